What follows belongs to an exercise in optimizing a design on an open flow for small area; a production flow would make more cautious choices. The RTL was checked by simulation tests, not by an equivalence proof against the original design. The runs stand in the order in which they began. Some may have run side by side, so a run need not build on the results above it, and the first need not be the original design. The series may have gaps, and a smaller design here may also do less where the tests do not look. Power and IR drop assume default switching activity.

--- flow/run.sh ---
#!/bin/bash
# synth_recipe.tcl (not shown) runs the flow's synth.tcl, then flattens the netlist and writes it again
# the make line also repeats each setting of config.mk as NAME=value (left out here)
make -C /OpenROAD-flow-scripts/flow DESIGN_CONFIG=/design/flow/config.mk WORK_HOME=/design/flow/orfs CLKGATE_MAP_FILE= SYNTH_SCRIPT=/design/flow/synth_recipe.tcl finish
--- flow/constraint.sdc ---
create_clock -name core_clock -period 28.0 [get_ports {clk}]
set_input_delay 5.6000 -clock core_clock [delete_from_list [all_inputs] [get_ports {clk}]]
set_output_delay 5.6000 -clock core_clock [all_outputs]
set_load 0.01 [all_outputs]
--- flow/config.mk ---
export PLATFORM = sky130hd
export DESIGN_NAME = apu
export DESIGN_NICKNAME = apu
export VERILOG_FILES = /design/flow/design.v
export SDC_FILE = /design/flow/constraint.sdc
export NUM_CORES = 4
export LEC_CHECK = 0
export CAP_MARGIN = 20
export CORE_MARGIN = 2
export CORE_UTILIZATION = 40
export SLEW_MARGIN = 20
export SYNTH_MEMORY_MAX_BITS = 16384
--- flow/design.v ---
module apu_length_lut (
    input  wire [4:0] code,
    output reg  [7:0] count
);
    always @(*) begin
        case (code)
            5'd0:  count = 8'd10;   5'd1:  count = 8'd254;
            5'd2:  count = 8'd20;   5'd3:  count = 8'd2;
            5'd4:  count = 8'd40;   5'd5:  count = 8'd4;
            5'd6:  count = 8'd80;   5'd7:  count = 8'd6;
            5'd8:  count = 8'd160;  5'd9:  count = 8'd8;
            5'd10: count = 8'd60;   5'd11: count = 8'd10;
            5'd12: count = 8'd14;   5'd13: count = 8'd12;
            5'd14: count = 8'd26;   5'd15: count = 8'd14;
            5'd16: count = 8'd12;   5'd17: count = 8'd16;
            5'd18: count = 8'd24;   5'd19: count = 8'd18;
            5'd20: count = 8'd48;   5'd21: count = 8'd20;
            5'd22: count = 8'd96;   5'd23: count = 8'd22;
            5'd24: count = 8'd192;  5'd25: count = 8'd24;
            5'd26: count = 8'd72;   5'd27: count = 8'd26;
            5'd28: count = 8'd16;   5'd29: count = 8'd28;
            5'd30: count = 8'd32;   default: count = 8'd30;
        endcase
    end
endmodule
module apu_mix_tables (
    input  wire [4:0]  pulse_sum,    
    input  wire [3:0]  tri_level,
    input  wire [3:0]  noise_level,
    output reg  [16:0] pulse_out,    
    output reg  [16:0] tnd_out       
);
    always @(*) begin
        case (pulse_sum)
            5'd0: pulse_out = 17'd0;
            5'd1: pulse_out = 17'd3055;
            5'd2: pulse_out = 17'd6036;
            5'd3: pulse_out = 17'd8947;
            5'd4: pulse_out = 17'd11789;
            5'd5: pulse_out = 17'd14566;
            5'd6: pulse_out = 17'd17278;
            5'd7: pulse_out = 17'd19930;
            5'd8: pulse_out = 17'd22522;
            5'd9: pulse_out = 17'd25056;
            5'd10: pulse_out = 17'd27535;
            5'd11: pulse_out = 17'd29961;
            5'd12: pulse_out = 17'd32334;
            5'd13: pulse_out = 17'd34657;
            5'd14: pulse_out = 17'd36931;
            5'd15: pulse_out = 17'd39158;
            5'd16: pulse_out = 17'd41339;
            5'd17: pulse_out = 17'd43476;
            5'd18: pulse_out = 17'd45570;
            5'd19: pulse_out = 17'd47622;
            5'd20: pulse_out = 17'd49633;
            5'd21: pulse_out = 17'd51606;
            5'd22: pulse_out = 17'd53540;
            5'd23: pulse_out = 17'd55436;
            5'd24: pulse_out = 17'd57297;
            5'd25: pulse_out = 17'd59123;
            5'd26: pulse_out = 17'd60915;
            5'd27: pulse_out = 17'd62673;
            5'd28: pulse_out = 17'd64400;
            5'd29: pulse_out = 17'd66095;
            5'd30: pulse_out = 17'd67760;
            default: pulse_out = 17'd0;
        endcase
    end
    always @(*) begin
        case ({tri_level, noise_level})
            8'h00: tnd_out = 17'd0;
            8'h01: tnd_out = 17'd3394;
            8'h02: tnd_out = 17'd6734;
            8'h03: tnd_out = 17'd10020;
            8'h04: tnd_out = 17'd13255;
            8'h05: tnd_out = 17'd16438;
            8'h06: tnd_out = 17'd19572;
            8'h07: tnd_out = 17'd22658;
            8'h08: tnd_out = 17'd25696;
            8'h09: tnd_out = 17'd28688;
            8'h0A: tnd_out = 17'd31635;
            8'h0B: tnd_out = 17'd34538;
            8'h0C: tnd_out = 17'd37397;
            8'h0D: tnd_out = 17'd40214;
            8'h0E: tnd_out = 17'd42990;
            8'h0F: tnd_out = 17'd45726;
            8'h10: tnd_out = 17'd5030;
            8'h11: tnd_out = 17'd8344;
            8'h12: tnd_out = 17'd11605;
            8'h13: tnd_out = 17'd14814;
            8'h14: tnd_out = 17'd17974;
            8'h15: tnd_out = 17'd21084;
            8'h16: tnd_out = 17'd24146;
            8'h17: tnd_out = 17'd27162;
            8'h18: tnd_out = 17'd30132;
            8'h19: tnd_out = 17'd33057;
            8'h1A: tnd_out = 17'd35938;
            8'h1B: tnd_out = 17'd38777;
            8'h1C: tnd_out = 17'd41574;
            8'h1D: tnd_out = 17'd44330;
            8'h1E: tnd_out = 17'd47046;
            8'h1F: tnd_out = 17'd49723;
            8'h20: tnd_out = 17'd9941;
            8'h21: tnd_out = 17'd13177;
            8'h22: tnd_out = 17'd16362;
            8'h23: tnd_out = 17'd19497;
            8'h24: tnd_out = 17'd22584;
            8'h25: tnd_out = 17'd25623;
            8'h26: tnd_out = 17'd28616;
            8'h27: tnd_out = 17'd31564;
            8'h28: tnd_out = 17'd34468;
            8'h29: tnd_out = 17'd37329;
            8'h2A: tnd_out = 17'd40147;
            8'h2B: tnd_out = 17'd42924;
            8'h2C: tnd_out = 17'd45660;
            8'h2D: tnd_out = 17'd48357;
            8'h2E: tnd_out = 17'd51015;
            8'h2F: tnd_out = 17'd53636;
            8'h30: tnd_out = 17'd14737;
            8'h31: tnd_out = 17'd17898;
            8'h32: tnd_out = 17'd21009;
            8'h33: tnd_out = 17'd24073;
            8'h34: tnd_out = 17'd27089;
            8'h35: tnd_out = 17'd30060;
            8'h36: tnd_out = 17'd32987;
            8'h37: tnd_out = 17'd35869;
            8'h38: tnd_out = 17'd38709;
            8'h39: tnd_out = 17'd41507;
            8'h3A: tnd_out = 17'd44264;
            8'h3B: tnd_out = 17'd46981;
            8'h3C: tnd_out = 17'd49659;
            8'h3D: tnd_out = 17'd52299;
            8'h3E: tnd_out = 17'd54901;
            8'h3F: tnd_out = 17'd57466;
            8'h40: tnd_out = 17'd19422;
            8'h41: tnd_out = 17'd22510;
            8'h42: tnd_out = 17'd25550;
            8'h43: tnd_out = 17'd28545;
            8'h44: tnd_out = 17'd31494;
            8'h45: tnd_out = 17'd34398;
            8'h46: tnd_out = 17'd37260;
            8'h47: tnd_out = 17'd40079;
            8'h48: tnd_out = 17'd42857;
            8'h49: tnd_out = 17'd45594;
            8'h4A: tnd_out = 17'd48292;
            8'h4B: tnd_out = 17'd50952;
            8'h4C: tnd_out = 17'd53573;
            8'h4D: tnd_out = 17'd56157;
            8'h4E: tnd_out = 17'd58705;
            8'h4F: tnd_out = 17'd61217;
            8'h50: tnd_out = 17'd23999;
            8'h51: tnd_out = 17'd27017;
            8'h52: tnd_out = 17'd29989;
            8'h53: tnd_out = 17'd32916;
            8'h54: tnd_out = 17'd35800;
            8'h55: tnd_out = 17'd38641;
            8'h56: tnd_out = 17'd41440;
            8'h57: tnd_out = 17'd44198;
            8'h58: tnd_out = 17'd46916;
            8'h59: tnd_out = 17'd49595;
            8'h5A: tnd_out = 17'd52235;
            8'h5B: tnd_out = 17'd54838;
            8'h5C: tnd_out = 17'd57405;
            8'h5D: tnd_out = 17'd59935;
            8'h5E: tnd_out = 17'd62430;
            8'h5F: tnd_out = 17'd64891;
            8'h60: tnd_out = 17'd28473;
            8'h61: tnd_out = 17'd31423;
            8'h62: tnd_out = 17'd34329;
            8'h63: tnd_out = 17'd37191;
            8'h64: tnd_out = 17'd40011;
            8'h65: tnd_out = 17'd42790;
            8'h66: tnd_out = 17'd45529;
            8'h67: tnd_out = 17'd48228;
            8'h68: tnd_out = 17'd50888;
            8'h69: tnd_out = 17'd53510;
            8'h6A: tnd_out = 17'd56095;
            8'h6B: tnd_out = 17'd58644;
            8'h6C: tnd_out = 17'd61157;
            8'h6D: tnd_out = 17'd63635;
            8'h6E: tnd_out = 17'd66080;
            8'h6F: tnd_out = 17'd68490;
            8'h70: tnd_out = 17'd32846;
            8'h71: tnd_out = 17'd35731;
            8'h72: tnd_out = 17'd38572;
            8'h73: tnd_out = 17'd41372;
            8'h74: tnd_out = 17'd44131;
            8'h75: tnd_out = 17'd46850;
            8'h76: tnd_out = 17'd49530;
            8'h77: tnd_out = 17'd52172;
            8'h78: tnd_out = 17'd54776;
            8'h79: tnd_out = 17'd57343;
            8'h7A: tnd_out = 17'd59874;
            8'h7B: tnd_out = 17'd62370;
            8'h7C: tnd_out = 17'd64832;
            8'h7D: tnd_out = 17'd67260;
            8'h7E: tnd_out = 17'd69655;
            8'h7F: tnd_out = 17'd72017;
            8'h80: tnd_out = 17'd37122;
            8'h81: tnd_out = 17'd39944;
            8'h82: tnd_out = 17'd42724;
            8'h83: tnd_out = 17'd45463;
            8'h84: tnd_out = 17'd48163;
            8'h85: tnd_out = 17'd50824;
            8'h86: tnd_out = 17'd53447;
            8'h87: tnd_out = 17'd56033;
            8'h88: tnd_out = 17'd58583;
            8'h89: tnd_out = 17'd61097;
            8'h8A: tnd_out = 17'd63576;
            8'h8B: tnd_out = 17'd66021;
            8'h8C: tnd_out = 17'd68433;
            8'h8D: tnd_out = 17'd70811;
            8'h8E: tnd_out = 17'd73158;
            8'h8F: tnd_out = 17'd75474;
            8'h90: tnd_out = 17'd41305;
            8'h91: tnd_out = 17'd44065;
            8'h92: tnd_out = 17'd46785;
            8'h93: tnd_out = 17'd49466;
            8'h94: tnd_out = 17'd52108;
            8'h95: tnd_out = 17'd54713;
            8'h96: tnd_out = 17'd57281;
            8'h97: tnd_out = 17'd59814;
            8'h98: tnd_out = 17'd62311;
            8'h99: tnd_out = 17'd64773;
            8'h9A: tnd_out = 17'd67202;
            8'h9B: tnd_out = 17'd69597;
            8'h9C: tnd_out = 17'd71960;
            8'h9D: tnd_out = 17'd74292;
            8'h9E: tnd_out = 17'd76592;
            8'h9F: tnd_out = 17'd78862;
            8'hA0: tnd_out = 17'd45397;
            8'hA1: tnd_out = 17'd48098;
            8'hA2: tnd_out = 17'd50760;
            8'hA3: tnd_out = 17'd53384;
            8'hA4: tnd_out = 17'd55971;
            8'hA5: tnd_out = 17'd58521;
            8'hA6: tnd_out = 17'd61036;
            8'hA7: tnd_out = 17'd63516;
            8'hA8: tnd_out = 17'd65962;
            8'hA9: tnd_out = 17'd68375;
            8'hAA: tnd_out = 17'd70754;
            8'hAB: tnd_out = 17'd73102;
            8'hAC: tnd_out = 17'd75418;
            8'hAD: tnd_out = 17'd77703;
            8'hAE: tnd_out = 17'd79959;
            8'hAF: tnd_out = 17'd82184;
            8'hB0: tnd_out = 17'd49402;
            8'hB1: tnd_out = 17'd52045;
            8'hB2: tnd_out = 17'd54651;
            8'hB3: tnd_out = 17'd57220;
            8'hB4: tnd_out = 17'd59753;
            8'hB5: tnd_out = 17'd62251;
            8'hB6: tnd_out = 17'd64714;
            8'hB7: tnd_out = 17'd67143;
            8'hB8: tnd_out = 17'd69540;
            8'hB9: tnd_out = 17'd71904;
            8'hBA: tnd_out = 17'd74236;
            8'hBB: tnd_out = 17'd76537;
            8'hBC: tnd_out = 17'd78807;
            8'hBD: tnd_out = 17'd81048;
            8'hBE: tnd_out = 17'd83259;
            8'hBF: tnd_out = 17'd85442;
            8'hC0: tnd_out = 17'd53321;
            8'hC1: tnd_out = 17'd55909;
            8'hC2: tnd_out = 17'd58460;
            8'hC3: tnd_out = 17'd60976;
            8'hC4: tnd_out = 17'd63457;
            8'hC5: tnd_out = 17'd65903;
            8'hC6: tnd_out = 17'd68317;
            8'hC7: tnd_out = 17'd70697;
            8'hC8: tnd_out = 17'd73046;
            8'hC9: tnd_out = 17'd75362;
            8'hCA: tnd_out = 17'd77649;
            8'hCB: tnd_out = 17'd79904;
            8'hCC: tnd_out = 17'd82131;
            8'hCD: tnd_out = 17'd84328;
            8'hCE: tnd_out = 17'd86496;
            8'hCF: tnd_out = 17'd88637;
            8'hD0: tnd_out = 17'd57158;
            8'hD1: tnd_out = 17'd59692;
            8'hD2: tnd_out = 17'd62191;
            8'hD3: tnd_out = 17'd64655;
            8'hD4: tnd_out = 17'd67085;
            8'hD5: tnd_out = 17'd69482;
            8'hD6: tnd_out = 17'd71847;
            8'hD7: tnd_out = 17'd74180;
            8'hD8: tnd_out = 17'd76482;
            8'hD9: tnd_out = 17'd78753;
            8'hDA: tnd_out = 17'd80994;
            8'hDB: tnd_out = 17'd83206;
            8'hDC: tnd_out = 17'd85389;
            8'hDD: tnd_out = 17'd87544;
            8'hDE: tnd_out = 17'd89672;
            8'hDF: tnd_out = 17'd91772;
            8'hE0: tnd_out = 17'd60915;
            8'hE1: tnd_out = 17'd63397;
            8'hE2: tnd_out = 17'd65845;
            8'hE3: tnd_out = 17'd68259;
            8'hE4: tnd_out = 17'd70640;
            8'hE5: tnd_out = 17'd72989;
            8'hE6: tnd_out = 17'd75307;
            8'hE7: tnd_out = 17'd77594;
            8'hE8: tnd_out = 17'd79850;
            8'hE9: tnd_out = 17'd82077;
            8'hEA: tnd_out = 17'd84275;
            8'hEB: tnd_out = 17'd86444;
            8'hEC: tnd_out = 17'd88586;
            8'hED: tnd_out = 17'd90700;
            8'hEE: tnd_out = 17'd92787;
            8'hEF: tnd_out = 17'd94848;
            8'hF0: tnd_out = 17'd64595;
            8'hF1: tnd_out = 17'd67027;
            8'hF2: tnd_out = 17'd69425;
            8'hF3: tnd_out = 17'd71790;
            8'hF4: tnd_out = 17'd74124;
            8'hF5: tnd_out = 17'd76426;
            8'hF6: tnd_out = 17'd78698;
            8'hF7: tnd_out = 17'd80940;
            8'hF8: tnd_out = 17'd83153;
            8'hF9: tnd_out = 17'd85337;
            8'hFA: tnd_out = 17'd87493;
            8'hFB: tnd_out = 17'd89621;
            8'hFC: tnd_out = 17'd91721;
            8'hFD: tnd_out = 17'd93796;
            8'hFE: tnd_out = 17'd95844;
            8'hFF: tnd_out = 17'd97866;
            default: tnd_out = 17'd0;
        endcase
    end
endmodule
module apu_mixer (
    input  wire [3:0]         p0,
    input  wire [3:0]         p1,
    input  wire [3:0]         t,
    input  wire [3:0]         n,
    input  wire signed [15:0] gain,
    output wire signed [15:0] pcm
);
    wire [16:0] pulse_out, tnd_out;
    wire [4:0]  pulse_sum = {1'b0, p0} + {1'b0, p1};
    apu_mix_tables u_tables (
        .pulse_sum   (pulse_sum),
        .tri_level   (t),
        .noise_level (n),
        .pulse_out   (pulse_out),
        .tnd_out     (tnd_out)
    );
    wire [17:0]        mix  = {1'b0, pulse_out} + {1'b0, tnd_out};
    wire signed [34:0] prod = $signed({1'b0, mix}) * gain;      
    localparam signed [34:0] ONE = 35'sd1073741824;             
    reg  [30:0] mag;                                             
    always @(*) begin
        if (prod > ONE)
            mag = 31'd1073741824;
        else if (prod < -ONE)
            mag = 31'd1073741824;
        else if (prod[34])
            mag = -prod[30:0];
        else
            mag = prod[30:0];
    end
    wire [45:0] scaled  = mag * 46'd32767 + 46'd536870912;      
    wire [15:0] rounded = {1'b0, scaled[44:30]};
    assign pcm = prod[34] ? -rounded : rounded;
endmodule
module apu_pulse #(
    parameter ID = 0               
) (
    input  wire        clk,
    input  wire        rst,
    input  wire        tick,
    input  wire        quarter,      
    input  wire        half,         
    input  wire        wr,           
    input  wire [1:0]  wr_reg,
    input  wire [7:0]  wr_data,
    input  wire [7:0]  reg_lo,       
    input  wire [7:0]  reg_hi,       
    input  wire        en_wr,        
    input  wire        en_val,
    output reg  [3:0]  level
);
    reg        enabled;
    reg [1:0]  duty;
    reg [10:0] raw;                  
    reg [10:0] timer_cnt;
    reg [2:0]  seq;
    reg        len_halt;
    reg [7:0]  len_cnt;
    reg        env_start, env_const, env_loop;
    reg [3:0]  env_vol;              
    reg [3:0]  env_decay;
    reg [3:0]  env_cnt;
    reg        sw_en, sw_neg;
    reg [2:0]  sw_period, sw_shift, sw_cnt;
    reg        t_enabled;
    reg [10:0] t_raw;
    reg [10:0] t_timer_cnt;
    reg [2:0]  t_seq;
    reg [7:0]  t_len_cnt;
    reg        t_env_start;
    reg [3:0]  t_env_decay, t_env_cnt;
    reg [2:0]  t_sw_cnt;
    reg [10:0] sw_delta;
    reg [12:0] sw_target;            
    always @(*) begin
        t_enabled   = enabled;
        t_raw       = raw;
        t_timer_cnt = timer_cnt;
        t_seq       = seq;
        t_len_cnt   = len_cnt;
        t_env_start = env_start;
        t_env_decay = env_decay;
        t_env_cnt   = env_cnt;
        t_sw_cnt    = sw_cnt;
        sw_delta    = raw >> sw_shift;
        if (sw_neg)
            sw_target = {2'b00, raw} - {2'b00, sw_delta} - ((ID == 1) ? 13'd1 : 13'd0);
        else
            sw_target = {2'b00, raw} + {2'b00, sw_delta};
        if (tick) begin
            if (quarter) begin
                if (env_start) begin
                    t_env_start = 1'b0;
                    t_env_decay = 4'd15;
                    t_env_cnt   = env_vol;
                end else if (env_cnt == 4'd0) begin
                    t_env_cnt = env_vol;
                    if (env_decay != 4'd0)
                        t_env_decay = env_decay - 4'd1;
                    else if (env_loop)
                        t_env_decay = 4'd15;
                end else begin
                    t_env_cnt = env_cnt - 4'd1;
                end
            end
            if (half) begin
                if (!len_halt && len_cnt != 8'd0)
                    t_len_cnt = len_cnt - 8'd1;
                if (sw_en) begin
                    if (sw_cnt == 3'd0) begin
                        t_sw_cnt = sw_period;
                        if (sw_target[12] || sw_target < 13'd8 || sw_target > 13'h7FF)
                            t_enabled = 1'b0;
                        else
                            t_raw = sw_target[10:0];
                    end else begin
                        t_sw_cnt = sw_cnt - 3'd1;
                    end
                end
            end
            if (timer_cnt == 11'd0) begin
                t_timer_cnt = t_raw;
                t_seq       = seq + 3'd1;
            end else begin
                t_timer_cnt = timer_cnt - 11'd1;
            end
        end
    end
    reg duty_bit;
    always @(*) begin
        case (duty)
            2'd0: duty_bit = (t_seq == 3'd1);
            2'd1: duty_bit = (t_seq == 3'd1) || (t_seq == 3'd2);
            2'd2: duty_bit = (t_seq >= 3'd1) && (t_seq <= 3'd4);
            default: duty_bit = !((t_seq == 3'd1) || (t_seq == 3'd2));
        endcase
        if (!t_enabled || t_len_cnt == 8'd0 || t_raw < 11'd8 || !duty_bit)
            level = 4'd0;
        else
            level = env_const ? env_vol : t_env_decay;
    end
    wire [7:0] len_load;
    apu_length_lut u_len (.code(wr_data[7:3]), .count(len_load));
    always @(posedge clk) begin
        if (rst) begin
            enabled   <= 1'b0;
            duty      <= 2'd0;
            raw       <= 11'd0;
            timer_cnt <= 11'd0;
            seq       <= 3'd0;
            len_halt  <= 1'b0;
            len_cnt   <= 8'd0;
            env_start <= 1'b0;
            env_const <= 1'b0;
            env_loop  <= 1'b0;
            env_vol   <= 4'd0;
            env_decay <= 4'd0;
            env_cnt   <= 4'd0;
            sw_en     <= 1'b0;
            sw_neg    <= 1'b0;
            sw_period <= 3'd0;
            sw_shift  <= 3'd0;
            sw_cnt    <= 3'd0;
        end else begin
            enabled   <= t_enabled;
            raw       <= t_raw;
            timer_cnt <= t_timer_cnt;
            seq       <= t_seq;
            len_cnt   <= t_len_cnt;
            env_start <= t_env_start;
            env_decay <= t_env_decay;
            env_cnt   <= t_env_cnt;
            sw_cnt    <= t_sw_cnt;
            if (en_wr)
                enabled <= en_val;
            if (wr) begin
                case (wr_reg)
                    2'd0: begin
                        duty      <= wr_data[7:6];
                        len_halt  <= wr_data[5];
                        env_loop  <= wr_data[5];
                        env_const <= wr_data[4];
                        env_vol   <= wr_data[3:0];
                        env_start <= 1'b1;
                    end
                    2'd1: begin
                        sw_en     <= wr_data[7];
                        sw_period <= wr_data[6:4];
                        sw_cnt    <= wr_data[6:4];
                        sw_neg    <= wr_data[3];
                        sw_shift  <= wr_data[2:0];
                    end
                    2'd2: begin
                        raw       <= {reg_hi[2:0], wr_data};
                        timer_cnt <= {reg_hi[2:0], wr_data};
                    end
                    default: begin
                        raw       <= {wr_data[2:0], reg_lo};
                        timer_cnt <= {wr_data[2:0], reg_lo};
                        len_cnt   <= len_load;
                    end
                endcase
            end
        end
    end
endmodule
module apu_triangle (
    input  wire        clk,
    input  wire        rst,
    input  wire        tick,
    input  wire        quarter,
    input  wire        half,
    input  wire        wr,           
    input  wire [1:0]  wr_reg,       
    input  wire [7:0]  wr_data,
    input  wire [7:0]  reg_ctrl,     
    input  wire [7:0]  reg_lo,       
    input  wire [7:0]  reg_hi,       
    input  wire        en_wr,
    input  wire        en_val,
    output reg  [3:0]  level
);
    reg        enabled;
    reg [10:0] raw;
    reg [10:0] timer_cnt;
    reg [4:0]  seq;
    reg        halt;                 
    reg [7:0]  len_cnt;
    reg [6:0]  lin_cnt;
    reg [10:0] t_timer_cnt, mid_cnt;
    reg [4:0]  t_seq;
    reg [7:0]  t_len_cnt;
    reg [6:0]  t_lin_cnt;
    always @(*) begin
        t_timer_cnt = timer_cnt;
        t_seq       = seq;
        t_len_cnt   = len_cnt;
        t_lin_cnt   = lin_cnt;
        mid_cnt     = timer_cnt;
        if (tick) begin
            if (quarter && !halt && lin_cnt != 7'd0)
                t_lin_cnt = lin_cnt - 7'd1;
            if (half && !halt && len_cnt != 8'd0)
                t_len_cnt = len_cnt - 8'd1;
            if (timer_cnt == 11'd0) begin
                mid_cnt = raw;
                t_seq   = t_seq + 5'd1;
            end else begin
                mid_cnt = timer_cnt - 11'd1;
            end
            if (mid_cnt == 11'd0) begin
                t_timer_cnt = raw;
                t_seq       = t_seq + 5'd1;
            end else begin
                t_timer_cnt = mid_cnt - 11'd1;
            end
        end
    end
    always @(*) begin
        if (!enabled || t_len_cnt == 8'd0 || t_lin_cnt == 7'd0)
            level = 4'd0;
        else if (t_seq[4])
            level = t_seq[3:0];
        else
            level = ~t_seq[3:0];
    end
    wire [7:0] len_load;
    apu_length_lut u_len (.code(wr_data[7:3]), .count(len_load));
    always @(posedge clk) begin
        if (rst) begin
            enabled   <= 1'b0;
            raw       <= 11'd0;
            timer_cnt <= 11'd0;
            seq       <= 5'd0;
            halt      <= 1'b0;
            len_cnt   <= 8'd0;
            lin_cnt   <= 7'd0;
        end else begin
            timer_cnt <= t_timer_cnt;
            seq       <= t_seq;
            len_cnt   <= t_len_cnt;
            lin_cnt   <= t_lin_cnt;
            if (en_wr)
                enabled <= en_val;
            if (wr) begin
                case (wr_reg)
                    2'd0: begin
                        halt    <= wr_data[7];
                        lin_cnt <= wr_data[6:0];
                    end
                    2'd2: begin
                        raw       <= {reg_hi[2:0], wr_data};
                        timer_cnt <= {reg_hi[2:0], wr_data};
                    end
                    2'd3: begin
                        raw       <= {wr_data[2:0], reg_lo};
                        timer_cnt <= {wr_data[2:0], reg_lo};
                        len_cnt   <= len_load;
                        lin_cnt   <= reg_ctrl[6:0];
                    end
                    default: ;
                endcase
            end
        end
    end
endmodule
module apu_noise (
    input  wire        clk,
    input  wire        rst,
    input  wire        tick,
    input  wire        quarter,
    input  wire        half,
    input  wire        wr,           
    input  wire [1:0]  wr_reg,       
    input  wire [7:0]  wr_data,
    input  wire        en_wr,
    input  wire        en_val,
    output reg  [3:0]  level
);
    reg        enabled;
    reg [11:0] timer_period;
    reg [11:0] timer_cnt;
    reg [14:0] lfsr;
    reg        mode;
    reg        len_halt;
    reg [7:0]  len_cnt;
    reg        env_start, env_const, env_loop;
    reg [3:0]  env_vol, env_decay, env_cnt;
    reg [11:0] t_timer_cnt;
    reg [14:0] t_lfsr;
    reg [7:0]  t_len_cnt;
    reg        t_env_start;
    reg [3:0]  t_env_decay, t_env_cnt;
    reg        fb;
    always @(*) begin
        t_timer_cnt = timer_cnt;
        t_lfsr      = lfsr;
        t_len_cnt   = len_cnt;
        t_env_start = env_start;
        t_env_decay = env_decay;
        t_env_cnt   = env_cnt;
        fb          = lfsr[0] ^ (mode ? lfsr[6] : lfsr[1]);
        if (tick) begin
            if (quarter) begin
                if (env_start) begin
                    t_env_start = 1'b0;
                    t_env_decay = 4'd15;
                    t_env_cnt   = env_vol;
                end else if (env_cnt == 4'd0) begin
                    t_env_cnt = env_vol;
                    if (env_decay != 4'd0)
                        t_env_decay = env_decay - 4'd1;
                    else if (env_loop)
                        t_env_decay = 4'd15;
                end else begin
                    t_env_cnt = env_cnt - 4'd1;
                end
            end
            if (half && !len_halt && len_cnt != 8'd0)
                t_len_cnt = len_cnt - 8'd1;
            if (timer_cnt == 12'd0) begin
                t_timer_cnt = timer_period;
                t_lfsr      = {fb, lfsr[14:1]};
            end else begin
                t_timer_cnt = timer_cnt - 12'd1;
            end
        end
    end
    always @(*) begin
        if (!enabled || t_len_cnt == 8'd0 || t_lfsr[0])
            level = 4'd0;
        else
            level = env_const ? env_vol : t_env_decay;
    end
    wire [7:0] len_load;
    apu_length_lut u_len (.code(wr_data[7:3]), .count(len_load));
    reg [11:0] period_load;
    always @(*) begin
        case (wr_data[3:0])
            4'd0:  period_load = 12'd4;
            4'd1:  period_load = 12'd8;
            4'd2:  period_load = 12'd16;
            4'd3:  period_load = 12'd32;
            4'd4:  period_load = 12'd64;
            4'd5:  period_load = 12'd96;
            4'd6:  period_load = 12'd128;
            4'd7:  period_load = 12'd160;
            4'd8:  period_load = 12'd202;
            4'd9:  period_load = 12'd254;
            4'd10: period_load = 12'd380;
            4'd11: period_load = 12'd508;
            4'd12: period_load = 12'd762;
            4'd13: period_load = 12'd1016;
            4'd14: period_load = 12'd2034;
            default: period_load = 12'd4068;
        endcase
    end
    always @(posedge clk) begin
        if (rst) begin
            enabled      <= 1'b0;
            timer_period <= 12'd0;
            timer_cnt    <= 12'd0;
            lfsr         <= 15'h4000;
            mode         <= 1'b0;
            len_halt     <= 1'b0;
            len_cnt      <= 8'd0;
            env_start    <= 1'b0;
            env_const    <= 1'b0;
            env_loop     <= 1'b0;
            env_vol      <= 4'd0;
            env_decay    <= 4'd0;
            env_cnt      <= 4'd0;
        end else begin
            timer_cnt <= t_timer_cnt;
            lfsr      <= t_lfsr;
            len_cnt   <= t_len_cnt;
            env_start <= t_env_start;
            env_decay <= t_env_decay;
            env_cnt   <= t_env_cnt;
            if (en_wr)
                enabled <= en_val;
            if (wr) begin
                case (wr_reg)
                    2'd0: begin
                        len_halt  <= wr_data[5];
                        env_loop  <= wr_data[5];
                        env_const <= wr_data[4];
                        env_vol   <= wr_data[3:0];
                        env_start <= 1'b1;
                    end
                    2'd2: begin
                        mode         <= wr_data[7];
                        timer_period <= period_load;
                        timer_cnt    <= period_load;
                    end
                    2'd3: begin
                        len_cnt <= len_load;
                    end
                    default: ;
                endcase
            end
        end
    end
endmodule
module apu (
    input  wire        clk,
    input  wire        rst,           
    input  wire        tick,          
    input  wire        wr_en,         
    input  wire        wr_flag,       
    input  wire [4:0]  wr_addr,
    input  wire [7:0]  wr_data,
    input  wire [4:0]  rd_addr,
    output wire [7:0]  rd_data,
    input  wire [15:0] gain,          
    output reg         sample_valid,
    output reg  [15:0] sample
);
    reg  [7:0] regs [0:31];
    wire [7:0] cur  = regs[wr_addr];
    wire [7:0] bit_mask = 8'd1 << wr_data[2:0];
    wire [7:0] wbyte = wr_flag ? ((cur & ~bit_mask) | (wr_data[3] ? bit_mask : 8'd0))
                               : wr_data;
    assign rd_data = regs[rd_addr];
    integer i;
    always @(posedge clk) begin
        if (rst) begin
            for (i = 0; i < 32; i = i + 1)
                regs[i] <= 8'd0;
        end else if (wr_en) begin
            regs[wr_addr] <= wbyte;
        end
    end
    reg  [14:0] fc;
    wire        mode5   = regs[23][7];
    wire        quarter = (fc == 15'd0) || (fc == 15'd3729) || (fc == 15'd7456) || (fc == 15'd11185);
    wire        half    = (fc == 15'd0) || (fc == 15'd7456);
    wire [14:0] fc_inc  = fc + 15'd1;
    wire [14:0] fc_wrap = mode5 ? 15'd18641 : 15'd14915;
    always @(posedge clk) begin
        if (rst)
            fc <= 15'd0;
        else if (tick)
            fc <= (fc_inc >= fc_wrap) ? 15'd0 : fc_inc;
    end
    wire en_wr = wr_en && (wr_addr == 5'h15);
    wire [3:0] lvl_p0, lvl_p1, lvl_t, lvl_n;
    apu_pulse #(.ID(0)) u_pulse0 (
        .clk(clk), .rst(rst), .tick(tick), .quarter(quarter), .half(half),
        .wr(wr_en && wr_addr[4:2] == 3'b000), .wr_reg(wr_addr[1:0]), .wr_data(wbyte),
        .reg_lo(regs[2]), .reg_hi(regs[3]),
        .en_wr(en_wr), .en_val(wbyte[0]), .level(lvl_p0)
    );
    apu_pulse #(.ID(1)) u_pulse1 (
        .clk(clk), .rst(rst), .tick(tick), .quarter(quarter), .half(half),
        .wr(wr_en && wr_addr[4:2] == 3'b001), .wr_reg(wr_addr[1:0]), .wr_data(wbyte),
        .reg_lo(regs[6]), .reg_hi(regs[7]),
        .en_wr(en_wr), .en_val(wbyte[1]), .level(lvl_p1)
    );
    apu_triangle u_tri (
        .clk(clk), .rst(rst), .tick(tick), .quarter(quarter), .half(half),
        .wr(wr_en && wr_addr[4:2] == 3'b010), .wr_reg(wr_addr[1:0]), .wr_data(wbyte),
        .reg_ctrl(regs[8]), .reg_lo(regs[10]), .reg_hi(regs[11]),
        .en_wr(en_wr), .en_val(wbyte[2]), .level(lvl_t)
    );
    apu_noise u_noise (
        .clk(clk), .rst(rst), .tick(tick), .quarter(quarter), .half(half),
        .wr(wr_en && wr_addr[4:2] == 3'b011), .wr_reg(wr_addr[1:0]), .wr_data(wbyte),
        .en_wr(en_wr), .en_val(wbyte[3]), .level(lvl_n)
    );
    reg  [20:0] acc;
    wire [21:0] acc_sum = {1'b0, acc} + 22'd96000;
    wire        due     = acc_sum >= 22'd1789773;
    wire [15:0] pcm;
    apu_mixer u_mixer (
        .p0(lvl_p0), .p1(lvl_p1), .t(lvl_t), .n(lvl_n),
        .gain(gain), .pcm(pcm)
    );
    always @(posedge clk) begin
        if (rst) begin
            acc          <= 21'd0;
            sample_valid <= 1'b0;
            sample       <= 16'd0;
        end else begin
            sample_valid <= tick && due;
            if (tick) begin
                acc <= due ? acc_sum[20:0] - 21'd1789773 : acc_sum[20:0];
                if (due)
                    sample <= pcm;
            end
        end
    end
endmodule
==> key figures, run 1 <==
Worst hold path
  • Min-delay worst type: reg2reg
  • Hold path startpoint: u_noise.timer_period[1]$_SDFFE_PP0P_
  • Worst Hold Depth: 2

Yosys
  • Cells after Synth: 7092
  • Top FF cell, synth: dfxtp_1
  • Commonest cells post-synth: 767 x nor2_1, 720 x inv_1, 634 x nand2_1, 458 x fa_1
  • Yosys top cell by area: fa_1
  • Syn nets: 8002
  • Syn Area/Cell: 8.62 um^2
  • Most frequent cell after synthesis: nor2_1
  • Synthesized flop and latch total: 540
  • Sequential fraction of the synthesis area: 0.219
  • Ys async rst share: 0
  • Post-synth EDFFs: 256
  • Largest cells by area after synthesis: fa_1 15%, edfxtp_1 13%, dfxtp_1 9.3%
  • Mapped cell area: 61100 um^2
  • Share of the synthesized area in the top cell type: 0.150
  • Synth cell types: 114
  • Synth warn: 8

Setup path
  • CP required: 28.53 ns
  • Worst R2R Path Depth: 93
  • Reg2reg setup slack: 3.13 ns
  • Worst Path Arrival: 27.15 ns
  • Max FO, Critical Path: 37
  • Max stage delay cell, worst path: fa_1
  • CP startpoint: tick
  • Crit path max-delay family: adder cells
  • Cell mode on critical path: fa_1
  • CP Launch Type: input port
  • RR Endpoint: sample[12]$_SDFFE_PP0P_
  • Crit-path max cell delay: 0.75 ns
  • CP endpoint: sample[12]$_SDFFE_PP0P_
  • Setup crit end kind: flop
  • R2r startpoint: u_pulse1.sw_shift[1]$_SDFFE_PP0P_
  • Number of buffers and inverters on the critical path: 17
  • Critical Path Stages: 84
  • CP Class: in2reg

STA
  • Setup Skew: 0.109 ns
  • Slew headroom: 0.190
  • Crit share post-route: 0.951
  • Fmax: 0.0376 GHz
  • Fin. Hold Viols: 0
  • RSZ-0062 raised after global routing: no
  • Fin. max-slew vios: 0
  • Fin crit period: 26.62 ns
  • Slew @ Worst Pin: 1.21 ns
  • Setup TNS Final: 0 ns
  • Endpoints failing setup: 0

Floorplan
  • Initial Utilization: 0.402
  • Die X: 395 um
  • Die ar.: 156000 um^2
  • Core area: 152000 um^2
  • Num rows: 143
  • IO Pins: 64
  • DIE HEIGHT: 395 um

CTS
  • Cell chosen for the clock root: clkbuf_16
  • Worst-skew pair later-pin latency: 0.71 ns
  • Clock-pin slew on the worst setup and hold paths: 0.06 ns
  • Clk sinks: 540
  • H-Tree Depth: 2
  • Num CTS Buffers: 57
  • Bufs on Longest Clock Path: 3
  • CTS tree: built
  • Postcts setup bufs: 0
  • Hold-fix buffers at CTS: 0

Job
  • Max_cap viols: 0

Final layout
  • Fin area: 65900 um^2
  • Layout cell share with drive strength beyond 1: 0.0846
  • Area delta synth->final: 7.80%
  • Fill count: 15000
  • Register area: 13400 um^2
  • Nets: 7849
  • Multi-input logic area: 43400 um^2

Placed design
  • Port bufs: 63
  • Placed instance area: 63900 um^2
  • DP Wirelength: 157000 um
  • GP Congestion: 1.03

Detailed routing
  • WL final: 209000 um
  • Vias: 54500
  • DRC errors left: 0
  • Vias per std cell: 6.04
  • DRT iter0 DRCs: 6029
  • Detail Route Antenna Nets: 0
  • Drt wl/cell: 23.1 um
  • First drt pass iteration count: 7

Pwr
  • VDD IR max: 0.0673 mV
  • Pwr Total: 0.00379 W
  • Static Leak: 28.0 nW
  • Power Density: 57.5 nW/um^2

Global routing
  • Initial antenna violation count: 2
  • GRT overflow: 0
  • Largest net degree at the start of global routing: 84
  • Vias in the first global route: 53500
  • Wire length of the first global-routing pass: 322000 um
  • GRT Util Overall: 0.262

Run status
  • Status: finished clean
[state kept, by name, summed over array words and instances (netlist names), 11 cells and up]
signal / flops
acc: 21
fc: 15
regs: 256
sample: 16
u_noise.lfsr: 15
u_noise.timer_cnt: 12
u_noise.timer_period: 11
u_pulse0.raw: 11
u_pulse0.timer_cnt: 11
u_pulse1.raw: 11
u_pulse1.timer_cnt: 11
u_tri.raw: 11
u_tri.timer_cnt: 11
[metrics by stage]
step,setup slack (ns),hold slack (ns),util,std cells
after floorplan,2.20,0.418,-,7092
after global placement,0.519,0.430,0.420,8910
after detailed placement,0.0977,0.439,0.420,8910
after CTS,0.701,0.449,0.433,9017
after global routing,0.0267,0.468,0.434,9017
final,1.38,0.450,0.434,9018
[worst reg2reg max path: cells and delay by family, from the launching register on]
family	cells	cell delay, ns
AOI/OAI and AO/OA	30	7.42
xor gates and xnor gates	1	0.14
adders and majority gates	21	9.63
buffers and inverters	16	1.77
DFF	1	0.66
muxes	1	0.27
and+or+nand+nor	24	4.78
[placed cells by master, fill, tap and decap left out, types with 40 or more instances in the layout]
| cell | n |
|---|---|
| a31oi_1 | 57 |
| nand2b_1 | 71 |
| and3_1 | 65 |
| and2_1 | 179 |
| mux2i_1 | 79 |
| mux2_2 | 46 |
| mux4_2 | 153 |
| or3_1 | 59 |
| a21oi_1 | 407 |
| edfxtp_1 | 256 |
| o211ai_1 | 76 |
| nand3_1 | 131 |
| nor2_1 | 763 |
| fa_1 | 458 |
| a21o_1 | 112 |
| ha_1 | 411 |
| clkbuf_16 | 60 |
| a211oi_1 | 89 |
| dfxtp_1 | 284 |
| inv_1 | 719 |
| buf_4 | 165 |
| xor2_1 | 89 |
| nor2b_1 | 47 |
| o21ai_0 | 336 |
| a22oi_1 | 40 |
| clkdlybuf4s50_1 | 57 |
| nor3_1 | 177 |
| o22ai_1 | 101 |
| xnor2_1 | 139 |
| nand2_1 | 632 |
[worst min-delay path by stage]
stage                                                        to  slack, ns
after floorplan            u_noise.timer_period[3]$_SDFFE_PP0P_       0.42
after global placement    u_noise.timer_period[10]$_SDFFE_PP0P_       0.43
after detailed placement   u_noise.timer_period[1]$_SDFFE_PP0P_       0.44
after CTS                 u_noise.timer_period[10]$_SDFFE_PP0P_       0.45
after global routing      u_noise.timer_period[10]$_SDFFE_PP0P_       0.47
final                      u_noise.timer_period[1]$_SDFFE_PP0P_       0.45
[cell type report]
| type | count | share of cell area |
|---|---|---|
| Antenna cell | 1 | 0.0000380 |
| Clock buffer | 80 | 0.0247 |
| Clock inverter | 27 | 0.00424 |
| Inverter | 724 | 0.0413 |
| Multi-Input combinational cell | 5385 | 0.659 |
| Sequential cell | 540 | 0.203 |
| Tap cell | 2030 | 0.0386 |
| Timing Repair Buffer | 231 | 0.0295 |
[metal layers]
layer / part of all wire / global-route usage / routed length (um)
met2: 0.46 / 0.421 / 95300
met5: 0.00011 / 0 / 23
met3: 0.084 / 0.0409 / 17600
met4: 0.044 / 0.101 / 9250
met1: 0.41 / 0.354 / 86500
[timing repair]
item,CTS,global route
resized for setup,0,20
setup endpoints to repair,0,12
hold endpoints to repair,0,0
[logic make-up after synthesis]
group | Yosys count | synth area share
and+or+nand+nor | 2338 | 0.180
AOI/OAI and AO/OA | 1663 | 0.180
buffers and inverters | 1167 | 0.0748
adders and majority gates | 872 | 0.235
DFF | 540 | 0.219
muxes | 279 | 0.0780
xor gates and xnor gates | 233 | 0.0336
[power by group]
group,leakage [nW],switching [W],internal (W)
registers,4.95,0.0000835,0.000896
clock network,0.933,0.000356,0.000429
logic,22.1,0.00125,0.000768
total,28.0,0.00169,0.00209
==> inputs of run 2 (changes only) <==
==> flow/design.v (replaced) <==
module apu_length_lut (
    input  wire [4:0] code,
    output reg  [7:0] count
);
    always @(*) begin
        case (code)
            5'd0:  count = 8'h5E;   5'd1:  count = 8'h01;    
            5'd2:  count = 8'hA0;   5'd3:  count = 8'hC0;    
            5'd4:  count = 8'h5C;   5'd5:  count = 8'hB0;    
            5'd6:  count = 8'hAC;   5'd7:  count = 8'hEC;    
            5'd8:  count = 8'hA7;   5'd9:  count = 8'h7B;    
            5'd10: count = 8'h20;   5'd11: count = 8'h5E;    
            5'd12: count = 8'h35;   5'd13: count = 8'hD7;    
            5'd14: count = 8'h2A;   5'd15: count = 8'h35;    
            5'd16: count = 8'hD7;   5'd17: count = 8'h0D;    
            5'd18: count = 8'hAA;   5'd19: count = 8'h83;    
            5'd20: count = 8'h99;   5'd21: count = 8'hA0;    
            5'd22: count = 8'h2D;   5'd23: count = 8'hA8;    
            5'd24: count = 8'h64;   5'd25: count = 8'hAA;    
            5'd26: count = 8'h44;   5'd27: count = 8'h2A;    
            5'd28: count = 8'h0D;   5'd29: count = 8'h8A;    
            5'd30: count = 8'hF8;   default: count = 8'hE2;  
        endcase
    end
endmodule
module apu_lfsr8_step (
    input  wire [7:0] s,
    output wire [7:0] n
);
    assign n = {s[6:0], ~(s[7] ^ s[5] ^ s[4] ^ s[3])};
endmodule
module apu_add #(
    parameter W = 8
) (
    input  wire [W-1:0] a,
    input  wire [W-1:0] b,
    input  wire         ci,
    output wire [W-1:0] s,
    output wire         co
);
    wire [W:0] c;
    assign c[0] = ci;
    genvar i;
    generate
        for (i = 0; i < W; i = i + 1) begin : g_bit
            assign s[i]   = a[i] ^ b[i] ^ c[i];
            assign c[i+1] = (a[i] & b[i]) | (c[i] & (a[i] ^ b[i]));
        end
    endgenerate
    assign co = c[W];
endmodule
module apu_dec #(
    parameter W = 8
) (
    input  wire [W-1:0] a,
    output wire [W-1:0] s
);
    wire [W:0] bw;
    assign bw[0] = 1'b1;
    genvar i;
    generate
        for (i = 0; i < W; i = i + 1) begin : g_bit
            assign s[i]    = a[i] ^ bw[i];
            assign bw[i+1] = bw[i] & ~a[i];
        end
    endgenerate
endmodule
module apu_inc #(
    parameter W = 8
) (
    input  wire [W-1:0] a,
    input  wire         ci,
    output wire [W-1:0] s
);
    wire [W:0] c;
    assign c[0] = ci;
    genvar i;
    generate
        for (i = 0; i < W; i = i + 1) begin : g_bit
            assign s[i]   = a[i] ^ c[i];
            assign c[i+1] = c[i] & a[i];
        end
    endgenerate
endmodule
module apu_mix_tables(pulse_sum, tri_level, noise_level, pulse_out, tnd_out);
  input [4:0] pulse_sum;
  wire [4:0] pulse_sum;
  input [3:0] tri_level;
  wire [3:0] tri_level;
  input [3:0] noise_level;
  wire [3:0] noise_level;
  output [16:0] pulse_out;
  wire [16:0] pulse_out;
  output [16:0] tnd_out;
  wire [16:0] tnd_out;
  wire _0000_;
  wire _0001_;
  wire _0002_;
  wire _0003_;
  wire _0004_;
  wire _0005_;
  wire _0006_;
  wire _0007_;
  wire _0008_;
  wire _0009_;
  wire _0010_;
  wire _0011_;
  wire _0012_;
  wire _0013_;
  wire _0014_;
  wire _0015_;
  wire _0016_;
  wire _0017_;
  wire _0018_;
  wire _0019_;
  wire _0020_;
  wire _0021_;
  wire _0022_;
  wire _0023_;
  wire _0024_;
  wire _0025_;
  wire _0026_;
  wire _0027_;
  wire _0028_;
  wire _0029_;
  wire _0030_;
  wire _0031_;
  wire _0032_;
  wire _0033_;
  wire _0034_;
  wire _0035_;
  wire _0036_;
  wire _0037_;
  wire _0038_;
  wire _0039_;
  wire _0040_;
  wire _0041_;
  wire _0042_;
  wire _0043_;
  wire _0044_;
  wire _0045_;
  wire _0046_;
  wire _0047_;
  wire _0048_;
  wire _0049_;
  wire _0050_;
  wire _0051_;
  wire _0052_;
  wire _0053_;
  wire _0054_;
  wire _0055_;
  wire _0056_;
  wire _0057_;
  wire _0058_;
  wire _0059_;
  wire _0060_;
  wire _0061_;
  wire _0062_;
  wire _0063_;
  wire _0064_;
  wire _0065_;
  wire _0066_;
  wire _0067_;
  wire _0068_;
  wire _0069_;
  wire _0070_;
  wire _0071_;
  wire _0072_;
  wire _0073_;
  wire _0074_;
  wire _0075_;
  wire _0076_;
  wire _0077_;
  wire _0078_;
  wire _0079_;
  wire _0080_;
  wire _0081_;
  wire _0082_;
  wire _0083_;
  wire _0084_;
  wire _0085_;
  wire _0086_;
  wire _0087_;
  wire _0088_;
  wire _0089_;
  wire _0090_;
  wire _0091_;
  wire _0092_;
  wire _0093_;
  wire _0094_;
  wire _0095_;
  wire _0096_;
  wire _0097_;
  wire _0098_;
  wire _0099_;
  wire _0100_;
  wire _0101_;
  wire _0102_;
  wire _0103_;
  wire _0104_;
  wire _0105_;
  wire _0106_;
  wire _0107_;
  wire _0108_;
  wire _0109_;
  wire _0110_;
  wire _0111_;
  wire _0112_;
  wire _0113_;
  wire _0114_;
  wire _0115_;
  wire _0116_;
  wire _0117_;
  wire _0118_;
  wire _0119_;
  wire _0120_;
  wire _0121_;
  wire _0122_;
  wire _0123_;
  wire _0124_;
  wire _0125_;
  wire _0126_;
  wire _0127_;
  wire _0128_;
  wire _0129_;
  wire _0130_;
  wire _0131_;
  wire _0132_;
  wire _0133_;
  wire _0134_;
  wire _0135_;
  wire _0136_;
  wire _0137_;
  wire _0138_;
  wire _0139_;
  wire _0140_;
  wire _0141_;
  wire _0142_;
  wire _0143_;
  wire _0144_;
  wire _0145_;
  wire _0146_;
  wire _0147_;
  wire _0148_;
  wire _0149_;
  wire _0150_;
  wire _0151_;
  wire _0152_;
  wire _0153_;
  wire _0154_;
  wire _0155_;
  wire _0156_;
  wire _0157_;
  wire _0158_;
  wire _0159_;
  wire _0160_;
  wire _0161_;
  wire _0162_;
  wire _0163_;
  wire _0164_;
  wire _0165_;
  wire _0166_;
  wire _0167_;
  wire _0168_;
  wire _0169_;
  wire _0170_;
  wire _0171_;
  wire _0172_;
  wire _0173_;
  wire _0174_;
  wire _0175_;
  wire _0176_;
  wire _0177_;
  wire _0178_;
  wire _0179_;
  wire _0180_;
  wire _0181_;
  wire _0182_;
  wire _0183_;
  wire _0184_;
  wire _0185_;
  wire _0186_;
  wire _0187_;
  wire _0188_;
  wire _0189_;
  wire _0190_;
  wire _0191_;
  wire _0192_;
  wire _0193_;
  wire _0194_;
  wire _0195_;
  wire _0196_;
  wire _0197_;
  wire _0198_;
  wire _0199_;
  wire _0200_;
  wire _0201_;
  wire _0202_;
  wire _0203_;
  wire _0204_;
  wire _0205_;
  wire _0206_;
  wire _0207_;
  wire _0208_;
  wire _0209_;
  wire _0210_;
  wire _0211_;
  wire _0212_;
  wire _0213_;
  wire _0214_;
  wire _0215_;
  wire _0216_;
  wire _0217_;
  wire _0218_;
  wire _0219_;
  wire _0220_;
  wire _0221_;
  wire _0222_;
  wire _0223_;
  wire _0224_;
  wire _0225_;
  wire _0226_;
  wire _0227_;
  wire _0228_;
  wire _0229_;
  wire _0230_;
  wire _0231_;
  wire _0232_;
  wire _0233_;
  wire _0234_;
  wire _0235_;
  wire _0236_;
  wire _0237_;
  wire _0238_;
  wire _0239_;
  wire _0240_;
  wire _0241_;
  wire _0242_;
  wire _0243_;
  wire _0244_;
  wire _0245_;
  wire _0246_;
  wire _0247_;
  wire _0248_;
  wire _0249_;
  wire _0250_;
  wire _0251_;
  wire _0252_;
  wire _0253_;
  wire _0254_;
  wire _0255_;
  wire _0256_;
  wire _0257_;
  wire _0258_;
  wire _0259_;
  wire _0260_;
  wire _0261_;
  wire _0262_;
  wire _0263_;
  wire _0264_;
  wire _0265_;
  wire _0266_;
  wire _0267_;
  wire _0268_;
  wire _0269_;
  wire _0270_;
  wire _0271_;
  wire _0272_;
  wire _0273_;
  wire _0274_;
  wire _0275_;
  wire _0276_;
  wire _0277_;
  wire _0278_;
  wire _0279_;
  wire _0280_;
  wire _0281_;
  wire _0282_;
  wire _0283_;
  wire _0284_;
  wire _0285_;
  wire _0286_;
  wire _0287_;
  wire _0288_;
  wire _0289_;
  wire _0290_;
  wire _0291_;
  wire _0292_;
  wire _0293_;
  wire _0294_;
  wire _0295_;
  wire _0296_;
  wire _0297_;
  wire _0298_;
  wire _0299_;
  wire _0300_;
  wire _0301_;
  wire _0302_;
  wire _0303_;
  wire _0304_;
  wire _0305_;
  wire _0306_;
  wire _0307_;
  wire _0308_;
  wire _0309_;
  wire _0310_;
  wire _0311_;
  wire _0312_;
  wire _0313_;
  wire _0314_;
  wire _0315_;
  wire _0316_;
  wire _0317_;
  wire _0318_;
  wire _0319_;
  wire _0320_;
  wire _0321_;
  wire _0322_;
  wire _0323_;
  wire _0324_;
  wire _0325_;
  wire _0326_;
  wire _0327_;
  wire _0328_;
  wire _0329_;
  wire _0330_;
  wire _0331_;
  wire _0332_;
  wire _0333_;
  wire _0334_;
  wire _0335_;
  wire _0336_;
  wire _0337_;
  wire _0338_;
  wire _0339_;
  wire _0340_;
  wire _0341_;
  wire _0342_;
  wire _0343_;
  wire _0344_;
  wire _0345_;
  wire _0346_;
  wire _0347_;
  wire _0348_;
  wire _0349_;
  wire _0350_;
  wire _0351_;
  wire _0352_;
  wire _0353_;
  wire _0354_;
  wire _0355_;
  wire _0356_;
  wire _0357_;
  wire _0358_;
  wire _0359_;
  wire _0360_;
  wire _0361_;
  wire _0362_;
  wire _0363_;
  wire _0364_;
  wire _0365_;
  wire _0366_;
  wire _0367_;
  wire _0368_;
  wire _0369_;
  wire _0370_;
  wire _0371_;
  wire _0372_;
  wire _0373_;
  wire _0374_;
  wire _0375_;
  wire _0376_;
  wire _0377_;
  wire _0378_;
  wire _0379_;
  wire _0380_;
  wire _0381_;
  wire _0382_;
  wire _0383_;
  wire _0384_;
  wire _0385_;
  wire _0386_;
  wire _0387_;
  wire _0388_;
  wire _0389_;
  wire _0390_;
  wire _0391_;
  wire _0392_;
  wire _0393_;
  wire _0394_;
  wire _0395_;
  wire _0396_;
  wire _0397_;
  wire _0398_;
  wire _0399_;
  wire _0400_;
  wire _0401_;
  wire _0402_;
  wire _0403_;
  wire _0404_;
  wire _0405_;
  wire _0406_;
  wire _0407_;
  wire _0408_;
  wire _0409_;
  wire _0410_;
  wire _0411_;
  wire _0412_;
  wire _0413_;
  wire _0414_;
  wire _0415_;
  wire _0416_;
  wire _0417_;
  wire _0418_;
  wire _0419_;
  wire _0420_;
  wire _0421_;
  wire _0422_;
  wire _0423_;
  wire _0424_;
  wire _0425_;
  wire _0426_;
  wire _0427_;
  wire _0428_;
  wire _0429_;
  wire _0430_;
  wire _0431_;
  wire _0432_;
  wire _0433_;
  wire _0434_;
  wire _0435_;
  wire _0436_;
  wire _0437_;
  wire _0438_;
  wire _0439_;
  wire _0440_;
  wire _0441_;
  wire _0442_;
  wire _0443_;
  wire _0444_;
  wire _0445_;
  wire _0446_;
  wire _0447_;
  wire _0448_;
  wire _0449_;
  wire _0450_;
  wire _0451_;
  wire _0452_;
  wire _0453_;
  wire _0454_;
  wire _0455_;
  wire _0456_;
  wire _0457_;
  wire _0458_;
  wire _0459_;
  wire _0460_;
  wire _0461_;
  wire _0462_;
  wire _0463_;
  wire _0464_;
  wire _0465_;
  wire _0466_;
  wire _0467_;
  wire _0468_;
  wire _0469_;
  wire _0470_;
  wire _0471_;
  wire _0472_;
  wire _0473_;
  wire _0474_;
  wire _0475_;
  wire _0476_;
  wire _0477_;
  wire _0478_;
  wire _0479_;
  wire _0480_;
  wire _0481_;
  wire _0482_;
  wire _0483_;
  wire _0484_;
  wire _0485_;
  wire _0486_;
  wire _0487_;
  wire _0488_;
  wire _0489_;
  wire _0490_;
  wire _0491_;
  wire _0492_;
  wire _0493_;
  wire _0494_;
  wire _0495_;
  wire _0496_;
  wire _0497_;
  wire _0498_;
  wire _0499_;
  wire _0500_;
  wire _0501_;
  wire _0502_;
  wire _0503_;
  wire _0504_;
  wire _0505_;
  wire _0506_;
  wire _0507_;
  wire _0508_;
  wire _0509_;
  wire _0510_;
  wire _0511_;
  wire _0512_;
  wire _0513_;
  wire _0514_;
  wire _0515_;
  wire _0516_;
  wire _0517_;
  wire _0518_;
  wire _0519_;
  wire _0520_;
  wire _0521_;
  wire _0522_;
  wire _0523_;
  wire _0524_;
  wire _0525_;
  wire _0526_;
  wire _0527_;
  wire _0528_;
  wire _0529_;
  wire _0530_;
  wire _0531_;
  wire _0532_;
  wire _0533_;
  wire _0534_;
  wire _0535_;
  wire _0536_;
  wire _0537_;
  wire _0538_;
  wire _0539_;
  wire _0540_;
  wire _0541_;
  wire _0542_;
  wire _0543_;
  wire _0544_;
  wire _0545_;
  wire _0546_;
  wire _0547_;
  wire _0548_;
  wire _0549_;
  wire _0550_;
  wire _0551_;
  wire _0552_;
  wire _0553_;
  wire _0554_;
  wire _0555_;
  wire _0556_;
  wire _0557_;
  wire _0558_;
  wire _0559_;
  wire _0560_;
  wire _0561_;
  wire _0562_;
  wire _0563_;
  wire _0564_;
  wire _0565_;
  wire _0566_;
  wire _0567_;
  wire _0568_;
  wire _0569_;
  wire _0570_;
  wire _0571_;
  wire _0572_;
  wire _0573_;
  wire _0574_;
  wire _0575_;
  wire _0576_;
  wire _0577_;
  wire _0578_;
  wire _0579_;
  wire _0580_;
  wire _0581_;
  wire _0582_;
  wire _0583_;
  wire _0584_;
  wire _0585_;
  wire _0586_;
  wire _0587_;
  wire _0588_;
  wire _0589_;
  wire _0590_;
  wire _0591_;
  wire _0592_;
  wire _0593_;
  wire _0594_;
  wire _0595_;
  wire _0596_;
  wire _0597_;
  wire _0598_;
  wire _0599_;
  wire _0600_;
  wire _0601_;
  wire _0602_;
  wire _0603_;
  wire _0604_;
  wire _0605_;
  wire _0606_;
  wire _0607_;
  wire _0608_;
  wire _0609_;
  wire _0610_;
  wire _0611_;
  wire _0612_;
  wire _0613_;
  wire _0614_;
  wire _0615_;
  wire _0616_;
  wire _0617_;
  wire _0618_;
  wire _0619_;
  wire _0620_;
  wire _0621_;
  wire _0622_;
  wire _0623_;
  wire _0624_;
  wire _0625_;
  wire _0626_;
  wire _0627_;
  wire _0628_;
  wire _0629_;
  wire _0630_;
  wire _0631_;
  wire _0632_;
  wire _0633_;
  wire _0634_;
  wire _0635_;
  wire _0636_;
  wire _0637_;
  wire _0638_;
  wire _0639_;
  wire _0640_;
  wire _0641_;
  wire _0642_;
  wire _0643_;
  wire _0644_;
  wire _0645_;
  wire _0646_;
  wire _0647_;
  wire _0648_;
  wire _0649_;
  wire _0650_;
  wire _0651_;
  wire _0652_;
  wire _0653_;
  wire _0654_;
  wire _0655_;
  wire _0656_;
  wire _0657_;
  wire _0658_;
  wire _0659_;
  wire _0660_;
  wire _0661_;
  wire _0662_;
  wire _0663_;
  wire _0664_;
  wire _0665_;
  wire _0666_;
  wire _0667_;
  wire _0668_;
  wire _0669_;
  wire _0670_;
  wire _0671_;
  wire _0672_;
  wire _0673_;
  wire _0674_;
  wire _0675_;
  wire _0676_;
  wire _0677_;
  wire _0678_;
  wire _0679_;
  wire _0680_;
  wire _0681_;
  wire _0682_;
  wire _0683_;
  wire _0684_;
  wire _0685_;
  wire _0686_;
  wire _0687_;
  wire _0688_;
  wire _0689_;
  wire _0690_;
  wire _0691_;
  wire _0692_;
  wire _0693_;
  wire _0694_;
  wire _0695_;
  wire _0696_;
  wire _0697_;
  wire _0698_;
  wire _0699_;
  wire _0700_;
  wire _0701_;
  wire _0702_;
  wire _0703_;
  wire _0704_;
  wire _0705_;
  wire _0706_;
  wire _0707_;
  wire _0708_;
  wire _0709_;
  wire _0710_;
  wire _0711_;
  wire _0712_;
  wire _0713_;
  wire _0714_;
  wire _0715_;
  wire _0716_;
  wire _0717_;
  wire _0718_;
  wire _0719_;
  wire _0720_;
  wire _0721_;
  wire _0722_;
  wire _0723_;
  wire _0724_;
  wire _0725_;
  wire _0726_;
  wire _0727_;
  wire _0728_;
  wire _0729_;
  wire _0730_;
  wire _0731_;
  wire _0732_;
  wire _0733_;
  wire _0734_;
  wire _0735_;
  wire _0736_;
  wire _0737_;
  wire _0738_;
  wire _0739_;
  wire _0740_;
  wire _0741_;
  wire _0742_;
  wire _0743_;
  wire _0744_;
  wire _0745_;
  wire _0746_;
  wire _0747_;
  wire _0748_;
  wire _0749_;
  wire _0750_;
  wire _0751_;
  wire _0752_;
  wire _0753_;
  wire _0754_;
  wire _0755_;
  wire _0756_;
  wire _0757_;
  wire _0758_;
  wire _0759_;
  wire _0760_;
  wire _0761_;
  wire _0762_;
  wire _0763_;
  wire _0764_;
  wire _0765_;
  wire _0766_;
  wire _0767_;
  wire _0768_;
  wire _0769_;
  wire _0770_;
  wire _0771_;
  wire _0772_;
  wire _0773_;
  wire _0774_;
  wire _0775_;
  wire _0776_;
  wire _0777_;
  wire _0778_;
  wire _0779_;
  wire _0780_;
  wire _0781_;
  wire _0782_;
  wire _0783_;
  wire _0784_;
  wire _0785_;
  wire _0786_;
  wire _0787_;
  wire _0788_;
  wire _0789_;
  wire _0790_;
  wire _0791_;
  wire _0792_;
  wire _0793_;
  wire _0794_;
  wire _0795_;
  wire _0796_;
  wire _0797_;
  wire _0798_;
  wire _0799_;
  wire _0800_;
  wire _0801_;
  wire _0802_;
  wire _0803_;
  wire _0804_;
  wire _0805_;
  wire _0806_;
  wire _0807_;
  wire _0808_;
  wire _0809_;
  wire _0810_;
  wire _0811_;
  wire _0812_;
  wire _0813_;
  wire _0814_;
  wire _0815_;
  wire _0816_;
  wire _0817_;
  wire _0818_;
  wire _0819_;
  wire _0820_;
  wire _0821_;
  wire _0822_;
  wire _0823_;
  wire _0824_;
  wire _0825_;
  wire _0826_;
  wire _0827_;
  wire _0828_;
  wire _0829_;
  wire _0830_;
  wire _0831_;
  wire _0832_;
  wire _0833_;
  wire _0834_;
  wire _0835_;
  wire _0836_;
  wire _0837_;
  wire _0838_;
  wire _0839_;
  wire _0840_;
  wire _0841_;
  wire _0842_;
  wire _0843_;
  wire _0844_;
  wire _0845_;
  wire _0846_;
  wire _0847_;
  wire _0848_;
  wire _0849_;
  wire _0850_;
  wire _0851_;
  wire _0852_;
  wire _0853_;
  wire _0854_;
  wire _0855_;
  wire _0856_;
  wire _0857_;
  wire _0858_;
  wire _0859_;
  wire _0860_;
  wire _0861_;
  wire _0862_;
  wire _0863_;
  wire _0864_;
  wire _0865_;
  wire _0866_;
  wire _0867_;
  wire _0868_;
  wire _0869_;
  wire _0870_;
  wire _0871_;
  wire _0872_;
  wire _0873_;
  wire _0874_;
  wire _0875_;
  wire _0876_;
  wire _0877_;
  wire _0878_;
  wire _0879_;
  wire _0880_;
  wire _0881_;
  wire _0882_;
  wire _0883_;
  wire _0884_;
  wire _0885_;
  assign _0374_ = ~tri_level[1];
  assign _0385_ = ~(noise_level[3] | noise_level[2]);
  assign _0395_ = tri_level[0] & ~(_0385_);
  assign _0406_ = ~tri_level[0];
  assign _0417_ = ~noise_level[3];
  assign _0428_ = noise_level[1] & noise_level[0];
  assign _0439_ = _0417_ & ~(_0428_);
  assign _0449_ = _0439_ | _0406_;
  assign _0460_ = _0449_ & ~(_0395_);
  assign _0471_ = ~(noise_level[2] | noise_level[1]);
  assign _0482_ = noise_level[3] & ~(_0471_);
  assign _0492_ = ~_0482_;
  assign _0503_ = _0492_ & ~(_0460_);
  assign _0514_ = ~(noise_level[3] | noise_level[0]);
  assign _0525_ = _0514_ & ~(noise_level[1]);
  assign _0536_ = _0406_ & ~(_0525_);
  assign _0546_ = noise_level[2] & ~(noise_level[3]);
  assign _0557_ = noise_level[3] & ~(noise_level[2]);
  assign _0568_ = ~(_0557_ | _0546_);
  assign _0579_ = _0568_ | ~(_0536_);
  assign _0590_ = ~noise_level[0];
  assign _0600_ = noise_level[1] & ~(noise_level[2]);
  assign _0611_ = _0600_ & ~(_0590_);
  assign _0622_ = ~(_0611_ | _0579_);
  assign _0633_ = ~((_0622_ | _0503_) & _0374_);
  assign _0643_ = ~(noise_level[3] | tri_level[0]);
  assign _0654_ = noise_level[2] & noise_level[1];
  assign _0665_ = _0417_ & ~(_0654_);
  assign _0676_ = _0665_ | _0643_;
  assign _0686_ = ~(_0676_ | _0514_);
  assign _0697_ = ~(noise_level[2] | noise_level[0]);
  assign _0708_ = _0482_ & ~(_0697_);
  assign _0718_ = _0395_ & ~(_0708_);
  assign _0729_ = _0579_ & ~(tri_level[1]);
  assign _0740_ = ~_0729_;
  assign _0751_ = tri_level[2] & ~(tri_level[1]);
  assign _0761_ = noise_level[3] & ~(tri_level[0]);
  assign _0772_ = ~noise_level[2];
  assign _0783_ = ~(noise_level[1] | noise_level[0]);
  assign _0793_ = ~(_0783_ & _0772_);
  assign _0802_ = _0761_ & ~(_0793_);
  assign _0812_ = ~_0471_;
  assign _0823_ = tri_level[0] & ~(_0783_);
  assign _0833_ = ~((_0823_ | _0812_) & _0417_);
  assign _0844_ = _0833_ & ~(_0802_);
  assign _0853_ = tri_level[2] & ~(_0844_);
  assign _0861_ = ~((_0853_ | _0751_) & (_0740_ | _0718_));
  assign _0870_ = ~_0861_;
  assign _0878_ = ~((_0686_ & _0633_) | _0870_);
  assign _0883_ = ~_0460_;
  assign _0884_ = ~(_0793_ & noise_level[3]);
  assign _0885_ = ~((_0884_ & _0883_) | _0622_);
  assign _0000_ = _0374_ & ~(_0885_);
  assign _0001_ = ~_0665_;
  assign _0002_ = noise_level[3] & noise_level[2];
  assign _0003_ = _0002_ & ~(_0783_);
  assign _0004_ = tri_level[0] & ~(_0003_);
  assign _0005_ = _0471_ | noise_level[3];
  assign _0006_ = ~_0005_;
  assign _0007_ = _0406_ & ~(_0654_);
  assign _0008_ = ~_0007_;
  assign _0009_ = ~((_0008_ | _0006_) & tri_level[1]);
  assign _0010_ = ~((_0004_ & _0001_) | _0009_);
  assign _0011_ = ~((_0010_ | _0000_) & tri_level[2]);
  assign _0012_ = ~(_0000_ | _0676_);
  assign _0013_ = ~(_0012_ ^ _0011_);
  assign tnd_out[15] = tri_level[3] ? _0878_ : _0013_;
  assign _0014_ = ~tri_level[2];
  assign _0015_ = _0590_ ? _0471_ : _0654_;
  assign _0016_ = _0015_ | _0417_;
  assign _0017_ = ~((_0016_ & _0395_) | _0622_);
  assign _0018_ = ~noise_level[1];
  assign _0019_ = noise_level[2] & ~(noise_level[0]);
  assign _0020_ = ~(_0019_ & _0018_);
  assign _0021_ = _0417_ & ~(_0611_);
  assign _0022_ = ~(_0021_ & _0020_);
  assign _0023_ = _0482_ & ~(_0654_);
  assign _0024_ = _0023_ | tri_level[0];
  assign _0025_ = noise_level[3] & ~(_0697_);
  assign _0026_ = _0406_ & ~(_0025_);
  assign _0027_ = _0026_ | ~(_0024_);
  assign _0028_ = ~(noise_level[3] | noise_level[1]);
  assign _0029_ = noise_level[0] & ~(noise_level[2]);
  assign _0030_ = _0029_ | ~(_0028_);
  assign _0031_ = _0590_ & ~(_0600_);
  assign _0032_ = noise_level[2] & ~(noise_level[1]);
  assign _0033_ = _0032_ | _0417_;
  assign _0034_ = _0033_ | _0031_;
  assign _0035_ = _0034_ & ~(_0406_);
  assign _0036_ = ~((_0035_ & _0030_) | (_0027_ & _0022_));
  assign _0037_ = _0036_ | _0374_;
  assign _0038_ = _0037_ ^ _0017_;
  assign _0039_ = _0014_ & ~(_0038_);
  assign _0040_ = ~tri_level[3];
  assign _0041_ = ~(_0011_ & _0040_);
  assign _0042_ = noise_level[2] & noise_level[0];
  assign _0043_ = _0042_ & ~(_0018_);
  assign _0044_ = noise_level[1] & ~(noise_level[3]);
  assign _0045_ = _0044_ | tri_level[0];
  assign _0046_ = ~(_0045_ | _0043_);
  assign _0047_ = _0046_ & ~(_0546_);
  assign _0048_ = tri_level[0] & ~(noise_level[3]);
  assign _0049_ = ~_0048_;
  assign _0050_ = tri_level[0] & ~(_0654_);
  assign _0051_ = _0049_ & ~(_0050_);
  assign _0052_ = ~_0051_;
  assign _0053_ = ~((_0052_ & _0686_) | _0374_);
  assign _0054_ = _0053_ & ~(_0047_);
  assign _0055_ = ~(_0633_ & _0014_);
  assign _0056_ = ~((_0055_ | _0054_) & tri_level[3]);
  assign tnd_out[14] = ~((_0056_ | _0870_) & (_0041_ | _0039_));
  assign _0057_ = ~_0751_;
  assign _0058_ = _0600_ | noise_level[3];
  assign _0059_ = _0020_ & ~(_0058_);
  assign _0060_ = _0406_ & ~(_0059_);
  assign _0061_ = ~_0002_;
  assign _0062_ = noise_level[3] & ~(noise_level[1]);
  assign _0063_ = _0062_ & ~(noise_level[0]);
  assign _0064_ = _0061_ & ~(_0063_);
  assign _0065_ = _0417_ & ~(_0032_);
  assign _0066_ = _0031_ | ~(_0065_);
  assign _0067_ = _0428_ | noise_level[2];
  assign _0068_ = _0067_ & ~(_0043_);
  assign _0069_ = ~((_0068_ | _0417_) & _0066_);
  assign _0070_ = ~((_0069_ & tri_level[0]) | (_0064_ & _0060_));
  assign _0071_ = _0070_ | _0057_;
  assign _0072_ = _0600_ | _0417_;
  assign _0073_ = _0020_ & ~(_0072_);
  assign _0074_ = tri_level[0] & ~(_0073_);
  assign _0075_ = _0417_ & ~(_0068_);
  assign _0076_ = _0074_ & ~(_0075_);
  assign _0077_ = ~(_0068_ & _0761_);
  assign _0078_ = ~(tri_level[2] | tri_level[1]);
  assign _0079_ = ~_0078_;
  assign _0080_ = ~((_0059_ & _0406_) | _0079_);
  assign _0081_ = ~(_0080_ & _0077_);
  assign _0082_ = ~_0023_;
  assign _0083_ = noise_level[2] | ~(tri_level[0]);
  assign _0084_ = ~(_0083_ & _0449_);
  assign _0085_ = ~(_0084_ & _0082_);
  assign _0086_ = _0428_ | ~(_0002_);
  assign _0087_ = tri_level[1] & ~(tri_level[2]);
  assign _0088_ = ~_0087_;
  assign _0089_ = ~((_0086_ & _0060_) | _0088_);
  assign _0090_ = ~(_0654_ | _0471_);
  assign _0091_ = _0406_ & ~(_0003_);
  assign _0092_ = ~((_0090_ | _0025_) & _0091_);
  assign _0093_ = tri_level[2] & tri_level[1];
  assign _0094_ = ~(_0083_ | _0525_);
  assign _0095_ = _0093_ & ~(_0094_);
  assign _0096_ = ~((_0095_ & _0092_) | (_0089_ & _0085_));
  assign _0097_ = ~((_0081_ | _0076_) & _0096_);
  assign _0098_ = _0071_ & ~(_0097_);
  assign _0099_ = _0514_ & ~(_0090_);
  assign _0100_ = ~((_0099_ | _0036_) & _0374_);
  assign _0101_ = ~((_0100_ & _0037_) | tri_level[2]);
  assign _0102_ = _0090_ & ~(noise_level[0]);
  assign _0103_ = _0058_ & ~(_0023_);
  assign _0104_ = _0103_ | tri_level[0];
  assign _0105_ = ~((_0102_ & _0061_) | _0104_);
  assign _0106_ = _0065_ & ~(_0611_);
  assign _0107_ = _0074_ & ~(_0106_);
  assign _0108_ = _0107_ | _0105_;
  assign _0109_ = _0108_ & ~(_0374_);
  assign _0110_ = noise_level[1] & ~(noise_level[0]);
  assign _0111_ = _0697_ | _0600_;
  assign _0112_ = _0111_ & ~(_0110_);
  assign _0113_ = _0065_ & ~(_0112_);
  assign _0114_ = _0002_ | _0406_;
  assign _0115_ = _0114_ | _0063_;
  assign _0116_ = ~((_0115_ | _0113_) & _0374_);
  assign _0117_ = ~((_0116_ | _0105_) & tri_level[2]);
  assign _0118_ = ~((_0117_ | _0109_) & _0040_);
  assign tnd_out[13] = ~((_0118_ | _0101_) & (_0098_ | _0040_));
  assign _0119_ = _0062_ | _0044_;
  assign _0120_ = _0119_ | _0042_;
  assign _0121_ = _0557_ & ~(noise_level[0]);
  assign _0122_ = _0121_ | _0120_;
  assign _0123_ = _0406_ & ~(_0015_);
  assign _0124_ = noise_level[0] & ~(noise_level[3]);
  assign _0125_ = ~(_0124_ | _0428_);
  assign _0126_ = noise_level[3] & noise_level[1];
  assign _0127_ = _0126_ | noise_level[0];
  assign _0128_ = _0127_ & _0125_;
  assign _0129_ = tri_level[0] & ~(_0128_);
  assign _0130_ = _0697_ | ~(_0028_);
  assign _0131_ = _0042_ | noise_level[3];
  assign _0132_ = _0130_ & ~(_0131_);
  assign _0133_ = _0129_ & ~(_0132_);
  assign _0134_ = _0133_ | tri_level[1];
  assign _0135_ = ~((_0123_ & _0122_) | _0134_);
  assign _0136_ = ~_0062_;
  assign _0137_ = _0112_ | _0001_;
  assign _0138_ = ~((_0137_ & _0136_) | _0406_);
  assign _0139_ = ~(_0783_ | _0428_);
  assign _0140_ = noise_level[3] & ~(_0139_);
  assign _0141_ = _0406_ & ~(_0140_);
  assign _0142_ = ~((_0141_ & _0130_) | _0374_);
  assign _0143_ = _0142_ & ~(_0138_);
  assign _0144_ = ~((_0143_ | _0135_) & tri_level[2]);
  assign _0145_ = ~_0072_;
  assign _0146_ = _0139_ & ~(_0005_);
  assign _0147_ = _0146_ | _0406_;
  assign _0148_ = ~_0428_;
  assign _0149_ = _0783_ | _0772_;
  assign _0150_ = _0148_ & ~(_0149_);
  assign _0151_ = ~_0150_;
  assign _0152_ = ~((_0151_ & _0145_) | _0147_);
  assign _0153_ = _0139_ & _0482_;
  assign _0154_ = noise_level[0] & ~(noise_level[1]);
  assign _0155_ = ~(_0154_ | _0058_);
  assign _0156_ = _0385_ & ~(_0110_);
  assign _0157_ = _0156_ | tri_level[0];
  assign _0158_ = _0157_ | _0155_;
  assign _0159_ = ~((_0158_ | _0153_) & _0374_);
  assign _0160_ = _0124_ & ~(_0018_);
  assign _0161_ = _0160_ | tri_level[0];
  assign _0162_ = _0120_ & ~(_0161_);
  assign _0163_ = noise_level[2] & ~(_0139_);
  assign _0164_ = _0006_ & ~(_0163_);
  assign _0165_ = _0062_ & ~(_0697_);
  assign _0166_ = tri_level[0] & ~(_0165_);
  assign _0167_ = ~_0166_;
  assign _0168_ = ~((_0167_ | _0164_) & tri_level[1]);
  assign _0169_ = ~((_0168_ | _0162_) & (_0159_ | _0152_));
  assign _0170_ = ~((_0169_ & _0014_) | _0040_);
  assign _0171_ = ~_0600_;
  assign _0172_ = _0171_ & ~(_0033_);
  assign _0173_ = _0172_ & ~(_0154_);
  assign _0174_ = ~_0654_;
  assign _0175_ = _0471_ | _0590_;
  assign _0176_ = _0174_ & ~(_0175_);
  assign _0177_ = _0514_ & ~(noise_level[2]);
  assign _0178_ = _0177_ | _0176_;
  assign _0179_ = ~((_0178_ & _0061_) | _0173_);
  assign _0180_ = _0160_ | _0406_;
  assign _0181_ = _0179_ | ~(_0180_);
  assign _0182_ = ~((_0179_ & tri_level[0]) | tri_level[1]);
  assign _0183_ = noise_level[3] & ~(noise_level[0]);
  assign _0184_ = ~((_0183_ & _0171_) | _0406_);
  assign _0185_ = _0032_ & ~(noise_level[3]);
  assign _0186_ = _0110_ & _0385_;
  assign _0187_ = _0186_ | ~(_0033_);
  assign _0188_ = ~((_0187_ | _0185_) & (_0186_ | noise_level[0]));
  assign _0189_ = ~(_0188_ & _0184_);
  assign _0190_ = _0697_ | noise_level[3];
  assign _0191_ = _0154_ & ~(_0772_);
  assign _0192_ = ~(_0191_ | _0190_);
  assign _0193_ = _0406_ & ~(_0192_);
  assign _0194_ = _0019_ | _0417_;
  assign _0195_ = _0194_ | ~(_0139_);
  assign _0196_ = ~((_0195_ & _0193_) | _0374_);
  assign _0197_ = ~((_0196_ & _0189_) | (_0182_ & _0181_));
  assign _0198_ = _0197_ | _0014_;
  assign _0199_ = ~(_0019_ | _0029_);
  assign _0200_ = _0199_ & _0482_;
  assign _0201_ = ~(_0200_ | _0165_);
  assign _0202_ = _0201_ & ~(_0417_);
  assign _0203_ = ~_0385_;
  assign _0204_ = ~_0546_;
  assign _0205_ = _0139_ ? _0204_ : _0203_;
  assign _0206_ = _0205_ & ~(_0202_);
  assign _0207_ = tri_level[0] & ~(_0206_);
  assign _0208_ = _0202_ | tri_level[0];
  assign _0209_ = ~_0156_;
  assign _0210_ = _0139_ & ~(_0204_);
  assign _0211_ = _0209_ & ~(_0210_);
  assign _0212_ = ~_0211_;
  assign _0213_ = ~((_0212_ | _0208_) & _0374_);
  assign _0214_ = _0213_ | _0207_;
  assign _0215_ = _0150_ | _0111_;
  assign _0216_ = ~((_0215_ & _0174_) | noise_level[3]);
  assign _0217_ = _0200_ | ~(_0166_);
  assign _0218_ = _0217_ | _0216_;
  assign _0219_ = _0205_ & ~(tri_level[0]);
  assign _0220_ = _0219_ & ~(_0202_);
  assign _0221_ = tri_level[1] & ~(_0220_);
  assign _0222_ = ~((_0221_ & _0218_) | tri_level[2]);
  assign _0223_ = ~((_0222_ & _0214_) | tri_level[3]);
  assign tnd_out[12] = ~((_0223_ & _0198_) | (_0170_ & _0144_));
  assign _0224_ = _0061_ & ~(_0140_);
  assign _0225_ = ~(_0224_ | _0163_);
  assign _0226_ = _0225_ | _0406_;
  assign _0227_ = ~((_0215_ & _0417_) | _0226_);
  assign _0228_ = _0210_ | tri_level[0];
  assign _0229_ = _0199_ | _0018_;
  assign _0230_ = _0229_ & ~(_0492_);
  assign _0231_ = _0058_ & ~(_0230_);
  assign _0232_ = ~((_0231_ | _0228_) & tri_level[1]);
  assign _0233_ = _0232_ | _0227_;
  assign _0234_ = _0417_ & ~(_0139_);
  assign _0235_ = ~((_0234_ & _0406_) | tri_level[1]);
  assign _0236_ = _0600_ | ~(_0048_);
  assign _0237_ = _0236_ | _0150_;
  assign _0238_ = _0237_ & ~(_0200_);
  assign _0239_ = ~((_0238_ & _0235_) | _0014_);
  assign _0240_ = _0154_ | noise_level[3];
  assign _0241_ = ~_0240_;
  assign _0242_ = tri_level[0] & ~(_0234_);
  assign _0243_ = ~(_0242_ | _0009_);
  assign _0244_ = ~((_0243_ & _0241_) | (_0199_ & _0023_));
  assign _0245_ = _0406_ & ~(_0113_);
  assign _0246_ = tri_level[0] & ~(_0044_);
  assign _0247_ = _0246_ | tri_level[1];
  assign _0248_ = ~((_0247_ | _0245_) & _0244_);
  assign _0249_ = ~((_0248_ & _0014_) | (_0239_ & _0233_));
  assign _0250_ = noise_level[3] & ~(_0199_);
  assign _0251_ = _0250_ | _0406_;
  assign _0252_ = _0251_ | _0216_;
  assign _0253_ = _0163_ & ~(tri_level[0]);
  assign _0254_ = _0253_ | _0026_;
  assign _0255_ = _0216_ | ~(_0254_);
  assign _0256_ = _0406_ & ~(_0042_);
  assign _0257_ = _0256_ | ~(_0045_);
  assign _0258_ = ~_0199_;
  assign _0259_ = _0110_ & ~(_0417_);
  assign _0260_ = ~((_0258_ & _0018_) | _0259_);
  assign _0261_ = ~((_0260_ & _0257_) | tri_level[1]);
  assign _0262_ = ~_0110_;
  assign _0263_ = ~_0194_;
  assign _0264_ = ~((_0263_ & _0262_) | _0406_);
  assign _0265_ = noise_level[0] ? _0772_ : _0546_;
  assign _0266_ = _0264_ & ~(_0265_);
  assign _0267_ = tri_level[1] & ~(_0266_);
  assign _0268_ = ~((_0267_ & _0255_) | (_0261_ & _0252_));
  assign _0269_ = _0268_ | tri_level[2];
  assign _0270_ = ~((_0263_ & _0262_) | tri_level[0]);
  assign _0271_ = _0190_ | ~(_0175_);
  assign _0272_ = _0514_ & ~(_0471_);
  assign _0273_ = _0272_ | ~(_0271_);
  assign _0274_ = _0273_ | ~(_0270_);
  assign _0275_ = tri_level[0] & ~(_0183_);
  assign _0276_ = ~((_0271_ & _0275_) | _0374_);
  assign _0277_ = ~(_0276_ & _0274_);
  assign _0278_ = _0417_ ? noise_level[2] : _0471_;
  assign _0279_ = ~_0278_;
  assign _0280_ = noise_level[3] ? _0772_ : _0654_;
  assign _0281_ = noise_level[0] ? _0279_ : _0280_;
  assign _0282_ = _0281_ | tri_level[0];
  assign _0283_ = ~(_0211_ & _0275_);
  assign _0284_ = ~((_0283_ & _0282_) | tri_level[1]);
  assign _0285_ = tri_level[2] & ~(_0284_);
  assign _0286_ = ~((_0285_ & _0277_) | _0040_);
  assign tnd_out[11] = ~((_0286_ & _0269_) | (_0249_ & _0040_));
  assign _0287_ = ~_0093_;
  assign _0288_ = _0665_ & ~(_0029_);
  assign _0289_ = ~((_0258_ | _0058_) & _0406_);
  assign _0290_ = ~(_0289_ | _0288_);
  assign _0291_ = _0140_ & ~(_0042_);
  assign _0292_ = ~_0291_;
  assign _0293_ = ~(_0292_ & _0290_);
  assign _0294_ = tri_level[0] & ~(_0186_);
  assign _0295_ = _0385_ | noise_level[1];
  assign _0296_ = ~((_0295_ & _0294_) | _0374_);
  assign _0297_ = _0121_ | tri_level[0];
  assign _0298_ = ~(_0124_ | _0126_);
  assign _0299_ = _0298_ & ~(_0297_);
  assign _0300_ = tri_level[0] & ~(_0697_);
  assign _0301_ = _0203_ & ~(_0125_);
  assign _0302_ = _0300_ & ~(_0301_);
  assign _0303_ = ~((_0302_ | _0299_) & tri_level[2]);
  assign _0304_ = ~((_0303_ & _0287_) | (_0296_ & _0293_));
  assign _0305_ = _0304_ | tri_level[3];
  assign _0306_ = _0215_ & ~(_0417_);
  assign _0307_ = _0306_ | _0272_;
  assign _0308_ = _0307_ & ~(_0406_);
  assign _0309_ = _0183_ & ~(_0090_);
  assign _0310_ = ~_0124_;
  assign _0311_ = _0029_ & ~(_0062_);
  assign _0312_ = ~((_0150_ & _0310_) | _0311_);
  assign _0313_ = _0312_ & ~(_0309_);
  assign _0314_ = ~((_0313_ | tri_level[0]) & _0078_);
  assign _0315_ = _0215_ & ~(_0048_);
  assign _0316_ = ~((_0049_ | _0590_) & _0087_);
  assign _0317_ = ~((_0316_ | _0315_) & (_0314_ | _0308_));
  assign _0318_ = ~(_0137_ & _0406_);
  assign _0319_ = _0139_ & ~(noise_level[3]);
  assign _0320_ = ~_0319_;
  assign _0321_ = ~((_0320_ & _0035_) | _0079_);
  assign _0322_ = ~((_0318_ | _0073_) & _0321_);
  assign _0323_ = ~_0028_;
  assign _0324_ = _0149_ & ~(_0884_);
  assign _0325_ = ~_0324_;
  assign _0326_ = ~((_0325_ & _0323_) | _0406_);
  assign _0327_ = ~((_0146_ | _0024_) & tri_level[1]);
  assign _0328_ = _0156_ & ~(_0154_);
  assign _0329_ = tri_level[0] & ~(_0028_);
  assign _0330_ = _0329_ | ~(_0083_);
  assign _0331_ = _0330_ & ~(_0328_);
  assign _0332_ = ~(_0331_ & _0492_);
  assign _0333_ = _0546_ & ~(_0139_);
  assign _0334_ = _0333_ | tri_level[0];
  assign _0335_ = _0058_ & ~(_0708_);
  assign _0336_ = _0335_ | _0334_;
  assign _0337_ = ~((_0336_ & _0332_) | tri_level[1]);
  assign _0338_ = ~((_0337_ | _0014_) & (_0327_ | _0326_));
  assign _0339_ = _0322_ & ~(_0338_);
  assign _0340_ = ~((_0068_ & _0048_) | (_0060_ & _0793_));
  assign _0341_ = ~((_0340_ | _0287_) & tri_level[3]);
  assign tnd_out[10] = ~((_0341_ | _0339_) & (_0317_ | _0305_));
  assign _0342_ = ~(_0224_ | _0042_);
  assign _0343_ = _0406_ & ~(_0106_);
  assign _0344_ = _0343_ & ~(_0342_);
  assign _0345_ = ~((_0231_ | _0406_) & _0087_);
  assign _0346_ = _0225_ | ~(_0330_);
  assign _0347_ = ~((_0270_ & _0001_) | _0057_);
  assign _0348_ = _0062_ & ~(_0019_);
  assign _0349_ = ~_0348_;
  assign _0350_ = _0019_ | _0525_;
  assign _0351_ = _0350_ | _0301_;
  assign _0352_ = ~((_0351_ & tri_level[0]) | (_0349_ & _0060_));
  assign _0353_ = _0439_ & ~(_0019_);
  assign _0354_ = _0406_ & ~(_0353_);
  assign _0355_ = _0002_ & _0428_;
  assign _0356_ = ~(_0355_ | _0183_);
  assign _0357_ = _0356_ & _0354_;
  assign _0358_ = noise_level[3] & noise_level[0];
  assign _0359_ = ~((_0174_ & _0358_) | _0406_);
  assign _0360_ = ~(_0031_ | _0611_);
  assign _0361_ = ~(_0360_ & _0417_);
  assign _0362_ = ~(_0361_ & _0359_);
  assign _0363_ = ~(_0362_ & _0093_);
  assign _0364_ = ~((_0363_ | _0357_) & (_0352_ | _0079_));
  assign _0365_ = ~((_0347_ & _0346_) | _0364_);
  assign _0366_ = ~((_0345_ | _0344_) & _0365_);
  assign _0367_ = ~(_0193_ & _0064_);
  assign _0368_ = ~(_0147_ | _0708_);
  assign _0369_ = tri_level[1] & ~(_0368_);
  assign _0370_ = ~((_0369_ & _0367_) | _0014_);
  assign _0371_ = tri_level[0] & ~(_0172_);
  assign _0372_ = ~_0371_;
  assign _0373_ = ~(_0199_ & _0417_);
  assign _0375_ = ~((_0176_ | _0031_) & noise_level[3]);
  assign _0376_ = _0375_ & _0373_;
  assign _0377_ = ~((_0376_ | tri_level[0]) & (_0288_ | _0372_));
  assign _0378_ = _0377_ | tri_level[1];
  assign _0379_ = _0019_ & ~(noise_level[3]);
  assign _0380_ = ~(_0379_ | _0157_);
  assign _0381_ = _0380_ & ~(_0306_);
  assign _0382_ = ~((_0381_ | _0308_) & _0374_);
  assign _0383_ = tri_level[0] & ~(_0124_);
  assign _0384_ = _0291_ | ~(_0383_);
  assign _0386_ = _0406_ & ~(_0165_);
  assign _0387_ = _0386_ & ~(_0273_);
  assign _0388_ = tri_level[1] & ~(_0387_);
  assign _0389_ = ~((_0388_ & _0384_) | tri_level[2]);
  assign _0390_ = ~((_0389_ & _0382_) | (_0378_ & _0370_));
  assign tnd_out[9] = _0040_ ? _0366_ : _0390_;
  assign _0391_ = _0175_ & ~(noise_level[3]);
  assign _0392_ = ~_0391_;
  assign _0393_ = ~(_0392_ & _0371_);
  assign _0394_ = _0131_ & ~(tri_level[0]);
  assign _0396_ = ~((_0394_ & _0224_) | _0057_);
  assign _0397_ = noise_level[3] & ~(_0150_);
  assign _0398_ = _0546_ & ~(_0783_);
  assign _0399_ = _0383_ & ~(_0398_);
  assign _0400_ = _0397_ | ~(_0399_);
  assign _0401_ = ~((_0219_ & _0034_) | _0287_);
  assign _0402_ = ~((_0401_ & _0400_) | (_0396_ & _0393_));
  assign _0403_ = _0349_ & ~(_0231_);
  assign _0404_ = tri_level[0] & ~(_0112_);
  assign _0405_ = _0404_ & _0403_;
  assign _0407_ = _0665_ & ~(_0199_);
  assign _0408_ = _0153_ | tri_level[0];
  assign _0409_ = ~((_0408_ | _0407_) & _0078_);
  assign _0410_ = _0406_ ? _0113_ : _0291_;
  assign _0411_ = ~_0033_;
  assign _0412_ = _0411_ & ~(_0297_);
  assign _0413_ = ~((_0028_ & tri_level[0]) | _0412_);
  assign _0414_ = _0413_ & ~(_0410_);
  assign _0415_ = ~((_0414_ | _0088_) & (_0409_ | _0405_));
  assign _0416_ = _0402_ & ~(_0415_);
  assign _0418_ = _0025_ & ~(_0150_);
  assign _0419_ = _0406_ & ~(_0065_);
  assign _0420_ = _0419_ & ~(_0418_);
  assign _0421_ = _0042_ | _0005_;
  assign _0422_ = _0421_ & ~(_0406_);
  assign _0423_ = _0033_ | _0029_;
  assign _0424_ = ~((_0423_ & _0422_) | _0057_);
  assign _0425_ = _0424_ & ~(_0420_);
  assign _0426_ = noise_level[0] ? _0471_ : _0090_;
  assign _0427_ = _0426_ | _0110_;
  assign _0429_ = _0427_ & ~(_0114_);
  assign _0430_ = ~_0044_;
  assign _0431_ = _0061_ & ~(_0165_);
  assign _0432_ = ~((_0199_ | _0430_) & _0431_);
  assign _0433_ = ~((_0432_ | tri_level[0]) & _0093_);
  assign _0434_ = _0793_ & _0665_;
  assign _0435_ = tri_level[0] & ~(_0434_);
  assign _0436_ = ~((_0435_ & _0356_) | (_0270_ & _0812_));
  assign _0437_ = ~((_0436_ | _0088_) & (_0433_ | _0429_));
  assign _0438_ = _0482_ & ~(_0199_);
  assign _0440_ = _0328_ | _0079_;
  assign _0441_ = _0440_ | _0438_;
  assign _0442_ = ~((_0441_ | _0503_) & tri_level[3]);
  assign _0443_ = _0442_ | _0437_;
  assign tnd_out[8] = ~((_0443_ | _0425_) & (_0416_ | tri_level[3]));
  assign _0444_ = _0149_ & ~(_0231_);
  assign _0445_ = _0406_ & ~(_0444_);
  assign _0446_ = _0156_ | _0406_;
  assign _0447_ = ~((_0446_ | _0145_) & _0374_);
  assign _0448_ = _0224_ | ~(_0007_);
  assign _0450_ = _0590_ & ~(_0090_);
  assign _0451_ = _0021_ & ~(_0450_);
  assign _0452_ = ~(_0275_ | _0050_);
  assign _0453_ = _0452_ | _0451_;
  assign _0454_ = ~((_0190_ | _0008_) & tri_level[1]);
  assign _0455_ = _0453_ & ~(_0454_);
  assign _0456_ = ~((_0455_ & _0448_) | tri_level[2]);
  assign _0457_ = ~((_0447_ | _0445_) & _0456_);
  assign _0458_ = _0130_ & ~(_0121_);
  assign _0459_ = _0417_ ? _0042_ : _0032_;
  assign _0461_ = _0406_ & ~(_0110_);
  assign _0462_ = _0461_ & ~(_0459_);
  assign _0463_ = tri_level[1] & ~(_0462_);
  assign _0464_ = ~((_0458_ | _0406_) & _0463_);
  assign _0465_ = ~(_0119_ & tri_level[0]);
  assign _0466_ = _0019_ & ~(tri_level[0]);
  assign _0467_ = _0374_ & ~(_0466_);
  assign _0468_ = ~((_0467_ & _0465_) | _0014_);
  assign _0469_ = ~((_0468_ & _0464_) | _0040_);
  assign _0470_ = ~((_0103_ | _0042_) & tri_level[0]);
  assign _0472_ = _0514_ & ~(_0032_);
  assign _0473_ = _0406_ & ~(_0472_);
  assign _0474_ = ~((_0473_ & _0194_) | _0374_);
  assign _0475_ = _0334_ | _0126_;
  assign _0476_ = _0446_ | _0309_;
  assign _0477_ = _0476_ & ~(tri_level[1]);
  assign _0478_ = ~((_0477_ & _0475_) | (_0474_ & _0470_));
  assign _0479_ = _0478_ | tri_level[2];
  assign _0480_ = ~(_0192_ & _0139_);
  assign _0481_ = noise_level[0] ? _0002_ : _0062_;
  assign _0483_ = _0481_ | ~(_0480_);
  assign _0484_ = _0359_ & ~(_0121_);
  assign _0485_ = ~((_0484_ & _0066_) | _0287_);
  assign _0486_ = ~((_0483_ | tri_level[0]) & _0485_);
  assign _0487_ = _0294_ & ~(_0481_);
  assign _0488_ = ~((_0487_ & _0082_) | (_0295_ & _0026_));
  assign _0489_ = ~((_0488_ | _0057_) & _0040_);
  assign _0490_ = _0486_ & ~(_0489_);
  assign tnd_out[7] = ~((_0490_ & _0479_) | (_0469_ & _0457_));
  assign _0491_ = _0884_ | _0428_;
  assign _0493_ = _0491_ & _0343_;
  assign _0494_ = _0557_ & ~(_0110_);
  assign _0495_ = ~_0494_;
  assign _0496_ = tri_level[0] & ~(_0019_);
  assign _0497_ = _0496_ & ~(_0240_);
  assign _0498_ = tri_level[1] & ~(_0497_);
  assign _0499_ = ~((_0495_ | _0406_) & _0498_);
  assign _0500_ = ~((_0499_ | _0493_) & _0040_);
  assign _0501_ = _0273_ | _0208_;
  assign _0502_ = _0358_ & ~(_0772_);
  assign _0504_ = _0812_ & ~(_0502_);
  assign _0505_ = _0333_ | ~(_0504_);
  assign _0506_ = ~((_0505_ & tri_level[0]) | _0079_);
  assign _0507_ = ~((_0506_ & _0501_) | (_0500_ & _0014_));
  assign _0508_ = ~_0215_;
  assign _0509_ = _0225_ & ~(_0600_);
  assign _0510_ = ~((_0509_ | _0124_) & tri_level[0]);
  assign _0511_ = ~(_0385_ & _0018_);
  assign _0512_ = ~((_0511_ & _0461_) | _0374_);
  assign _0513_ = ~((_0510_ | _0508_) & _0512_);
  assign _0515_ = _0154_ | tri_level[0];
  assign _0516_ = _0323_ & ~(_0515_);
  assign _0517_ = _0383_ & ~(_0128_);
  assign _0518_ = ~((_0517_ & _0215_) | (_0516_ & _0209_));
  assign _0519_ = ~((_0518_ | tri_level[1]) & tri_level[3]);
  assign _0520_ = _0513_ & ~(_0519_);
  assign _0521_ = _0611_ | ~(_0397_);
  assign _0522_ = tri_level[0] & ~(_0155_);
  assign _0523_ = _0379_ | _0161_;
  assign _0524_ = ~((_0523_ | _0063_) & tri_level[1]);
  assign _0526_ = ~((_0522_ & _0521_) | _0524_);
  assign _0527_ = ~((_0064_ | _0428_) & _0354_);
  assign _0528_ = _0084_ & ~(_0173_);
  assign _0529_ = _0374_ & ~(_0528_);
  assign _0530_ = ~((_0529_ & _0527_) | tri_level[3]);
  assign _0531_ = _0530_ & ~(_0526_);
  assign _0532_ = ~((_0148_ | tri_level[0]) & _0374_);
  assign _0533_ = ~((_0258_ & _0052_) | _0532_);
  assign _0534_ = ~_0536_;
  assign _0535_ = _0023_ & ~(_0029_);
  assign _0537_ = ~_0568_;
  assign _0538_ = noise_level[0] ? _0537_ : _0090_;
  assign _0539_ = _0538_ & ~(_0535_);
  assign _0540_ = tri_level[0] & ~(_0471_);
  assign _0541_ = ~((_0540_ & _0539_) | _0374_);
  assign _0542_ = ~((_0509_ | _0534_) & _0541_);
  assign _0543_ = ~(_0542_ & tri_level[3]);
  assign _0544_ = ~((_0543_ | _0533_) & tri_level[2]);
  assign tnd_out[6] = ~((_0544_ | _0531_) & (_0520_ | _0507_));
  assign _0545_ = _0406_ & ~(_0191_);
  assign _0547_ = ~((_0545_ & _0539_) | tri_level[1]);
  assign _0548_ = ~(_0547_ & _0510_);
  assign _0549_ = _0259_ | _0557_;
  assign _0550_ = ~((_0549_ | _0288_) & tri_level[0]);
  assign _0551_ = ~(_0177_ | _0025_);
  assign _0552_ = _0175_ & ~(tri_level[0]);
  assign _0553_ = ~((_0552_ & _0551_) | _0374_);
  assign _0554_ = ~((_0553_ & _0550_) | tri_level[2]);
  assign _0555_ = ~_0242_;
  assign _0556_ = _0183_ & ~(_0654_);
  assign _0558_ = _0473_ & ~(_0556_);
  assign _0559_ = _0374_ & ~(_0558_);
  assign _0560_ = ~((_0342_ | _0555_) & _0559_);
  assign _0561_ = ~(_0431_ | _0259_);
  assign _0562_ = _0561_ | ~(_0256_);
  assign _0563_ = _0329_ & ~(_0397_);
  assign _0564_ = tri_level[1] & ~(_0563_);
  assign _0565_ = ~((_0564_ & _0562_) | _0014_);
  assign _0566_ = ~((_0565_ & _0560_) | (_0554_ & _0548_));
  assign _0567_ = _0164_ & ~(_0697_);
  assign _0569_ = ~((_0194_ & _0823_) | tri_level[2]);
  assign _0570_ = ~((_0567_ | _0208_) & _0569_);
  assign _0571_ = _0417_ & ~(_0407_);
  assign _0572_ = _0418_ | _0406_;
  assign _0573_ = _0199_ & ~(_0033_);
  assign _0574_ = _0406_ & ~(_0573_);
  assign _0575_ = _0154_ & _0385_;
  assign _0576_ = ~_0575_;
  assign _0577_ = ~((_0576_ & _0574_) | _0014_);
  assign _0578_ = ~((_0572_ | _0571_) & _0577_);
  assign _0580_ = ~(_0578_ & _0374_);
  assign _0581_ = _0570_ & ~(_0580_);
  assign _0582_ = ~_0272_;
  assign _0583_ = ~(_0421_ & _0194_);
  assign _0584_ = ~((_0583_ & _0406_) | (_0484_ & _0582_));
  assign _0585_ = ~(_0350_ & _0204_);
  assign _0586_ = _0259_ | ~(_0007_);
  assign _0587_ = ~((_0278_ & noise_level[0]) | _0586_);
  assign _0588_ = ~(_0587_ & _0585_);
  assign _0589_ = _0240_ & ~(_0406_);
  assign _0591_ = ~(_0090_ & _0358_);
  assign _0592_ = ~((_0591_ & _0589_) | _0088_);
  assign _0593_ = ~((_0592_ & _0588_) | tri_level[3]);
  assign _0594_ = ~((_0584_ | _0287_) & _0593_);
  assign tnd_out[5] = ~((_0594_ | _0581_) & (_0566_ | _0040_));
  assign _0595_ = ~(_0139_ & _0406_);
  assign _0596_ = _0411_ & ~(_0595_);
  assign _0597_ = _0290_ & ~(_0596_);
  assign _0598_ = _0495_ & ~(_0460_);
  assign _0599_ = _0598_ | _0374_;
  assign _0601_ = _0599_ | _0597_;
  assign _0602_ = _0397_ & ~(_0029_);
  assign _0603_ = ~((_0042_ | _0430_) & _0406_);
  assign _0604_ = _0603_ | _0602_;
  assign _0605_ = tri_level[0] & ~(_0502_);
  assign _0606_ = _0374_ & ~(_0605_);
  assign _0607_ = ~((_0606_ & _0604_) | _0014_);
  assign _0608_ = ~((_0258_ & _0145_) | _0289_);
  assign _0609_ = _0310_ & ~(_0043_);
  assign _0610_ = ~((_0609_ & _0279_) | _0406_);
  assign _0612_ = _0610_ | _0374_;
  assign _0613_ = _0612_ | _0608_;
  assign _0614_ = _0406_ & ~(_0502_);
  assign _0615_ = ~((_0412_ | _0021_) & _0614_);
  assign _0616_ = tri_level[0] & ~(_0176_);
  assign _0617_ = ~((_0616_ & _0585_) | tri_level[1]);
  assign _0618_ = ~((_0617_ & _0615_) | tri_level[2]);
  assign _0619_ = ~((_0618_ & _0613_) | (_0607_ & _0601_));
  assign _0620_ = noise_level[0] ? _0537_ : _0174_;
  assign _0621_ = ~((_0540_ | _0048_) & _0620_);
  assign _0623_ = _0172_ & ~(tri_level[0]);
  assign _0624_ = ~(_0358_ | _0471_);
  assign _0625_ = ~((_0624_ & _0461_) | _0374_);
  assign _0626_ = _0625_ & ~(_0623_);
  assign _0627_ = _0532_ | _0113_;
  assign _0628_ = _0253_ | _0121_;
  assign _0629_ = ~((_0628_ | _0627_) & tri_level[2]);
  assign _0630_ = ~((_0626_ & _0621_) | _0629_);
  assign _0631_ = ~((_0151_ & _0417_) | _0208_);
  assign _0632_ = ~_0761_;
  assign _0634_ = ~((_0426_ | _0632_) & (_0430_ | tri_level[0]));
  assign _0635_ = ~((_0127_ & _0050_) | _0634_);
  assign _0636_ = ~((_0823_ | _0395_) & _0491_);
  assign _0637_ = ~(_0636_ & _0374_);
  assign _0638_ = ~((_0637_ | _0631_) & (_0635_ | _0374_));
  assign _0639_ = ~((_0638_ & _0014_) | _0630_);
  assign tnd_out[4] = tri_level[3] ? _0619_ : _0639_;
  assign _0640_ = ~_0783_;
  assign _0641_ = _0640_ & ~(_0005_);
  assign _0642_ = ~((_0641_ | _0225_) & _0129_);
  assign _0644_ = ~(_0515_ | _0494_);
  assign _0645_ = ~((_0644_ & _0022_) | tri_level[1]);
  assign _0646_ = _0246_ & ~(_0348_);
  assign _0647_ = ~(_0646_ & _0793_);
  assign _0648_ = ~((_0574_ & _0392_) | _0374_);
  assign _0649_ = ~((_0648_ & _0647_) | (_0645_ & _0642_));
  assign _0650_ = _0649_ | tri_level[3];
  assign _0651_ = _0306_ & ~(_0460_);
  assign _0652_ = _0494_ | _0062_;
  assign _0653_ = _0652_ | _0398_;
  assign _0655_ = ~((_0653_ | _0883_) & tri_level[1]);
  assign _0656_ = _0256_ & ~(_0571_);
  assign _0657_ = ~((_0434_ | _0114_) & _0374_);
  assign _0658_ = ~((_0657_ | _0656_) & (_0655_ | _0651_));
  assign _0659_ = ~((_0658_ & tri_level[3]) | _0014_);
  assign _0660_ = _0230_ | ~(_0399_);
  assign _0661_ = _0045_ | ~(_0020_);
  assign _0662_ = ~((_0661_ | _0311_) & _0040_);
  assign _0663_ = _0660_ & ~(_0662_);
  assign _0664_ = _0141_ & ~(_0641_);
  assign _0666_ = _0482_ & ~(_0163_);
  assign _0667_ = ~((_0666_ | _0449_) & tri_level[3]);
  assign _0668_ = ~((_0667_ | _0664_) & _0087_);
  assign _0669_ = _0139_ | ~(_0482_);
  assign _0670_ = _0515_ | _0259_;
  assign _0671_ = tri_level[3] & ~(_0466_);
  assign _0672_ = ~(_0671_ & _0670_);
  assign _0673_ = ~((_0669_ & _0331_) | _0672_);
  assign _0674_ = ~((_0551_ | _0018_) & _0406_);
  assign _0675_ = _0383_ & _0175_;
  assign _0677_ = _0675_ | tri_level[3];
  assign _0678_ = _0674_ & ~(_0677_);
  assign _0679_ = _0678_ | _0079_;
  assign _0680_ = ~((_0679_ | _0673_) & (_0668_ | _0663_));
  assign tnd_out[3] = ~((_0659_ & _0650_) | _0680_);
  assign _0681_ = ~((_0201_ & _0131_) | _0406_);
  assign _0682_ = _0224_ & ~(_0289_);
  assign _0683_ = _0682_ | _0374_;
  assign _0684_ = ~(_0683_ | _0681_);
  assign _0685_ = ~((_0044_ | noise_level[2]) & _0257_);
  assign _0687_ = ~((_0496_ | _0246_) & (_0164_ | _0031_));
  assign _0688_ = ~((_0687_ & _0685_) | tri_level[1]);
  assign _0689_ = _0688_ | tri_level[3];
  assign _0690_ = _0240_ | _0090_;
  assign _0691_ = _0575_ | _0556_;
  assign _0692_ = ~((_0691_ | _0180_) & tri_level[1]);
  assign _0693_ = ~((_0690_ & _0254_) | _0692_);
  assign _0694_ = _0333_ | ~(_0264_);
  assign _0695_ = ~((_0603_ | _0202_) & _0694_);
  assign _0696_ = ~((_0695_ | tri_level[1]) & tri_level[3]);
  assign _0698_ = ~((_0696_ | _0693_) & (_0689_ | _0684_));
  assign _0699_ = ~(_0300_ & _0128_);
  assign _0700_ = ~((_0482_ | noise_level[0]) & _0091_);
  assign _0701_ = _0700_ & _0498_;
  assign _0702_ = ~((_0535_ | _0021_) & _0406_);
  assign _0703_ = _0375_ | _0406_;
  assign _0704_ = _0497_ | tri_level[1];
  assign _0705_ = _0703_ & ~(_0704_);
  assign _0706_ = ~((_0705_ & _0702_) | (_0701_ & _0699_));
  assign _0707_ = _0040_ & ~(_0706_);
  assign _0709_ = _0669_ & _0246_;
  assign _0710_ = ~((_0015_ | _0632_) & _0235_);
  assign _0711_ = ~((_0709_ & _0131_) | _0710_);
  assign _0712_ = _0666_ & ~(_0406_);
  assign _0713_ = _0007_ & ~(_0183_);
  assign _0714_ = _0234_ ? _0540_ : _0713_;
  assign _0715_ = ~((_0714_ | _0712_) & tri_level[1]);
  assign _0716_ = ~(_0715_ & tri_level[3]);
  assign _0717_ = ~((_0716_ | _0711_) & tri_level[2]);
  assign tnd_out[2] = ~((_0717_ | _0707_) & (_0698_ | tri_level[2]));
  assign _0719_ = ~((_0355_ | _0212_) & tri_level[0]);
  assign _0720_ = ~((_0318_ | _0358_) & tri_level[1]);
  assign _0721_ = _0720_ | ~(_0719_);
  assign _0722_ = ~((_0210_ | _0111_) & tri_level[0]);
  assign _0723_ = ~(_0295_ | _0514_);
  assign _0724_ = ~((_0723_ & _0614_) | tri_level[1]);
  assign _0725_ = ~((_0724_ & _0722_) | _0040_);
  assign _0726_ = ~((_0229_ & _0492_) | tri_level[0]);
  assign _0727_ = ~((_0015_ | _0049_) & (_0640_ | _0417_));
  assign _0728_ = ~((_0727_ | _0726_) & _0374_);
  assign _0730_ = _0160_ | ~(_0487_);
  assign _0731_ = ~((_0360_ & _0761_) | _0454_);
  assign _0732_ = ~((_0731_ & _0730_) | tri_level[3]);
  assign _0733_ = ~((_0732_ & _0728_) | (_0725_ & _0721_));
  assign _0734_ = _0480_ & ~(_0561_);
  assign _0735_ = _0734_ & _0595_;
  assign _0736_ = ~((_0734_ | tri_level[0]) & tri_level[1]);
  assign _0737_ = _0736_ | _0735_;
  assign _0738_ = _0126_ | ~(_0091_);
  assign _0739_ = ~(_0738_ | _0451_);
  assign _0741_ = ~((_0494_ | _0319_) & _0050_);
  assign _0742_ = ~(_0741_ & _0374_);
  assign _0743_ = ~((_0742_ | _0739_) & _0040_);
  assign _0744_ = _0737_ & ~(_0743_);
  assign _0745_ = ~_0407_;
  assign _0746_ = ~((_0484_ & _0745_) | (_0373_ & _0046_));
  assign _0747_ = _0746_ | _0088_;
  assign _0748_ = ~((_0361_ & _0325_) | tri_level[0]);
  assign _0749_ = ~((_0573_ | _0180_) & _0078_);
  assign _0750_ = ~((_0749_ | _0748_) & (tri_level[3] | tri_level[2]));
  assign _0752_ = _0747_ & ~(_0750_);
  assign tnd_out[1] = ~((_0752_ | _0744_) & (_0733_ | _0014_));
  assign _0753_ = _0394_ & ~(_0535_);
  assign _0754_ = _0265_ & ~(noise_level[1]);
  assign _0755_ = ~((_0754_ | _0051_) & tri_level[1]);
  assign _0756_ = ~(_0353_ | _0217_);
  assign _0757_ = _0064_ & ~(_0161_);
  assign _0758_ = _0757_ | tri_level[1];
  assign _0759_ = ~((_0758_ | _0756_) & (_0755_ | _0753_));
  assign _0760_ = ~((_0199_ | _0136_) & _0422_);
  assign _0762_ = ~((_0403_ | tri_level[0]) & _0760_);
  assign _0763_ = _0023_ | ~(_0067_);
  assign _0764_ = ~(_0763_ & _0004_);
  assign _0765_ = _0643_ & ~(_0163_);
  assign _0766_ = _0596_ | _0374_;
  assign _0767_ = ~(_0766_ | _0765_);
  assign _0768_ = ~((_0767_ & _0764_) | (_0762_ & _0374_));
  assign _0769_ = _0040_ ? _0759_ : _0768_;
  assign _0770_ = ~_0598_;
  assign _0771_ = ~((_0652_ | _0523_) & (_0770_ | _0210_));
  assign _0773_ = ~((_0451_ | _0438_) & tri_level[0]);
  assign _0774_ = _0072_ | ~(_0139_);
  assign _0775_ = ~((_0774_ & _0030_) | tri_level[0]);
  assign _0776_ = tri_level[1] & ~(_0775_);
  assign _0777_ = ~((_0776_ & _0773_) | (_0771_ & _0374_));
  assign _0778_ = _0209_ & ~(_0670_);
  assign _0779_ = ~_0045_;
  assign _0780_ = ~((_0187_ & _0275_) | (_0102_ & _0779_));
  assign _0781_ = ~(_0589_ & _0136_);
  assign _0782_ = ~((_0781_ | _0250_) & tri_level[1]);
  assign _0784_ = ~((_0782_ | _0778_) & (_0780_ | tri_level[1]));
  assign _0785_ = tri_level[3] ? _0777_ : _0784_;
  assign tnd_out[0] = tri_level[2] ? _0769_ : _0785_;
  assign _0786_ = ~pulse_sum[4];
  assign _0787_ = ~pulse_sum[2];
  assign _0788_ = ~pulse_sum[3];
  assign _0789_ = ~(pulse_sum[0] | pulse_sum[1]);
  assign _0790_ = _0788_ ? _0786_ : _0789_;
  assign _0791_ = _0790_ | _0787_;
  assign _0792_ = pulse_sum[2] & pulse_sum[0];
  assign _0794_ = pulse_sum[2] & pulse_sum[1];
  assign _0795_ = _0794_ | _0792_;
  assign _0796_ = pulse_sum[4] & pulse_sum[3];
  assign pulse_out[15] = ~((_0796_ & _0795_) | (_0791_ & _0786_));
  assign _0797_ = pulse_sum[3] | ~(pulse_sum[2]);
  assign _0798_ = pulse_sum[1] & ~(pulse_sum[3]);
  assign _0799_ = _0786_ & ~(_0798_);
  assign pulse_out[14] = ~((_0799_ | _0797_) & (_0795_ | _0788_));
  assign _0800_ = pulse_sum[2] & ~(pulse_sum[1]);
  assign _0801_ = pulse_sum[1] & ~(_0792_);
  assign _0803_ = ~((_0801_ & pulse_sum[0]) | _0800_);
  assign _0804_ = ~_0803_;
  assign pulse_out[13] = _0790_ ? _0804_ : _0787_;
  assign _0805_ = ~_0798_;
  assign _0806_ = pulse_sum[3] & ~(_0792_);
  assign _0807_ = pulse_sum[4] & ~(_0806_);
  assign _0808_ = ~pulse_sum[1];
  assign _0809_ = ~(pulse_sum[3] | pulse_sum[2]);
  assign _0810_ = _0808_ ? pulse_sum[3] : _0809_;
  assign _0811_ = ~pulse_sum[0];
  assign _0813_ = ~(pulse_sum[2] | pulse_sum[0]);
  assign _0814_ = ~_0813_;
  assign _0815_ = _0808_ ? _0811_ : _0814_;
  assign _0816_ = pulse_sum[3] & ~(_0815_);
  assign _0817_ = ~_0816_;
  assign _0818_ = ~((_0810_ | pulse_sum[0]) & _0817_);
  assign _0819_ = _0818_ & ~(_0786_);
  assign _0820_ = _0819_ | _0807_;
  assign _0821_ = ~(pulse_sum[3] & pulse_sum[2]);
  assign _0822_ = _0821_ & ~(_0809_);
  assign _0824_ = pulse_sum[1] & ~(_0822_);
  assign _0825_ = ~((pulse_sum[0] & _0808_) | _0809_);
  assign _0826_ = ~((_0809_ | _0801_) & (pulse_sum[3] | pulse_sum[0]));
  assign _0827_ = _0826_ & ~(_0825_);
  assign _0828_ = ~(_0827_ | _0824_);
  assign _0829_ = _0828_ | pulse_sum[3];
  assign _0830_ = _0829_ | _0815_;
  assign _0831_ = ~((_0815_ & pulse_sum[3]) | pulse_sum[4]);
  assign pulse_out[12] = ~((_0831_ & _0830_) | (_0820_ & _0805_));
  assign _0832_ = pulse_sum[3] ^ pulse_sum[0];
  assign _0834_ = ~_0832_;
  assign _0835_ = ~(_0832_ & _0794_);
  assign _0836_ = ~(pulse_sum[3] & pulse_sum[0]);
  assign _0837_ = ~((_0814_ & _0836_) | pulse_sum[1]);
  assign _0838_ = ~((_0801_ & pulse_sum[0]) | _0837_);
  assign _0839_ = ~(_0838_ & _0835_);
  assign _0840_ = _0839_ | _0788_;
  assign _0841_ = _0813_ | pulse_sum[3];
  assign _0842_ = ~(_0841_ | _0801_);
  assign _0843_ = _0786_ & ~(_0842_);
  assign pulse_out[11] = ~((_0843_ & _0840_) | (_0834_ & pulse_sum[4]));
  assign _0845_ = pulse_sum[3] & ~(pulse_sum[2]);
  assign _0846_ = pulse_sum[3] & ~(_0789_);
  assign _0847_ = ~((_0813_ | _0792_) & pulse_sum[1]);
  assign _0848_ = _0800_ & ~(_0832_);
  assign _0849_ = _0847_ & ~(_0848_);
  assign _0850_ = ~((_0849_ & _0788_) | (_0803_ & _0846_));
  assign pulse_out[10] = pulse_sum[4] ? _0845_ : _0850_;
  assign _0851_ = ~_0815_;
  assign _0852_ = ~((_0822_ | _0851_) & (_0797_ | pulse_sum[1]));
  assign _0854_ = ~((_0852_ & _0803_) | (_0822_ & pulse_sum[0]));
  assign pulse_out[9] = pulse_sum[4] ? _0810_ : _0854_;
  assign _0855_ = ~(pulse_sum[3] | pulse_sum[1]);
  assign _0856_ = ~((_0855_ | _0811_) & pulse_sum[4]);
  assign pulse_out[8] = ~((_0856_ | _0824_) & (_0852_ | pulse_sum[4]));
  assign _0857_ = ~_0842_;
  assign _0858_ = ~_0845_;
  assign _0859_ = ~((_0858_ | pulse_sum[1]) & _0786_);
  assign _0860_ = ~((_0788_ & pulse_sum[0]) | _0859_);
  assign pulse_out[7] = ~((_0860_ & _0847_) | (_0857_ & _0807_));
  assign _0862_ = _0798_ | pulse_sum[2];
  assign _0863_ = ~((_0855_ & _0811_) | _0786_);
  assign _0864_ = _0821_ & ~(_0794_);
  assign pulse_out[6] = ~((_0864_ & _0860_) | (_0863_ & _0862_));
  assign _0865_ = _0806_ & ~(_0837_);
  assign _0866_ = _0794_ ^ _0811_;
  assign _0867_ = ~((_0866_ & _0788_) | _0865_);
  assign pulse_out[5] = pulse_sum[4] ? _0818_ : _0867_;
  assign _0868_ = ~_0792_;
  assign _0869_ = pulse_sum[1] ? _0868_ : _0814_;
  assign _0871_ = _0869_ | _0788_;
  assign _0872_ = _0848_ | ~(_0855_);
  assign pulse_out[4] = ~((_0872_ & _0807_) | (_0871_ & _0799_));
  assign _0873_ = ~_0828_;
  assign _0874_ = _0869_ | pulse_sum[3];
  assign _0875_ = ~((_0858_ & _0816_) | _0786_);
  assign pulse_out[3] = ~((_0875_ & _0874_) | (_0873_ & _0786_));
  assign _0876_ = ~((_0794_ | pulse_sum[0]) & _0788_);
  assign pulse_out[2] = ~((_0876_ & _0875_) | (_0839_ & _0786_));
  assign _0877_ = pulse_sum[4] & ~(_0816_);
  assign _0879_ = ~(_0832_ | _0794_);
  assign pulse_out[1] = ~((_0879_ & _0786_) | (_0877_ & _0829_));
  assign _0880_ = _0863_ & ~(_0845_);
  assign _0881_ = _0786_ & ~(_0848_);
  assign pulse_out[0] = ~((_0881_ & _0826_) | (_0880_ & _0817_));
  assign _0882_ = _0011_ | ~(_0012_);
  assign tnd_out[16] = ~((_0878_ | _0040_) & _0882_);
  assign pulse_out[16] = _0819_ & ~(_0821_);
endmodule
module apu_mixer (
    input  wire        clk,
    input  wire        rst,
    input  wire        start,        
    input  wire [3:0]  p0,
    input  wire [3:0]  p1,
    input  wire [3:0]  t,
    input  wire [3:0]  n,
    input  wire [15:0] gain,         
    output reg         sample_valid,
    output wire [15:0] sample
);
    wire [16:0] pulse_out, tnd_out;
    wire [3:0]  ps_lo;
    wire        ps_hi;
    apu_add #(.W(4)) u_ps (.a(p0), .b(p1), .ci(1'b0), .s(ps_lo), .co(ps_hi));
    apu_mix_tables u_tables (
        .pulse_sum   ({ps_hi, ps_lo}),
        .tri_level   (t),
        .noise_level (n),
        .pulse_out   (pulse_out),
        .tnd_out     (tnd_out)
    );
    wire [16:0] mix_lo;
    wire        mix_hi;
    apu_add #(.W(17)) u_mix (.a(pulse_out), .b(tnd_out), .ci(1'b0), .s(mix_lo), .co(mix_hi));
    wire [17:0] mix = {mix_hi, mix_lo};
    reg  [17:0] mreg;        
    reg  [17:0] hi;          
    reg  [15:0] lo;          
    reg  [3:0]  cnt;         
    reg         neg;         
    reg         seen;        
    wire        gbit = lo[0] ^ (neg & seen);         
    wire [17:0] s_lo;
    wire        s_hi;
    apu_add #(.W(18)) u_acc (.a(hi), .b(mreg & {18{gbit}}), .ci(1'b0), .s(s_lo), .co(s_hi));
    wire [18:0] s = {s_hi, s_lo};
    wire        ge   = |hi[17:14];                   
    wire [14:0] a    = {hi[13:0], lo[15]};
    wire [14:0] b    = lo[14:0];
    wire [14:0] d_lo;                                
    wire        d_co;
    apu_add #(.W(15)) u_d (.a(a), .b(~b), .ci(1'b1), .s(d_lo), .co(d_co));
    wire        d_neg = !d_co;
    wire        up   = d_neg && !d_lo[14];                       
    wire        dn   = !d_neg && d_lo[14] && !(b == 15'd0 && d_lo[13:0] == 14'd0);
    wire [1:0]  corr = ge ? 2'b00 : up ? 2'b01 : dn ? 2'b11 : 2'b00;      
    wire [1:0]  k    = !neg ? corr : corr == 2'b11 ? 2'b10 : corr == 2'b00 ? 2'b01 : 2'b00;
    wire        k_neg = !neg && corr == 2'b11;
    wire [15:0] av   = {1'b0, a | {15{ge}}} ^ {16{neg}};
    apu_add #(.W(16)) u_out (.a(av), .b({{14{k_neg}}, k}), .ci(1'b0), .s(sample), .co());
    always @(posedge clk) begin
        if (rst) begin
            cnt          <= 4'd0;
            sample_valid <= 1'b0;
        end else begin
            sample_valid <= (cnt == 4'd1);
            if (start)
                cnt <= 4'd15;
            else if (cnt != 4'd0)
                cnt <= cnt - 4'd1;
        end
        if (cnt == 4'd0) begin
            mreg <= mix;
            hi   <= {1'b0, mix[17:1] & {17{gain[0]}}};
            lo   <= {mix[0] & gain[0], gain[15:1]};
            neg  <= gain[15];
            seen <= gain[0];
        end else begin
            hi   <= s[18:1];
            lo   <= {s[0], lo[15:1]};
            seen <= seen | lo[0];
        end
    end
endmodule
module apu_pulse #(
    parameter ID = 0               
) (
    input  wire        clk,
    input  wire        rst,
    input  wire        tick,
    input  wire        quarter,      
    input  wire        half,         
    input  wire        wr,           
    input  wire [1:0]  wr_reg,
    input  wire [7:0]  wr_data,
    input  wire [7:0]  len_load,     
    input  wire [7:0]  reg_ctl,      
    input  wire [7:0]  reg_sw,       
    input  wire [7:0]  reg_lo,       
    input  wire [7:0]  reg_hi,       
    input  wire        en_wr,        
    input  wire        en_val,
    output reg  [3:0]  level
);
    wire [1:0] duty      = reg_ctl[7:6];
    wire       len_halt  = reg_ctl[5];
    wire       env_loop  = reg_ctl[5];
    wire       env_const = reg_ctl[4];
    wire [3:0] env_vol   = reg_ctl[3:0];
    wire       sw_en     = reg_sw[7];
    wire [2:0] sw_period = reg_sw[6:4];
    wire       sw_neg    = reg_sw[3];
    wire [2:0] sw_shift  = reg_sw[2:0];
    reg        enabled;
    reg [10:0] raw;                  
    reg [10:0] timer_cnt;
    reg [2:0]  seq;
    reg [7:0]  len_cnt;              
    reg        env_start;
    reg [3:0]  env_decay;
    reg [3:0]  env_cnt;              
    reg [2:0]  sw_cnt;               
    wire [10:0] sw_delta = raw >> sw_shift;
    wire [10:0] sw_tgt;
    wire        sw_co;
    apu_add #(.W(11)) u_sw (
        .a(raw), .b(sw_delta ^ {11{sw_neg}}), .ci(sw_neg && (ID == 0)),
        .s(sw_tgt), .co(sw_co)
    );
    wire sw_fail = (sw_co ^ sw_neg) || (sw_tgt[10:3] == 8'd0);
    wire [10:0] timer_dec;
    apu_dec #(.W(11)) u_tdec (.a(timer_cnt), .s(timer_dec));
    wire [2:0] seq_inc;
    apu_inc #(.W(3)) u_seq (.a(seq), .ci(1'b1), .s(seq_inc));
    wire [3:0] decay_dec, envc_dec;
    apu_dec #(.W(4)) u_ddec (.a(env_decay), .s(decay_dec));
    apu_dec #(.W(4)) u_edec (.a(env_cnt), .s(envc_dec));
    wire [2:0] swc_dec;
    apu_dec #(.W(3)) u_sdec (.a(sw_cnt), .s(swc_dec));
    wire [7:0] len_step;
    apu_lfsr8_step u_lstep (.s(len_cnt), .n(len_step));
    reg        t_enabled;
    reg [10:0] t_raw;
    reg [10:0] t_timer_cnt;
    reg [2:0]  t_seq;
    reg [7:0]  t_len_cnt;
    reg        t_env_start;
    reg [3:0]  t_env_decay, t_env_cnt;
    reg [2:0]  t_sw_cnt;
    always @(*) begin
        t_enabled   = enabled;
        t_raw       = raw;
        t_timer_cnt = timer_cnt;
        t_seq       = seq;
        t_len_cnt   = len_cnt;
        t_env_start = env_start;
        t_env_decay = env_decay;
        t_env_cnt   = env_cnt;
        t_sw_cnt    = sw_cnt;
        if (tick) begin
            if (quarter) begin
                if (env_start) begin
                    t_env_start = 1'b0;
                    t_env_decay = 4'd15;
                    t_env_cnt   = env_vol;
                end else if (env_cnt == 4'd0) begin
                    t_env_cnt = env_vol;
                    if (env_decay != 4'd0)
                        t_env_decay = decay_dec;
                    else if (env_loop)
                        t_env_decay = 4'd15;
                end else begin
                    t_env_cnt = envc_dec;
                end
            end
            if (half) begin
                if (!len_halt && len_cnt != 8'd0)
                    t_len_cnt = len_step;
                if (sw_en) begin
                    if (sw_cnt == 3'd0) begin
                        t_sw_cnt = sw_period;
                        if (sw_fail)
                            t_enabled = 1'b0;
                        else
                            t_raw = sw_tgt;
                    end else begin
                        t_sw_cnt = swc_dec;
                    end
                end
            end
            if (timer_cnt == 11'd0) begin
                t_timer_cnt = t_raw;
                t_seq       = seq_inc;
            end else begin
                t_timer_cnt = timer_dec;
            end
        end
    end
    reg duty_bit;
    always @(*) begin
        case (duty)
            2'd0: duty_bit = (t_seq == 3'd1);
            2'd1: duty_bit = (t_seq == 3'd1) || (t_seq == 3'd2);
            2'd2: duty_bit = (t_seq >= 3'd1) && (t_seq <= 3'd4);
            default: duty_bit = !((t_seq == 3'd1) || (t_seq == 3'd2));
        endcase
        if (!t_enabled || t_len_cnt == 8'd0 || t_raw[10:3] == 8'd0 || !duty_bit)
            level = 4'd0;
        else
            level = env_const ? env_vol : t_env_decay;
    end
    always @(posedge clk) begin
        env_cnt <= t_env_cnt;
        sw_cnt  <= t_sw_cnt;
        if (wr && wr_reg == 2'd1)
            sw_cnt <= wr_data[6:4];
        if (rst) begin
            enabled   <= 1'b0;
            raw       <= 11'd0;
            timer_cnt <= 11'd0;
            seq       <= 3'd0;
            len_cnt   <= 8'd0;
            env_start <= 1'b0;
            env_decay <= 4'd0;
        end else begin
            enabled   <= t_enabled;
            raw       <= t_raw;
            timer_cnt <= t_timer_cnt;
            seq       <= t_seq;
            len_cnt   <= t_len_cnt;
            env_start <= t_env_start;
            env_decay <= t_env_decay;
            if (en_wr)
                enabled <= en_val;
            if (wr) begin
                case (wr_reg)
                    2'd0: env_start <= 1'b1;
                    2'd1: ;
                    2'd2: begin
                        raw       <= {reg_hi[2:0], wr_data};
                        timer_cnt <= {reg_hi[2:0], wr_data};
                    end
                    default: begin
                        raw       <= {wr_data[2:0], reg_lo};
                        timer_cnt <= {wr_data[2:0], reg_lo};
                        len_cnt   <= len_load;
                    end
                endcase
            end
        end
    end
endmodule
module apu_triangle (
    input  wire        clk,
    input  wire        rst,
    input  wire        tick,
    input  wire        quarter,
    input  wire        half,
    input  wire        wr,           
    input  wire [1:0]  wr_reg,       
    input  wire [7:0]  wr_data,
    input  wire [7:0]  len_load,     
    input  wire [7:0]  reg_ctrl,     
    input  wire [7:0]  reg_lo,       
    input  wire [7:0]  reg_hi,       
    input  wire        enabled,      
    output reg  [3:0]  level
);
    wire        halt = reg_ctrl[7];
    wire [10:0] raw  = {reg_hi[2:0], reg_lo};
    reg [10:0] timer_cnt;
    reg [4:0]  seq;
    reg [7:0]  len_cnt;              
    reg [6:0]  lin_cnt;
    wire [10:0] timer_dec, mid_dec;
    reg  [10:0] mid_cnt;
    apu_dec #(.W(11)) u_tdec (.a(timer_cnt), .s(timer_dec));
    apu_dec #(.W(11)) u_mdec (.a(mid_cnt), .s(mid_dec));
    wire [6:0] lin_dec;
    apu_dec #(.W(7)) u_ldec (.a(lin_cnt), .s(lin_dec));
    wire [7:0] len_step;
    apu_lfsr8_step u_lstep (.s(len_cnt), .n(len_step));
    wire       tz = (timer_cnt == 11'd0);
    wire       mz = (mid_cnt == 11'd0);
    wire [1:0] seq_add = {tz & mz, tz ^ mz};
    wire [4:0] seq_sum;
    apu_add #(.W(5)) u_seq (.a(seq), .b({3'd0, seq_add}), .ci(1'b0), .s(seq_sum), .co());
    reg [10:0] t_timer_cnt;
    reg [4:0]  t_seq;
    reg [7:0]  t_len_cnt;
    reg [6:0]  t_lin_cnt;
    always @(*) begin
        mid_cnt     = tz ? raw : timer_dec;
        t_timer_cnt = timer_cnt;
        t_seq       = seq;
        t_len_cnt   = len_cnt;
        t_lin_cnt   = lin_cnt;
        if (tick) begin
            if (quarter && !halt && lin_cnt != 7'd0)
                t_lin_cnt = lin_dec;
            if (half && !halt && len_cnt != 8'd0)
                t_len_cnt = len_step;
            t_timer_cnt = mz ? raw : mid_dec;
            t_seq       = seq_sum;
        end
    end
    always @(*) begin
        if (!enabled || t_len_cnt == 8'd0 || t_lin_cnt == 7'd0)
            level = 4'd0;
        else if (t_seq[4])
            level = t_seq[3:0];
        else
            level = ~t_seq[3:0];
    end
    always @(posedge clk) begin
        if (rst) begin
            timer_cnt <= 11'd0;
            seq       <= 5'd0;
            len_cnt   <= 8'd0;
            lin_cnt   <= 7'd0;
        end else begin
            timer_cnt <= t_timer_cnt;
            seq       <= t_seq;
            len_cnt   <= t_len_cnt;
            lin_cnt   <= t_lin_cnt;
            if (wr) begin
                case (wr_reg)
                    2'd0: lin_cnt <= wr_data[6:0];
                    2'd2: timer_cnt <= {reg_hi[2:0], wr_data};
                    2'd3: begin
                        timer_cnt <= {wr_data[2:0], reg_lo};
                        len_cnt   <= len_load;
                        lin_cnt   <= reg_ctrl[6:0];
                    end
                    default: ;
                endcase
            end
        end
    end
endmodule
module apu_noise (
    input  wire        clk,
    input  wire        rst,
    input  wire        tick,
    input  wire        quarter,
    input  wire        half,
    input  wire        wr,           
    input  wire [1:0]  wr_reg,       
    input  wire [7:0]  wr_data,
    input  wire [7:0]  len_load,     
    input  wire [7:0]  reg_ctl,      
    input  wire [7:0]  reg_mode,     
    input  wire        enabled,      
    output reg  [3:0]  level
);
    wire       len_halt  = reg_ctl[5];
    wire       env_loop  = reg_ctl[5];
    wire       env_const = reg_ctl[4];
    wire [3:0] env_vol   = reg_ctl[3:0];
    wire       mode      = reg_mode[7];
    reg        period_set;
    reg [11:0] timer_cnt;            
    reg [14:0] lfsr;
    reg [7:0]  len_cnt;              
    reg        env_start;
    reg [3:0]  env_decay;
    reg [3:0]  env_cnt;              
    function [11:0] noise_state(input [3:0] idx);
        case (idx)
            4'd0:  noise_state = 12'hF00;    
            4'd1:  noise_state = 12'h3F0;    
            4'd2:  noise_state = 12'h073;    
            4'd3:  noise_state = 12'h387;    
            4'd4:  noise_state = 12'h3DF;    
            4'd5:  noise_state = 12'h834;    
            4'd6:  noise_state = 12'hA0F;    
            4'd7:  noise_state = 12'h318;    
            4'd8:  noise_state = 12'hBF1;    
            4'd9:  noise_state = 12'h132;    
            4'd10: noise_state = 12'h10E;    
            4'd11: noise_state = 12'h476;    
            4'd12: noise_state = 12'hF2F;    
            4'd13: noise_state = 12'h0AE;    
            4'd14: noise_state = 12'h95C;    
            default: noise_state = 12'h9CB;  
        endcase
    endfunction
    wire [11:0] timer_period = period_set ? noise_state(reg_mode[3:0]) : 12'd0;
    wire [11:0] timer_step   = {timer_cnt[10:0],
                                ~(timer_cnt[11] ^ timer_cnt[5] ^ timer_cnt[3] ^ timer_cnt[0])};
    wire [7:0]  len_step;
    apu_lfsr8_step u_lstep (.s(len_cnt), .n(len_step));
    wire [3:0]  decay_dec, envc_dec;
    apu_dec #(.W(4)) u_ddec (.a(env_decay), .s(decay_dec));
    apu_dec #(.W(4)) u_edec (.a(env_cnt), .s(envc_dec));
    reg [11:0] t_timer_cnt;
    reg [14:0] t_lfsr;
    reg [7:0]  t_len_cnt;
    reg        t_env_start;
    reg [3:0]  t_env_decay, t_env_cnt;
    reg        fb;
    always @(*) begin
        t_timer_cnt = timer_cnt;
        t_lfsr      = lfsr;
        t_len_cnt   = len_cnt;
        t_env_start = env_start;
        t_env_decay = env_decay;
        t_env_cnt   = env_cnt;
        fb          = lfsr[0] ^ (mode ? lfsr[6] : lfsr[1]);
        if (tick) begin
            if (quarter) begin
                if (env_start) begin
                    t_env_start = 1'b0;
                    t_env_decay = 4'd15;
                    t_env_cnt   = env_vol;
                end else if (env_cnt == 4'd0) begin
                    t_env_cnt = env_vol;
                    if (env_decay != 4'd0)
                        t_env_decay = decay_dec;
                    else if (env_loop)
                        t_env_decay = 4'd15;
                end else begin
                    t_env_cnt = envc_dec;
                end
            end
            if (half && !len_halt && len_cnt != 8'd0)
                t_len_cnt = len_step;
            if (timer_cnt == 12'd0) begin
                t_timer_cnt = timer_period;
                t_lfsr      = {fb, lfsr[14:1]};
            end else begin
                t_timer_cnt = timer_step;
            end
        end
    end
    always @(*) begin
        if (!enabled || t_len_cnt == 8'd0 || t_lfsr[0])
            level = 4'd0;
        else
            level = env_const ? env_vol : t_env_decay;
    end
    always @(posedge clk) begin
        env_cnt <= t_env_cnt;
        if (rst) begin
            period_set   <= 1'b0;
            timer_cnt    <= 12'd0;
            lfsr         <= 15'h4000;
            len_cnt      <= 8'd0;
            env_start    <= 1'b0;
            env_decay    <= 4'd0;
        end else begin
            timer_cnt <= t_timer_cnt;
            lfsr      <= t_lfsr;
            len_cnt   <= t_len_cnt;
            env_start <= t_env_start;
            env_decay <= t_env_decay;
            if (wr) begin
                case (wr_reg)
                    2'd0: env_start <= 1'b1;
                    2'd2: begin
                        period_set <= 1'b1;
                        timer_cnt  <= noise_state(wr_data[3:0]);
                    end
                    2'd3: len_cnt <= len_load;
                    default: ;
                endcase
            end
        end
    end
endmodule
module apu (
    input  wire        clk,
    input  wire        rst,           
    input  wire        tick,          
    input  wire        wr_en,         
    input  wire        wr_flag,       
    input  wire [4:0]  wr_addr,
    input  wire [7:0]  wr_data,
    input  wire [4:0]  rd_addr,
    output wire [7:0]  rd_data,
    input  wire [15:0] gain,          
    output wire        sample_valid,
    output wire [15:0] sample
);
    reg  [7:0] regs [0:31];
    wire [7:0] cur  = regs[wr_addr];
    wire [7:0] bit_mask = 8'd1 << wr_data[2:0];
    wire [7:0] wbyte = wr_flag ? ((cur & ~bit_mask) | (wr_data[3] ? bit_mask : 8'd0))
                               : wr_data;
    assign rd_data = regs[rd_addr];
    integer i;
    always @(posedge clk) begin
        if (rst) begin
            for (i = 0; i < 32; i = i + 1)
                regs[i] <= 8'd0;
        end else if (wr_en) begin
            regs[wr_addr] <= wbyte;
        end
    end
    reg  [14:0] fc;
    reg         fc_ge;
    wire        mode5   = regs[23][7];
    wire        fc_0    = (fc == 15'h0000);
    wire        fc_7456 = (fc == 15'h49FC);
    wire        quarter = fc_0 || (fc == 15'h5F3D) || fc_7456 || (fc == 15'h532C);
    wire        half    = fc_0 || fc_7456;
    wire        fc_wrap = mode5 ? (fc == 15'h0E7A) : fc_ge;
    wire [14:0] fc_step = {fc[13:0], ~(fc[14] ^ fc[13])};
    always @(posedge clk) begin
        if (rst) begin
            fc    <= 15'd0;
            fc_ge <= 1'b0;
        end else if (tick) begin
            fc    <= fc_wrap ? 15'd0 : fc_step;
            fc_ge <= !fc_wrap && (fc_ge || fc == 15'h3AF0);
        end
    end
    wire en_wr = wr_en && (wr_addr == 5'h15);
    wire [3:0] lvl_p0, lvl_p1, lvl_t, lvl_n;
    wire [7:0] len_load;
    apu_length_lut u_len (.code(wbyte[7:3]), .count(len_load));
    apu_pulse #(.ID(0)) u_pulse0 (
        .clk(clk), .rst(rst), .tick(tick), .quarter(quarter), .half(half),
        .wr(wr_en && wr_addr[4:2] == 3'b000), .wr_reg(wr_addr[1:0]), .wr_data(wbyte),
        .len_load(len_load),
        .reg_ctl(regs[0]), .reg_sw(regs[1]), .reg_lo(regs[2]), .reg_hi(regs[3]),
        .en_wr(en_wr), .en_val(wbyte[0]), .level(lvl_p0)
    );
    apu_pulse #(.ID(1)) u_pulse1 (
        .clk(clk), .rst(rst), .tick(tick), .quarter(quarter), .half(half),
        .wr(wr_en && wr_addr[4:2] == 3'b001), .wr_reg(wr_addr[1:0]), .wr_data(wbyte),
        .len_load(len_load),
        .reg_ctl(regs[4]), .reg_sw(regs[5]), .reg_lo(regs[6]), .reg_hi(regs[7]),
        .en_wr(en_wr), .en_val(wbyte[1]), .level(lvl_p1)
    );
    apu_triangle u_tri (
        .clk(clk), .rst(rst), .tick(tick), .quarter(quarter), .half(half),
        .wr(wr_en && wr_addr[4:2] == 3'b010), .wr_reg(wr_addr[1:0]), .wr_data(wbyte),
        .len_load(len_load),
        .reg_ctrl(regs[8]), .reg_lo(regs[10]), .reg_hi(regs[11]),
        .enabled(regs[21][2]), .level(lvl_t)
    );
    apu_noise u_noise (
        .clk(clk), .rst(rst), .tick(tick), .quarter(quarter), .half(half),
        .wr(wr_en && wr_addr[4:2] == 3'b011), .wr_reg(wr_addr[1:0]), .wr_data(wbyte),
        .len_load(len_load),
        .reg_ctl(regs[12]), .reg_mode(regs[14]),
        .enabled(regs[21][3]), .level(lvl_n)
    );
    reg  [4:0]  sc;
    reg  [6:0]  eh;
    reg  [7:0]  el;
    wire [7:0]  el_sum;
    wire        el_co;
    apu_add #(.W(8)) u_el (.a(el), .b(8'd145), .ci(1'b0), .s(el_sum), .co(el_co));
    wire [6:0]  eh_sum;
    wire        eh_co;
    apu_add #(.W(7)) u_eh (.a(eh), .b(7'd44), .ci(el_co), .s(eh_sum), .co(eh_co));
    wire [6:0]  eh_red;
    wire        eh_red_co;
    apu_add #(.W(7)) u_ehr (.a(eh_sum), .b(~7'd125), .ci(1'b1), .s(eh_red), .co(eh_red_co));
    wire        e_wrap = eh_co || eh_red_co;
    wire        due    = (sc == 5'h1E) || (sc == 5'h0F && e_wrap);
    always @(posedge clk) begin
        if (rst) begin
            sc <= 5'd0;
            eh <= 7'd0;
            el <= 8'd0;
        end else if (tick) begin
            if (due) begin
                sc <= 5'd0;
                eh <= e_wrap ? eh_red : eh_sum;
                el <= el_sum;
            end else begin
                sc <= {sc[3:0], ~(sc[4] ^ sc[2])};
            end
        end
    end
    apu_mixer u_mixer (
        .clk(clk), .rst(rst), .start(tick && due),
        .p0(lvl_p0), .p1(lvl_p1), .t(lvl_t), .n(lvl_n),
        .gain(gain), .sample_valid(sample_valid), .sample(sample)
    );
endmodule
--- a/flow/config.mk
+++ b/flow/config.mk
@@ -7,6 +7,7 @@
 export LEC_CHECK = 0
 export CAP_MARGIN = 20
 export CORE_MARGIN = 2
-export CORE_UTILIZATION = 40
+export CORE_UTILIZATION = 65
+export PLACE_DENSITY = 0.75
 export SLEW_MARGIN = 20
 export SYNTH_MEMORY_MAX_BITS = 16384
==> run 2 against run 1 <==
  * Clock power barely moved
  * Non-clock buffer count fell by 97
  * Clock-buffer cell count fell by 7
  * Clock skew fell by 0.064 ns
  * Critical path depth fell by 45
  * Area after synthesis fell by 38%
==> key figures, run 2 <==
Detailed routing
  • Detail Route Antenna Nets: 0 (unchanged)
  • First drt pass iteration count: 10 (+3)
  • DRC errors left: 0 (unchanged)
  • Vias: 34000 (-38%)
  • Drt wl/cell: 27.3 um (+18%)
  • WL final: 130000 um (-38%)
  • DRT iter0 DRCs: 4799 (-20%)
  • Vias per std cell: 7.12 (+18%)

Setup path
  • Worst Path Arrival: 14.57 ns (-12.58 ns)
  • Worst R2R Path Depth: 58 (-38%)
  • R2r startpoint: regs[1][1]$_SDFFCE_PN0P_
  • Reg2reg setup slack: 10.10 ns (+6.97 ns)
  • Crit-path max cell delay: 0.55 ns (-0.20 ns)
  • Crit path max-delay family: adder cells
  • Max stage delay cell, worst path: clkdlybuf4s50_1
  • CP required: 22.40 ns (-6.13 ns)
  • Number of buffers and inverters on the critical path: 5 (-12)
  • Max FO, Critical Path: 2 (-95%)
  • RR Endpoint: u_mixer.mreg[16]$_DFFE_PP_
  • CP Launch Type: flop
  • Setup crit end kind: primary output
  • Critical Path Stages: 39 (-54%)
  • Cell mode on critical path: fa_1
  • CP endpoint: sample[15]
  • CP startpoint: u_mixer.lo[15]$_DFF_P_
  • CP Class: reg2out

CTS
  • Post-CTS sizing: 0 (unchanged)
  • Bufs on Longest Clock Path: 3 (unchanged)
  • CTS tree: built
  • H-Tree Depth: 2 (unchanged)
  • Clock-pin slew on the worst setup and hold paths: 0.06 ns (about the same)
  • Cell chosen for the clock root: clkbuf_16
  • Num CTS Buffers: 56 (-1.8%)
  • Clk sinks: 519 (-3.9%)
  • Hold-fix buffers at CTS: 0 (unchanged)
  • Worst-skew pair later-pin latency: 0.63 ns (-0.08 ns)
  • Postcts setup bufs: 0 (unchanged)

STA
  • RSZ-0062 raised after global routing: no
  • Fin. max-slew vios: 0 (unchanged)
  • Fin crit period: 20.17 ns (-6.46 ns)
  • Setup TNS Final: 0 ns (unchanged)
  • Slew @ Worst Pin: 1.20 ns (-0.00829 ns)
  • Slew headroom: 0.190 (+0.000238)
  • Fmax: 0.0496 GHz (+32%)
  • Crit share post-route: 0.720 (-0.231)
  • Fin. Hold Viols: 0 (unchanged)
  • Setup Skew: 0.0451 ns (-0.0640 ns)
  • Endpoints failing setup: 0 (unchanged)

Final layout
  • Nets: 4231 (-46%)
  • Fill count: 4347 (-71%)
  • Top flop regs: regs x256, u_mixer.hi x18, u_mixer.mreg x18
  • Multi-input logic area: 22600 um^2 (-48%)
  • N_diodes: 0 (-1)
  • Register area: 13300 um^2 (-0.37%)
  • Fin area: 40700 um^2 (-38%)
  • Max FFs per register: 256 (unchanged)
  • Post-Layout Cell Count: 4772 (-47%)
  • Commonest cells after routing, fill and taps aside: 527 x nor2_1, 477 x nand2_1, 293 x edfxtp_1
  • Commonest non-fill, non-tap cell in the layout: nor2_1
  • Layout cell share with drive strength beyond 1: 0.114 (+0.0295)
  • Most flop-heavy register: regs
  • Area delta synth->final: 7.68%

Run status
  • Status: finished clean

Global routing
  • M3 GR Usage: 0.104 (+0.0632)
  • Met1 Resource Use GR: 0.537 (+0.183)
  • Busiest grt layer: met2
  • Met2 Track Usage GR: 0.668 (+0.247)
  • Initial antenna violation count: 5 (+3)
  • Largest net degree at the start of global routing: 76 (-9.5%)
  • GRT Util Overall: 0.430 (+0.168)
  • GRT overflow: 0 (unchanged)
  • Vias in the first global route: 32600 (-39%)
  • Wire length of the first global-routing pass: 197000 um (-39%)

Yosys
  • Synth warn: 7 (-1)
  • Ys async rst share: 0 (unchanged)
  • Sequential fraction of the synthesis area: 0.353 (+0.134)
  • Synthesized flop and latch total: 519 (-3.9%)
  • Share of the synthesized area in the top cell type: 0.233 (+0.0827)
  • Top FF cell, synth: edfxtp_1
  • Most frequent cell after synthesis: nor2_1
  • Largest cells by area after synthesis: edfxtp_1 23%, dfxtp_1 12%, mux4_2 9.7%
  • Syn Area/Cell: 9.27 um^2 (+7.5%)
  • Syn nets: 4350 (-46%)
  • Commonest cells post-synth: 529 x nor2_1, 477 x nand2_1, 293 x edfxtp_1, 261 x a21oi_1, 226 x dfxtp_1
  • Synth cell types: 106 (-7.0%)
  • Yosys top cell by area: edfxtp_1
  • Cells after Synth: 4079 (-42%)
  • Post-synth EDFFs: 293 (+14%)
  • Mapped cell area: 37800 um^2 (-38%)

Placed design
  • Placed instance area: 38700 um^2 (-39%)
  • Port bufs: 63 (unchanged)
  • DP Wirelength: 88300 um (-44%)
  • Placed cells: 4665 (-48%)
  • GP Congestion: 1.08 (+4.7%)

Floorplan
  • IO Pins: 64 (unchanged)
  • Die X: 245 um (-38%)
  • Die ar.: 60100 um^2 (-61%)
  • DIE HEIGHT: 245 um (-38%)
  • Num rows: 88 (-38%)
  • Initial Utilization: 0.656 (+0.254)
  • Core area: 57600 um^2 (-62%)

Pwr
  • Power Density: 67.8 nW/um^2 (+18%)
  • Static Leak: 15.2 nW (-46%)
  • VDD IR max: 0.0943 mV (+40%)

Worst hold path
  • Min-delay worst type: reg2reg
  • Hold path startpoint: u_noise.lfsr[11]$_SDFFE_PP0P_

Job
  • Max_cap viols: 0 (unchanged)
==> run 2: cell count changes in the layout (fill, tap and decap cells not counted), moves of 116 or more <==
cell and change:
inv_1 -548, o21ai_0 -116, and2_1 -160, nand2_1 -155
ha_1 -265, a21oi_1 -147, nor2_1 -236, fa_1 -372
==> run 2: area by class of cell <==
| class | count | share of cell area |
|---|---|---|
| Clock buffer | 73 | 0.0394 |
| Clock inverter | 32 | 0.00845 |
| Inverter | 182 | 0.0168 |
| Multi-Input combinational cell | 3067 | 0.556 |
| Sequential cell | 519 | 0.327 |
| Tap cell | 765 | 0.0235 |
| Timing Repair Buffer | 134 | 0.0283 |
==> run 2: power by group <==
part | total [W] | switching, W | internal (W) | leakage, nW
Combinational | 0.00101 | 0.000575 | 0.000434 | 9.40
Clock | 0.000787 | 0.000326 | 0.000461 | 0.963
Sequential | 0.000964 | 0.0000701 | 0.000893 | 4.86
==> run 2: stage by stage <==
stage,utilization,worst slack (ns),power (W),hold WS [ns]
2_1_floorplan,-,9.60,0.00165,0.432
3_3_place_gp,0.672,8.78,0.00194,0.438
3_5_place_dp,0.672,8.46,0.00196,0.445
4_1_cts,0.706,7.81,0.00275,0.455
5_1_grt,0.707,7.27,0.00291,0.475
6_report,0.707,7.83,0.00276,0.451
==> run 2: routing by layer <==
| metal | wire length [um] | up-vias |
|---|---|---|
| met3 | 15600 | 722 |
| met4 | 10900 | 6 |
| met1 | 45400 | 16100 |
| li1 | - | 14700 |
| met5 | 42 | - |
| met2 | 58200 | 2501 |
==> run 2: cells by family (layout without fill, tap and decap cells) <==
kind of cell | Yosys count | in the layout | share of synthesized area
mux | 328 | 328 | 0.142
buf+inv | 493 | 421 | 0.0522
fa+ha+maj | 232 | 232 | 0.0939
xor+xnor | 93 | 93 | 0.0216
flops | 519 | 519 | 0.353
simple gates | 1463 | 1463 | 0.175
compound gates | 951 | 951 | 0.163
==> run 2: tightest hold or removal path: stages (launching register included) <==
cell and delay (ns):
dfxtp_1 0.31, nand2_1 0.05, a21oi_1 0.05
==> run 2: worst min-delay path by stage <==
stage,end,slack (ns),depth (start not counted)
4_1_cts,u_noise.lfsr[5]$_SDFFE_PP0P_,0.45,2
5_1_grt,u_noise.lfsr[9]$_SDFFE_PP0P_,0.47,2
2_1_floorplan,u_noise.lfsr[10]$_SDFFE_PP0P_,0.43,2
6_report,u_noise.lfsr[11]$_SDFFE_PP0P_,0.45,2
3_3_place_gp,u_noise.lfsr[9]$_SDFFE_PP0P_,0.44,2
3_5_place_dp,u_noise.lfsr[5]$_SDFFE_PP0P_,0.44,2
==> inputs of run 3 (changes only) <==
--- a/flow/design.v
+++ b/flow/design.v
@@ -4,31 +4,25 @@
 );
     always @(*) begin
         case (code)
-            5'd0:  count = 8'h5E;   5'd1:  count = 8'h01;    
-            5'd2:  count = 8'hA0;   5'd3:  count = 8'hC0;    
-            5'd4:  count = 8'h5C;   5'd5:  count = 8'hB0;    
-            5'd6:  count = 8'hAC;   5'd7:  count = 8'hEC;    
-            5'd8:  count = 8'hA7;   5'd9:  count = 8'h7B;    
-            5'd10: count = 8'h20;   5'd11: count = 8'h5E;    
-            5'd12: count = 8'h35;   5'd13: count = 8'hD7;    
-            5'd14: count = 8'h2A;   5'd15: count = 8'h35;    
-            5'd16: count = 8'hD7;   5'd17: count = 8'h0D;    
-            5'd18: count = 8'hAA;   5'd19: count = 8'h83;    
-            5'd20: count = 8'h99;   5'd21: count = 8'hA0;    
-            5'd22: count = 8'h2D;   5'd23: count = 8'hA8;    
-            5'd24: count = 8'h64;   5'd25: count = 8'hAA;    
-            5'd26: count = 8'h44;   5'd27: count = 8'h2A;    
-            5'd28: count = 8'h0D;   5'd29: count = 8'h8A;    
-            5'd30: count = 8'hF8;   default: count = 8'hE2;  
+            5'd0:  count = 8'd10;   5'd1:  count = 8'd254;
+            5'd2:  count = 8'd20;   5'd3:  count = 8'd2;
+            5'd4:  count = 8'd40;   5'd5:  count = 8'd4;
+            5'd6:  count = 8'd80;   5'd7:  count = 8'd6;
+            5'd8:  count = 8'd160;  5'd9:  count = 8'd8;
+            5'd10: count = 8'd60;   5'd11: count = 8'd10;
+            5'd12: count = 8'd14;   5'd13: count = 8'd12;
+            5'd14: count = 8'd26;   5'd15: count = 8'd14;
+            5'd16: count = 8'd12;   5'd17: count = 8'd16;
+            5'd18: count = 8'd24;   5'd19: count = 8'd18;
+            5'd20: count = 8'd48;   5'd21: count = 8'd20;
+            5'd22: count = 8'd96;   5'd23: count = 8'd22;
+            5'd24: count = 8'd192;  5'd25: count = 8'd24;
+            5'd26: count = 8'd72;   5'd27: count = 8'd26;
+            5'd28: count = 8'd16;   5'd29: count = 8'd28;
+            5'd30: count = 8'd32;   default: count = 8'd30;
         endcase
     end
 endmodule
-module apu_lfsr8_step (
-    input  wire [7:0] s,
-    output wire [7:0] n
-);
-    assign n = {s[6:0], ~(s[7] ^ s[5] ^ s[4] ^ s[3])};
-endmodule
 module apu_add #(
     parameter W = 8
 ) (
@@ -2009,7 +2003,7 @@
     reg [10:0] raw;                  
     reg [10:0] timer_cnt;
     reg [2:0]  seq;
-    reg [7:0]  len_cnt;              
+    reg [7:0]  len_cnt;
     reg        env_start;
     reg [3:0]  env_decay;
     reg [3:0]  env_cnt;              
@@ -2032,10 +2026,10 @@
     wire [2:0] swc_dec;
     apu_dec #(.W(3)) u_sdec (.a(sw_cnt), .s(swc_dec));
     wire [7:0] len_step;
-    apu_lfsr8_step u_lstep (.s(len_cnt), .n(len_step));
+    apu_dec #(.W(8)) u_lstep (.a(len_cnt), .s(len_step));
+    reg [10:0] t_timer_cnt;
     reg        t_enabled;
     reg [10:0] t_raw;
-    reg [10:0] t_timer_cnt;
     reg [2:0]  t_seq;
     reg [7:0]  t_len_cnt;
     reg        t_env_start;
@@ -2044,7 +2038,6 @@
     always @(*) begin
         t_enabled   = enabled;
         t_raw       = raw;
-        t_timer_cnt = timer_cnt;
         t_seq       = seq;
         t_len_cnt   = len_cnt;
         t_env_start = env_start;
@@ -2053,19 +2046,12 @@
         t_sw_cnt    = sw_cnt;
         if (tick) begin
             if (quarter) begin
-                if (env_start) begin
-                    t_env_start = 1'b0;
+                t_env_start = 1'b0;
+                t_env_cnt   = (env_start || env_cnt == 4'd0) ? env_vol : envc_dec;
+                if (env_start)
                     t_env_decay = 4'd15;
-                    t_env_cnt   = env_vol;
-                end else if (env_cnt == 4'd0) begin
-                    t_env_cnt = env_vol;
-                    if (env_decay != 4'd0)
-                        t_env_decay = decay_dec;
-                    else if (env_loop)
-                        t_env_decay = 4'd15;
-                end else begin
-                    t_env_cnt = envc_dec;
-                end
+                else if (env_cnt == 4'd0 && (env_decay != 4'd0 || env_loop))
+                    t_env_decay = decay_dec;
             end
             if (half) begin
                 if (!len_halt && len_cnt != 8'd0)
@@ -2082,14 +2068,21 @@
                     end
                 end
             end
-            if (timer_cnt == 11'd0) begin
-                t_timer_cnt = t_raw;
-                t_seq       = seq_inc;
-            end else begin
-                t_timer_cnt = timer_dec;
-            end
+            if (timer_cnt == 11'd0)
+                t_seq = seq_inc;
         end
     end
+    wire        wr_per   = wr && wr_reg[1];
+    wire [10:0] raw_next = !wr_per ? t_raw : wr_reg[0] ? {wr_data[2:0], reg_lo}
+                                                       : {reg_hi[2:0], wr_data};
+    always @(*) begin
+        if (wr_per || (tick && timer_cnt == 11'd0))
+            t_timer_cnt = raw_next;
+        else if (tick)
+            t_timer_cnt = timer_dec;
+        else
+            t_timer_cnt = timer_cnt;
+    end
     reg duty_bit;
     always @(*) begin
         case (duty)
@@ -2118,7 +2111,7 @@
             env_decay <= 4'd0;
         end else begin
             enabled   <= t_enabled;
-            raw       <= t_raw;
+            raw       <= raw_next;
             timer_cnt <= t_timer_cnt;
             seq       <= t_seq;
             len_cnt   <= t_len_cnt;
@@ -2126,21 +2119,10 @@
             env_decay <= t_env_decay;
             if (en_wr)
                 enabled <= en_val;
-            if (wr) begin
-                case (wr_reg)
-                    2'd0: env_start <= 1'b1;
-                    2'd1: ;
-                    2'd2: begin
-                        raw       <= {reg_hi[2:0], wr_data};
-                        timer_cnt <= {reg_hi[2:0], wr_data};
-                    end
-                    default: begin
-                        raw       <= {wr_data[2:0], reg_lo};
-                        timer_cnt <= {wr_data[2:0], reg_lo};
-                        len_cnt   <= len_load;
-                    end
-                endcase
-            end
+            if (wr && wr_reg == 2'd0)
+                env_start <= 1'b1;
+            if (wr && wr_reg == 2'd3)
+                len_cnt <= len_load;
         end
     end
 endmodule
@@ -2162,40 +2144,41 @@
 );
     wire        halt = reg_ctrl[7];
     wire [10:0] raw  = {reg_hi[2:0], reg_lo};
-    reg [10:0] timer_cnt;
+    reg [10:0] up_cnt;               
     reg [4:0]  seq;
-    reg [7:0]  len_cnt;              
+    reg [7:0]  len_cnt;
     reg [6:0]  lin_cnt;
-    wire [10:0] timer_dec, mid_dec;
-    reg  [10:0] mid_cnt;
-    apu_dec #(.W(11)) u_tdec (.a(timer_cnt), .s(timer_dec));
-    apu_dec #(.W(11)) u_mdec (.a(mid_cnt), .s(mid_dec));
+    wire [10:0] up_inc, up_inc2;
+    apu_inc #(.W(11)) u_inc1 (.a(up_cnt), .ci(1'b1), .s(up_inc));
+    apu_inc #(.W(10)) u_inc2 (.a(up_cnt[10:1]), .ci(1'b1), .s(up_inc2[10:1]));
+    assign up_inc2[0] = up_cnt[0];
     wire [6:0] lin_dec;
     apu_dec #(.W(7)) u_ldec (.a(lin_cnt), .s(lin_dec));
     wire [7:0] len_step;
-    apu_lfsr8_step u_lstep (.s(len_cnt), .n(len_step));
-    wire       tz = (timer_cnt == 11'd0);
-    wire       mz = (mid_cnt == 11'd0);
-    wire [1:0] seq_add = {tz & mz, tz ^ mz};
+    apu_dec #(.W(8)) u_lstep (.a(len_cnt), .s(len_step));
+    wire       eq0 = (up_cnt == raw);            
+    wire       eq1 = (up_inc == raw);            
+    wire       rz  = (raw == 11'd0);
+    wire [1:0] seq_add = {eq0 & rz, (eq0 & !rz) | (!eq0 & eq1)};
     wire [4:0] seq_sum;
     apu_add #(.W(5)) u_seq (.a(seq), .b({3'd0, seq_add}), .ci(1'b0), .s(seq_sum), .co());
-    reg [10:0] t_timer_cnt;
+    wire [10:0] up_next = eq0 ? {10'd0, !rz} : eq1 ? 11'd0 : up_inc2;
+    reg [10:0] t_up_cnt;
     reg [4:0]  t_seq;
     reg [7:0]  t_len_cnt;
     reg [6:0]  t_lin_cnt;
     always @(*) begin
-        mid_cnt     = tz ? raw : timer_dec;
-        t_timer_cnt = timer_cnt;
-        t_seq       = seq;
-        t_len_cnt   = len_cnt;
-        t_lin_cnt   = lin_cnt;
+        t_up_cnt  = up_cnt;
+        t_seq     = seq;
+        t_len_cnt = len_cnt;
+        t_lin_cnt = lin_cnt;
         if (tick) begin
             if (quarter && !halt && lin_cnt != 7'd0)
                 t_lin_cnt = lin_dec;
             if (half && !halt && len_cnt != 8'd0)
                 t_len_cnt = len_step;
-            t_timer_cnt = mz ? raw : mid_dec;
-            t_seq       = seq_sum;
+            t_up_cnt = up_next;
+            t_seq    = seq_sum;
         end
     end
     always @(*) begin
@@ -2208,23 +2191,23 @@
     end
     always @(posedge clk) begin
         if (rst) begin
-            timer_cnt <= 11'd0;
-            seq       <= 5'd0;
-            len_cnt   <= 8'd0;
-            lin_cnt   <= 7'd0;
+            up_cnt  <= 11'd0;
+            seq     <= 5'd0;
+            len_cnt <= 8'd0;
+            lin_cnt <= 7'd0;
         end else begin
-            timer_cnt <= t_timer_cnt;
-            seq       <= t_seq;
-            len_cnt   <= t_len_cnt;
-            lin_cnt   <= t_lin_cnt;
+            up_cnt  <= t_up_cnt;
+            seq     <= t_seq;
+            len_cnt <= t_len_cnt;
+            lin_cnt <= t_lin_cnt;
             if (wr) begin
                 case (wr_reg)
                     2'd0: lin_cnt <= wr_data[6:0];
-                    2'd2: timer_cnt <= {reg_hi[2:0], wr_data};
+                    2'd2: up_cnt  <= 11'd0;
                     2'd3: begin
-                        timer_cnt <= {wr_data[2:0], reg_lo};
-                        len_cnt   <= len_load;
-                        lin_cnt   <= reg_ctrl[6:0];
+                        up_cnt  <= 11'd0;
+                        len_cnt <= len_load;
+                        lin_cnt <= reg_ctrl[6:0];
                     end
                     default: ;
                 endcase
@@ -2253,48 +2236,58 @@
     wire [3:0] env_vol   = reg_ctl[3:0];
     wire       mode      = reg_mode[7];
     reg        period_set;
-    reg [11:0] timer_cnt;            
+    reg [11:0] timer_cnt;
     reg [14:0] lfsr;
-    reg [7:0]  len_cnt;              
+    reg [7:0]  len_cnt;
     reg        env_start;
     reg [3:0]  env_decay;
     reg [3:0]  env_cnt;              
-    function [11:0] noise_state(input [3:0] idx);
+    function [11:0] noise_period(input [3:0] idx);
         case (idx)
-            4'd0:  noise_state = 12'hF00;    
-            4'd1:  noise_state = 12'h3F0;    
-            4'd2:  noise_state = 12'h073;    
-            4'd3:  noise_state = 12'h387;    
-            4'd4:  noise_state = 12'h3DF;    
-            4'd5:  noise_state = 12'h834;    
-            4'd6:  noise_state = 12'hA0F;    
-            4'd7:  noise_state = 12'h318;    
-            4'd8:  noise_state = 12'hBF1;    
-            4'd9:  noise_state = 12'h132;    
-            4'd10: noise_state = 12'h10E;    
-            4'd11: noise_state = 12'h476;    
-            4'd12: noise_state = 12'hF2F;    
-            4'd13: noise_state = 12'h0AE;    
-            4'd14: noise_state = 12'h95C;    
-            default: noise_state = 12'h9CB;  
+            4'd0:  noise_period = 12'd4;
+            4'd1:  noise_period = 12'd8;
+            4'd2:  noise_period = 12'd16;
+            4'd3:  noise_period = 12'd32;
+            4'd4:  noise_period = 12'd64;
+            4'd5:  noise_period = 12'd96;
+            4'd6:  noise_period = 12'd128;
+            4'd7:  noise_period = 12'd160;
+            4'd8:  noise_period = 12'd202;
+            4'd9:  noise_period = 12'd254;
+            4'd10: noise_period = 12'd380;
+            4'd11: noise_period = 12'd508;
+            4'd12: noise_period = 12'd762;
+            4'd13: noise_period = 12'd1016;
+            4'd14: noise_period = 12'd2034;
+            default: noise_period = 12'd4068;
         endcase
     endfunction
-    wire [11:0] timer_period = period_set ? noise_state(reg_mode[3:0]) : 12'd0;
-    wire [11:0] timer_step   = {timer_cnt[10:0],
-                                ~(timer_cnt[11] ^ timer_cnt[5] ^ timer_cnt[3] ^ timer_cnt[0])};
+    wire        wr_mode     = wr && wr_reg == 2'd2;
+    wire        period_on   = period_set || wr_mode;
+    wire [3:0]  period_idx  = wr_mode ? wr_data[3:0] : reg_mode[3:0];
+    wire [11:0] period_next = period_on ? noise_period(period_idx) : 12'd0;
+    wire [11:0] timer_step;
+    apu_dec #(.W(12)) u_tstep (.a(timer_cnt), .s(timer_step));
     wire [7:0]  len_step;
-    apu_lfsr8_step u_lstep (.s(len_cnt), .n(len_step));
+    apu_dec #(.W(8)) u_lstep (.a(len_cnt), .s(len_step));
     wire [3:0]  decay_dec, envc_dec;
     apu_dec #(.W(4)) u_ddec (.a(env_decay), .s(decay_dec));
     apu_dec #(.W(4)) u_edec (.a(env_cnt), .s(envc_dec));
     reg [11:0] t_timer_cnt;
+    always @(*) begin
+        if (wr_mode || (tick && timer_cnt == 12'd0))
+            t_timer_cnt = period_next;
+        else if (tick)
+            t_timer_cnt = timer_step;
+        else
+            t_timer_cnt = timer_cnt;
+    end
     reg [14:0] t_lfsr;
     reg [7:0]  t_len_cnt;
     reg        t_env_start;
     reg [3:0]  t_env_decay, t_env_cnt;
     reg        fb;
     always @(*) begin
-        t_timer_cnt = timer_cnt;
         t_lfsr      = lfsr;
         t_len_cnt   = len_cnt;
         t_env_start = env_start;
@@ -2303,28 +2296,17 @@
         fb          = lfsr[0] ^ (mode ? lfsr[6] : lfsr[1]);
         if (tick) begin
             if (quarter) begin
-                if (env_start) begin
-                    t_env_start = 1'b0;
+                t_env_start = 1'b0;
+                t_env_cnt   = (env_start || env_cnt == 4'd0) ? env_vol : envc_dec;
+                if (env_start)
                     t_env_decay = 4'd15;
-                    t_env_cnt   = env_vol;
-                end else if (env_cnt == 4'd0) begin
-                    t_env_cnt = env_vol;
-                    if (env_decay != 4'd0)
-                        t_env_decay = decay_dec;
-                    else if (env_loop)
-                        t_env_decay = 4'd15;
-                end else begin
-                    t_env_cnt = envc_dec;
-                end
+                else if (env_cnt == 4'd0 && (env_decay != 4'd0 || env_loop))
+                    t_env_decay = decay_dec;
             end
             if (half && !len_halt && len_cnt != 8'd0)
                 t_len_cnt = len_step;
-            if (timer_cnt == 12'd0) begin
-                t_timer_cnt = timer_period;
-                t_lfsr      = {fb, lfsr[14:1]};
-            end else begin
-                t_timer_cnt = timer_step;
-            end
+            if (timer_cnt == 12'd0)
+                t_lfsr = {fb, lfsr[14:1]};
         end
     end
     always @(*) begin
@@ -2351,10 +2333,7 @@
             if (wr) begin
                 case (wr_reg)
                     2'd0: env_start <= 1'b1;
-                    2'd2: begin
-                        period_set <= 1'b1;
-                        timer_cnt  <= noise_state(wr_data[3:0]);
-                    end
+                    2'd2: period_set <= 1'b1;
                     2'd3: len_cnt <= len_load;
                     default: ;
                 endcase
@@ -2377,19 +2356,27 @@
     output wire [15:0] sample
 );
     reg  [7:0] regs [0:31];
-    wire [7:0] cur  = regs[wr_addr];
+    wire [31:0] wsel = 32'd1 << wr_addr;     
+    wire [31:0] rsel = 32'd1 << rd_addr;     
+    reg  [7:0] cur, rd;
+    integer j;
+    always @(*) begin
+        cur = 8'd0;
+        rd  = 8'd0;
+        for (j = 0; j < 32; j = j + 1) begin
+            cur = cur | (regs[j] & {8{wsel[j]}});
+            rd  = rd  | (regs[j] & {8{rsel[j]}});
+        end
+    end
     wire [7:0] bit_mask = 8'd1 << wr_data[2:0];
     wire [7:0] wbyte = wr_flag ? ((cur & ~bit_mask) | (wr_data[3] ? bit_mask : 8'd0))
                                : wr_data;
-    assign rd_data = regs[rd_addr];
+    assign rd_data = rd;
     integer i;
     always @(posedge clk) begin
-        if (rst) begin
-            for (i = 0; i < 32; i = i + 1)
-                regs[i] <= 8'd0;
-        end else if (wr_en) begin
-            regs[wr_addr] <= wbyte;
-        end
+        for (i = 0; i < 32; i = i + 1)
+            if (rst || (wr_en && wsel[i]))
+                regs[i] <= rst ? 8'd0 : wbyte;
     end
     reg  [14:0] fc;
     reg         fc_ge;
==> run 3 against run 2 <==
  * Clock skew is 0.0081 ns higher
  * Still clean on timing, DRC and antenna
  * Global-route usage grew 13 points
  * Critical path type unchanged
  * Highest routed layer unchanged
  * Worst setup slack got worse by 0.71 ns
  * Via count grew 6.4%
  * Register-to-register slack got worse by 0.28 ns
  * Worst hold slack improved by 0.0042 ns
  * Wire length up 21%
  * Combinational power rose by 64%
  * Die area shrank 7.1%
  * Clock power fell by 2%
  * Sequential share of layout area increased by 1.9 points
  * Non-clock buffer count grew 37
==> key figures, run 3 <==
Pwr
  • VDD IR max: 0.123 mV (+30%)
  • Cell Int Power: 0.00197 W (+9.9%)
  • Part of the power in registers: 0.303 (-0.046)
  • Psw: 0.00151 W (+56%)
  • Clk pwr share: 0.221 (-0.064)
  • Static Leak: 14.6 nW (-3.8%)
  • Power Density: 90.6 nW/um^2 (+34%)
  • Comb power frac: 0.476 (+0.110)
  • Sw frac: 0.435 (+0.0830)
  • Pwr Total: 0.00348 W (+26%)

Setup path
  • Worst R2R Path Depth: 66 (+14%)
  • Max FO, Critical Path: 4 (+2)
  • CP required: 22.40 ns (about the same)
  • CP Class: reg2out
  • R2r startpoint: regs[5][0]$_DFFE_PP_
  • Crit path max-delay family: adder cells
  • Worst Path Arrival: 15.28 ns (+0.71 ns)
  • Cell mode on critical path: fa_1
  • RR Endpoint: u_mixer.hi[16]$_DFF_P_
  • Setup crit end kind: primary output
  • Crit-path max cell delay: 0.59 ns (+0.04 ns)
  • Number of buffers and inverters on the critical path: 5 (unchanged)
  • CP Launch Type: flop
  • Max stage delay cell, worst path: o41ai_2
  • Reg2reg setup slack: 9.82 ns (-0.28 ns)

Yosys
  • Most frequent cell after synthesis: nand2_1
  • Mapped cell area: 35100 um^2 (-7.2%)
  • Sequential fraction of the synthesis area: 0.380 (+0.0274)
  • Yosys top cell by area: edfxtp_1
  • Synth warn: 9 (+2)
  • Post-synth EDFFs: 293 (unchanged)
  • Top FF cell, synth: edfxtp_1
  • Synthesized flop and latch total: 519 (unchanged)
  • Cells after Synth: 3830 (-6.1%)
  • Ys async rst share: 0 (unchanged)
  • Share of the synthesized area in the top cell type: 0.251 (+0.0181)
  • Largest cells by area after synthesis: edfxtp_1 25%, dfxtp_1 13%, ha_1 5.8%
  • Syn Area/Cell: 9.16 um^2 (-1.2%)
  • Commonest cells post-synth: 377 x nand2_1, 367 x nor2_1, 293 x edfxtp_1, 226 x a21oi_1, 226 x dfxtp_1
  • Synth cell types: 102 (-3.8%)
  • Syn nets: 4117 (-5.4%)

STA
  • Endpoints failing setup: 0 (unchanged)
  • Slew @ Worst Pin: 1.41 ns (+0.214 ns)
  • Crit share post-route: 0.746 (+0.0253)
  • Slew headroom: 0.0510 (-0.139)
  • Fin crit period: 20.88 ns (+0.709 ns)
  • Fmax: 0.0479 GHz (-3.4%)
  • Fin. max-slew vios: 0 (unchanged)
  • Setup TNS Final: 0 ns (unchanged)
  • Setup Skew: 0.0532 ns (+0.00815 ns)
  • RSZ-0062 raised after global routing: no
  • Fin. Hold Viols: 0 (unchanged)

Floorplan
  • Num rows: 85 (-3.4%)
  • Initial Utilization: 0.654 (-0.00213)
  • Die ar.: 55800 um^2 (-7.1%)
  • DIE HEIGHT: 236 um (-3.6%)
  • Core area: 53600 um^2 (-6.9%)
  • Die X: 236 um (-3.6%)
  • IO Pins: 64 (unchanged)

Final layout
  • Multi-input logic area: 20100 um^2 (-11%)
  • Max FFs per register: 256 (unchanged)
  • Fill count: 3805 (-12%)
  • Register area: 13300 um^2 (unchanged)
  • Top flop regs: regs x256, u_mixer.hi x18, u_mixer.mreg x18
  • Layout cell share with drive strength beyond 1: 0.0840 (-0.0300)
  • Nets: 4097 (-3.2%)
  • Commonest cells after routing, fill and taps aside: 376 x nand2_1, 356 x nor2_1, 293 x edfxtp_1
  • Area delta synth->final: 9.58%
  • Commonest non-fill, non-tap cell in the layout: nand2_1
  • Most flop-heavy register: regs
  • Fin util: 0.717 (+0.0101)

Global routing
  • Wire length of the first global-routing pass: 230000 um (+17%)
  • Largest net degree at the start of global routing: 85 (+12%)
  • GRT overflow: 0 (unchanged)
  • Initial antenna violation count: 13 (+8)
  • Vias in the first global route: 34300 (+5.1%)
  • GRT Util Overall: 0.561 (+0.131)

CTS
  • Cell chosen for the clock root: clkbuf_16
  • Num CTS Buffers: 55 (-1.8%)
  • Postcts setup bufs: 0 (unchanged)
  • Bufs on Longest Clock Path: 3 (unchanged)
  • Clock-pin slew on the worst setup and hold paths: 0.06 ns (about the same)
  • Post-CTS sizing: 0 (unchanged)
  • Hold-fix buffers at CTS: 0 (unchanged)
  • H-Tree Depth: 2 (unchanged)
  • CTS tree: built
  • Worst-skew pair later-pin latency: 0.69 ns (+0.06 ns)
  • Clk sinks: 519 (unchanged)

Detailed routing
  • Vias per std cell: 7.93 (+11%)
  • Vias: 36200 (+6.4%)
  • DRT iter0 DRCs: 7500 (+56%)
  • DRC errors left: 0 (unchanged)
  • WL final: 157000 um (+21%)
  • Detail Route Antenna Nets: 0 (unchanged)
  • First drt pass iteration count: 20 (+10)
  • Drt wl/cell: 34.5 um (+26%)

Worst hold path
  • Hold Path End: u_noise.lfsr[9]$_SDFFE_PP0P_
  • Hold path startpoint: u_noise.lfsr[9]$_SDFFE_PP0P_
  • Worst Hold Depth: 2 (unchanged)
  • Min-delay worst type: reg2reg

Job
  • Max_cap viols: 0 (unchanged)

Placed design
  • Port bufs: 63 (unchanged)
  • DP Wirelength: 109000 um (+23%)
  • GP Congestion: 1.25 (+16%)

Run status
  • Status: finished clean
-- run 3: cell types whose count changed after synthesis, moves of 35 or more --
cell / delta
a21oi_1: -35
a22o_1: +36
a22oi_1: +136
inv_1: +45
mux4_2: -154
nand2_1: -100
nor2_1: -162
o21ai_0: -71
-- run 3: how the worst max path moves through the flow --
stage / depth (start not counted) / slack [ns] / endpoint / start
6_report: 40 / 7.12 / sample[15] / u_mixer.lo[15]$_DFF_P_
5_1_grt: 40 / 6.51 / sample[15] / u_mixer.lo[15]$_DFF_P_
4_1_cts: 40 / 7.03 / sample[15] / u_mixer.lo[15]$_DFF_P_
3_5_place_dp: 40 / 7.72 / sample[15] / u_mixer.lo[15]$_DFF_P_
3_3_place_gp: 40 / 8.26 / sample[15] / u_mixer.lo[15]$_DFF_P_
2_1_floorplan: 39 / 9.22 / sample[15] / u_mixer.lo[15]$_DFF_P_
-- run 3: worst reg2reg max path: cells and delay by family (launching register included) --
family          cells  cell delay (ns)
fa+ha+maj          33            11.14
buf+inv            16             1.54
flops               1             0.93
mux                 3             1.30
compound gates      3             0.33
xor+xnor            1             0.18
simple gates       10             2.64
-- run 3: final cells by class --
cell class / count / area share
Inverter: 221 / 0.0216
Timing Repair Buffer: 171 / 0.0369
Antenna cell: 9 / 0.000586
Clock inverter: 31 / 0.00957
Multi-Input combinational cell: 2842 / 0.523
Tap cell: 696 / 0.0227
Clock buffer: 72 / 0.0389
Sequential cell: 519 / 0.347
-- run 3: kinds of logic (layout without fill, tap and decap cells) --
group | count (synthesis) | count (layout) | share of synthesized area
muxes | 141 | 141 | 0.0446
adders and majority gates | 250 | 250 | 0.107
buffers and inverters | 469 | 495 | 0.0520
xor gates and xnor gates | 111 | 111 | 0.0277
DFF | 519 | 519 | 0.380
AOI/OAI and AO/OA | 1068 | 1068 | 0.213
and+or+nand+nor | 1272 | 1272 | 0.175
other | 0 | 9 | 0
-- run 3: power by group through the flow --
stage          sequential, W  clock (W)  combinational [W]
6_report             0.00106   0.000768            0.00166
5_1_grt              0.00106   0.000794            0.00174
4_1_cts              0.00104   0.000756            0.00155
3_5_place_dp         0.00106          0            0.00153
3_3_place_gp         0.00105          0            0.00147
2_1_floorplan        0.00101          0           0.000999
-- run 3: stage by stage --
stage                     instances  setup WS (ns)  hold slack [ns]  cell area (um^2)
after global placement         4444           8.26            0.437             36400
final                          4561           7.12            0.455             38400
after CTS                      4547           7.03            0.456             38300
after floorplan                3830           9.22            0.432             35100
after global routing           4554           6.51            0.469             38400
after detailed placement       4444           7.72            0.447             36400
-- run 3: routing by layer --
metal | routed length (um) | up-vias | global-route usage | part of all wire
met1 | 48700 | 16700 | 0.618 | 0.31
met2 | 63600 | 3730 | 0.795 | 0.40
met4 | 18500 | 12 | 0.455 | 0.12
met5 | 244 | - | 0.0390 | 0.0016
met3 | 26300 | 1441 | 0.305 | 0.17
li1 | - | 14300 | - | -
==> inputs of run 4 (changes only) <==
==> flow/flow/run.sh (new file) <==
#!/bin/bash
# The standard layout (standard.sh, unchanged synthesis and steps), with two
# settings of the layout steps changed through the environment ORFS reads:
#  - clock tree synthesis clusters up to 10 flip-flops (within 40 um) per leaf
#    buffer, uses clkbuf_8 and adds no dummy loads;
#  - the port buffers are buf_1 cells (every input and output port still gets
#    its own buffer, as in the standard flow).
# All output of the flow goes to standard.log; ORFS keeps each step's log
# under orfs/logs.
set -euo pipefail
export CTS_ARGS="-sink_clustering_enable -repair_clock_nets -dont_use_dummy_load -sink_clustering_size 10 -sink_clustering_max_diameter 40 -buf_list {sky130_fd_sc_hd__clkbuf_8}"
export BUFFER_PORTS_ARGS="-buffer_cell sky130_fd_sc_hd__buf_1"
bash standard.sh > standard.log 2>&1
==> flow/standard.sh (new file) <==
#!/bin/bash
# synth_recipe.tcl (not shown) runs the flow's synth.tcl, then flattens the netlist and writes it again
# the make line also repeats each setting of config.mk as NAME=value (left out here)
make -C /OpenROAD-flow-scripts/flow DESIGN_CONFIG=/design/flow/config.mk WORK_HOME=/design/flow/orfs CLKGATE_MAP_FILE= SYNTH_SCRIPT=/design/flow/synth_recipe.tcl "${@:-finish}"
--- a/flow/config.mk
+++ b/flow/config.mk
@@ -7,7 +7,7 @@
 export LEC_CHECK = 0
 export CAP_MARGIN = 20
 export CORE_MARGIN = 2
-export CORE_UTILIZATION = 65
-export PLACE_DENSITY = 0.75
+export CORE_UTILIZATION = 60
+export PLACE_DENSITY = 0.7
 export SLEW_MARGIN = 20
 export SYNTH_MEMORY_MAX_BITS = 16384
removed: flow/run.sh
==> run 4 against run 3 <==
  * Still clean
  * Non-clock buffer count up 15
  * Total power fell by 8.5%
  * Wire length grew 3.4%
  * Synthesized cell count unchanged
  * Critical path type unchanged
  * Critical endpoint unchanged
  * Largest cell class unchanged
  * Largest power group unchanged
  * Highest routed layer unchanged
==> key figures, run 4 <==
Worst hold path
  • Hold Path End: eh[1]$_SDFFE_PP0P_
  • Worst Hold Depth: 2 (unchanged)
  • Min-delay worst type: reg2reg
  • Hold path startpoint: eh[1]$_SDFFE_PP0P_

Setup path
  • Number of buffers and inverters on the critical path: 5 (unchanged)
  • CP required: 22.40 ns (about the same)
  • CP Launch Type: flop
  • Worst Path Arrival: 15.03 ns (-0.25 ns)
  • Max FO, Critical Path: 4 (unchanged)
  • Crit path max-delay family: adder cells
  • Max stage delay cell, worst path: o41ai_1
  • CP Class: reg2out
  • Worst R2R Path Depth: 67 (+1.5%)
  • CP startpoint: u_mixer.lo[15]$_DFF_P_
  • Crit-path max cell delay: 0.88 ns (+0.29 ns)
  • R2r startpoint: regs[5][0]$_DFFE_PP_
  • RR Endpoint: u_mixer.hi[15]$_DFF_P_
  • Cell mode on critical path: fa_1
  • Reg2reg setup slack: 9.73 ns (-0.09 ns)
  • Setup crit end kind: primary output

Placed design
  • Port bufs: 63 (unchanged)
  • DP Wirelength: 113000 um (+3.7%)
  • Placed cells: 4528 (+1.9%)
  • GP Congestion: 1.18 (-5.0%)
  • Placed instance area: 36300 um^2 (-0.46%)

Final layout
  • Commonest non-fill, non-tap cell in the layout: nand2_1
  • Fin area: 37500 um^2 (-2.5%)
  • Commonest cells after routing, fill and taps aside: 376 x nand2_1, 356 x nor2_1, 293 x edfxtp_1
  • Max FFs per register: 256 (unchanged)
  • Post-Layout Cell Count: 4621 (+1.3%)
  • Area delta synth->final: 6.87%
  • Top flop regs: regs x256, u_mixer.hi x18, u_mixer.mreg x18
  • Most flop-heavy register: regs
  • Nets: 4137 (+0.98%)
  • Layout cell share with drive strength beyond 1: 0.0855 (+0.00147)

Global routing
  • GRT overflow: 0 (unchanged)
  • Wire length of the first global-routing pass: 238000 um (+3.5%)
  • Initial antenna violation count: 12 (-1)
  • GRT Util Overall: 0.540 (-0.0211)
  • Largest net degree at the start of global routing: 79 (-7.1%)
  • Vias in the first global route: 35200 (+2.7%)

Yosys
  • Ys async rst share: 0 (unchanged)
  • Largest cells by area after synthesis: edfxtp_1 25%, dfxtp_1 13%, ha_1 5.8%
  • Sequential fraction of the synthesis area: 0.380 (unchanged)
  • Synth warn: 9 (unchanged)
  • Mapped cell area: 35100 um^2 (unchanged)
  • Synth cell types: 102 (unchanged)
  • Yosys top cell by area: edfxtp_1
  • Syn nets: 4117 (unchanged)
  • Post-synth EDFFs: 293 (unchanged)
  • Commonest cells post-synth: 377 x nand2_1, 367 x nor2_1, 293 x edfxtp_1, 226 x a21oi_1, 226 x dfxtp_1
  • Most frequent cell after synthesis: nand2_1
  • Top FF cell, synth: edfxtp_1
  • Synthesized flop and latch total: 519 (unchanged)
  • Syn Area/Cell: 9.16 um^2 (unchanged)
  • Share of the synthesized area in the top cell type: 0.251 (unchanged)
  • Cells after Synth: 3830 (unchanged)

STA
  • Slew @ Worst Pin: 1.29 ns (-0.121 ns)
  • Crit share post-route: 0.737 (-0.00895)
  • Setup TNS Final: 0 ns (unchanged)
  • Fin. Hold Viols: 0 (unchanged)
  • Fmax: 0.0485 GHz (+1.2%)
  • Setup Skew: 0.112 ns (+0.0587 ns)
  • Fin crit period: 20.63 ns (-0.251 ns)
  • RSZ-0062 raised after global routing: no
  • Endpoints failing setup: 0 (unchanged)
  • Slew headroom: 0.139 (+0.0881)
  • Fin. max-slew vios: 0 (unchanged)

Detailed routing
  • DRC errors left: 0 (unchanged)
  • Drt wl/cell: 35.2 um (+2.1%)
  • Detail Route Antenna Nets: 0 (unchanged)
  • Vias: 36100 (-0.17%)
  • First drt pass iteration count: 13 (-35%)
  • WL final: 163000 um (+3.4%)
  • Vias per std cell: 7.81 (-1.5%)
  • DRT iter0 DRCs: 7264 (-3.1%)

Pwr
  • Comb power frac: 0.498 (+0.022)
  • Power Density: 85.0 nW/um^2 (-6.1%)
  • Cell Int Power: 0.00172 W (-13%)
  • Clk pwr share: 0.170 (-0.051)
  • Part of the power in registers: 0.332 (+0.029)
  • Sw frac: 0.461 (+0.0260)
  • VDD IR max: 0.188 mV (+53%)
  • Psw: 0.00147 W (-3.0%)
  • Pwr Total: 0.00319 W (-8.5%)
  • Static Leak: 14.2 nW (-2.9%)

CTS
  • Postcts setup bufs: 0 (unchanged)
  • Worst-skew pair later-pin latency: 0.75 ns (+0.06 ns)
  • Clock-pin slew on the worst setup and hold paths: 0.07 ns (about the same)
  • Cell chosen for the clock root: clkbuf_8
  • Num CTS Buffers: 80 (+45%)
  • H-Tree Depth: 3 (+1)
  • Clk sinks: 519 (unchanged)
  • Hold-fix buffers at CTS: 0 (unchanged)
  • CTS tree: built
  • Bufs on Longest Clock Path: 3 (unchanged)
  • Post-CTS sizing: 0 (unchanged)

Floorplan
  • Num rows: 88 (+3.5%)
  • Die X: 246 um (+4.0%)
  • Die ar.: 60400 um^2 (+8.2%)
  • IO Pins: 64 (unchanged)
  • DIE HEIGHT: 246 um (+4.0%)
  • Initial Utilization: 0.608 (-0.0464)
  • Core area: 57700 um^2 (+7.6%)

Job
  • Max_cap viols: 0 (unchanged)

Run status
  • Status: finished clean
run 4: cell counts after synthesis:
Identical to the previous run, type by type.
run 4: metal layers:
metal  up-vias  global-route usage  part of all wire
met5         -              0.0359            0.0023
met4        21               0.443              0.12
met3      1362               0.256              0.15
met2      3522               0.792              0.42
met1     16900               0.590              0.31
li1      14300                   -                 -
run 4: layout make-up:
cell class                      count  area [um^2]
Clock buffer                       80         1100
Multi-Input combinational cell   2842        20100
Tap cell                          765          957
Fill cell                        4545        20200
Sequential cell                   519        13300
Inverter                          221          830
Antenna cell                        8         20.0
Timing Repair Buffer              186         1180
run 4: worst min-delay path, delay by kind of cell, from the launching register on:
kind | cells | cell delay (ns)
flip-flops | 1 | 0.31
AO/OA/AOI/OAI | 1 | 0.05
AND/OR/NAND/NOR | 1 | 0.05
run 4: power groups by stage:
stage | logic (W) | clock network, W | registers, W
finish | 0.00159 | 0.000542 | 0.00106
global route | 0.00169 | 0.000567 | 0.00106
CTS | 0.00149 | 0.000533 | 0.00105
detailed placement | 0.00148 | 0 | 0.00106
global placement | 0.00142 | 0 | 0.00105
floorplan | 0.000999 | 0 | 0.00101
run 4: cell families (layout without fill, tap and decap cells):
family / count (synthesis) / count (layout) / share of synthesized area
multiplexers: 141 / 141 / 0.0446
AND/OR/NAND/NOR: 1272 / 1272 / 0.175
flip-flops: 519 / 519 / 0.380
XOR/XNOR: 111 / 111 / 0.0277
AO/OA/AOI/OAI: 1068 / 1068 / 0.213
buffers and inverters: 469 / 487 / 0.0520
other: 0 / 8 / 0
adder cells (fa/ha/maj): 250 / 250 / 0.107
run 4: how the worst max path moves through the flow:
stage	endpoint	cells past startpoint	slack (ns)
CTS	sample[15]	40	7.33
floorplan	sample[15]	39	9.22
finish	sample[15]	40	7.37
detailed placement	sample[15]	40	8.15
global route	sample[15]	40	6.89
global placement	sample[15]	40	8.64
run 4: per-stage QoR:
stage	hold slack (ns)	util	setup WS, ns
final	0.456	0.650	7.37
after global routing	0.477	0.649	6.89
after CTS	0.458	0.648	7.33
after detailed placement	0.447	0.629	8.15
after global placement	0.437	0.628	8.64
after floorplan	0.432	-	9.22
==> inputs of run 5 (changes only) <==
--- a/flow/config.mk
+++ b/flow/config.mk
@@ -5,9 +5,9 @@
 export SDC_FILE = /design/flow/constraint.sdc
 export NUM_CORES = 4
 export LEC_CHECK = 0
-export CAP_MARGIN = 20
+export CAP_MARGIN = 0
 export CORE_MARGIN = 2
 export CORE_UTILIZATION = 60
 export PLACE_DENSITY = 0.7
-export SLEW_MARGIN = 20
+export SLEW_MARGIN = 0
 export SYNTH_MEMORY_MAX_BITS = 16384
==> run 5 against run 4 <==
  * The layout now fails its checks (max-capacitance violations, max-slew violations)
  * Clock power is 0.9% lower
  * Area after synthesis stayed put
  * Worst hold slack worse by 0.0027 ns
  * Non-clock buffer count is 3 lower
  * Final cell count is 0.11% lower
  * Combinational power hardly changed
  * Clock skew is 0.018 ns higher
  * Critical endpoint unchanged
  * Largest cell class unchanged
==> key figures, run 5 <==
STA
  • Setup TNS Final: 0 ns (unchanged)
  • Fin. Hold Viols: 0 (unchanged)
  • Endpoints failing setup: 0 (unchanged)
  • RSZ-0062 raised after global routing: no
  • Fin. max-slew vios: 27 (+27)
  • Slew headroom: -0.126 (-0.265)
  • Fmax: 0.0487 GHz (+0.41%)
  • Crit share post-route: 0.734 (-0.00302)
  • Fin crit period: 20.54 ns (-0.0844 ns)
  • Setup Skew: 0.130 ns (+0.0185 ns)
  • Slew @ Worst Pin: 1.68 ns (+0.392 ns)

CTS
  • Clk sinks: 519 (unchanged)
  • Post-CTS sizing: 0 (unchanged)
  • Worst-skew pair later-pin latency: 0.73 ns (-0.02 ns)
  • CTS tree: built
  • Hold-fix buffers at CTS: 0 (unchanged)
  • Clock-pin slew on the worst setup and hold paths: 0.06 ns (about the same)
  • Postcts setup bufs: 0 (unchanged)
  • Bufs on Longest Clock Path: 3 (unchanged)
  • Cell chosen for the clock root: clkbuf_8
  • Num CTS Buffers: 79 (-1.3%)
  • H-Tree Depth: 3 (unchanged)

Final layout
  • Register area: 13300 um^2 (unchanged)
  • Commonest non-fill, non-tap cell in the layout: nand2_1
  • Nets: 4133 (-0.097%)
  • Multi-input logic area: 20000 um^2 (about the same)
  • Layout cell share with drive strength beyond 1: 0.0827 (-0.00277)
  • Commonest cells after routing, fill and taps aside: 376 x nand2_1, 362 x nor2_1, 293 x edfxtp_1
  • Area delta synth->final: 6.66%
  • Fin util: 0.648 (-0.00130)
  • Post-Layout Cell Count: 4616 (-0.11%)
  • Top flop regs: regs x256, u_mixer.hi x18, u_mixer.mreg x18
  • Most flop-heavy register: regs
  • Max FFs per register: 256 (unchanged)
  • Fill count: 4502 (-0.95%)

Detailed routing
  • Vias: 36000 (-0.28%)
  • Detail Route Antenna Nets: 0 (unchanged)
  • DRC errors left: 0 (unchanged)
  • Vias per std cell: 7.80 (-0.17%)
  • WL final: 161000 um (-0.87%)
  • Drt wl/cell: 35.0 um (-0.76%)
  • First drt pass iteration count: 14 (+1)
  • DRT iter0 DRCs: 6993 (-3.7%)

Setup path
  • Worst Path Arrival: 14.94 ns (-0.09 ns)
  • CP required: 22.40 ns (about the same)
  • Crit-path max cell delay: 0.86 ns (-0.02 ns)
  • CP Class: reg2out
  • CP Launch Type: flop
  • Max FO, Critical Path: 4 (unchanged)
  • R2r startpoint: regs[1][0]$_DFFE_PP_
  • Worst R2R Path Depth: 64 (-4.5%)
  • Setup crit end kind: primary output
  • Reg2reg setup slack: 9.27 ns (-0.46 ns)
  • RR Endpoint: u_mixer.hi[15]$_DFF_P_
  • Max stage delay cell, worst path: o41ai_1
  • Cell mode on critical path: fa_1

Floorplan
  • Core area: 57700 um^2 (unchanged)
  • Num rows: 88 (unchanged)
  • Die X: 246 um (unchanged)
  • Die ar.: 60400 um^2 (unchanged)
  • IO Pins: 64 (unchanged)
  • Initial Utilization: 0.608 (unchanged)
  • DIE HEIGHT: 246 um (unchanged)

Run status
  • Status: complete, but fails checks
  • SO Faults: max-capacitance violations, max-slew violations

Yosys
  • Most frequent cell after synthesis: nand2_1
  • Sequential fraction of the synthesis area: 0.380 (unchanged)
  • Synth warn: 9 (unchanged)
  • Cells after Synth: 3830 (unchanged)
  • Top FF cell, synth: edfxtp_1
  • Ys async rst share: 0 (unchanged)
  • Syn Area/Cell: 9.16 um^2 (unchanged)
  • Syn nets: 4117 (unchanged)
  • Commonest cells post-synth: 377 x nand2_1, 367 x nor2_1, 293 x edfxtp_1, 226 x a21oi_1, 226 x dfxtp_1
  • Synthesized flop and latch total: 519 (unchanged)
  • Yosys top cell by area: edfxtp_1
  • Share of the synthesized area in the top cell type: 0.251 (unchanged)
  • Synth cell types: 102 (unchanged)
  • Mapped cell area: 35100 um^2 (unchanged)
  • Largest cells by area after synthesis: edfxtp_1 25%, dfxtp_1 13%, ha_1 5.8%
  • Post-synth EDFFs: 293 (unchanged)

Job
  • Max_cap viols: 5 (+5)

Placed design
  • Placed cells: 4527 (-0.022%)
  • Port bufs: 63 (unchanged)
  • DP Wirelength: 112000 um (-0.27%)
  • GP Congestion: 1.18 (unchanged)

Pwr
  • VDD IR max: 0.192 mV (+1.9%)
  • Power Density: 84.9 nW/um^2 (-0.11%)
  • Static Leak: 14.2 nW (-0.18%)
  • Pwr Total: 0.00318 W (-0.31%)

Worst hold path
  • Min-delay worst type: reg2reg
  • Worst Hold Depth: 2 (unchanged)
  • Hold path startpoint: u_noise.lfsr[12]$_SDFFE_PP0P_
  • Hold Path End: u_noise.lfsr[11]$_SDFFE_PP0P_

Global routing
  • Largest net degree at the start of global routing: 79 (unchanged)
  • Wire length of the first global-routing pass: 236000 um (-0.79%)
  • Vias in the first global route: 35000 (-0.60%)
  • GRT Util Overall: 0.537 (-0.00259)
  • Initial antenna violation count: 16 (+4)
  • GRT overflow: 0 (unchanged)
[run 5: cell counts after synthesis]
No cell type changed its count.
[run 5: through the flow]
stage / hold WS [ns] / setup slack, ns / area [um^2]
CTS: 0.452 / 7.40 / 37300
detailed placement: 0.443 / 8.17 / 36300
global placement: 0.437 / 8.64 / 36300
finish: 0.453 / 7.46 / 37400
floorplan: 0.432 / 9.22 / 35100
global route: 0.473 / 6.92 / 37400
[run 5: area by class of cell]
type	instances	area share
flip-flops and latches	519	0.356
inverters	221	0.0222
repair buffers	183	0.0306
diodes	7	0.000468
multi-input cells	2842	0.536
well taps	765	0.0256
clock buffers	79	0.0291
[run 5: power by group]
group,leakage (nW),switching [W],internal (W)
clock network,0.568,0.000289,0.000248
registers,4.82,0.000115,0.000941
logic,8.81,0.00106,0.000524
[run 5: how the worst max path moves through the flow]
stage                                start          to  slack (ns)
finish              u_mixer.lo[15]$_DFF_P_  sample[15]        7.46
floorplan           u_mixer.lo[15]$_DFF_P_  sample[15]        9.22
global placement    u_mixer.lo[15]$_DFF_P_  sample[15]        8.64
CTS                 u_mixer.lo[15]$_DFF_P_  sample[15]        7.40
global route        u_mixer.lo[15]$_DFF_P_  sample[15]        6.92
detailed placement  u_mixer.lo[15]$_DFF_P_  sample[15]        8.17
[run 5: critical path, delay by kind of cell, from the launching register on]
family                   cells  cell delay [ns]
flip-flops                   1             0.34
XOR/XNOR                     2             0.36
AND/OR/NAND/NOR              2             0.30
buffers and inverters        5             0.44
AO/OA/AOI/OAI                2             1.11
adder cells (fa/ha/maj)     29            11.71
[run 5: kinds of logic after synthesis]
kind of cell / count (synthesis) / share of synthesized area
xor gates and xnor gates: 111 / 0.0277
buffers and inverters: 469 / 0.0520
muxes: 141 / 0.0446
adders and majority gates: 250 / 0.107
AOI/OAI and AO/OA: 1068 / 0.213
DFF: 519 / 0.380
and+or+nand+nor: 1272 / 0.175
[run 5: metal layers]
metal  vias up  GRT usage  routed length [um]
met5         -     0.0556                 410
met4        24      0.447               18400
met3      1265      0.256               24200
met2      3577      0.790               67600
met1     16900      0.582               50800
li1      14200          -                   -
==> inputs of run 6 (changes only) <==
==> flow/flow/run.sh (replaced) <==
#!/bin/bash
# The standard layout (standard.sh, unchanged synthesis and steps), with two
# settings of the layout steps changed through the environment ORFS reads:
#  - clock tree synthesis clusters up to 20 flip-flops (within 60 um) per leaf
#    buffer, uses clkbuf_16 and adds no dummy loads;
#  - the port buffers are buf_1 cells (every input and output port still gets
#    its own buffer, as in the standard flow).
# All output of the flow goes to standard.log; ORFS keeps each step's log
# under orfs/logs.
set -euo pipefail
export CTS_ARGS="-sink_clustering_enable -repair_clock_nets -dont_use_dummy_load -sink_clustering_size 20 -sink_clustering_max_diameter 60 -buf_list {sky130_fd_sc_hd__clkbuf_16}"
export BUFFER_PORTS_ARGS="-buffer_cell sky130_fd_sc_hd__buf_1"
bash standard.sh > standard.log 2>&1
--- a/flow/config.mk
+++ b/flow/config.mk
@@ -5,9 +5,9 @@
 export SDC_FILE = /design/flow/constraint.sdc
 export NUM_CORES = 4
 export LEC_CHECK = 0
-export CAP_MARGIN = 0
+export CAP_MARGIN = 20
 export CORE_MARGIN = 2
 export CORE_UTILIZATION = 60
 export PLACE_DENSITY = 0.7
-export SLEW_MARGIN = 0
+export SLEW_MARGIN = 20
 export SYNTH_MEMORY_MAX_BITS = 16384
==> run 6 against run 5 <==
  * Register-to-register slack gained 0.32 ns
  * Clock skew shrank 0.047 ns
  * Largest power group unchanged
  * Sequential share of layout area is the same
  * Global-route usage shrank 0.40 points
  * Wire length grew 0.19%
  * Now clean on timing, DRC and antenna
  * Critical path type unchanged
  * Highest routed layer unchanged
  * Synthesized cell count is the same
==> key figures, run 6 <==
STA
  • Setup Skew: 0.0838 ns (-0.0466 ns)
  • Fin crit period: 20.49 ns (-0.0563 ns)
  • Slew @ Worst Pin: 1.32 ns (-0.364 ns)
  • Setup TNS Final: 0 ns (unchanged)
  • Fin. max-slew vios: 0 (-100%)
  • Fin Hold WS: 0.460 ns (+0.00622 ns)
  • Slew headroom: 0.120 (+0.247)
  • RSZ-0062 raised after global routing: no
  • Endpoints failing setup: 0 (unchanged)
  • Fin. Hold Viols: 0 (unchanged)
  • Crit share post-route: 0.732 (-0.00201)
  • Fmax: 0.0488 GHz (+0.27%)

Yosys
  • Yosys top cell by area: edfxtp_1
  • Share of the synthesized area in the top cell type: 0.251 (unchanged)
  • Sequential fraction of the synthesis area: 0.380 (unchanged)
  • Post-synth EDFFs: 293 (unchanged)
  • Top FF cell, synth: edfxtp_1
  • Synthesized flop and latch total: 519 (unchanged)
  • Syn Area/Cell: 9.16 um^2 (unchanged)
  • Syn nets: 4117 (unchanged)
  • Synth warn: 9 (unchanged)
  • Cells after Synth: 3830 (unchanged)
  • Largest cells by area after synthesis: edfxtp_1 25%, dfxtp_1 13%, ha_1 5.8%
  • Mapped cell area: 35100 um^2 (unchanged)
  • Synth cell types: 102 (unchanged)
  • Ys async rst share: 0 (unchanged)
  • Commonest cells post-synth: 377 x nand2_1, 367 x nor2_1, 293 x edfxtp_1, 226 x a21oi_1, 226 x dfxtp_1
  • Most frequent cell after synthesis: nand2_1

Floorplan
  • IO Pins: 64 (unchanged)
  • Die X: 246 um (unchanged)
  • Num rows: 88 (unchanged)
  • Core area: 57700 um^2 (unchanged)
  • Die ar.: 60400 um^2 (unchanged)
  • Initial Utilization: 0.608 (unchanged)
  • DIE HEIGHT: 246 um (unchanged)

Placed design
  • GP Congestion: 1.18 (unchanged)
  • DP Wirelength: 113000 um (+0.27%)
  • Placed cells: 4528 (+0.022%)
  • Port bufs: 63 (unchanged)

Final layout
  • Area delta synth->final: 6.66% (unchanged)
  • Max FFs per register: 256 (unchanged)
  • Commonest cells after routing, fill and taps aside: 376 x nand2_1, 356 x nor2_1, 293 x edfxtp_1
  • Top flop regs: regs x256, u_mixer.hi x18, u_mixer.mreg x18
  • Layout cell share with drive strength beyond 1: 0.0767 (-0.00605)
  • Commonest non-fill, non-tap cell in the layout: nand2_1
  • Post-Layout Cell Count: 4580 (-0.78%)
  • Most flop-heavy register: regs
  • Nets: 4097 (-0.87%)

CTS
  • Clock-pin slew on the worst setup and hold paths: 0.08 ns (+0.02 ns)
  • CTS tree: built
  • Clk sinks: 519 (unchanged)
  • Hold-fix buffers at CTS: 0 (unchanged)
  • Postcts setup bufs: 0 (unchanged)
  • Cell chosen for the clock root: clkbuf_16
  • H-Tree Depth: 2 (-1)
  • Num CTS Buffers: 41 (-48%)
  • Worst-skew pair later-pin latency: 0.63 ns (-0.10 ns)
  • Post-CTS sizing: 0 (unchanged)
  • Bufs on Longest Clock Path: 3 (unchanged)

Detailed routing
  • Vias: 35700 (-0.81%)
  • First drt pass iteration count: 13 (-1)
  • Drt wl/cell: 35.3 um (+0.98%)
  • DRT iter0 DRCs: 6585 (-5.8%)
  • DRC errors left: 0 (unchanged)
  • WL final: 162000 um (+0.19%)
  • Detail Route Antenna Nets: 0 (unchanged)
  • Vias per std cell: 7.79 (about the same)

Worst hold path
  • Min-delay worst type: reg2reg

Setup path
  • Max FO, Critical Path: 4 (unchanged)
  • CP required: 22.40 ns (about the same)
  • CP Launch Type: flop
  • CP Class: reg2out
  • Cell mode on critical path: fa_1
  • Setup crit end kind: primary output
  • Reg2reg setup slack: 9.59 ns (+0.32 ns)
  • Worst Path Arrival: 14.89 ns (-0.05 ns)
  • Crit-path max cell delay: 0.88 ns (+0.02 ns)
  • Max stage delay cell, worst path: o41ai_1

Global routing
  • Initial antenna violation count: 10 (-6)
  • Vias in the first global route: 34900 (-0.34%)
  • GRT Util Overall: 0.533 (-0.00403)
  • GRT overflow: 0 (unchanged)
  • Wire length of the first global-routing pass: 234000 um (-0.83%)
  • Largest net degree at the start of global routing: 79 (unchanged)

Job
  • Max_cap viols: 0 (-5)

Pwr
  • Static Leak: 14.2 nW (-0.33%)
  • VDD IR max: 0.189 mV (-1.1%)
  • Power Density: 84.9 nW/um^2 (about the same)
  • Pwr Total: 0.00318 W (about the same)

Run status
  • Status: finished clean
[run 6: cell count changes in the layout (fill, tap and decap cells not counted), moves of 3 or more]
cell,delta
clkbuf_16,+41
nor2_2,+6
buf_6,+3
nor2_1,-6
clkbuf_8,-79
[run 6: through the flow]
stage | setup WS, ns | util | instance area [um^2]
floorplan | 9.22 | - | 35100
finish | 7.51 | 0.648 | 37400
CTS | 7.47 | 0.647 | 37300
detailed placement | 8.15 | 0.629 | 36300
global route | 7.03 | 0.648 | 37400
global placement | 8.64 | 0.628 | 36300
[run 6: critical path: cells and delay by family (launching register included)]
family | cells | cell delay [ns]
xor gates and xnor gates | 2 | 0.36
and+or+nand+nor | 2 | 0.30
buffers and inverters | 5 | 0.44
adders and majority gates | 29 | 11.70
AOI/OAI and AO/OA | 2 | 1.14
DFF | 1 | 0.34
[run 6: power by group]
part	switching, W	internal [W]
clock network	0.000274	0.000258
logic	0.00106	0.000530
registers	0.000117	0.000940
total	0.00145	0.00173
[run 6: layout make-up]
type	count	area, um^2
diodes	7	17.5
clock buffers	41	1030
fillers	4555	20300
inverters	221	830
multi-input cells	2842	20100
flip-flops and latches	519	13300
well taps	765	957
repair buffers	185	1170
[run 6: layer usage]
| metal | vias to the layer above | GRT usage | part of all wire |
|---|---|---|---|
| met5 | - | 0.0114 | 0.000080 |
| met4 | 2 | 0.456 | 0.12 |
| met3 | 1276 | 0.228 | 0.15 |
| met2 | 3467 | 0.793 | 0.42 |
| met1 | 16800 | 0.585 | 0.31 |
| li1 | 14200 | - | - |
[run 6: cells by family after synthesis]
kind of cell               synth area share
AOI/OAI and AO/OA                     0.213
xor gates and xnor gates             0.0277
adders and majority gates             0.107
buffers and inverters                0.0520
DFF                                   0.380
muxes                                0.0446
and+or+nand+nor                       0.175
[run 6: path summary, 6_finish.rpt]
kind	cells past startpoint	startpoint	endpoint
max reg2reg	65	regs[5][0]$_DFFE_PP_	u_mixer.hi[15]$_DFF_P_
max	40	u_mixer.lo[15]$_DFF_P_	sample[15]
min	2	eh[1]$_SDFFE_PP0P_	eh[1]$_SDFFE_PP0P_
min reg2reg	2	eh[1]$_SDFFE_PP0P_	eh[1]$_SDFFE_PP0P_

-- re-timing with driven ports --
The flow's constraints put no driver on any port. The routed layouts listed below were extracted and timed again, unchanged, in two steps.
Step 1: set_driving_cell puts a clkbuf_16 on clk and a buf_2 on each other input, an assumption about the parent block.
Step 2 moves the port delays by t, midway between the first and last clock arrival at a register: inputs arrive t later, outputs are due t later. That takes back most of the time a late clock gives input paths.
Three values: no drivers, after step 1, after step 2; two values: the first two.
| run | shift t [ns] | setup WS [ns] | worst setup path at the end | worst register clock-pin slew, ns |
|---|---|---|---|---|
| run 1 | 0.733 | 1.377 / 1.387 / 0.654 | input to register | 0.07 / 0.07 |
| run 2 | 0.679 | 7.833 / 7.763 / 8.442 | register to output | 0.07 / 0.07 |
| run 3 | 0.728 | 7.123 / 7.059 / 7.787 | register to output | 0.07 / 0.07 |
| run 4 | 0.753 | 7.374 / 7.307 / 8.060 | register to output | 0.08 / 0.08 |
| run 5 | 0.733 | 7.458 / 7.394 / 8.126 | register to output | 0.08 / 0.08 |
| run 6 | 0.662 | 7.515 / 7.434 / 8.097 | register to output | 0.09 / 0.09 |
The setup slack of run 1, which loses most, moves by +0.010 ns with the drivers and by -0.723 ns with both steps.
